What follows belongs to an exercise in optimizing a design on an open flow for small area, a short achievable clock period and few clock cycles; a production flow would make more cautious choices.
At most, simulation tests tie the RTL to the original design; equivalence was not proved.
Order is by start time. A run may have started before the one above it ended, and the first run may already hold edits.
Some runs may be left out. An edit can pass the tests and still lose a function that they never use.
Only the layout flow was run in runs 2 to 6, 9, 12, 13, 16 and 26; the RTL was not checked for function there.

### config.mk
export PLATFORM = sky130hd
export DESIGN_NAME = lmp_decoder
export DESIGN_NICKNAME = lmp_decoder
export VERILOG_FILES = /design/flow/design.v
export SDC_FILE = /design/flow/constraint.sdc
export NUM_CORES = 4
export LEC_CHECK = 0
export CAP_MARGIN = 20
export CORE_MARGIN = 2
export CORE_UTILIZATION = 40
export PLACE_DENSITY = 0.6
export SLEW_MARGIN = 20
### constraint.sdc
create_clock -name core_clock -period 8.0 [get_ports {clk}]
set_input_delay 1.6000 -clock core_clock [delete_from_list [all_inputs] [get_ports {clk}]]
set_output_delay 1.6000 -clock core_clock [all_outputs]
set_load 0.01 [all_outputs]
### design.v
module lmp_edge_pairer #(
    parameter FIFO_DEPTH = 4
) (
    input             clk,
    input             clear,       
    input             edge_valid,
    input             edge_fall,   
    input      [31:0] edge_time,
    output reg [15:0] nr,          
    output reg [15:0] nf,          
    output            pulse_valid,
    output     [31:0] pulse_width  
);
    localparam PW = $clog2(FIFO_DEPTH);
    reg [31:0]   fifo [0:FIFO_DEPTH-1];
    reg [PW-1:0] rd_ptr;
    reg [PW-1:0] wr_ptr;
    wire rises_ahead = nr > nf;
    wire falls_ahead = nf > nr;
    wire match = edge_valid & (edge_fall ? rises_ahead : falls_ahead);
    wire push  = edge_valid & ~match;
    wire [31:0] head = fifo[rd_ptr];
    assign pulse_valid = match;
    assign pulse_width = edge_fall ? (edge_time - head) : (head - edge_time);
    integer k;
    always @(posedge clk) begin
        if (clear) begin
            nr     <= 16'd0;
            nf     <= 16'd0;
            rd_ptr <= {PW{1'b0}};
            wr_ptr <= {PW{1'b0}};
            for (k = 0; k < FIFO_DEPTH; k = k + 1)
                fifo[k] <= 32'd0;
        end else if (edge_valid) begin
            if (edge_fall) nf <= nf + 16'd1;
            else           nr <= nr + 16'd1;
            if (match)
                rd_ptr <= rd_ptr + 1'b1;
            if (push) begin
                fifo[wr_ptr] <= edge_time;
                wr_ptr <= wr_ptr + 1'b1;
            end
        end
    end
endmodule
module lmp_classify (
    input  [31:0] w,
    input  [32:0] p,
    input         rb_zero,
    output [1:0]  verdict   
);
    localparam V_ZERO = 2'd0, V_ONE = 2'd1, V_IDLE = 2'd2, V_BAD = 2'd3;
    wire signed [36:0] w4 = {3'b000, w, 2'b00};
    wire signed [36:0] w2 = {4'b0000, w, 1'b0};
    wire signed [36:0] p1 = {4'b0000, p};
    wire signed [36:0] p3 = p1 + p1 + p1;
    wire signed [36:0] d_high = w4 - p3;
    wire signed [36:0] d_low  = w4 - p1;
    wire signed [36:0] d_idle = w2 - p1;
    wire [36:0] a_high = d_high[36] ? -d_high : d_high;
    wire [36:0] a_low  = d_low[36]  ? -d_low  : d_low;
    wire [36:0] a_idle = d_idle[36] ? -d_idle : d_idle;
    wire in_high = a_high <= 37'd80;
    wire in_low  = a_low  <= 37'd80;
    wire in_idle = a_idle <= 37'd40;
    assign verdict = in_high            ? V_ONE  :
                     in_low             ? V_ZERO :
                     (rb_zero & in_idle) ? V_IDLE : V_BAD;
endmodule
module lmp_freq_div (
    input             clk,
    input             rst,
    input             start,
    input      [31:0] f0,
    output            busy,
    output reg [63:0] freq
);
    localparam QBITS = 55;
    reg         running;
    reg         finishing;
    reg  [5:0]  count;
    reg  [32:0] divisor;     
    reg  [33:0] rem;
    reg  [54:0] quo;
    reg  signed [11:0] exp_base;  
    assign busy = running | finishing;
    wire [32:0] p = {f0, 1'b0};
    reg  [5:0]  msb;
    integer i;
    always @(*) begin
        msb = 6'd0;
        for (i = 0; i < 33; i = i + 1)
            if (p[i]) msb = i[5:0];
    end
    wire [32:0] p_norm = p << (6'd32 - msb);
    wire        q_bit   = rem >= {1'b0, divisor};
    wire [33:0] rem_sub = q_bit ? rem - {1'b0, divisor} : rem;
    wire        q_top    = quo[54];
    wire [52:0] mant     = q_top ? quo[54:2] : quo[53:1];
    wire        guard    = q_top ? quo[1] : quo[0];
    wire        sticky   = (q_top & quo[0]) | (rem != 34'd0);
    wire        round_up = guard & (sticky | mant[0]);
    wire [53:0] mant_r   = {1'b0, mant} + {53'd0, round_up};
    wire signed [11:0] exp_q = q_top ? exp_base : exp_base - 12'sd1;
    wire signed [11:0] exp_r = mant_r[53] ? exp_q + 12'sd1 : exp_q;
    wire [51:0] frac     = mant_r[53] ? mant_r[52:1] : mant_r[51:0];
    wire [11:0] exp_bias = exp_r + 12'sd1023;
    always @(posedge clk) begin
        if (rst) begin
            running   <= 1'b0;
            finishing <= 1'b0;
            count     <= 6'd0;
        end else if (start) begin
            if (f0 == 32'd0) begin
                freq      <= 64'h7FF0000000000000;
                running   <= 1'b0;
                finishing <= 1'b0;
            end else begin
                divisor   <= p_norm;
                rem       <= {1'b0, 33'd1000 << 23};
                quo       <= 55'd0;
                exp_base  <= 12'sd9 - $signed({6'd0, msb});
                count     <= QBITS[5:0];
                running   <= 1'b1;
                finishing <= 1'b0;
            end
        end else if (running) begin
            quo   <= {quo[53:0], q_bit};
            rem   <= {rem_sub[32:0], 1'b0};
            count <= count - 6'd1;
            if (count == 6'd1) begin
                running   <= 1'b0;
                finishing <= 1'b1;
            end
        end else if (finishing) begin
            freq      <= {1'b0, exp_bias[10:0], frac};
            finishing <= 1'b0;
        end
    end
endmodule
module lmp_decoder (
    input             clk,
    input             rst,         
    input             ev_valid,
    output            ev_ready,
    input      [1:0]  ev_kind,     
    input      [31:0] ev_time,
    output reg        res_valid,
    output reg [3:0]  res_err,     
    output reg [32:0] res_period,
    output reg [63:0] res_freq,
    output reg [15:0] res_nbits,
    output reg [3:0]  res_nbytes,
    output reg [63:0] res_bytes
);
    localparam S_CAPTURE = 2'd0, S_FINISH = 2'd1;
    localparam E_OK = 4'd0, E_ASYM = 4'd7, E_EMPTY = 4'd8, E_FRAMING = 4'd9;
    reg [1:0] state;
    assign ev_ready = (state == S_CAPTURE);
    wire accept   = ev_valid & ev_ready;
    wire is_close = ev_kind[1];
    wire is_edge  = accept & ~is_close;
    wire close    = accept & is_close;
    wire        clear_capture;
    wire [15:0] nr, nf;
    wire        pair_valid;
    wire [31:0] pair_width;
    lmp_edge_pairer #(.FIFO_DEPTH(4)) u_pair (
        .clk        (clk),
        .clear      (clear_capture),
        .edge_valid (is_edge),
        .edge_fall  (ev_kind[0]),
        .edge_time  (ev_time),
        .nr         (nr),
        .nf         (nf),
        .pulse_valid(pair_valid),
        .pulse_width(pair_width)
    );
    reg        pv;
    reg [31:0] pw;
    reg        p_first;    
    reg        p_rb_zero;  
    reg [15:0] npulse;
    always @(posedge clk) begin
        if (clear_capture) begin
            pv     <= 1'b0;
            npulse <= 16'd0;
        end else begin
            pv <= pair_valid;
            if (pair_valid) begin
                pw        <= pair_width;
                p_first   <= (npulse == 16'd0);
                p_rb_zero <= (npulse[2:0] == 3'd1);
                npulse    <= npulse + 16'd1;
            end
        end
    end
    reg  [31:0] f0;
    wire [32:0] period = {f0, 1'b0};
    wire [1:0]  verdict;
    lmp_classify u_cls (
        .w      (pw),
        .p      (period),
        .rb_zero(p_rb_zero),
        .verdict(verdict)
    );
    wire        div_start = pv & p_first;
    wire        div_busy;
    wire [63:0] freq;
    lmp_freq_div u_div (
        .clk  (clk),
        .rst  (rst),
        .start(div_start),
        .f0   (pw),
        .busy (div_busy),
        .freq (freq)
    );
    reg [15:0] nbits;
    reg [63:0] bytes;
    reg        framing_err;
    wire is_bit = pv & ~p_first & ~verdict[1];
    always @(posedge clk) begin
        if (clear_capture) begin
            f0          <= 32'd0;
            nbits       <= 16'd0;
            bytes       <= 64'd0;
            framing_err <= 1'b0;
        end else if (pv) begin
            if (p_first) begin
                f0 <= pw;
            end else if (verdict == 2'd3) begin
                framing_err <= 1'b1;
            end else if (is_bit) begin
                if (nbits < 16'd64)
                    bytes[nbits[5:0]] <= verdict[0];
                nbits <= nbits + 16'd1;
            end
        end
    end
    wire [3:0] nbytes = (nbits >= 16'd64) ? 4'd8 : nbits[6:3] + {3'd0, |nbits[2:0]};
    wire [3:0] err    = (nr != nf)          ? E_ASYM    :
                        (nr == 16'd0)       ? E_EMPTY   :
                        framing_err         ? E_FRAMING : E_OK;
    wire finish = (state == S_FINISH) & ~div_busy;
    assign clear_capture = rst | finish;
    always @(posedge clk) begin
        if (rst) begin
            state     <= S_CAPTURE;
            res_valid <= 1'b0;
        end else begin
            res_valid <= 1'b0;
            case (state)
                S_CAPTURE: if (close) state <= S_FINISH;
                default: if (finish) begin
                    res_valid  <= 1'b1;
                    res_err    <= err;
                    res_period <= period;
                    res_freq   <= freq;
                    res_nbits  <= nbits;
                    res_nbytes <= nbytes;
                    res_bytes  <= bytes;
                    state      <= S_CAPTURE;
                end
            endcase
        end
    end
endmodule
### run.sh
#!/bin/bash
# synth_recipe.tcl (not shown) runs the flow's synth.tcl, then flattens the netlist and writes it again
# the make line also repeats each setting of config.mk as NAME=value (left out here)
make -C /OpenROAD-flow-scripts/flow DESIGN_CONFIG=/design/flow/config.mk WORK_HOME=/design/flow/orfs CLKGATE_MAP_FILE= SYNTH_SCRIPT=/design/flow/synth_recipe.tcl finish
==> qor.csv, run 1 <==
stage,metric,value,unit
detailed_routing,DR pass1 iterations,6,
outcome,status,"complete, no violations",
sta,final worst-path cycle share,85.1,%
layout,post-route cell area,53600,um^2
die,Rows,125,
clock_network,clock tree sinks,711,
logic_synthesis,fraction of registers with async set/reset,0,%
worst_setup_path,startpoint types,register,
worst_setup_path,RR Endpoint,nbits[9],
global_routing,Overall Global Routing Usage,21.9,%
detailed_routing,DR vias/cell,5.70,
clock_network,Clock Path Buffers,3,
worst_setup_path,Reg2Reg Setup Slack,1.19,ns
worst_setup_path,Critical Path Start,pw[0],
die,area of the die,120000,um^2
logic_synthesis,post-synth top area share,34.0,%
layout,Multi-input gate area,25700,um^2
worst_setup_path,FF-to-FF Start,pw[0],
clock_network,TritonCTS clock tree,built,
logic_synthesis,post-synth top area cell,edfxtp_1,
worst_setup_path,worst setup path endpoint,nbits[9],
clock_network,H-tree levels,3,
logic_synthesis,Yosys warning count,3,
sta,fmax,147,MHz
clock_network,"Hold-fix buffers, CTS",0,
detailed_routing,ANT nets after route,0,
logic_synthesis,Synth top cells by count,"edfxtp_1 (533), nand2_1 (519), nor2_1 (429)",
worst_setup_path,data required time of the worst path,8.58,ns
run,max_cap viols,0,
global_routing,largest net degree at the start of global routing,159,
placed_design,Post-DP HPWL,101,mm
placed_design,DP Area,50700,um^2
clock_network,Clock Latency Late Sink,0.67,ns
worst_setup_path,crit path max fanout,63,
worst_setup_path,WS Path Type,register to register,
detailed_routing,1st-iter DRT viols,2747,
global_routing,first-pass GRT wire length,211,mm
logic_synthesis,Most used DFF post-synth,edfxtp_1,
detailed_routing,number of remaining DRC errors,0,
logic_synthesis,Mapped Area,47000,um^2
sta,Least-Margin Pin Slew,1.06,ns
logic_synthesis,synthesized instance count,4985,
global_routing,initial antenna violation count,2,
detailed_routing,WL/cell,20.2,um
logic_synthesis,number of synthesized register bits,711,
logic_synthesis,sequential area share after synthesis,41.6,%
detailed_routing,Detailed Route WL,136,mm
sta,Max transition margin,29.0,%
min_path,hold crit path type,register to register,
sta,final setup violation count,0,
worst_setup_path,R2R cell count,20,
die,DIE HEIGHT,347,um
placed_design,Port Buffers,221,
die,Starting Density,40.4,%
layout,FF+latch area,19600,um^2
layout,Post-Layout Cell Count,6711,
sta,final clock skew,0.0264,ns
sta,final hold vios,0,
layout,synthesis-to-layout area growth,14.0,%
layout,share of cells above drive strength 1,6.40,%
die,Core ar.,116000,um^2
sta,worst hold slack,0.412,ns
worst_setup_path,crit path capture type,register,
logic_synthesis,ranking of synthesized cells by area,"edfxtp_1 (34%), dfxtp_1 (7.6%), ha_1 (6.1%)",
placed_design,placer congestion estimate,0.985,
clock_network,Resized cells post-CTS,0,
global_routing,Overflow after GRT,0,
global_routing,vias in the first global route,36200,
detailed_routing,via count,38300,
worst_setup_path,crit path DAT,7.39,ns
sta,"Slew Viols, Final",0,
clock_network,CTS buffer count,82,
clock_network,clk slew on worst S/H paths,0.06,ns
clock_network,postcts setup bufs,0,
sta,Tmin final,6.81,ns
die,DIE WIDTH,347,um
placed_design,Placed Cells,6555,
sta,RSZ-0062 raised after global routing,false,
logic_synthesis,most common cell in the netlist,edfxtp_1,
logic_synthesis,number of flops mapped to enable cells by yosys,533,
logic_synthesis,Syn Area/Cell,9.44,um^2
die,io pins,224,
layout,fill count,11100,
clock_network,CTS root buffer,clkbuf_16,
layout,Nets,5420,
logic_synthesis,count of different cell masters after synthesis,115,
==> state kept, by name, indices dropped and copies added, names as in the netlist, 16 cells and up, named ones only <==
| signal | cells |
|---|---|
| u_div.quo | 55 |
| res_nbits | 16 |
| u_pair.nf | 16 |
| res_period | 32 |
| res_freq | 63 |
| u_pair.fifo | 128 |
| npulse | 16 |
| f0 | 32 |
| u_div.freq | 63 |
| u_div.rem | 32 |
| u_pair.nr | 16 |
| pw | 32 |
| res_bytes | 64 |
| nbits | 16 |
| u_div.divisor | 32 |
| bytes | 64 |
==> worst max-delay path, stage by stage (launching register included) <==
cell and delay, ns:
edfxtp_1 0.57, inv_1 0.16, fa_1 0.60, ha_1 0.25, nor2b_1 0.25, o21ai_1 0.19
a211oi_1 0.53, nor2_1 0.17, xnor2_1 0.24, or4_1 0.61, nor4_2 0.66, nand3_1 0.22
o21ai_0 0.27, nor4b_1 0.27, nand4_1 0.18, nor4_1 0.30, buf_4 0.21, nor2_4 0.03
buf_4 0.31, nor4_2 0.41, mux2i_1 0.22
==> layout make-up <==
type | count | area share [%]
antenna | 1 | 0.00467
clock buffer | 103 | 4.15
clock inverter | 51 | 1.22
inverter | 277 | 1.94
multi-input combinational | 3779 | 47.9
sequential | 711 | 36.5
tap | 1524 | 3.56
timing repair buffer | 265 | 4.79
==> cells in the final DEF, fill, tap and decap left out, types with 23 or more instances in the layout <==
cell,instances
a211oi_1,52
a21o_1,118
a21oi_1,345
a31oi_1,34
and2_1,172
and3_1,39
buf_4,42
clkbuf_16,85
clkdlybuf4s50_1,221
dfxtp_1,177
edfxtp_1,533
fa_1,36
ha_1,230
inv_1,277
mux2i_1,125
mux4_2,42
nand2_1,518
nand2b_1,38
nand3_1,136
nand4_1,83
nor2_1,424
nor2b_1,50
nor3_1,151
nor4_1,56
o211ai_1,41
o21a_1,42
o21ai_0,195
o21bai_1,27
o22ai_1,34
o31a_1,26
o31ai_1,44
or3_1,59
or4_1,23
xnor2_1,154
xor2_1,104
==> cell families (layout without fill, tap and decap cells) <==
| family | count (synthesis) | after routing | share of synthesized area, % |
|---|---|---|---|
| buffers and inverters | 496 | 696 | 4.16 |
| XOR/XNOR | 262 | 262 | 4.91 |
| other | 1 | 3 | 0.00797 |
| flip-flops | 711 | 711 | 41.6 |
| multiplexers | 176 | 176 | 4.89 |
| AO/OA/AOI/OAI | 1192 | 1192 | 16.7 |
| AND/OR/NAND/NOR | 1880 | 1880 | 20.0 |
| adder cells (fa/ha/maj) | 267 | 267 | 7.68 |
==> per-stage QoR <==
step	util (%)	setup WS, ns	TNS [ns]
global placement	43.6	1.26	0
CTS	46.1	1.31	0
floorplan	-	-0.114	-20.79
detailed placement	43.6	1.37	0
global route	46.1	0.666	0
finish	46.1	1.19	0
==> layer usage <==
layer  track usage, %  vias to the layer above  wire [um]
li1                 -                    18600          -
met1             29.0                    18300      59200
met3             3.26                      265       7450
met2             36.1                     1144      63300
met5                0                        -          0
met4             8.64                        0       5700
==> how the worst min path moves through the flow <==
stage	from	cells after the start	slack, ns	endpoint
CTS	bytes[29]	0	0.41	res_bytes[29]
floorplan	bytes[10]	0	0.40	res_bytes[10]
detailed placement	u_div.freq[19]	0	0.40	res_freq[19]
finish	bytes[29]	0	0.41	res_bytes[29]
global placement	u_div.freq[56]	0	0.40	res_freq[56]
global route	u_div.freq[27]	0	0.42	res_freq[27]
Testbench counts, summed over its fixed seeds: cycles 31,112.
Power of run 1 is not shown: the default activity estimate is doubtful for this run.
==> run 2, diff against run 1 <==
==> design.v (replaced) <==
module lmp_edge_pairer (
    input             clk,
    input             rst,
    input             ev_v,        
    input      [1:0]  ev_k,
    input      [31:0] ev_t,
    output reg        p_v,         
    output reg [31:0] p_w,         
    output reg        p_first,     
    output reg        p_rb0,       
    output reg        p_close,     
    output reg        p_asym,      
    output reg        p_empty,     
    output            p0_now       
);
    reg signed [3:0] diff;         
    reg        seen;
    reg        got0;
    reg [2:0]  rbc;
    reg [1:0]  rd, wr;
    reg [31:0] fifo0, fifo1, fifo2, fifo3;
    wire is_close = ev_k[1];
    wire is_fall  = ev_k[0];
    wire edge_v   = ev_v & ~is_close;
    wire close_v  = ev_v & is_close;
    wire ahead_r  = ~diff[3] & (diff != 4'sd0);
    wire ahead_f  = diff[3];
    wire match    = edge_v & (is_fall ? ahead_r : ahead_f);
    wire push     = edge_v & ~match;
    wire [31:0] u    = is_fall ? ~ev_t : ev_t;
    reg  [31:0] head;
    always @(*) begin
        case (rd)
            2'd0: head = fifo0;
            2'd1: head = fifo1;
            2'd2: head = fifo2;
            default: head = fifo3;
        endcase
    end
    wire [31:0] sum = head + u;
    assign p0_now = match & ~got0;
    always @(posedge clk) begin
        if (push) begin
            case (wr)
                2'd0: fifo0 <= u;
                2'd1: fifo1 <= u;
                2'd2: fifo2 <= u;
                default: fifo3 <= u;
            endcase
        end
        p_w     <= ~sum;
        p_first <= ~got0;
        p_rb0   <= (rbc == 3'd0);
        p_asym  <= (diff != 4'sd0);
        p_empty <= ~seen;
    end
    always @(posedge clk) begin
        if (rst) begin
            p_v     <= 1'b0;
            p_close <= 1'b0;
            diff    <= 4'sd0;
            seen    <= 1'b0;
            got0    <= 1'b0;
            rbc     <= 3'd0;
            rd      <= 2'd0;
            wr      <= 2'd0;
        end else begin
            p_v     <= match;
            p_close <= close_v;
            if (close_v) begin
                diff <= 4'sd0;
                seen <= 1'b0;
                got0 <= 1'b0;
                rbc  <= 3'd0;
                rd   <= 2'd0;
                wr   <= 2'd0;
            end else if (edge_v) begin
                seen <= 1'b1;
                diff <= is_fall ? diff - 4'sd1 : diff + 4'sd1;
                if (match) begin
                    rd <= rd + 2'd1;
                    if (got0) rbc <= rbc + 3'd1;
                    got0 <= 1'b1;
                end else begin
                    wr <= wr + 2'd1;
                end
            end
        end
    end
endmodule
module lmp_classify (
    input  [31:0] w,
    input  [31:0] f0,
    input         rb_zero,
    output        is_bit,
    output        bit_val,
    output        bad
);
    wire signed [35:0] sw  = {4'b0000, w};
    wire signed [35:0] sf  = {4'b0000, f0};
    wire signed [35:0] d_high = (sw <<< 1) - sf - (sf <<< 1);
    wire signed [35:0] d_low  = (sw <<< 1) - sf;
    wire signed [35:0] d_idle = sw - sf;
    wire in_high = (d_high >= -36'sd40) & (d_high <= 36'sd40);
    wire in_low  = (d_low  >= -36'sd40) & (d_low  <= 36'sd40);
    wire in_idle = (d_idle >= -36'sd20) & (d_idle <= 36'sd20);
    assign is_bit  = in_high | in_low;
    assign bit_val = in_high;
    assign bad     = ~in_high & ~in_low & ~(rb_zero & in_idle);
endmodule
module lmp_freq_div (
    input             clk,
    input             rst,
    input             start,
    input      [31:0] f0_in,    
    input      [31:0] f0,       
    output            busy,
    output            near,     
    output reg        fin,      
    output     [63:0] freq
);
    reg         run;
    reg  [31:0] rem;
    reg  [54:0] quo;
    reg  [10:0] ce;             
    assign busy = run | fin;
    assign near = fin | (run & (quo[52] | quo[51]));
    assign freq = {1'b0, ce, quo[51:0]};
    wire b1 = (ce == 11'd1085) | (ce == 11'd1083) | (ce == 11'd1081) | (ce == 11'd1079);
    wire b2 = (ce == 11'd1085) | (ce == 11'd1083);
    wire [32:0] t1  = {rem, b1};
    wire        q1  = t1 >= {1'b0, f0};
    wire [31:0] r1  = q1 ? t1[31:0] - f0 : t1[31:0];
    wire [32:0] t2  = {r1, b2};
    wire        q2  = t2 >= {1'b0, f0};
    wire [31:0] r2  = q2 ? t2[31:0] - f0 : t2[31:0];
    wire        top   = quo[54];
    wire [51:0] mfrac = top ? quo[53:2] : quo[52:1];
    wire        guard = top ? quo[1] : quo[0];
    wire [51:0] frac  = mfrac + {51'd0, guard};
    wire big = |f0_in[31:7] | (f0_in[6:0] > 7'd125);
    always @(posedge clk) begin
        if (rst) begin
            run <= 1'b0;
            fin <= 1'b0;
        end else if (start) begin
            quo <= 55'd0;
            if (f0_in == 32'd0) begin
                run <= 1'b0;
                fin <= 1'b1;
                ce  <= 11'h7FF;
            end else begin
                run <= 1'b1;
                fin <= 1'b0;
                rem <= big ? 32'd125 : 32'd0;
                ce  <= big ? 11'd1078 : 11'd1085;
            end
        end else if (run) begin
            rem <= r2;
            quo <= {quo[52:0], q1, q2};
            ce  <= ce - 11'd2;
            if (quo[52] | quo[51]) begin
                run <= 1'b0;
                fin <= 1'b1;
            end
        end else if (fin) begin
            quo[51:0] <= frac;
            ce  <= ce + {10'd0, top};
            fin <= 1'b0;
        end
    end
endmodule
module lmp_decoder (
    input             clk,
    input             rst,         
    input             ev_valid,
    output            ev_ready,
    input      [1:0]  ev_kind,     
    input      [31:0] ev_time,
    output reg        res_valid,
    output reg [3:0]  res_err,     
    output     [32:0] res_period,
    output     [63:0] res_freq,
    output     [15:0] res_nbits,
    output     [3:0]  res_nbytes,
    output     [63:0] res_bytes
);
    localparam E_OK = 4'd0, E_ASYM = 4'd7, E_EMPTY = 4'd8, E_FRAMING = 4'd9;
    reg hold;
    assign ev_ready = ~hold;
    reg        s1_v;
    reg [1:0]  s1_k;
    reg [31:0] s1_t;
    wire take = ev_valid & ~hold;
    always @(posedge clk) begin
        s1_v <= take & ~rst;
        s1_k <= ev_kind;
        s1_t <= ev_time;
    end
    wire        p_v, p_first, p_rb0, p_close, p_asym, p_empty, p0_now;
    wire [31:0] p_w;
    lmp_edge_pairer u_pair (
        .clk    (clk),
        .rst    (rst),
        .ev_v   (s1_v),
        .ev_k   (s1_k),
        .ev_t   (s1_t),
        .p_v    (p_v),
        .p_w    (p_w),
        .p_first(p_first),
        .p_rb0  (p_rb0),
        .p_close(p_close),
        .p_asym (p_asym),
        .p_empty(p_empty),
        .p0_now (p0_now)
    );
    reg  [31:0] f0;
    wire        is_bit, bit_val, bad;
    lmp_classify u_cls (
        .w      (p_w),
        .f0     (f0),
        .rb_zero(p_rb0),
        .is_bit (is_bit),
        .bit_val(bit_val),
        .bad    (bad)
    );
    wire        div_start = p_v & p_first;
    wire        div_busy, div_near, div_fin;
    lmp_freq_div u_div (
        .clk   (clk),
        .rst   (rst),
        .start (div_start),
        .f0_in (p_w),
        .f0    (f0),
        .busy  (div_busy),
        .near  (div_near),
        .fin   (div_fin),
        .freq  (res_freq)
    );
    reg [15:0] nbits;
    reg [63:0] bytes;
    reg        framing_err;
    wire pulse = p_v & ~p_first;
    wire wr_bit = pulse & is_bit;
    always @(posedge clk) begin
        if (div_start) begin
            f0          <= p_w;
            nbits       <= 16'd0;
            framing_err <= 1'b0;
        end else if (pulse) begin
            if (bad) framing_err <= 1'b1;
            if (is_bit) nbits <= nbits + 16'd1;
        end
    end
    genvar j;
    generate
        for (j = 0; j < 64; j = j + 1) begin : g_bits
            always @(posedge clk)
                if (div_start | (wr_bit & (nbits[15:6] == 10'd0) & (nbits[5:0] == j)))
                    bytes[j] <= bit_val & ~div_start;
        end
    endgenerate
    assign res_period = {f0, 1'b0};
    assign res_nbits  = nbits;
    assign res_bytes  = bytes;
    assign res_nbytes = (nbits[15:6] != 10'd0) ? 4'd8 : {1'b0, nbits[5:3]} + {3'd0, |nbits[2:0]};
    reg  pend;           
    reg  dpend;          
    wire close_take = take & ev_kind[1];
    wire emit = (p_close | pend) & ~div_busy;
    always @(posedge clk) begin
        if (p_close)
            res_err <= p_asym ? E_ASYM : p_empty ? E_EMPTY :
                       framing_err ? E_FRAMING : E_OK;
    end
    always @(posedge clk) begin
        if (rst) begin
            res_valid <= 1'b0;
            pend      <= 1'b0;
            dpend     <= 1'b0;
            hold      <= 1'b0;
        end else begin
            res_valid <= emit;
            pend      <= (p_close | pend) & ~emit;
            if (p0_now)       dpend <= 1'b1;
            else if (div_fin) dpend <= 1'b0;
            hold <= hold ? ~(div_near | ~dpend) : (close_take & (dpend | p0_now));
        end
    end
endmodule
==> run 2 against run 1 <==
Synthesized cell count fell by 34%; design area fell by 34%; non-clock buffer count rose by 22; synthesized area fell by 35%; die area fell by 34%; count of clock-buffer cells in the layout fell by 33; register-to-register slack got worse by 0.78 ns; first-iteration DRC count fell by 21%.
==> qor.csv, run 2 <==
stage,metric,value,unit
logic_synthesis,Mapped Area,30700,um^2
logic_synthesis,synthesized instance count,3313,
die,Core ar.,75900,um^2
worst_setup_path,crit-path cells,inv_1 -> fa_1 -> a21o_1 -> a22oi_1 -> o211ai_1 -> and4b_1 -> o21ai_0 -> a21oi_1 -> a2111o_1 -> and2_1 -> ha_1 -> inv_1 -> nor4_1 -> a31oi_1 -> xnor2_1 -> nand2_1 -> or4_1 -> o41ai_2 -> a221oi_4 -> buf_12 -> o31ai_1,
logic_synthesis,number of synthesized register bits,434,
layout,FF+latch area,11900,um^2
layout,max reg flops,64,
clock_network,CTS buffer count,51,
layout,fill count,7337,
global_routing,largest net degree at the start of global routing,90,
run,max_cap viols,0,
worst_setup_path,R2R cell count,21,
worst_setup_path,crit path capture type,register,
die,Starting Density,40.4,%
sta,"Slew Viols, Final",0,
layout,Multi-input gate area,17300,um^2
worst_setup_path,crit-path max cell delay,0.58,ns
worst_setup_path,RR Endpoint,bytes[43],
layout,synthesis-to-layout area growth,15.7,%
outcome,status,"complete, no violations",
logic_synthesis,sequential area share after synthesis,38.9,%
global_routing,Overall Global Routing Usage,22.1,%
worst_setup_path,FF-to-FF Start,f0[1],
sta,final hold vios,0,
clock_network,clk slew on worst S/H paths,0.06,ns
logic_synthesis,post-synth top area cell,edfxtp_1,
placed_design,placer congestion estimate,0.911,
min_path,WHS Path Cells,1,
worst_setup_path,Worst path most repeated cell,inv_1,
detailed_routing,1st-iter DRT viols,2162,
logic_synthesis,simple-gate share of the synthesized area,17.4,%
logic_synthesis,count of different cell masters after synthesis,93,
logic_synthesis,number of flops mapped to enable cells by yosys,325,
worst_setup_path,worst setup path endpoint,bytes[43],
die,DIE HEIGHT,281,um
placed_design,Port Buffers,221,
layout,Nets,3721,
logic_synthesis,Compound-Gate Fraction of Synth Area,18.3,%
logic_synthesis,post-synthesis mux area share,3.45,%
global_routing,initial antenna violation count,0,
global_routing,first-pass GRT wire length,138,mm
detailed_routing,DR vias/cell,5.62,
logic_synthesis,ranking of synthesized cells by area,"edfxtp_1 (32%), ha_1 (8.8%), dfxtp_1 (7.1%)",
logic_synthesis,fraction of registers with async set/reset,0,%
die,area of the die,78900,um^2
layout,share of cells above drive strength 1,6.02,%
sta,final clock skew,0.0211,ns
layout,number of antenna diodes,0,
worst_setup_path,WS Path Type,register to register,
logic_synthesis,Yosys warning count,3,
logic_synthesis,xor/xnor share of the synthesized area,7.67,%
clock_network,Clock Latency Late Sink,0.61,ns
detailed_routing,Detailed Route WL,89.4,mm
detailed_routing,ANT nets after route,0,
clock_network,Clock Path Buffers,3,
die,io pins,224,
logic_synthesis,Adder-Cell Fraction of Synth Area,9.22,%
worst_setup_path,data required time of the worst path,8.28,ns
logic_synthesis,Most used DFF post-synth,edfxtp_1,
layout,Top Registers,"bytes x64, u_div.quo x55",
die,DIE WIDTH,281,um
clock_network,H-tree levels,2,
placed_design,Post-DP HPWL,65.2,mm
sta,Tmin final,7.59,ns
detailed_routing,via count,25500,
layout,"most common cell after layout, fill and taps aside",edfxtp_1,
worst_setup_path,crit path DAT,7.87,ns
logic_synthesis,post-synth top area share,31.8,%
sta,final setup violation count,0,
global_routing,vias in the first global route,23700,
worst_setup_path,startpoint types,register,
min_path,hold crit path type,register to register,
logic_synthesis,Syn Area/Cell,9.26,um^2
clock_network,CTS root buffer,clkbuf_16,
logic_synthesis,Synth top cells by count,"edfxtp_1 (325), nor2_1 (289), nand2_1 (282)",
clock_network,TritonCTS clock tree,built,
layout,Top reg by flops,bytes,
global_routing,Overflow after GRT,0,
clock_network,"Hold-fix buffers, CTS",0,
detailed_routing,number of remaining DRC errors,0,
sta,Least-Margin Pin Slew,1.06,ns
sta,fmax,132,MHz
detailed_routing,DR pass1 iterations,6,
detailed_routing,WL/cell,19.7,um
worst_setup_path,Reg2Reg Setup Slack,0.41,ns
worst_setup_path,Critical Path Start,f0[1],
clock_network,clock tree sinks,434,
sta,Fin Setup TNS,0,ns
worst_setup_path,crit path max fanout,85,
worst_setup_path,slowest CP cell,nor4_1,
layout,most frequent cells in the layout,"edfxtp_1 (325), nor2_1 (289), nand2_1 (281)",
sta,Max transition margin,28.1,%
sta,final worst-path cycle share,94.8,%
die,Rows,101,
sta,RSZ-0062 raised after global routing,false,
logic_synthesis,most common cell in the netlist,edfxtp_1,
logic_synthesis,main combinational cell family by area after synthesis,compound AO/OA/AOI/OAI gates,
## run 2: changes by cell type after synthesis, sizes merged, moves of 78 or more
cell and change:
nor3 -82, o21ai -78, and2 -130, nor2 -141, edfxtp -208, a21oi -103
inv -118, nand2 -237
## run 2: worst max-delay path, delay by kind of cell (launching register included)
| family | cells | cell delay, ns |
|---|---|---|
| AOI/OAI and AO/OA | 10 | 3.19 |
| xor gates and xnor gates | 1 | 0.37 |
| adders and majority gates | 2 | 0.88 |
| buffers and inverters | 3 | 0.57 |
| DFF | 1 | 0.42 |
| and+or+nand+nor | 5 | 1.70 |
## run 2: logic make-up after synthesis
logic type / count (synthesis)
other cells: 1
simple gates: 1090
fa+ha+maj: 222
buf+inv: 352
mux: 104
xor+xnor: 268
compound gates: 842
flops: 434
## run 2: worst min-delay path by stage
| stage | to | startpoint | slack, ns |
|---|---|---|---|
| 2_1_floorplan | u_pair.p_empty | u_pair.seen | 0.36 |
| 3_3_place_gp | u_pair.p_empty | u_pair.seen | 0.36 |
| 3_5_place_dp | u_pair.p_empty | u_pair.seen | 0.38 |
| 4_1_cts | u_pair.p_empty | u_pair.seen | 0.39 |
| 5_1_grt | u_pair.p_empty | u_pair.seen | 0.42 |
| 6_report | u_pair.p_empty | u_pair.seen | 0.39 |
## run 2: final cells by class
| type | count | share of cell area (%) |
|---|---|---|
| sequential | 434 | 33.6 |
| clock inverter | 25 | 0.726 |
| tap | 1030 | 3.63 |
| timing repair buffer | 287 | 7.66 |
| inverter | 159 | 1.69 |
| clock buffer | 70 | 3.96 |
| multi-input combinational | 2529 | 48.7 |
## run 2: routing by layer
layer / vias to the layer above / wire length, um / part of all wire (%) / global-route usage [%]
li1: 12500 / - / - / -
met1: 12100 / 40700 / 45 / 30.6
met2: 719 / 41400 / 46 / 36.2
met3: 133 / 4860 / 5.4 / 2.74
met4: 0 / 2460 / 2.7 / 6.23
met5: - / 0 / 0 / 0
## run 2: through the flow
stage	util, %	area, um^2	setup slack (ns)	instances	hold WS [ns]
2_1_floorplan	-	30700	0.489	3314	0.356
3_3_place_gp	44.5	33800	0.333	4435	0.365
3_5_place_dp	44.5	33800	0.178	4435	0.376
4_1_cts	46.7	35500	0.176	4530	0.388
5_1_grt	46.8	35500	0.0259	4534	0.418
6_report	46.8	35500	0.412	4534	0.387
## run 2: repair_timing
action | in CTS | in global routing
setup endpoints to repair | 0 | 31
gates resized for setup | 0 | 5
endpoints found under the hold margin | 0 | 0
setup buffers | 0 | 2
Power of run 2 is not shown: the default activity estimate is doubtful for this run.
==> run 3, diff against run 2 <==
--- a/design.v
+++ b/design.v
@@ -122,20 +122,15 @@
     reg         run;
-    reg  [31:0] rem;
-    reg  [54:0] quo;
+    reg  [32:0] rem;            
+    reg  [53:0] quo;
     reg  [10:0] ce;             
     assign busy = run | fin;
-    assign near = fin | (run & (quo[52] | quo[51]));
+    assign near = fin | (run & quo[52]);
     assign freq = {1'b0, ce, quo[51:0]};
-    wire b1 = (ce == 11'd1085) | (ce == 11'd1083) | (ce == 11'd1081) | (ce == 11'd1079);
-    wire b2 = (ce == 11'd1085) | (ce == 11'd1083);
-    wire [32:0] t1  = {rem, b1};
-    wire        q1  = t1 >= {1'b0, f0};
-    wire [31:0] r1  = q1 ? t1[31:0] - f0 : t1[31:0];
-    wire [32:0] t2  = {r1, b2};
-    wire        q2  = t2 >= {1'b0, f0};
-    wire [31:0] r2  = q2 ? t2[31:0] - f0 : t2[31:0];
-    wire        top   = quo[54];
-    wire [51:0] mfrac = top ? quo[53:2] : quo[52:1];
-    wire        guard = top ? quo[1] : quo[0];
-    wire [51:0] frac  = mfrac + {51'd0, guard};
+    wire b = (ce == 11'd1085) | (ce == 11'd1084) | (ce == 11'd1083) |
+             (ce == 11'd1082) | (ce == 11'd1081) | (ce == 11'd1079);
+    wire        neg = rem[32];
+    wire [32:0] dv  = {1'b0, f0} ^ {33{~neg}};
+    wire [32:0] nr  = {rem[31:0], b} + dv + {32'd0, ~neg};
+    wire        q   = ~nr[32];
+    wire [51:0] frac = quo[52:1] + {51'd0, quo[0]};
     wire big = |f0_in[31:7] | (f0_in[6:0] > 7'd125);
@@ -146,3 +141,3 @@
         end else if (start) begin
-            quo <= 55'd0;
+            quo <= 54'd0;
             if (f0_in == 32'd0) begin
@@ -154,3 +149,3 @@
                 fin <= 1'b0;
-                rem <= big ? 32'd125 : 32'd0;
+                rem <= big ? 33'd125 : 33'd0;
                 ce  <= big ? 11'd1078 : 11'd1085;
@@ -158,6 +153,6 @@
         end else if (run) begin
-            rem <= r2;
-            quo <= {quo[52:0], q1, q2};
-            ce  <= ce - 11'd2;
-            if (quo[52] | quo[51]) begin
+            rem <= nr;
+            quo <= {quo[52:0], q};
+            ce  <= ce - 11'd1;
+            if (quo[52]) begin
                 run <= 1'b0;
@@ -167,3 +162,2 @@
             quo[51:0] <= frac;
-            ce  <= ce + {10'd0, top};
             fin <= 1'b0;
@@ -239,2 +233,24 @@
     );
+    reg c_first, c_pulse, c_bit, c_val, c_bad, c_close, c_asym, c_empty;
+    always @(posedge clk) begin
+        c_bit   <= is_bit;
+        c_val   <= bit_val;
+        c_bad   <= bad;
+        c_asym  <= p_asym;
+        c_empty <= p_empty;
+    end
+    always @(posedge clk) begin
+        if (rst) begin
+            c_first <= 1'b0;
+            c_pulse <= 1'b0;
+            c_close <= 1'b0;
+        end else begin
+            c_first <= div_start;
+            c_pulse <= p_v & ~p_first;
+            c_close <= p_close;
+        end
+    end
+    always @(posedge clk) begin
+        if (div_start) f0 <= p_w;
+    end
     reg [15:0] nbits;
@@ -242,12 +258,10 @@
     reg        framing_err;
-    wire pulse = p_v & ~p_first;
-    wire wr_bit = pulse & is_bit;
-    always @(posedge clk) begin
-        if (div_start) begin
-            f0          <= p_w;
+    wire wr_bit = c_pulse & c_bit;
+    always @(posedge clk) begin
+        if (c_first) begin
             nbits       <= 16'd0;
             framing_err <= 1'b0;
-        end else if (pulse) begin
-            if (bad) framing_err <= 1'b1;
-            if (is_bit) nbits <= nbits + 16'd1;
+        end else if (c_pulse) begin
+            if (c_bad) framing_err <= 1'b1;
+            if (c_bit) nbits <= nbits + 16'd1;
         end
@@ -258,4 +272,4 @@
             always @(posedge clk)
-                if (div_start | (wr_bit & (nbits[15:6] == 10'd0) & (nbits[5:0] == j)))
-                    bytes[j] <= bit_val & ~div_start;
+                if (c_first | (wr_bit & (nbits[15:6] == 10'd0) & (nbits[5:0] == j)))
+                    bytes[j] <= c_val & ~c_first;
         end
@@ -269,6 +283,6 @@
     wire close_take = take & ev_kind[1];
-    wire emit = (p_close | pend) & ~div_busy;
-    always @(posedge clk) begin
-        if (p_close)
-            res_err <= p_asym ? E_ASYM : p_empty ? E_EMPTY :
+    wire emit = (c_close | pend) & ~div_busy;
+    always @(posedge clk) begin
+        if (c_close)
+            res_err <= c_asym ? E_ASYM : c_empty ? E_EMPTY :
                        framing_err ? E_FRAMING : E_OK;
@@ -283,3 +297,3 @@
             res_valid <= emit;
-            pend      <= (p_close | pend) & ~emit;
+            pend      <= (c_close | pend) & ~emit;
             if (p0_now)       dpend <= 1'b1;
--- a/config.mk
+++ b/config.mk
@@ -11,2 +11,3 @@
 export PLACE_DENSITY = 0.6
+export SETUP_SLACK_MARGIN = 4.5
 export SLEW_MARGIN = 20
==> run 3 against run 2 <==
Hold slack got worse by 0.062 ns; worst setup slack improved by 2.1 ns; die area fell by 13%; clock skew rose by 0.0040 ns; flip-flop and latch count rose by 7; cell count fell by 14%; synthesized cell count fell by 20%.
==> qor.csv, run 3 <==
stage,metric,value,unit
worst_setup_path,crit-path max cell delay,0.43,ns
logic_synthesis,fraction of registers with async set/reset,0,%
die,Starting Density,40.4,%
layout,max reg flops,64,
worst_setup_path,Worst path most repeated cell,o21a_1,
clock_network,TritonCTS clock tree,built,
placed_design,placer congestion estimate,0.887,
detailed_routing,ANT nets after route,0,
sta,final clock skew,0.0251,ns
outcome,status,"complete, no violations",
sta,final worst-path cycle share,69.0,%
logic_synthesis,Mapped Area,26600,um^2
logic_synthesis,post-synth top area share,36.6,%
sta,worst hold slack,0.325,ns
detailed_routing,DR pass1 iterations,7,
logic_synthesis,Most used DFF post-synth,edfxtp_1,
logic_synthesis,ranking of synthesized cells by area,"edfxtp_1 (37%), dfxtp_1 (8.8%), ha_1 (8.6%)",
worst_setup_path,crit-path cells,inv_4 -> ha_4 -> nor2b_4 -> o31ai_4 -> a211oi_4 -> a2111oi_4 -> o21a_1 -> nand2b_4 -> a21oi_4 -> xor2_2 -> ha_1 -> a21o_1 -> o21bai_4 -> a2111o_1 -> a31oi_2 -> inv_2 -> o2111a_1 -> o31a_1 -> o21ai_2 -> mux2_4 -> o21a_1 -> a32oi_2 -> o311ai_2 -> a311oi_1,
detailed_routing,number of remaining DRC errors,0,
detailed_routing,WL/cell,19.4,um
die,Core ar.,65700,um^2
logic_synthesis,most common cell in the netlist,edfxtp_1,
layout,number of antenna diodes,0,
run,max_cap viols,0,
sta,RSZ-0062 raised after global routing,true,
sta,PnR worst setup slack,2.48,ns
worst_setup_path,WS Path Type,register to register,
placed_design,Post-DP HPWL,52.1,mm
detailed_routing,via count,21400,
placed_design,DP Area,29500,um^2
layout,most frequent cells in the layout,"edfxtp_1 (324), nor2_1 (226), clkdlybuf4s50_1 (217)",
die,DIE WIDTH,262,um
worst_setup_path,CP top delay family,compound AO/OA/AOI/OAI gates,
worst_setup_path,data required time of the worst path,8.51,ns
logic_synthesis,synthesized instance count,2664,
sta,Fin Setup TNS,0,ns
detailed_routing,DR vias/cell,5.51,
clock_network,H-tree levels,2,
layout,share of cells above drive strength 1,16.4,%
logic_synthesis,Yosys warning count,3,
clock_network,CTS buffer count,51,
placed_design,worst slack at placement,1.93,ns
sta,"Slew Viols, Final",0,
layout,Top reg by flops,bytes,
global_routing,first-pass GRT wire length,116,mm
clock_network,clock tree sinks,441,
clock_network,Clock Path Buffers,3,
layout,fill count,5783,
worst_setup_path,startpoint types,register,
logic_synthesis,post-synth top area cell,edfxtp_1,
layout,Top Registers,"bytes x64, u_div.quo x53, u_div.rem x33",
clock_network,Clock Latency Late Sink,0.61,ns
global_routing,vias in the first global route,20900,
logic_synthesis,Synth top cells by count,"edfxtp_1 (324), nor2_1 (230), a21oi_1 (186)",
global_routing,Overflow after GRT,0,
global_routing,largest net degree at the start of global routing,70,
layout,"most common cell after layout, fill and taps aside",edfxtp_1,
die,DIE HEIGHT,262,um
sta,Least-Margin Pin Slew,1.05,ns
detailed_routing,Detailed Route WL,75.3,mm
clock_network,CTS root buffer,clkbuf_16,
sta,final setup violation count,0,
clock_network,clk slew on worst S/H paths,0.07,ns
global_routing,initial antenna violation count,1,
logic_synthesis,number of flops mapped to enable cells by yosys,324,
global_routing,Overall Global Routing Usage,21.4,%
worst_setup_path,worst path bufs/invs,2,
worst_setup_path,slowest CP cell,edfxtp_1,
logic_synthesis,Syn Area/Cell,9.98,um^2
detailed_routing,1st-iter DRT viols,1507,
sta,final hold vios,0,
sta,Tmin final,5.52,ns
min_path,hold crit path type,register to register,
sta,fmax,181,MHz
logic_synthesis,count of different cell masters after synthesis,84,
logic_synthesis,number of synthesized register bits,441,
die,io pins,224,
worst_setup_path,crit path DAT,6.03,ns
sta,Max transition margin,29.3,%
layout,post-route cell area,33800,um^2
worst_setup_path,crit path capture type,register,
layout,synthesis-to-layout area growth,27.0,%
worst_setup_path,crit path max fanout,4,
layout,Nets,3205,
die,area of the die,68500,um^2
die,Rows,94,
logic_synthesis,sequential area share after synthesis,45.4,%
placed_design,Port Buffers,221,
==> run 3: changes by cell type after synthesis, sizes merged, moves of 25 or more <==
| cell | before | now |
|---|---|---|
| a21oi | 244 | 187 |
| clkbuf | 109 | 69 |
| nand2 | 282 | 181 |
| nor2 | 289 | 230 |
| a21o | 95 | 55 |
| o31ai | 70 | 16 |
| mux2i | 89 | 42 |
| xor2 | 141 | 116 |
| ha | 215 | 183 |
==> run 3: final timing paths <==
check             to           start  cells past startpoint  slack, ns
min reg2reg  c_empty  u_pair.p_empty                      0       0.33
max reg2reg    c_bad           f0[1]                     24       2.48
max            c_bad           f0[1]                     24       2.48
min          c_empty  u_pair.p_empty                      0       0.33
==> run 3: area by class of cell <==
type	count	area [um^2]	area share (%)
Inverter	149	574	1.70
Timing Repair Buffer	396	3750	11.1
Multi-Input combinational cell	1940	14600	43.2
Clock buffer	73	1460	4.33
Clock inverter	22	213	0.630
Sequential cell	441	12100	35.9
Tap cell	864	1080	3.20
==> run 3: timing repair <==
item                                    CTS  global route
pin swaps                                68            89
hold buffers                              0             0
endpoints found under the hold margin     0             0
cloned                                    1             0
resized for setup                       167           133
setup buffers                           100            59
endpoints found under the setup margin   52            43
==> run 3: cell families after synthesis <==
group | count (synthesis) | share of synthesized area [%]
other cells | 1 | 0.0141
buf+inv | 284 | 4.80
mux | 45 | 1.71
fa+ha+maj | 189 | 9.07
compound gates | 643 | 15.7
simple gates | 811 | 15.1
xor+xnor | 250 | 8.24
flops | 441 | 45.4
==> run 3: per-stage QoR <==
stage | util (%) | std cells
2_1_floorplan | - | 2665
3_3_place_gp | 44.8 | 3629
3_5_place_dp | 44.8 | 3629
4_1_cts | 49.7 | 3825
5_1_grt | 51.3 | 3885
6_report | 51.3 | 3885
==> run 3: routing by layer <==
layer / global-route usage [%] / up-vias / wire, um
met5: 0 / - / 18
met4: 6.34 / 2 / 2060
met3: 2.68 / 129 / 3670
met2: 37.8 / 562 / 37200
met1: 27.3 / 10400 / 32300
li1: - / 10400 / -
Power of run 3 is not shown: the default activity estimate is doubtful for this run.
==> run 4, diff against run 3 <==
--- a/config.mk
+++ b/config.mk
@@ -11,3 +11,3 @@
 export PLACE_DENSITY = 0.6
-export SETUP_SLACK_MARGIN = 4.5
+export SETUP_SLACK_MARGIN = 3.5
 export SLEW_MARGIN = 20
==> run 4 against run 3 <==
Still clean; non-clock buffer count down 93; wire length fell by 3.7%; clock skew rose by 0.0026 ns; via count shrank 1.5%; critical endpoint unchanged.
==> qor.csv, run 4 <==
stage,metric,value,unit
outcome,status,"complete, no violations",
worst_setup_path,crit path DAT,6.17,ns
layout,synthesis-to-layout area growth,21.2,%
placed_design,Post-DP HPWL,52.1,mm
logic_synthesis,post-synth top area share,36.6,%
detailed_routing,DR vias/cell,5.56,
logic_synthesis,post-synth top area cell,edfxtp_1,
placed_design,Placed Cells,3629,
logic_synthesis,Mapped Area,26600,um^2
layout,share of cells above drive strength 1,10.3,%
layout,max reg flops,64,
clock_network,Clock Latency Late Sink,0.62,ns
layout,number of antenna diodes,0,
sta,Tmin final,5.64,ns
clock_network,clk slew on worst S/H paths,0.07,ns
logic_synthesis,ranking of synthesized cells by area,"edfxtp_1 (37%), dfxtp_1 (8.8%), ha_1 (8.6%)",
clock_network,CTS buffer count,52,
detailed_routing,DR pass1 iterations,6,
layout,Post-Layout Cell Count,3795,
sta,final setup violation count,0,
layout,"most common cell after layout, fill and taps aside",edfxtp_1,
detailed_routing,WL/cell,19.1,um
detailed_routing,Detailed Route WL,72.5,mm
logic_synthesis,fraction of registers with async set/reset,0,%
layout,Top Registers,"bytes x64, u_div.quo x53, u_div.rem x33",
placed_design,placer congestion estimate,0.899,
layout,Nets,3113,
worst_setup_path,crit path capture type,register,
die,DIE HEIGHT,262,um
logic_synthesis,Most used DFF post-synth,edfxtp_1,
sta,final worst-path cycle share,70.5,%
logic_synthesis,synthesized instance count,2664,
logic_synthesis,most common cell in the netlist,edfxtp_1,
worst_setup_path,CP top delay family,compound AO/OA/AOI/OAI gates,
worst_setup_path,Worst path most repeated cell,o21a_1,
sta,fmax,177,MHz
logic_synthesis,number of synthesized register bits,441,
die,Starting Density,40.4,%
worst_setup_path,crit-path max cell delay,0.47,ns
global_routing,initial antenna violation count,0,
sta,Fin Setup TNS,0,ns
clock_network,CTS root buffer,clkbuf_16,
layout,most frequent cells in the layout,"edfxtp_1 (324), nor2_1 (229), clkdlybuf4s50_1 (221)",
logic_synthesis,number of flops mapped to enable cells by yosys,324,
worst_setup_path,worst path bufs/invs,2,
clock_network,clock tree sinks,441,
worst_setup_path,WS Path Type,register to register,
worst_setup_path,crit-path cells,ha_2 -> and2_1 -> o21a_1 -> a2111oi_4 -> o21a_1 -> buf_4 -> xnor2_1 -> ha_1 -> a21oi_4 -> o21bai_4 -> a2111o_1 -> a31oi_2 -> inv_1 -> o2111a_1 -> o31a_1 -> o21ai_2 -> mux2_4 -> o21a_1 -> a32oi_2 -> o311ai_2 -> a311oi_1,
sta,RSZ-0062 raised after global routing,true,
global_routing,Overflow after GRT,0,
logic_synthesis,count of different cell masters after synthesis,84,
die,DIE WIDTH,262,um
min_path,hold crit path type,register to register,
sta,final hold vios,0,
layout,Top reg by flops,bytes,
layout,FF+latch area,12100,um^2
logic_synthesis,Yosys warning count,3,
sta,final clock skew,0.0276,ns
die,area of the die,68500,um^2
die,io pins,224,
sta,"Slew Viols, Final",0,
detailed_routing,via count,21100,
clock_network,H-tree levels,2,
logic_synthesis,sequential area share after synthesis,45.4,%
sta,Max transition margin,29.4,%
clock_network,Clock Path Buffers,3,
global_routing,vias in the first global route,20700,
worst_setup_path,startpoint types,register,
detailed_routing,number of remaining DRC errors,0,
worst_setup_path,slowest CP cell,dfxtp_1,
sta,Least-Margin Pin Slew,1.05,ns
logic_synthesis,Syn Area/Cell,9.98,um^2
global_routing,largest net degree at the start of global routing,86,
worst_setup_path,Reg2Reg Setup Slack,2.36,ns
global_routing,Overall Global Routing Usage,20.7,%
worst_setup_path,crit path max fanout,7,
logic_synthesis,Synth top cells by count,"edfxtp_1 (324), nor2_1 (230), a21oi_1 (186)",
placed_design,Port Buffers,221,
die,Rows,94,
die,Core ar.,65700,um^2
clock_network,TritonCTS clock tree,built,
detailed_routing,ANT nets after route,0,
run,max_cap viols,0,
layout,fill count,5955,
global_routing,first-pass GRT wire length,113,mm
layout,Multi-input gate area,13900,um^2
detailed_routing,1st-iter DRT viols,1409,
worst_setup_path,data required time of the worst path,8.52,ns
layout,"Core Util, Final",49.0,%
run 4: per-stage QoR:
step                      hold WS, ns  worst slack [ns]  instance area, um^2
after floorplan                 0.310              2.68                26600
after global placement          0.313              2.15                29400
after detailed placement        0.323              1.89                29400
after CTS                       0.337              2.40                31700
after global routing            0.341              2.05                32200
final                           0.335              2.36                32200
run 4: final timing paths:
kind,from,endpoint,cells after the start
max,u_pair.p_w[6],c_bad,21
min,u_pair.p_asym,c_asym,0
max reg2reg,u_pair.p_w[6],c_bad,21
min reg2reg,u_pair.p_asym,c_asym,0
run 4: layout make-up:
class / instances / share of cell area [%]
clock inverter: 27 / 0.761
multi-input combinational: 1940 / 43.0
tap: 864 / 3.35
timing repair buffer: 303 / 9.09
sequential: 441 / 37.5
clock buffer: 71 / 4.52
inverter: 149 / 1.74
run 4: repair_timing:
action,in CTS,in global routing
hold buffers,0,0
setup buffers,38,29
resized for setup,70,55
endpoints found under the setup margin,16,12
pin swaps,23,36
run 4: logic make-up after synthesis:
group	Yosys count	share of synthesized area, %
mux	45	1.71
other cells	1	0.0141
buf+inv	284	4.80
xor+xnor	250	8.24
simple gates	811	15.1
fa+ha+maj	189	9.07
flops	441	45.4
compound gates	643	15.7
run 4: per-layer routing:
layer	vias up	part of all wire [%]	track usage [%]
li1	10200	-	-
met1	10200	44	27.1
met2	581	48	35.5
met3	108	4.9	2.24
met4	0	3.0	7.37
met5	-	0	0
Power of run 4 is not shown: the default activity estimate is doubtful for this run.
==> run 5, diff against run 4 <==
--- a/design.v
+++ b/design.v
@@ -5,3 +5,3 @@
     input      [1:0]  ev_k,
-    input      [31:0] ev_t,
+    input      [31:0] ev_t,        
     output reg        p_v,         
@@ -29,3 +29,3 @@
     wire push     = edge_v & ~match;
-    wire [31:0] u    = is_fall ? ~ev_t : ev_t;
+    wire [31:0] u    = ev_t;
     reg  [31:0] head;
@@ -98,10 +98,24 @@
 );
-    wire signed [35:0] sw  = {4'b0000, w};
-    wire signed [35:0] sf  = {4'b0000, f0};
-    wire signed [35:0] d_high = (sw <<< 1) - sf - (sf <<< 1);
-    wire signed [35:0] d_low  = (sw <<< 1) - sf;
-    wire signed [35:0] d_idle = sw - sf;
-    wire in_high = (d_high >= -36'sd40) & (d_high <= 36'sd40);
-    wire in_low  = (d_low  >= -36'sd40) & (d_low  <= 36'sd40);
-    wire in_idle = (d_idle >= -36'sd20) & (d_idle <= 36'sd20);
+    wire [35:0] w2  = {3'b000, w, 1'b0};
+    wire [35:0] nf  = ~{4'b0000, f0};
+    wire [35:0] nf2 = ~{3'b000, f0, 1'b0};
+    wire [35:0] cs_s = w2 ^ nf ^ nf2;
+    wire [35:0] cs_c = (w2 & nf) | (w2 & nf2) | (nf & nf2);
+    wire [36:0] s_high = {cs_s, 1'b1} + {cs_c[34:0], 1'b1, 1'b1};
+    wire [36:0] s_low  = {w2, 1'b1} + {nf, 1'b1};
+    wire [36:0] s_idle = {4'b0000, w, 1'b1} + {nf, 1'b1};
+    wire [35:0] d_high = s_high[36:1];
+    wire [35:0] d_low  = s_low[36:1];
+    wire [35:0] d_idle = s_idle[36:1];
+    function automatic in40(input [35:0] d);
+        in40 = ((d[35:6] == 30'd0) & (d[5:0] <= 6'd40)) |
+               ((&d[35:6]) & (d[5:0] >= 6'd24));
+    endfunction
+    function automatic in20(input [35:0] d);
+        in20 = ((d[35:5] == 31'd0) & (d[4:0] <= 5'd20)) |
+               ((&d[35:5]) & (d[4:0] >= 5'd12));
+    endfunction
+    wire in_high = in40(d_high);
+    wire in_low  = in40(d_low);
+    wire in_idle = in20(d_idle);
     assign is_bit  = in_high | in_low;
@@ -118,3 +132,3 @@
     output            near,     
-    output reg        fin,      
+    output            done,     
     output     [63:0] freq
@@ -123,24 +137,42 @@
     reg  [32:0] rem;            
-    reg  [53:0] quo;
+    reg  [52:0] quo;
     reg  [10:0] ce;             
-    assign busy = run | fin;
-    assign near = fin | (run & quo[52]);
+    reg         bq;             
+    assign busy = run;
+    assign near = run & quo[51];
+    assign done = near | (start & (f0_in == 32'd0));
     assign freq = {1'b0, ce, quo[51:0]};
-    wire b = (ce == 11'd1085) | (ce == 11'd1084) | (ce == 11'd1083) |
-             (ce == 11'd1082) | (ce == 11'd1081) | (ce == 11'd1079);
     wire        neg = rem[32];
-    wire [32:0] dv  = {1'b0, f0} ^ {33{~neg}};
-    wire [32:0] nr  = {rem[31:0], b} + dv + {32'd0, ~neg};
+    wire [33:0] opa = {rem[31:0], bq, 1'b1};
+    wire [33:0] opb = {{1'b0, f0} ^ {33{~neg}}, ~neg};
+    wire [33:0] sum = opa + opb;
+    wire [32:0] nr  = sum[33:1];
     wire        q   = ~nr[32];
-    wire [51:0] frac = quo[52:1] + {51'd0, quo[0]};
+    wire b500 = (ce == 11'd1085) | (ce == 11'd1084) | (ce == 11'd1083) |
+                (ce == 11'd1082) | (ce == 11'd1081) | (ce == 11'd1079);
+    reg fb;
+    reg found;
+    integer k;
+    always @(*) begin
+        fb = 1'b0;
+        found = 1'b0;
+        for (k = 51; k >= 0; k = k - 1) begin
+            if (!found && quo[k]) begin
+                found = 1'b1;
+                if (k >= 20 && k <= 50) fb = f0[51 - k];
+            end
+        end
+    end
     wire big = |f0_in[31:7] | (f0_in[6:0] > 7'd125);
     always @(posedge clk) begin
+        rem <= start ? (big ? 33'd125 : 33'd0) : nr;
+        bq  <= start ? ~big : (b500 | fb);
+    end
+    always @(posedge clk) begin
         if (rst) begin
             run <= 1'b0;
-            fin <= 1'b0;
         end else if (start) begin
-            quo <= 54'd0;
+            quo <= 53'd0;
             if (f0_in == 32'd0) begin
                 run <= 1'b0;
-                fin <= 1'b1;
                 ce  <= 11'h7FF;
@@ -148,17 +180,8 @@
                 run <= 1'b1;
-                fin <= 1'b0;
-                rem <= big ? 33'd125 : 33'd0;
-                ce  <= big ? 11'd1078 : 11'd1085;
+                ce  <= big ? 11'd1077 : 11'd1084;
             end
         end else if (run) begin
-            rem <= nr;
-            quo <= {quo[52:0], q};
+            quo <= {quo[51:0], q};
             ce  <= ce - 11'd1;
-            if (quo[52]) begin
-                run <= 1'b0;
-                fin <= 1'b1;
-            end
-        end else if (fin) begin
-            quo[51:0] <= frac;
-            fin <= 1'b0;
+            if (quo[51]) run <= 1'b0;
         end
@@ -191,3 +214,3 @@
         s1_k <= ev_kind;
-        s1_t <= ev_time;
+        s1_t <= ev_kind[0] ? ~ev_time : ev_time;    
     end
@@ -221,3 +244,3 @@
     wire        div_start = p_v & p_first;
-    wire        div_busy, div_near, div_fin;
+    wire        div_busy, div_near, div_done;
     lmp_freq_div u_div (
@@ -230,3 +253,3 @@
         .near  (div_near),
-        .fin   (div_fin),
+        .done  (div_done),
         .freq  (res_freq)
@@ -299,3 +322,3 @@
             if (p0_now)       dpend <= 1'b1;
-            else if (div_fin) dpend <= 1'b0;
+            else if (div_done) dpend <= 1'b0;
             hold <= hold ? ~(div_near | ~dpend) : (close_take & (dpend | p0_now));
--- a/config.mk
+++ b/config.mk
@@ -11,3 +11,3 @@
 export PLACE_DENSITY = 0.6
-export SETUP_SLACK_MARGIN = 3.5
+export SETUP_SLACK_MARGIN = 4.5
 export SLEW_MARGIN = 20
==> run 5 against run 4 <==
Design area grew 2.2%; register-to-register slack gained 1.6 ns; count of clock-buffer cells in the layout shrank 10; global-route usage grew 0.29 points; critical path type unchanged; largest cell class unchanged.
==> qor.csv, run 5 <==
stage,metric,value,unit
outcome,status,"complete, no violations",
layout,most frequent cells in the layout,"edfxtp_1 (290), clkdlybuf4s50_1 (215), nor2_1 (166)",
worst_setup_path,crit path DAT,4.51,ns
sta,Least-Margin Pin Slew,0.945,ns
layout,Top Registers,"bytes x64, u_div.quo x52, u_div.rem x33",
global_routing,first-pass GRT wire length,110,mm
detailed_routing,number of remaining DRC errors,0,
sta,RSZ-0062 raised after global routing,true,
worst_setup_path,Worst path most repeated cell,inv_2,
sta,final setup violation count,0,
logic_synthesis,post-synth top area share,34.3,%
run,max_cap viols,0,
clock_network,H-tree levels,2,
logic_synthesis,post-synth top area cell,edfxtp_1,
global_routing,Overall Global Routing Usage,21.0,%
layout,post-route cell area,32900,um^2
placed_design,Port Buffers,221,
clock_network,Clock Latency Late Sink,0.59,ns
die,Rows,92,
worst_setup_path,CP top delay family,compound AO/OA/AOI/OAI gates,
sta,Fin Setup TNS,0,ns
detailed_routing,Detailed Route WL,71.1,mm
placed_design,DP Area,28700,um^2
sta,final clock skew,0.0122,ns
die,io pins,224,
global_routing,Overflow after GRT,0,
logic_synthesis,sequential area share after synthesis,46.1,%
layout,share of cells above drive strength 1,17.4,%
layout,Top reg by flops,bytes,
sta,Tmin final,4.05,ns
layout,fill count,5510,
worst_setup_path,WS Path Type,register to register,
clock_network,"Hold-fix buffers, CTS",0,
worst_setup_path,startpoint types,register,
clock_network,Clock Path Buffers,3,
die,Starting Density,40.4,%
global_routing,grt peak-use layer,met2,
global_routing,GR Util met1,28.1,%
logic_synthesis,Syn Area/Cell,10.5,um^2
global_routing,initial antenna violation count,1,
detailed_routing,1st-iter DRT viols,1330,
layout,synthesis-to-layout area growth,29.6,%
clock_network,clk slew on worst S/H paths,0.06,ns
worst_setup_path,crit-path max cell delay,0.42,ns
worst_setup_path,crit-path cells,inv_2 -> buf_6 -> ha_4 -> inv_2 -> ha_4 -> inv_2 -> fa_2 -> a211oi_4 -> o21bai_4 -> a31o_4 -> o21a_2 -> a211oi_2 -> o21ai_1 -> nor3_1 -> and4_1 -> and3_4 -> nor4b_4 -> nand4_1 -> o211ai_1 -> a311oi_1,
logic_synthesis,most common cell in the netlist,edfxtp_1,
die,area of the die,65600,um^2
global_routing,largest net degree at the start of global routing,71,
logic_synthesis,number of synthesized register bits,440,
min_path,hold crit path type,register to register,
logic_synthesis,Yosys warning count,4,
clock_network,TritonCTS clock tree,built,
layout,Nets,3049,
logic_synthesis,fraction of registers with async set/reset,0,%
layout,FF+latch area,11800,um^2
die,DIE HEIGHT,256,um
worst_setup_path,slowest CP cell,edfxtp_1,
clock_network,clock tree sinks,440,
logic_synthesis,Most used DFF post-synth,edfxtp_1,
logic_synthesis,number of flops mapped to enable cells by yosys,290,
detailed_routing,WL/cell,19.3,um
global_routing,vias in the first global route,19800,
sta,Max transition margin,37.0,%
sta,final worst-path cycle share,50.6,%
clock_network,CTS root buffer,clkbuf_16,
layout,Multi-input gate area,14200,um^2
worst_setup_path,worst path bufs/invs,4,
logic_synthesis,ranking of synthesized cells by area,"edfxtp_1 (34%), dfxtp_1 (12%), ha_1 (9.0%)",
logic_synthesis,synthesized instance count,2419,
worst_setup_path,data required time of the worst path,8.46,ns
logic_synthesis,Synth top cells by count,"edfxtp_1 (290), ha_1 (183), nor2_1 (172)",
global_routing,GR Layer Usage met3,2.50,%
layout,number of antenna diodes,0,
detailed_routing,DR vias/cell,5.42,
clock_network,CTS buffer count,49,
logic_synthesis,Mapped Area,25400,um^2
detailed_routing,via count,19900,
layout,"most common cell after layout, fill and taps aside",edfxtp_1,
placed_design,placer congestion estimate,0.919,
sta,final hold vios,0,
logic_synthesis,count of different cell masters after synthesis,88,
detailed_routing,ANT nets after route,0,
layout,max reg flops,64,
detailed_routing,DR pass1 iterations,7,
worst_setup_path,crit path capture type,register,
worst_setup_path,crit path max fanout,5,
global_routing,met2 GRT Util,35.6,%
placed_design,Post-DP HPWL,49.6,mm
die,DIE WIDTH,256,um
sta,fmax,247,MHz
sta,"Slew Viols, Final",0,
die,Core ar.,63000,um^2
==> run 5: cell types whose count changed after synthesis, moves of 21 or more <==
cell	before	now
nand3_1	78	55
buf_4	55	3
nand2_1	180	132
xnor2_1	134	113
and2_1	29	74
nor2_1	230	172
dfxtp_1	117	150
a21oi_1	186	141
fa_1	6	35
edfxtp_1	324	290
==> run 5: cells by family (layout without fill, tap and decap cells) <==
kind of cell	after synthesis	in the layout	share of synthesized area [%]
AND/OR/NAND/NOR	694	694	14.0
XOR/XNOR	222	222	7.65
buffers and inverters	201	615	3.02
flip-flops	440	440	46.1
adder cells (fa/ha/maj)	218	218	11.8
other	1	2	0.0148
multiplexers	43	43	1.72
AO/OA/AOI/OAI	600	600	15.7
==> run 5: area by class of cell <==
type	count	area share, %
Inverter	137	1.65
Sequential cell	440	35.7
Multi-Input combinational cell	1779	43.0
Timing Repair Buffer	387	11.2
Tap cell	846	3.21
Clock inverter	30	0.942
Clock buffer	61	4.21
==> run 5: path summary, 6_finish.rpt <==
path                                     start  slack, ns  endpoint  cells after the start
worst max register to register           f0[1]       3.95     c_bad                     20
worst max-delay path                     f0[1]       3.95     c_bad                     20
worst min register to register  u_pair.p_empty       0.33   c_empty                      0
worst min-delay path            u_pair.p_empty       0.33   c_empty                      0
==> run 5: per-layer routing <==
layer	part of all wire, %	vias up
met5	0	-
met4	3.1	0
met3	3.7	130
met2	48	471
met1	46	9640
li1	-	9688
==> run 5: what timing repair did <==
action / CTS / global route
pin swaps: 94 / 85
resized for setup: 194 / 76
gates cloned: 3 / 1
setup buffers: 107 / 43
endpoints found under the setup margin: 38 / 35
==> run 5: through the flow <==
stage	std cells	hold WS (ns)	setup WS, ns	utilization, %
global route	3680	0.331	3.73	52.3
CTS	3635	0.328	3.95	51.2
detailed placement	3434	0.313	3.48	45.7
global placement	3434	0.314	3.44	45.7
floorplan	2420	0.310	4.18	-
finish	3680	0.329	3.95	52.3
Power of run 5 is not shown: the default activity estimate is doubtful for this run.
==> run 6, diff against run 5 <==
--- a/config.mk
+++ b/config.mk
@@ -9,4 +9,4 @@
 export CORE_MARGIN = 2
-export CORE_UTILIZATION = 40
-export PLACE_DENSITY = 0.6
+export CORE_UTILIZATION = 60
+export PLACE_DENSITY = 0.75
 export SETUP_SLACK_MARGIN = 4.5
==> run 6 against run 5 <==
Still clean; global-route usage grew 10 points; register-to-register slack worse by 0.13 ns; worst setup slack worse by 0.13 ns; hold slack got worse by 0.0075 ns; synthesized area stayed put; clock skew rose by 0.010 ns; critical path depth down 5; utilization grew 25 points; count of clock-buffer cells in the layout down 4; sequential share of layout area is 0.58 points higher; wire length rose by 2.1%; first-iteration DRC count rose by 18%; critical endpoint unchanged.
==> qor.csv, run 6 <==
stage,metric,value,unit
layout,"Core Util, Final",77.4,%
sta,fmax,239,MHz
sta,Tmin final,4.18,ns
layout,fill count,2629,
clock_network,Clock Path Buffers,3,
detailed_routing,via count,21000,
layout,share of cells above drive strength 1,16.9,%
logic_synthesis,Most used DFF post-synth,edfxtp_1,
sta,final setup violation count,0,
global_routing,largest net degree at the start of global routing,72,
worst_setup_path,crit-path cells,inv_2 -> buf_4 -> buf_4 -> ha_1 -> or3_1 -> o2111ai_2 -> a21oi_1 -> o31ai_1 -> xnor2_1 -> nor4b_1 -> and4_1 -> nand4bb_1 -> mux2_2 -> o211ai_1 -> a311oi_1,
logic_synthesis,Yosys warning count,4,
sta,RSZ-0062 raised after global routing,true,
worst_setup_path,FF-to-FF Start,f0[6],
sta,Least-Margin Pin Slew,1.03,ns
detailed_routing,WL/cell,21.5,um
logic_synthesis,number of synthesized register bits,440,
logic_synthesis,number of flops mapped to enable cells by yosys,290,
clock_network,CTS buffer count,47,
min_path,Hold Startpoint,u_pair.p_empty,
sta,final worst-path cycle share,52.2,%
sta,Max transition margin,30.2,%
sta,"Slew Viols, Final",0,
logic_synthesis,post-synth top area share,34.3,%
clock_network,H-tree levels,2,
die,io pins,224,
placed_design,placer congestion estimate,1.00,
logic_synthesis,fraction of registers with async set/reset,0,%
die,Rows,75,
global_routing,vias in the first global route,20500,
sta,worst hold slack,0.322,ns
layout,"most common cell after layout, fill and taps aside",edfxtp_1,
outcome,status,"complete, no violations",
global_routing,Overall Global Routing Usage,31.3,%
sta,final hold vios,0,
logic_synthesis,synthesized instance count,2419,
worst_setup_path,slowest CP cell,o31ai_1,
logic_synthesis,post-synth top area cell,edfxtp_1,
layout,number of antenna diodes,0,
logic_synthesis,Mapped Area,25400,um^2
layout,FF+latch area,11800,um^2
logic_synthesis,Syn Area/Cell,10.5,um^2
worst_setup_path,data required time of the worst path,8.45,ns
run,max_cap viols,0,
worst_setup_path,Reg2Reg Setup Slack,3.82,ns
detailed_routing,Detailed Route WL,72.6,mm
worst_setup_path,crit path DAT,4.63,ns
global_routing,first-pass GRT wire length,109,mm
die,Core ar.,41900,um^2
detailed_routing,ANT nets after route,0,
clock_network,clk slew on worst S/H paths,0.07,ns
logic_synthesis,Synth top cells by count,"edfxtp_1 (290), ha_1 (183), nor2_1 (172)",
layout,post-route cell area,32400,um^2
detailed_routing,1st-iter DRT viols,1570,
die,DIE WIDTH,210,um
placed_design,DP Area,28300,um^2
worst_setup_path,crit path max fanout,5,
detailed_routing,DR pass1 iterations,6,
detailed_routing,DR vias/cell,6.23,
layout,Multi-input gate area,14100,um^2
min_path,hold crit path type,register to register,
sta,final clock skew,0.0225,ns
placed_design,Post-DP HPWL,47.3,mm
min_path,hold worst-path end,c_empty,
worst_setup_path,crit-path max cell delay,0.62,ns
clock_network,CTS root buffer,clkbuf_16,
logic_synthesis,ranking of synthesized cells by area,"edfxtp_1 (34%), dfxtp_1 (12%), ha_1 (9.0%)",
clock_network,TritonCTS clock tree,built,
layout,Top Registers,"bytes x64, u_div.quo x52, u_div.rem x33",
worst_setup_path,R2R cell count,15,
worst_setup_path,WS Path Type,register to register,
global_routing,initial antenna violation count,0,
logic_synthesis,sequential area share after synthesis,46.1,%
placed_design,Port Buffers,221,
global_routing,Overflow after GRT,0,
worst_setup_path,RR Endpoint,c_bad,
layout,Top reg by flops,bytes,
clock_network,clock tree sinks,440,
layout,most frequent cells in the layout,"edfxtp_1 (290), clkdlybuf4s50_1 (216), nor2_1 (168)",
detailed_routing,number of remaining DRC errors,0,
worst_setup_path,Worst path most repeated cell,buf_4,
worst_setup_path,crit path capture type,register,
die,Starting Density,60.7,%
logic_synthesis,most common cell in the netlist,edfxtp_1,
worst_setup_path,Critical Path Start,f0[6],
layout,max reg flops,64,
clock_network,Clock Latency Late Sink,0.58,ns
layout,Nets,3057,
worst_setup_path,startpoint types,register,
min_path,WHS Path Cells,0,
layout,synthesis-to-layout area growth,27.4,%
logic_synthesis,count of different cell masters after synthesis,88,
sta,Fin Setup TNS,0,ns
die,DIE HEIGHT,210,um
die,area of the die,44000,um^2
run 6: repair_timing:
item | CTS | global route
pin swaps | 89 | 82
gates resized for setup | 150 | 98
cloned | 1 | 1
setup endpoints to repair | 35 | 33
hold buffers | 0 | 0
setup buffers | 117 | 51
run 6: worst max-delay path by stage:
| stage | to | slack [ns] |
|---|---|---|
| CTS | c_bad | 3.93 |
| global placement | c_bad | 3.51 |
| floorplan | c_bad | 4.18 |
| detailed placement | c_bad | 3.40 |
| global route | c_bad | 3.68 |
| finish | c_bad | 3.82 |
run 6: cells by family (layout without fill, tap and decap cells):
logic type,count (synthesis),after routing,share of synthesized area (%)
DFF,440,440,46.1
adders and majority gates,218,218,11.8
and+or+nand+nor,694,694,14.0
other,1,2,0.0148
xor gates and xnor gates,222,222,7.65
muxes,43,43,1.72
buffers and inverters,201,620,3.02
AOI/OAI and AO/OA,600,600,15.7
run 6: metal layers:
layer / up-vias / part of all wire (%) / track usage [%] / wire length (um)
met5: - / 0 / 0 / 0
met4: 0 / 5.0 / 14.9 / 3620
met3: 222 / 6.7 / 4.10 / 4830
met2: 904 / 48 / 52.2 / 34700
met1: 10200 / 40 / 40.8 / 29400
li1: 9698 / - / - / -
run 6: layout make-up:
| cell class | instances | share of cell area, % |
|---|---|---|
| inverters | 137 | 1.65 |
| clock inverters | 29 | 1.02 |
| well taps | 539 | 2.08 |
| flip-flops and latches | 440 | 36.3 |
| multi-input cells | 1779 | 43.5 |
| clock buffers | 57 | 3.81 |
| repair buffers | 397 | 11.6 |
run 6: worst max-delay path, delay by kind of cell (launching register included):
family	cells	cell delay, ns
buffers and inverters	3	0.33
flip-flops	1	0.37
AND/OR/NAND/NOR	4	1.28
multiplexers	1	0.29
adder cells (fa/ha/maj)	1	0.22
XOR/XNOR	1	0.21
AO/OA/AOI/OAI	5	1.33
run 6: metrics by stage:
| step | worst slack (ns) | instances |
|---|---|---|
| 2_1_floorplan | 4.18 | 2420 |
| 3_3_place_gp | 3.51 | 3121 |
| 3_5_place_dp | 3.40 | 3121 |
| 4_1_cts | 3.93 | 3325 |
| 5_1_grt | 3.68 | 3378 |
| 6_report | 3.82 | 3378 |
Power of run 6 is not shown: the default activity estimate is doubtful for this run.
==> run 7, diff against run 6 <==
--- a/design.v
+++ b/design.v
@@ -19,4 +19,3 @@
     reg [2:0]  rbc;
-    reg [1:0]  rd, wr;
-    reg [31:0] fifo0, fifo1, fifo2, fifo3;
+    reg [31:0] e0, e1, e2, e3;
     wire is_close = ev_k[1];
@@ -29,23 +28,11 @@
     wire push     = edge_v & ~match;
-    wire [31:0] u    = ev_t;
-    reg  [31:0] head;
-    always @(*) begin
-        case (rd)
-            2'd0: head = fifo0;
-            2'd1: head = fifo1;
-            2'd2: head = fifo2;
-            default: head = fifo3;
-        endcase
-    end
-    wire [31:0] sum = head + u;
+    wire [2:0] cnt = diff[3] ? 3'd0 - diff[2:0] : diff[2:0];
+    wire [31:0] sum;
+    lmp_add #(.W(32)) u_add (.a(e0), .b(ev_t), .cin(1'b0), .s(sum));
     assign p0_now = match & ~got0;
     always @(posedge clk) begin
-        if (push) begin
-            case (wr)
-                2'd0: fifo0 <= u;
-                2'd1: fifo1 <= u;
-                2'd2: fifo2 <= u;
-                default: fifo3 <= u;
-            endcase
-        end
+        if (match | (push & (cnt == 3'd0))) e0 <= match ? e1 : ev_t;
+        if (match | (push & (cnt == 3'd1))) e1 <= match ? e2 : ev_t;
+        if (match | (push & (cnt == 3'd2))) e2 <= match ? e3 : ev_t;
+        if (push & (cnt == 3'd3))           e3 <= ev_t;
         p_w     <= ~sum;
@@ -64,4 +51,2 @@
             rbc     <= 3'd0;
-            rd      <= 2'd0;
-            wr      <= 2'd0;
         end else begin
@@ -74,4 +59,2 @@
                 rbc  <= 3'd0;
-                rd   <= 2'd0;
-                wr   <= 2'd0;
             end else if (edge_v) begin
@@ -80,7 +63,4 @@
                 if (match) begin
-                    rd <= rd + 2'd1;
                     if (got0) rbc <= rbc + 3'd1;
                     got0 <= 1'b1;
-                end else begin
-                    wr <= wr + 2'd1;
                 end
@@ -90,2 +70,34 @@
 endmodule
+module lmp_add #(
+    parameter W = 32
+) (
+    input  [W-1:0] a,
+    input  [W-1:0] b,
+    input          cin,
+    output [W-1:0] s
+);
+    localparam LG = $clog2(W);
+    wire [W-1:0] p0 = a ^ b;
+    wire [W-1:0] g0 = a & b;
+    reg [W-1:0] gc, pc, gn, pn;
+    integer l, i, j;
+    always @(*) begin
+        gc = {g0[W-1:1], g0[0] | (p0[0] & cin)};
+        pc = p0;
+        for (l = 0; l < LG; l = l + 1) begin
+            gn = gc;
+            pn = pc;
+            for (i = 0; i < W; i = i + 1) begin
+                if (((i >> l) & 1) == 1) begin
+                    j = ((i >> l) << l) - 1;
+                    gn[i] = gc[i] | (pc[i] & gc[j]);
+                    pn[i] = pc[i] & pc[j];
+                end
+            end
+            gc = gn;
+            pc = pn;
+        end
+    end
+    assign s = p0 ^ {gc[W-2:0], cin};
+endmodule
 module lmp_classify (
@@ -98,2 +110,3 @@
 );
+    wire [35:0] w1  = {4'b0000, w};
     wire [35:0] w2  = {3'b000, w, 1'b0};
@@ -103,19 +116,9 @@
     wire [35:0] cs_c = (w2 & nf) | (w2 & nf2) | (nf & nf2);
-    wire [36:0] s_high = {cs_s, 1'b1} + {cs_c[34:0], 1'b1, 1'b1};
-    wire [36:0] s_low  = {w2, 1'b1} + {nf, 1'b1};
-    wire [36:0] s_idle = {4'b0000, w, 1'b1} + {nf, 1'b1};
-    wire [35:0] d_high = s_high[36:1];
-    wire [35:0] d_low  = s_low[36:1];
-    wire [35:0] d_idle = s_idle[36:1];
-    function automatic in40(input [35:0] d);
-        in40 = ((d[35:6] == 30'd0) & (d[5:0] <= 6'd40)) |
-               ((&d[35:6]) & (d[5:0] >= 6'd24));
-    endfunction
-    function automatic in20(input [35:0] d);
-        in20 = ((d[35:5] == 31'd0) & (d[4:0] <= 5'd20)) |
-               ((&d[35:5]) & (d[4:0] >= 5'd12));
-    endfunction
-    wire in_high = in40(d_high);
-    wire in_low  = in40(d_low);
-    wire in_idle = in20(d_idle);
+    wire in_high, in_low, in_idle;
+    lmp_window #(.W(36), .L(6), .LIM(40)) u_high (
+        .a(cs_s), .b({cs_c[34:0], 1'b1}), .in(in_high));
+    lmp_window #(.W(36), .L(6), .LIM(40)) u_low (
+        .a(w2), .b(nf), .in(in_low));
+    lmp_window #(.W(36), .L(5), .LIM(20)) u_idle (
+        .a(w1), .b(nf), .in(in_idle));
     assign is_bit  = in_high | in_low;
@@ -124,2 +127,23 @@
 endmodule
+module lmp_window #(
+    parameter W = 36,
+    parameter L = 6,
+    parameter LIM = 40
+) (
+    input  [W-1:0] a,
+    input  [W-1:0] b,
+    output         in
+);
+    wire [L:0]   lo = {1'b0, a[L-1:0]} + {1'b0, b[L-1:0]} + {{L{1'b0}}, 1'b1};
+    wire         c  = lo[L];
+    wire [W-1:0] x = a ^ b;
+    wire [W-1:0] o = a | b;
+    wire [W-1:0] n = a & b;
+    wire zr = &(x[W-1:L+1] ~^ o[W-2:L]);
+    wire on = &(x[W-1:L+1] ^ n[W-2:L]);
+    wire hi_zero = zr & (x[L] == c);
+    wire hi_ones = on & (x[L] != c);
+    assign in = (hi_zero & (lo[L-1:0] <= LIM)) |
+                (hi_ones & (lo[L-1:0] >= (1 << L) - LIM));
+endmodule
 module lmp_freq_div (
@@ -145,6 +169,8 @@
     wire        neg = rem[32];
-    wire [33:0] opa = {rem[31:0], bq, 1'b1};
-    wire [33:0] opb = {{1'b0, f0} ^ {33{~neg}}, ~neg};
-    wire [33:0] sum = opa + opb;
-    wire [32:0] nr  = sum[33:1];
+    wire [32:0] nr;
+    lmp_add #(.W(33)) u_add (
+        .a  ({rem[31:0], bq}),
+        .b  ({1'b0, f0} ^ {33{~neg}}),
+        .cin(~neg),
+        .s  (nr));
     wire        q   = ~nr[32];
--- a/config.mk
+++ b/config.mk
@@ -9,5 +9,5 @@
 export CORE_MARGIN = 2
-export CORE_UTILIZATION = 60
-export PLACE_DENSITY = 0.75
-export SETUP_SLACK_MARGIN = 4.5
+export CORE_UTILIZATION = 40
+export PLACE_DENSITY = 0.6
+export SETUP_SLACK_MARGIN = 5
 export SLEW_MARGIN = 20
==> run 7 against run 6 <==
Design area is 7.2% lower; synthesized cell count is 8.5% lower; cell count is 0.12% lower; wire length is 14% lower; maximum frequency is 21% higher; global-route usage is 12 points lower; hold slack better by 0.0064 ns; worst setup slack better by 0.72 ns; non-clock buffer count is 60 lower; die area is 42% higher; synthesized area is 4.8% lower; utilization is 27 points lower; critical path type is now register to output pin.
==> qor.csv, run 7 <==
stage,metric,value,unit
sta,final clock skew,0.0318,ns
detailed_routing,max layer used,met4,
placed_design,Post-DP HPWL,45.5,mm
placed_design,DP Area,27300,um^2
detailed_routing,Detailed Route WL,62.5,mm
detailed_routing,WL/cell,18.5,um
layout,share of cells above drive strength 1,12.9,%
logic_synthesis,fraction of registers with async set/reset,0,%
die,DIE WIDTH,250,um
logic_synthesis,number of flops mapped to enable cells by yosys,290,
global_routing,first-pass GRT wire length,96.1,mm
logic_synthesis,Most used DFF post-synth,edfxtp_1,
placed_design,placer congestion estimate,0.915,
outcome,status,"complete, no violations",
logic_synthesis,post-synth top area share,36.0,%
detailed_routing,via count,16800,
logic_synthesis,Yosys warning count,5,
global_routing,Overflow after GRT,0,
layout,Top Registers,"bytes x64, u_div.quo x52, u_div.rem x33",
logic_synthesis,simple-gate share of the synthesized area,13.0,%
global_routing,vias in the first global route,16800,
clock_network,clock tree sinks,436,
sta,"Slew Viols, Final",0,
layout,"most common cell after layout, fill and taps aside",nand2_1,
die,io pins,224,
sta,Max transition margin,36.1,%
placed_design,Port Buffers,221,
detailed_routing,Met1 Wirelength,29.0,mm
clock_network,CTS root buffer,clkbuf_16,
worst_setup_path,startpoint types,register,
die,Starting Density,40.3,%
die,DIE HEIGHT,250,um
clock_network,H-tree levels,2,
sta,Fin Setup TNS,0,ns
worst_setup_path,WS Path Type,register to output pin,
layout,Nets,2884,
sta,final worst-path cycle share,43.3,%
layout,most frequent cells in the layout,"nand2_1 (295), edfxtp_1 (290), ha_1 (233)",
worst_setup_path,crit path DAT,1.86,ns
sta,fmax,289,MHz
clock_network,Clock Latency Late Sink,0.61,ns
clock_network,"Hold-fix buffers, CTS",0,
logic_synthesis,xor/xnor share of the synthesized area,10.8,%
layout,Top reg by flops,bytes,
logic_synthesis,Compound-Gate Fraction of Synth Area,7.43,%
detailed_routing,1st-iter DRT viols,950,
sta,Tmin final,3.46,ns
clock_network,Clock Path Buffers,3,
logic_synthesis,Mapped Area,24200,um^2
run,max_cap viols,0,
detailed_routing,Met2 Routed Length,29.6,mm
logic_synthesis,post-synthesis mux area share,0.331,%
die,Rows,90,
clock_network,CTS buffer count,50,
logic_synthesis,most common cell in the netlist,nand2_1,
layout,max reg flops,64,
clock_network,TritonCTS clock tree,built,
logic_synthesis,number of synthesized register bits,436,
logic_synthesis,main combinational cell family by area after synthesis,adder cells,
detailed_routing,number of remaining DRC errors,0,
worst_setup_path,crit path max fanout,2,
detailed_routing,DR vias/cell,4.98,
logic_synthesis,Adder-Cell Fraction of Synth Area,16.8,%
logic_synthesis,count of different cell masters after synthesis,68,
logic_synthesis,sequential area share after synthesis,48.1,%
layout,post-route cell area,30100,um^2
logic_synthesis,synthesized instance count,2214,
global_routing,Overall Global Routing Usage,19.8,%
detailed_routing,DR pass1 iterations,5,
clock_network,clk slew on worst S/H paths,0.06,ns
sta,RSZ-0062 raised after global routing,true,
worst_setup_path,data required time of the worst path,6.40,ns
logic_synthesis,ranking of synthesized cells by area,"edfxtp_1 (36%), ha_1 (13%), dfxtp_1 (12%)",
layout,"Core Util, Final",50.1,%
die,Core ar.,60000,um^2
global_routing,initial antenna violation count,0,
detailed_routing,met3 wire len,2.44,mm
layout,synthesis-to-layout area growth,24.3,%
sta,Least-Margin Pin Slew,0.958,ns
sta,final hold vios,0,
global_routing,largest net degree at the start of global routing,101,
logic_synthesis,Syn Area/Cell,10.9,um^2
worst_setup_path,crit path capture type,output pin,
logic_synthesis,Synth top cells by count,"nand2_1 (296), edfxtp_1 (290), ha_1 (253)",
detailed_routing,ANT nets after route,0,
die,area of the die,62400,um^2
sta,worst hold slack,0.328,ns
min_path,hold crit path type,register to register,
sta,final setup violation count,0,
logic_synthesis,post-synth top area cell,edfxtp_1,
[run 7: cell types whose count changed in the layout (fill, tap and decap cells not counted), moves of 66 or more]
cell | previous run | this run
clkdlybuf4s50_1 | 216 | 35
nor2_1 | 168 | 102
dlygate4sd2_1 | 0 | 154
nand2_1 | 126 | 295
ha_1 | 153 | 233
xnor2_1 | 99 | 177
[run 7: metal layers]
metal	global-route usage [%]	up-vias
li1	-	8274
met1	27.0	8111
met2	33.0	325
met3	2.65	98
met4	5.08	0
met5	0	-
[run 7: timing repair]
action / 4_1_cts / 5_1_grt
gates resized for setup: 298 / 92
endpoints found under the setup margin: 282 / 46
setup buffers: 82 / 22
endpoints found under the hold margin: 0 / 0
pin swaps: 16 / 40
[run 7: per-stage QoR]
| stage | instances | worst slack, ns |
|---|---|---|
| finish | 3374 | 4.54 |
| global placement | 3175 | 4.38 |
| detailed placement | 3175 | 4.31 |
| global route | 3373 | 4.44 |
| floorplan | 2215 | 4.94 |
| CTS | 3351 | 4.52 |
[run 7: layout make-up]
class,count,area [um^2]
well taps,782,978
multi-input cells,1558,12200
inverters,166,689
flip-flops and latches,436,11700
clock buffers,65,1390
fillers,5431,30000
repair buffers,337,2860
clock inverters,29,275
diodes,1,2.50
[run 7: final timing paths]
| check | endpoint | slack [ns] | cells past startpoint | from |
|---|---|---|---|---|
| worst max-delay path | res_nbytes[1] | 4.54 | 8 | nbits[1] |
| worst min-delay path | c_asym | 0.33 | 0 | u_pair.p_asym |
| worst max register to register | c_bad | 5.07 | 11 | f0[7] |
| worst min register to register | c_asym | 0.33 | 0 | u_pair.p_asym |
[run 7: logic make-up (layout without fill, tap and decap cells)]
group | count (synthesis) | in the layout
AOI/OAI and AO/OA | 288 | 288
xor gates and xnor gates | 298 | 298
adders and majority gates | 298 | 298
buffers and inverters | 221 | 597
DFF | 436 | 436
muxes | 8 | 8
other | 1 | 3
and+or+nand+nor | 664 | 664
[run 7: critical path, stage by stage (launching register included)]
cell	delay, ns
dfxtp_4	0.35
inv_4	0.06
ha_4	0.14
nand2b_4	0.06
ha_4	0.17
ha_4	0.25
inv_2	0.03
nor2_2	0.08
buf_2	0.13
Testbench counts for the RTL of run 7, summed over its fixed seeds: cycles 30,676.
Power of run 7 is not shown: the default activity estimate is doubtful for this run.
==> run 8, diff against run 7 <==
--- a/config.mk
+++ b/config.mk
@@ -11,3 +11,3 @@
 export PLACE_DENSITY = 0.6
-export SETUP_SLACK_MARGIN = 5
+export SETUP_SLACK_MARGIN = 4.5
 export SLEW_MARGIN = 20
==> run 8 against run 7 <==
Hold slack got worse by 0.0022 ns; register-to-register slack got worse by 0.38 ns; cell count fell by 2.8%; worst setup slack got worse by 0.040 ns; first-iteration DRC count rose by 0.32%; sequential share of layout area rose by 1.2 points; highest routed layer unchanged.
==> qor.csv, run 8 <==
stage,metric,value,unit
layout,Top reg by flops,bytes,
logic_synthesis,most common cell in the netlist,nand2_1,
detailed_routing,Detailed Route WL,60.3,mm
worst_setup_path,data required time of the worst path,6.40,ns
die,DIE WIDTH,250,um
sta,RSZ-0062 raised after global routing,true,
sta,Max transition margin,31.1,%
logic_synthesis,post-synth top area cell,edfxtp_1,
global_routing,largest net degree at the start of global routing,101,
worst_setup_path,Worst path most repeated cell,ha_4,
worst_setup_path,crit path capture type,output pin,
sta,final hold vios,0,
run,max_cap viols,0,
die,Rows,90,
layout,share of cells above drive strength 1,6.08,%
clock_network,"Hold-fix buffers, CTS",0,
detailed_routing,DR pass1 iterations,5,
clock_network,CTS buffer count,50,
worst_setup_path,crit path max fanout,2,
die,Starting Density,40.3,%
logic_synthesis,Most used DFF post-synth,edfxtp_1,
logic_synthesis,Syn Area/Cell,10.9,um^2
logic_synthesis,fraction of registers with async set/reset,0,%
logic_synthesis,count of different cell masters after synthesis,68,
detailed_routing,number of remaining DRC errors,0,
worst_setup_path,crit-path cells,inv_4 -> ha_4 -> nand2b_1 -> ha_2 -> ha_4 -> xnor2_2 -> nor2_1 -> buf_2,
layout,max reg flops,64,
worst_setup_path,startpoint types,register,
logic_synthesis,Synth top cells by count,"nand2_1 (296), edfxtp_1 (290), ha_1 (253)",
logic_synthesis,synthesized instance count,2214,
logic_synthesis,number of synthesized register bits,436,
layout,Nets,2792,
clock_network,Clock Path Buffers,3,
sta,Tmin final,3.50,ns
logic_synthesis,post-synth top area share,36.0,%
logic_synthesis,number of flops mapped to enable cells by yosys,290,
sta,final worst-path cycle share,43.8,%
layout,Top Registers,"bytes x64, u_div.quo x52, u_div.rem x33",
logic_synthesis,Yosys warning count,5,
sta,PnR worst setup slack,4.50,ns
logic_synthesis,Mapped Area,24200,um^2
layout,most frequent cells in the layout,"nand2_1 (295), edfxtp_1 (290), ha_1 (250)",
die,DIE HEIGHT,250,um
clock_network,CTS root buffer,clkbuf_16,
worst_setup_path,crit path DAT,1.90,ns
layout,fill count,5459,
sta,fmax,286,MHz
placed_design,placer congestion estimate,0.906,
sta,"Slew Viols, Final",0,
clock_network,Clock Latency Late Sink,0.60,ns
detailed_routing,WL/cell,18.4,um
layout,synthesis-to-layout area growth,20.5,%
sta,Fin Setup TNS,0,ns
worst_setup_path,crit-path max cell delay,0.35,ns
global_routing,initial antenna violation count,0,
sta,final setup violation count,0,
detailed_routing,1st-iter DRT viols,953,
die,Core ar.,60000,um^2
layout,number of antenna diodes,0,
global_routing,Overflow after GRT,0,
outcome,status,"complete, no violations",
global_routing,Overall Global Routing Usage,19.2,%
min_path,hold crit path type,register to register,
clock_network,H-tree levels,2,
layout,"most common cell after layout, fill and taps aside",nand2_1,
logic_synthesis,sequential area share after synthesis,48.1,%
clock_network,clock tree sinks,436,
die,area of the die,62400,um^2
placed_design,worst slack at placement,4.32,ns
logic_synthesis,ranking of synthesized cells by area,"edfxtp_1 (36%), ha_1 (13%), dfxtp_1 (12%)",
detailed_routing,ANT nets after route,0,
global_routing,vias in the first global route,16500,
detailed_routing,DR vias/cell,5.03,
clock_network,TritonCTS clock tree,built,
clock_network,clk slew on worst S/H paths,0.06,ns
worst_setup_path,WS Path Type,register to output pin,
detailed_routing,via count,16500,
die,io pins,224,
sta,final clock skew,0.0242,ns
worst_setup_path,slowest CP cell,dfxtp_4,
placed_design,Port Buffers,221,
global_routing,first-pass GRT wire length,94.2,mm
placed_design,Post-DP HPWL,45.4,mm
sta,Least-Margin Pin Slew,1.03,ns
run 8: per-stage QoR:
step | cell area [um^2] | std cells | utilization [%] | hold WS [ns]
2_1_floorplan | 24200 | 2215 | - | 0.310
3_3_place_gp | 27300 | 3174 | 45.4 | 0.313
3_5_place_dp | 27300 | 3174 | 45.4 | 0.315
4_1_cts | 29000 | 3270 | 48.3 | 0.329
5_1_grt | 29100 | 3280 | 48.5 | 0.336
6_report | 29100 | 3280 | 48.5 | 0.326
run 8: path summary, 6_finish.rpt:
kind | from | to | slack [ns] | depth (start not counted)
setup / recovery | nbits[0] | res_nbytes[2] | 4.50 | 8
hold / removal | u_pair.p_asym | c_asym | 0.33 | 0
setup reg to reg | f0[24] | c_bad | 4.69 | 10
hold reg to reg | u_pair.p_asym | c_asym | 0.33 | 0
run 8: layout make-up:
cell class,count,area (um^2),share of cell area [%]
timing repair buffer,245,2370,8.15
clock buffer,65,1390,4.78
multi-input combinational,1558,11800,40.6
sequential,436,11600,40.0
clock inverter,28,303,1.04
tap,782,978,3.36
inverter,166,628,2.16
run 8: worst max-delay path, delay by kind of cell (launching register included):
family | cells | cell delay [ns]
adders and majority gates | 3 | 0.48
DFF | 1 | 0.35
buffers and inverters | 2 | 0.19
and+or+nand+nor | 2 | 0.16
xor gates and xnor gates | 1 | 0.13
run 8: cells by family (layout without fill, tap and decap cells):
group           after synthesis  after routing  synth area share, %
buf+inv                     221            504                 3.48
fa+ha+maj                   298            298                 16.8
compound gates              288            288                 7.43
flops                       436            436                 48.1
mux                           8              8                0.331
xor+xnor                    298            298                 10.8
other cells                   1              2               0.0155
simple gates                664            664                 13.0
run 8: metal layers:
metal	track usage, %	vias up	share of wire [%]
met4	5.49	0	2.5
met2	32.6	351	48
met5	0	-	0
li1	-	8081	-
met1	25.6	7983	45
met3	2.69	90	4.2
run 8: what timing repair did:
action                                  CTS  global route
hold endpoints to repair                  0             0
pin swaps                                 1             4
endpoints found under the setup margin    6            25
gates resized for setup                  28            16
cloned                                    0             0
setup buffers                             3            10
Power of run 8 is not shown: the default activity estimate is doubtful for this run.
==> run 9, diff against run 8 <==
--- a/design.v
+++ b/design.v
@@ -308,2 +308,4 @@
     wire wr_bit = c_pulse & c_bit;
+    reg [3:0]  nbytes;      
+    wire       lt64 = (nbits[15:6] == 10'd0);
     always @(posedge clk) begin
@@ -311,2 +313,3 @@
             nbits       <= 16'd0;
+            nbytes      <= 4'd0;
             framing_err <= 1'b0;
@@ -314,3 +317,6 @@
             if (c_bad) framing_err <= 1'b1;
-            if (c_bit) nbits <= nbits + 16'd1;
+            if (c_bit) begin
+                nbits <= nbits + 16'd1;
+                if (lt64 & (nbits[2:0] == 3'd0)) nbytes <= nbytes + 4'd1;
+            end
         end
@@ -321,3 +327,3 @@
             always @(posedge clk)
-                if (c_first | (wr_bit & (nbits[15:6] == 10'd0) & (nbits[5:0] == j)))
+                if (c_first | (wr_bit & lt64 & (nbits[5:0] == j)))
                     bytes[j] <= c_val & ~c_first;
@@ -328,3 +334,3 @@
     assign res_bytes  = bytes;
-    assign res_nbytes = (nbits[15:6] != 10'd0) ? 4'd8 : {1'b0, nbits[5:3]} + {3'd0, |nbits[2:0]};
+    assign res_nbytes = nbytes;
     reg  pend;           
==> flow/run.sh (new file) <==
#!/bin/bash
# Standard layout, with plain buf_1 cells as the port buffers instead of the
# delay buffers buffer_ports picks by default.
set -euo pipefail
export BUFFER_PORTS_ARGS="-buffer_cell sky130_fd_sc_hd__buf_1"
bash standard.sh > standard.log 2>&1
==> standard.sh (new file) <==
#!/bin/bash
# synth_recipe.tcl (not shown) runs the flow's synth.tcl, then flattens the netlist and writes it again
# the make line also repeats each setting of config.mk as NAME=value (left out here)
make -C /OpenROAD-flow-scripts/flow DESIGN_CONFIG=/design/flow/config.mk WORK_HOME=/design/flow/orfs CLKGATE_MAP_FILE= SYNTH_SCRIPT=/design/flow/synth_recipe.tcl "${@:-finish}"
removed: run.sh
==> run 9 against run 8 <==
Die area up 0.79%; clock skew is 0.0012 ns lower; non-clock buffer count rose by 6; count of clock-buffer cells in the layout rose by 9; flip-flop and latch count rose by 4; register-to-register slack got worse by 0.15 ns; hold slack got worse by 0.0015 ns; maximum frequency increased by 1.2%; wire length up 5.0%; worst setup slack improved by 0.043 ns; sequential share of layout area increased by 1.8 points; critical path type is now register to register; highest routed layer unchanged; utilization down 2.1 points.
==> qor.csv, run 9 <==
stage,metric,value,unit
sta,Tmin final,3.46,ns
sta,final hold vios,0,
logic_synthesis,Most used DFF post-synth,edfxtp_1,
placed_design,Post-DP HPWL,47.6,mm
die,Rows,90,
worst_setup_path,WS Path Type,register to register,
logic_synthesis,Syn Area/Cell,11.0,um^2
clock_network,TritonCTS clock tree,built,
global_routing,largest net degree at the start of global routing,101,
logic_synthesis,ranking of synthesized cells by area,"edfxtp_1 (36%), ha_1 (13%), dfxtp_1 (12%)",
sta,final clock skew,0.0231,ns
global_routing,first-pass GRT wire length,96.6,mm
layout,max reg flops,64,
sta,Least-Margin Pin Slew,1.01,ns
detailed_routing,1st-iter DRT viols,1084,
outcome,status,"complete, no violations",
global_routing,Overflow after GRT,0,
logic_synthesis,number of synthesized register bits,440,
logic_synthesis,sequential area share after synthesis,48.0,%
clock_network,clock tree sinks,440,
detailed_routing,number of remaining DRC errors,0,
clock_network,Clock Path Buffers,3,
placed_design,Port Buffers,221,
layout,Top reg by flops,bytes,
worst_setup_path,crit path DAT,3.78,ns
logic_synthesis,Yosys warning count,5,
worst_setup_path,slowest CP cell,edfxtp_1,
layout,number of antenna diodes,0,
die,io pins,224,
worst_setup_path,startpoint types,register,
sta,Max transition margin,32.9,%
sta,Fin Setup TNS,0,ns
clock_network,Clock Latency Late Sink,0.59,ns
worst_setup_path,Worst path most repeated cell,a221oi_4,
worst_setup_path,crit path max fanout,7,
detailed_routing,DR vias/cell,5.08,
logic_synthesis,Synth top cells by count,"nand2_1 (291), edfxtp_1 (290), ha_1 (252)",
layout,Top Registers,"bytes x64, u_div.quo x52, u_div.rem x33",
global_routing,initial antenna violation count,0,
logic_synthesis,count of different cell masters after synthesis,69,
die,area of the die,62900,um^2
logic_synthesis,post-synth top area share,35.7,%
worst_setup_path,crit-path cells,xnor2_1 -> ha_1 -> or4_1 -> a2111o_1 -> a21oi_2 -> o21ai_2 -> a221oi_4 -> a31o_4 -> a221oi_4 -> mux2i_1 -> o211ai_1,
sta,final worst-path cycle share,43.2,%
sta,"Slew Viols, Final",0,
worst_setup_path,data required time of the worst path,8.32,ns
detailed_routing,DR pass1 iterations,5,
die,DIE WIDTH,251,um
worst_setup_path,crit path capture type,register,
run,max_cap viols,0,
layout,most frequent cells in the layout,"nand2_1 (290), edfxtp_1 (290), ha_1 (252)",
worst_setup_path,CP top delay family,compound AO/OA/AOI/OAI gates,
clock_network,CTS root buffer,clkbuf_16,
layout,FF+latch area,11700,um^2
worst_setup_path,worst path bufs/invs,0,
layout,share of cells above drive strength 1,6.04,%
logic_synthesis,Mapped Area,24400,um^2
clock_network,clk slew on worst S/H paths,0.06,ns
global_routing,vias in the first global route,16400,
sta,final setup violation count,0,
min_path,hold crit path type,register to register,
detailed_routing,ANT nets after route,0,
logic_synthesis,most common cell in the netlist,nand2_1,
logic_synthesis,synthesized instance count,2217,
global_routing,Overall Global Routing Usage,19.8,%
worst_setup_path,crit-path max cell delay,0.55,ns
placed_design,placer congestion estimate,0.924,
detailed_routing,WL/cell,19.3,um
die,DIE HEIGHT,251,um
layout,Nets,2795,
layout,Multi-input gate area,12000,um^2
clock_network,"Hold-fix buffers, CTS",0,
sta,RSZ-0062 raised after global routing,true,
die,Starting Density,40.4,%
clock_network,H-tree levels,2,
logic_synthesis,number of flops mapped to enable cells by yosys,290,
logic_synthesis,post-synth top area cell,edfxtp_1,
sta,fmax,289,MHz
layout,synthesis-to-layout area growth,14.9,%
clock_network,CTS buffer count,49,
detailed_routing,via count,16700,
die,Core ar.,60400,um^2
layout,fill count,5608,
detailed_routing,Detailed Route WL,63.3,mm
logic_synthesis,fraction of registers with async set/reset,0,%
[run 9: cell type report]
type | instances | area share, %
well taps | 782 | 3.49
flip-flops and latches | 440 | 41.8
inverters | 171 | 2.29
repair buffers | 251 | 3.95
multi-input cells | 1548 | 42.7
clock buffers | 74 | 5.30
clock inverters | 18 | 0.473
[run 9: path summary, 6_finish.rpt]
kind	from	to	slack (ns)	cells past startpoint
setup / recovery	f0[15]	u_div.quo[0]	4.54	11
hold / removal	u_pair.p_asym	c_asym	0.32	0
setup reg to reg	f0[15]	u_div.quo[0]	4.54	11
hold reg to reg	u_pair.p_asym	c_asym	0.32	0
[run 9: cells by family (layout without fill, tap and decap cells)]
logic type | count (synthesis) | count (layout) | synth area share [%]
buffers and inverters | 230 | 514 | 3.59
flip-flops | 440 | 440 | 48.0
AO/OA/AOI/OAI | 277 | 277 | 7.89
adder cells (fa/ha/maj) | 297 | 297 | 16.6
multiplexers | 8 | 8 | 0.339
other | 1 | 2 | 0.0154
XOR/XNOR | 307 | 307 | 11.0
AND/OR/NAND/NOR | 657 | 657 | 12.5
[run 9: metrics by stage]
stage          instance area, um^2  util, %  hold slack, ns  setup WS, ns  instances
6_report                     28000     46.4           0.325          4.54       3284
3_3_place_gp                 26100     43.3           0.312          4.22       3178
4_1_cts                      27800     46.0           0.328          4.41       3272
2_1_floorplan                24400        -           0.310          4.56       2218
3_5_place_dp                 26100     43.3           0.323          4.15       3178
5_1_grt                      28000     46.4           0.337          4.36       3284
[run 9: timing repair]
action	in CTS	in global routing
pin swaps	2	9
setup buffers	2	10
gates resized for setup	9	16
endpoints found under the setup margin	15	12
cloned	0	1
[run 9: metal layers]
metal	up-vias	global-route usage [%]	wire (um)
met1	8053	27.4	29100
met4	0	7.84	2450
li1	8087	-	-
met3	111	3.23	3200
met2	430	31.1	28500
met5	-	0	0
Power of run 9 is not shown: the default activity estimate is doubtful for this run.
==> run 10, diff against run 9 <==
--- a/design.v
+++ b/design.v
@@ -165,3 +165,3 @@
     assign busy = run;
-    assign near = run & quo[51];
+    assign near = run & (quo[51] | quo[50] | quo[49]);
     assign done = near | (start & (f0_in == 32'd0));
--- a/config.mk
+++ b/config.mk
@@ -10,2 +10,3 @@
 export CORE_UTILIZATION = 40
+export CTS_BUF_LIST = sky130_fd_sc_hd__clkbuf_4
 export PLACE_DENSITY = 0.6
==> run 10 against run 9 <==
Still clean on timing, DRC and antenna; critical path depth fell by 10; wire length shrank 3.4%; non-clock buffer count is 15 lower; register-to-register slack better by 0.19 ns; die area fell by 0.16%; utilization decreased by 0.51 points; critical path type is now register to output pin.
==> qor.csv, run 10 <==
stage,metric,value,unit
logic_synthesis,ranking of synthesized cells by area,"edfxtp_1 (36%), ha_1 (13%), dfxtp_1 (12%)",
clock_network,TritonCTS clock tree,built,
detailed_routing,DR pass1 iterations,5,
clock_network,clk slew on worst S/H paths,0.06,ns
logic_synthesis,xor/xnor share of the synthesized area,10.9,%
sta,Max transition margin,29.6,%
sta,fmax,302,MHz
worst_setup_path,slowest CP cell,dfxtp_1,
logic_synthesis,post-synth top area cell,edfxtp_1,
layout,Top Registers,"bytes x64, u_div.quo x52, u_div.rem x33",
logic_synthesis,most common cell in the netlist,nand2_1,
worst_setup_path,startpoint types,register,
logic_synthesis,synthesized instance count,2207,
logic_synthesis,simple-gate share of the synthesized area,12.6,%
logic_synthesis,Most used DFF post-synth,edfxtp_1,
logic_synthesis,main combinational cell family by area after synthesis,adder cells,
layout,most frequent cells in the layout,"nand2_1 (290), edfxtp_1 (290), ha_1 (252)",
clock_network,CTS root buffer,clkbuf_4,
sta,Least-Margin Pin Slew,1.05,ns
worst_setup_path,data required time of the worst path,6.40,ns
die,DIE HEIGHT,251,um
placed_design,Port Buffers,221,
placed_design,Post-DP HPWL,45.1,mm
min_path,hold crit path type,register to register,
global_routing,vias in the first global route,17200,
clock_network,H-tree levels,3,
clock_network,Clock Latency Late Sink,0.87,ns
run,max_cap viols,0,
logic_synthesis,number of flops mapped to enable cells by yosys,290,
logic_synthesis,Yosys warning count,5,
global_routing,first-pass GRT wire length,95.3,mm
layout,share of cells above drive strength 1,9.24,%
logic_synthesis,Syn Area/Cell,11.0,um^2
logic_synthesis,number of synthesized register bits,440,
clock_network,CTS buffer count,117,
sta,final worst-path cycle share,41.4,%
die,Rows,90,
sta,final hold vios,0,
logic_synthesis,sequential area share after synthesis,48.1,%
layout,synthesis-to-layout area growth,13.7,%
detailed_routing,via count,17100,
worst_setup_path,crit path max fanout,12,
logic_synthesis,Adder-Cell Fraction of Synth Area,16.7,%
logic_synthesis,post-synthesis mux area share,0.458,%
detailed_routing,1st-iter DRT viols,1149,
sta,final clock skew,0.0780,ns
layout,Nets,2840,
logic_synthesis,post-synth top area share,35.8,%
clock_network,clock tree sinks,440,
global_routing,largest net degree at the start of global routing,101,
logic_synthesis,Synth top cells by count,"nand2_1 (291), edfxtp_1 (290), ha_1 (252)",
outcome,status,"complete, no violations",
die,DIE WIDTH,251,um
sta,RSZ-0062 raised after global routing,false,
worst_setup_path,worst path bufs/invs,1,
detailed_routing,DR vias/cell,5.03,
worst_setup_path,crit path capture type,output pin,
sta,final setup violation count,0,
die,io pins,224,
logic_synthesis,Compound-Gate Fraction of Synth Area,7.88,%
worst_setup_path,crit-path max cell delay,0.65,ns
global_routing,initial antenna violation count,1,
die,Core ar.,60200,um^2
sta,Tmin final,3.31,ns
clock_network,Clock Path Buffers,3,
detailed_routing,WL/cell,18.0,um
sta,Fin Setup TNS,0,ns
worst_setup_path,WS Path Type,register to output pin,
detailed_routing,ANT nets after route,0,
global_routing,Overall Global Routing Usage,19.4,%
layout,Top reg by flops,bytes,
sta,"Slew Viols, Final",0,
worst_setup_path,crit path DAT,1.71,ns
worst_setup_path,crit-path cells,buf_1,
global_routing,Overflow after GRT,0,
logic_synthesis,Mapped Area,24300,um^2
detailed_routing,number of remaining DRC errors,0,
die,Starting Density,40.4,%
detailed_routing,Detailed Route WL,61.2,mm
die,area of the die,62800,um^2
placed_design,placer congestion estimate,0.916,
worst_setup_path,CP top delay family,flip-flops,
logic_synthesis,count of different cell masters after synthesis,72,
layout,max reg flops,64,
logic_synthesis,fraction of registers with async set/reset,0,%
## run 10: worst paths after layout
kind / start / slack (ns) / to / cells past startpoint
setup / recovery: nbits[2] / 4.69 / res_nbits[2] / 1
hold / removal: u_pair.p_empty / 0.33 / c_empty / 0
setup reg to reg: f0[14] / 4.73 / c_bad / 10
hold reg to reg: u_pair.p_empty / 0.33 / c_empty / 0
## run 10: routing by layer
metal	part of all wire (%)	up-vias	GRT usage [%]
li1	-	8241	-
met5	0	-	0
met2	46	469	31.1
met1	45	8235	25.9
met3	5.3	107	3.65
met4	3.1	0	8.04
## run 10: kinds of logic (layout without fill, tap and decap cells)
kind of cell             count (synthesis)  in the layout
multiplexers                            11             11
AND/OR/NAND/NOR                        659            659
XOR/XNOR                               302            302
other                                    1              3
buffers and inverters                  218            617
adder cells (fa/ha/maj)                297            297
AO/OA/AOI/OAI                          279            279
flip-flops                             440            440
## run 10: what timing repair did
action	in CTS	in global routing
endpoints found under the setup margin	2	0
hold buffers	0	0
setup buffers	0	0
endpoints found under the hold margin	0	0
gates resized for setup	1	0
## run 10: area by class of cell
type | count | area [um^2]
multi-input combinational | 1550 | 11800
antenna | 1 | 2.50
fill | 5687 | 32600
clock buffer | 187 | 1400
sequential | 440 | 11700
tap | 782 | 978
clock inverter | 33 | 163
inverter | 161 | 604
timing repair buffer | 236 | 956
## run 10: through the flow
| stage | std cells | util [%] | hold slack, ns | instance area [um^2] | setup WS (ns) |
|---|---|---|---|---|---|
| final | 3390 | 45.9 | 0.328 | 27700 | 4.69 |
| after detailed placement | 3168 | 43.3 | 0.315 | 26100 | 4.45 |
| after CTS | 3388 | 45.9 | 0.330 | 27600 | 4.56 |
| after global routing | 3390 | 45.9 | 0.338 | 27700 | 4.52 |
| after global placement | 3168 | 43.3 | 0.313 | 26100 | 4.54 |
| after floorplan | 2208 | - | 0.310 | 24400 | 4.72 |
Testbench counts for the RTL of run 10, summed over its fixed seeds: cycles 30,458.
Power of run 10 is not shown: the default activity estimate is doubtful for this run.
==> run 11, diff against run 10 <==
--- a/config.mk
+++ b/config.mk
@@ -10,3 +10,4 @@
 export CORE_UTILIZATION = 40
-export CTS_BUF_LIST = sky130_fd_sc_hd__clkbuf_4
+export CTS_BUF_LIST = sky130_fd_sc_hd__clkbuf_8
+export CTS_CLUSTER_SIZE = 20
 export PLACE_DENSITY = 0.6
==> run 11 against run 10 <==
Largest cell class unchanged; hold slack worse by 0.00066 ns; first-iteration DRC count down 1.0%; worst setup slack improved by 0.034 ns; critical path depth up 10; clock skew decreased by 0.044 ns; die area did not move; synthesized area did not move; count of clock-buffer cells in the layout down 100; maximum frequency rose by 1.0%; non-clock buffer count is 5 higher; still clean on timing, DRC and antenna; cell count down 1.9%; critical endpoint is now c_bad.
==> qor.csv, run 11 <==
stage,metric,value,unit
outcome,status,"complete, no violations",
sta,final clock skew,0.0340,ns
logic_synthesis,Yosys warning count,5,
global_routing,Overall Global Routing Usage,19.3,%
sta,Fin Setup TNS,0,ns
global_routing,Overflow after GRT,0,
min_path,Hold Startpoint,u_pair.p_empty,
global_routing,initial antenna violation count,1,
die,io pins,224,
sta,RSZ-0062 raised after global routing,false,
logic_synthesis,synthesized instance count,2207,
worst_setup_path,crit-path max cell delay,0.50,ns
layout,Top Registers,"bytes x64, u_div.quo x52, u_div.rem x33",
clock_network,H-tree levels,3,
logic_synthesis,Most used DFF post-synth,edfxtp_1,
global_routing,largest net degree at the start of global routing,101,
global_routing,vias in the first global route,16900,
logic_synthesis,most common cell in the netlist,nand2_1,
logic_synthesis,Mapped Area,24300,um^2
die,DIE HEIGHT,251,um
worst_setup_path,R2R cell count,11,
detailed_routing,DR vias/cell,5.07,
clock_network,TritonCTS clock tree,built,
min_path,WHS Path Cells,0,
logic_synthesis,post-synth top area share,35.8,%
layout,max reg flops,64,
worst_setup_path,worst path bufs/invs,2,
worst_setup_path,startpoint types,register,
min_path,hold worst-path end,c_empty,
sta,final worst-path cycle share,41.0,%
layout,synthesis-to-layout area growth,13.8,%
logic_synthesis,post-synth top area cell,edfxtp_1,
worst_setup_path,crit-path cells,inv_1 -> fa_1 -> inv_1 -> fa_1 -> xor2_1 -> nand4_1 -> nor4_1 -> nand4_1 -> a211o_1 -> o2111ai_1 -> a21oi_1,
worst_setup_path,Reg2Reg Setup Slack,4.72,ns
sta,final hold vios,0,
clock_network,Clock Latency Late Sink,0.66,ns
logic_synthesis,number of synthesized register bits,440,
layout,Nets,2807,
run,max_cap viols,0,
min_path,hold crit path type,register to register,
logic_synthesis,count of different cell masters after synthesis,72,
detailed_routing,Detailed Route WL,61.1,mm
worst_setup_path,CP top delay family,adder cells,
layout,most frequent cells in the layout,"nand2_1 (290), edfxtp_1 (290), ha_1 (252)",
logic_synthesis,sequential area share after synthesis,48.1,%
placed_design,placer congestion estimate,0.916,
logic_synthesis,fraction of registers with async set/reset,0,%
logic_synthesis,number of flops mapped to enable cells by yosys,290,
layout,share of cells above drive strength 1,6.10,%
worst_setup_path,crit path max fanout,5,
worst_setup_path,crit path DAT,3.80,ns
worst_setup_path,WS Path Type,register to register,
worst_setup_path,data required time of the worst path,8.53,ns
die,DIE WIDTH,251,um
clock_network,clock tree sinks,440,
die,Rows,90,
detailed_routing,1st-iter DRT viols,1137,
sta,Max transition margin,27.0,%
die,Core ar.,60200,um^2
clock_network,CTS root buffer,clkbuf_8,
clock_network,clk slew on worst S/H paths,0.06,ns
sta,final setup violation count,0,
sta,fmax,305,MHz
logic_synthesis,ranking of synthesized cells by area,"edfxtp_1 (36%), ha_1 (13%), dfxtp_1 (12%)",
global_routing,first-pass GRT wire length,94.9,mm
detailed_routing,WL/cell,18.4,um
worst_setup_path,RR Endpoint,c_bad,
die,area of the die,62800,um^2
worst_setup_path,crit path capture type,register,
sta,"Slew Viols, Final",0,
worst_setup_path,slowest CP cell,edfxtp_1,
detailed_routing,DR pass1 iterations,5,
clock_network,CTS buffer count,79,
detailed_routing,number of remaining DRC errors,0,
worst_setup_path,FF-to-FF Start,f0[30],
clock_network,Clock Path Buffers,3,
placed_design,Port Buffers,221,
die,Starting Density,40.4,%
logic_synthesis,Syn Area/Cell,11.0,um^2
detailed_routing,ANT nets after route,0,
logic_synthesis,Synth top cells by count,"nand2_1 (291), edfxtp_1 (290), ha_1 (252)",
sta,Tmin final,3.28,ns
sta,Least-Margin Pin Slew,1.08,ns
detailed_routing,via count,16900,
placed_design,Post-DP HPWL,45.1,mm
layout,Top reg by flops,bytes,
==> run 11: cell counts after synthesis <==
Identical to the previous run, type by type.
==> run 11: metrics by stage <==
| stage | instance area [um^2] | hold slack (ns) | setup slack, ns | utilization (%) | std cells |
|---|---|---|---|---|---|
| final | 27700 | 0.328 | 4.72 | 46.0 | 3324 |
| after CTS | 27600 | 0.329 | 4.72 | 45.8 | 3316 |
| after detailed placement | 26100 | 0.315 | 4.45 | 43.3 | 3168 |
| after global routing | 27700 | 0.337 | 4.50 | 46.0 | 3324 |
| after global placement | 26100 | 0.313 | 4.54 | 43.3 | 3168 |
| after floorplan | 24400 | 0.310 | 4.72 | - | 2208 |
==> run 11: logic make-up (layout without fill, tap and decap cells) <==
kind of cell,after synthesis,in the layout,synth area share (%)
multiplexers,11,11,0.458
flip-flops,440,440,48.1
AND/OR/NAND/NOR,659,659,12.6
other,1,4,0.0154
buffers and inverters,218,550,3.41
XOR/XNOR,302,302,10.9
adder cells (fa/ha/maj),297,297,16.7
AO/OA/AOI/OAI,279,279,7.88
==> run 11: what timing repair did <==
action / 4_1_cts / 5_1_grt
hold buffers: 0 / 0
setup buffers: 0 / 5
pin swaps: 0 / 0
endpoints found under the setup margin: 1 / 1
resized for setup: 1 / 3
==> run 11: per-layer routing <==
layer  up-vias  routed length (um)  track usage [%]
met4         0                1870             7.36
met1      8158               27900             26.1
met2       469               28100             31.0
met3       106                3270             3.44
met5         -                   0                0
li1       8117                   -                -
==> run 11: worst max path at each step <==
| stage | slack [ns] | end | cells after the start | startpoint |
|---|---|---|---|---|
| after floorplan | 4.72 | u_pair.e3[0] | 5 | u_pair.diff[0] |
| after global placement | 4.54 | u_div.quo[0] | 10 | u_div.rem[32] |
| after detailed placement | 4.45 | u_div.quo[0] | 10 | u_div.rem[32] |
| after CTS | 4.72 | c_bad | 10 | f0[14] |
| after global routing | 4.50 | c_bad | 11 | f0[1] |
| final | 4.72 | c_bad | 11 | f0[30] |
==> run 11: cell type report <==
type	instances	area (um^2)
Tap cell	782	978
Antenna cell	2	5.00
Timing Repair Buffer	241	993
Inverter	161	612
Clock inverter	61	347
Multi-Input combinational cell	1550	11800
Clock buffer	87	1200
Sequential cell	440	11700
Fill cell	5639	32600
Power of run 11 is not shown: the default activity estimate is doubtful for this run.
==> run 12, diff against run 11 <==
--- a/design.v
+++ b/design.v
@@ -103,3 +103,3 @@
 module lmp_classify (
-    input  [31:0] w,
+    input  [32:0] d,
     input  [31:0] f0,
@@ -110,15 +110,21 @@
 );
-    wire [35:0] w1  = {4'b0000, w};
-    wire [35:0] w2  = {3'b000, w, 1'b0};
-    wire [35:0] nf  = ~{4'b0000, f0};
-    wire [35:0] nf2 = ~{3'b000, f0, 1'b0};
-    wire [35:0] cs_s = w2 ^ nf ^ nf2;
-    wire [35:0] cs_c = (w2 & nf) | (w2 & nf2) | (nf & nf2);
-    wire in_high, in_low, in_idle;
-    lmp_window #(.W(36), .L(6), .LIM(40)) u_high (
-        .a(cs_s), .b({cs_c[34:0], 1'b1}), .in(in_high));
-    lmp_window #(.W(36), .L(6), .LIM(40)) u_low (
-        .a(w2), .b(nf), .in(in_low));
-    lmp_window #(.W(36), .L(5), .LIM(20)) u_idle (
-        .a(w1), .b(nf), .in(in_idle));
+    wire neg = d[32];
+    wire in_sel;
+    lmp_window #(.W(36), .L(6), .LIM(40)) u_sel (
+        .a  ({{2{d[32]}}, d, 1'b0}),
+        .b  ({4'b0000, f0} ^ {36{~neg}}),
+        .cin(~neg),
+        .in (in_sel));
+    wire in_idle = ((d[32:5] == 28'd0) & (d[4:0] <= 5'd20)) |
+                   ((&d[32:5]) & (d[4:0] >= 5'd12));
+    wire fsmall = (f0[31:6] == 26'd0) & (f0[5:0] <= 6'd40);
+    wire dsmall = (d[32:6] == 27'd0) | (&d[32:6]);
+    wire signed [8:0] d2  = {d[6], d[6:0], 1'b0};
+    wire signed [8:0] fs  = {3'b000, f0[5:0]};
+    wire signed [8:0] t1  = d2 - fs;
+    wire signed [8:0] t0  = d2 + fs;
+    wire s_one  = dsmall & (t1 >= -9'sd40) & (t1 <= 9'sd40);
+    wire s_zero = dsmall & (t0 >= -9'sd40) & (t0 <= 9'sd40);
+    wire in_high = fsmall ? s_one  : (~neg & in_sel);
+    wire in_low  = fsmall ? s_zero : (neg & in_sel);
     assign is_bit  = in_high | in_low;
@@ -134,5 +140,6 @@
     input  [W-1:0] b,
+    input          cin,
     output         in
 );
-    wire [L:0]   lo = {1'b0, a[L-1:0]} + {1'b0, b[L-1:0]} + {{L{1'b0}}, 1'b1};
+    wire [L:0]   lo = {1'b0, a[L-1:0]} + {1'b0, b[L-1:0]} + {{L{1'b0}}, cin};
     wire         c  = lo[L];
@@ -260,7 +267,19 @@
     reg  [31:0] f0;
+    reg  [32:0] d_d;
+    reg         d_first, d_pulse, d_rb0;
+    wire [32:0] dsum;
+    lmp_add #(.W(33)) u_dsub (
+        .a  ({1'b0, p_w}),
+        .b  (~{1'b0, f0}),
+        .cin(1'b1),
+        .s  (dsum));
+    always @(posedge clk) begin
+        d_d   <= dsum;
+        d_rb0 <= p_rb0;
+    end
     wire        is_bit, bit_val, bad;
     lmp_classify u_cls (
-        .w      (p_w),
+        .d      (d_d),
         .f0     (f0),
-        .rb_zero(p_rb0),
+        .rb_zero(d_rb0),
         .is_bit (is_bit),
@@ -292,2 +311,4 @@
         if (rst) begin
+            d_first <= 1'b0;
+            d_pulse <= 1'b0;
             c_first <= 1'b0;
@@ -296,4 +317,6 @@
         end else begin
-            c_first <= div_start;
-            c_pulse <= p_v & ~p_first;
+            d_first <= div_start;
+            d_pulse <= p_v & ~p_first;
+            c_first <= d_first;
+            c_pulse <= d_pulse;
             c_close <= p_close;
@@ -342,3 +365,3 @@
             res_err <= c_asym ? E_ASYM : c_empty ? E_EMPTY :
-                       framing_err ? E_FRAMING : E_OK;
+                       (~c_first & (framing_err | (c_pulse & c_bad))) ? E_FRAMING : E_OK;
     end
==> run 12 against run 11 <==
Global-route usage increased by 0.18 points; count of clock-buffer cells in the layout is 14 higher; register-to-register slack worse by 0.19 ns; synthesized area is 3.0% lower; worst setup slack got worse by 0.19 ns; wire length fell by 1.8%; sequential share of layout area rose by 2.9 points; non-clock buffer count increased by 35; die area down 3.0%; design area decreased by 0.74%; highest routed layer is now met5.
==> qor.csv, run 12 <==
stage,metric,value,unit
logic_synthesis,Synth top cells by count,"edfxtp_1 (290), nand2_1 (284), dfxtp_1 (186)",
global_routing,vias in the first global route,17000,
sta,fmax,288,MHz
clock_network,CTS root buffer,clkbuf_8,
worst_setup_path,crit path capture type,register,
logic_synthesis,count of different cell masters after synthesis,66,
worst_setup_path,slowest CP cell,fa_2,
sta,final setup violation count,0,
logic_synthesis,post-synthesis mux area share,0.307,%
detailed_routing,Detailed Route WL,60.0,mm
layout,max reg flops,64,
die,DIE HEIGHT,247,um
die,area of the die,61000,um^2
placed_design,Placed Cells,3123,
sta,worst hold slack,0.311,ns
logic_synthesis,main combinational cell family by area after synthesis,simple AND/OR/NAND/NOR gates,
die,io pins,224,
logic_synthesis,post-synth top area share,36.9,%
min_path,hold crit path type,register to register,
layout,fill count,5463,
clock_network,clock tree sinks,476,
worst_setup_path,CP top delay family,compound AO/OA/AOI/OAI gates,
clock_network,TritonCTS clock tree,built,
logic_synthesis,most common cell in the netlist,edfxtp_1,
layout,"most common cell after layout, fill and taps aside",edfxtp_1,
layout,Top reg by flops,bytes,
clock_network,Clock Latency Late Sink,0.68,ns
worst_setup_path,data required time of the worst path,8.54,ns
worst_setup_path,startpoint types,register,
worst_setup_path,crit-path cells,ha_2 -> fa_2 -> a211oi_4 -> o21a_2 -> o31ai_4 -> o31a_1 -> a41o_1 -> a211oi_4 -> o21ai_2 -> o41a_1 -> and4_4 -> or3_1,
layout,FF+latch area,12400,um^2
sta,Fin Setup TNS,0,ns
logic_synthesis,Syn Area/Cell,10.9,um^2
placed_design,Port Buffers,221,
die,Rows,89,
sta,final worst-path cycle share,43.3,%
layout,Post-Layout Cell Count,3317,
detailed_routing,1st-iter DRT viols,860,
logic_synthesis,Yosys warning count,5,
die,Starting Density,40.2,%
logic_synthesis,number of flops mapped to enable cells by yosys,290,
layout,most frequent cells in the layout,"edfxtp_1 (290), nand2_1 (283), buf_1 (220)",
global_routing,initial antenna violation count,4,
global_routing,Overall Global Routing Usage,19.5,%
detailed_routing,DR pass1 iterations,5,
sta,Least-Margin Pin Slew,1.07,ns
logic_synthesis,ranking of synthesized cells by area,"edfxtp_1 (37%), dfxtp_1 (16%), ha_1 (9.4%)",
global_routing,first-pass GRT wire length,92.0,mm
worst_setup_path,worst path bufs/invs,0,
sta,final clock skew,0.0578,ns
sta,final hold vios,0,
worst_setup_path,crit-path max cell delay,0.39,ns
detailed_routing,number of remaining DRC errors,0,
sta,"Slew Viols, Final",0,
placed_design,DP Area,25300,um^2
outcome,status,"complete, no violations",
layout,share of cells above drive strength 1,8.45,%
logic_synthesis,post-synth top area cell,edfxtp_1,
logic_synthesis,Most used DFF post-synth,edfxtp_1,
global_routing,largest net degree at the start of global routing,97,
layout,Multi-input gate area,10500,um^2
worst_setup_path,WS Path Type,register to register,
die,DIE WIDTH,247,um
logic_synthesis,synthesized instance count,2175,
run,max_cap viols,0,
logic_synthesis,xor/xnor share of the synthesized area,9.35,%
detailed_routing,WL/cell,18.1,um
clock_network,clk slew on worst S/H paths,0.06,ns
placed_design,Post-DP HPWL,42.6,mm
worst_setup_path,Worst path most repeated cell,a211oi_4,
worst_setup_path,crit path max fanout,3,
logic_synthesis,Compound-Gate Fraction of Synth Area,9.55,%
layout,Top Registers,"bytes x64, u_div.quo x52",
clock_network,H-tree levels,3,
worst_setup_path,crit path DAT,4.01,ns
sta,Tmin final,3.47,ns
logic_synthesis,Mapped Area,23600,um^2
layout,Nets,2706,
global_routing,Overflow after GRT,0,
logic_synthesis,simple-gate share of the synthesized area,13.8,%
detailed_routing,ANT nets after route,0,
sta,RSZ-0062 raised after global routing,true,
detailed_routing,via count,16700,
placed_design,placer congestion estimate,0.868,
logic_synthesis,number of synthesized register bits,476,
logic_synthesis,fraction of registers with async set/reset,0,%
layout,synthesis-to-layout area growth,16.4,%
layout,post-route cell area,27500,um^2
clock_network,Clock Path Buffers,3,
sta,Max transition margin,27.8,%
logic_synthesis,Adder-Cell Fraction of Synth Area,11.0,%
die,Core ar.,58700,um^2
clock_network,CTS buffer count,83,
logic_synthesis,sequential area share after synthesis,52.7,%
detailed_routing,DR vias/cell,5.04,
[run 12: changes by cell type after synthesis, sizes merged, moves of 10 or more]
cell   delta
a21o     +10
dfxtp    +36
nor2     +30
xnor2    -13
fa       -27
ha       -74
nor2b    +13
o31ai    +11
xor2     -37
inv      -14
a21oi    +18
o21a     +18
[run 12: metal layers]
metal	track usage (%)	vias to the layer above	share of wire, %
met1	24.5	8040	43
met2	31.5	424	46
li1	-	8124	-
met5	0	-	0.040
met4	9.21	4	4.0
met3	4.93	141	6.6
[run 12: cell families (layout without fill, tap and decap cells)]
group / Yosys count / after routing
adder cells (fa/ha/maj): 196 / 196
AND/OR/NAND/NOR: 701 / 701
XOR/XNOR: 252 / 252
AO/OA/AOI/OAI: 333 / 333
other: 1 / 3
multiplexers: 6 / 6
buffers and inverters: 210 / 577
flip-flops: 476 / 476
[run 12: metrics by stage]
| step | setup WS [ns] | util, % |
|---|---|---|
| floorplan | 4.15 | - |
| global placement | 3.81 | 43.2 |
| detailed placement | 3.73 | 43.2 |
| CTS | 4.41 | 46.4 |
| global route | 4.42 | 46.8 |
| finish | 4.53 | 46.8 |
[run 12: what timing repair did]
item                                    4_1_cts  5_1_grt
pin swaps                                    12       13
hold buffers                                  0        0
endpoints found under the setup margin       30       22
resized for setup                            12       15
setup buffers                                12       25
[run 12: worst paths after layout]
kind,startpoint,end,slack [ns],depth (start not counted)
worst max-delay path,u_pair.e0[0],u_pair.p_w[31],4.53,12
worst min-delay path,u_pair.p_empty,c_empty,0.31,0
worst max register to register,u_pair.e0[0],u_pair.p_w[31],4.53,12
worst min register to register,u_pair.p_empty,c_empty,0.31,0
[run 12: layout make-up]
type,instances,area share [%]
Multi-Input combinational cell,1490,38.3
Antenna cell,1,0.00910
Sequential cell,476,45.3
Clock inverter,54,1.25
Inverter,146,1.99
Tap cell,773,3.52
Timing Repair Buffer,276,4.64
Clock buffer,101,5.06
Power of run 12 is not shown: the default activity estimate is doubtful for this run.
==> run 13, diff against run 12 <==
==> flow/run.sh (replaced) <==
#!/bin/bash
# Standard layout, with plain buf_1 cells as the port buffers instead of the
# delay buffers buffer_ports picks by default, and clock tree synthesis
# without dummy loads.
set -euo pipefail
export BUFFER_PORTS_ARGS="-buffer_cell sky130_fd_sc_hd__buf_1"
export CTS_ARGS="-sink_clustering_enable -repair_clock_nets -sink_clustering_size 16 -sink_clustering_max_diameter 80 -buf_list sky130_fd_sc_hd__clkbuf_8 -dont_use_dummy_load"
bash standard.sh > standard.log 2>&1
--- a/config.mk
+++ b/config.mk
@@ -10,4 +10,2 @@
 export CORE_UTILIZATION = 40
-export CTS_BUF_LIST = sky130_fd_sc_hd__clkbuf_8
-export CTS_CLUSTER_SIZE = 20
 export PLACE_DENSITY = 0.6
==> run 13 against run 12 <==
Maximum frequency hardly changed; wire length shrank 1.3%; via count fell by 2.2%; hold slack better by 0.022 ns; die area unchanged; cell count is 3.6% lower; utilization fell by 2.1 points; critical endpoint unchanged; largest cell class unchanged.
==> qor.csv, run 13 <==
stage,metric,value,unit
sta,fmax,289,MHz
outcome,status,"complete, no violations",
worst_setup_path,crit path DAT,3.98,ns
worst_setup_path,crit path capture type,register,
logic_synthesis,Adder-Cell Fraction of Synth Area,11.0,%
layout,FF+latch area,12400,um^2
sta,Max transition margin,26.9,%
detailed_routing,DR vias/cell,5.12,
logic_synthesis,simple-gate share of the synthesized area,13.8,%
layout,Nets,2657,
layout,share of cells above drive strength 1,5.28,%
layout,fill count,5544,
sta,Fin Setup TNS,0,ns
global_routing,first-pass GRT wire length,90.8,mm
logic_synthesis,number of synthesized register bits,476,
logic_synthesis,main combinational cell family by area after synthesis,simple AND/OR/NAND/NOR gates,
worst_setup_path,startpoint types,register,
sta,final hold vios,0,
global_routing,vias in the first global route,16500,
worst_setup_path,data required time of the worst path,8.52,ns
die,DIE HEIGHT,247,um
die,DIE WIDTH,247,um
clock_network,H-tree levels,2,
detailed_routing,Detailed Route WL,59.2,mm
layout,synthesis-to-layout area growth,11.2,%
detailed_routing,number of remaining DRC errors,0,
global_routing,Overall Global Routing Usage,19.2,%
logic_synthesis,Syn Area/Cell,10.9,um^2
clock_network,clock tree sinks,476,
die,Rows,89,
logic_synthesis,count of different cell masters after synthesis,66,
layout,Top Registers,"bytes x64, u_div.quo x52",
die,Core ar.,58700,um^2
die,area of the die,61000,um^2
run,max_cap viols,0,
clock_network,Clock Latency Late Sink,0.64,ns
sta,final clock skew,0.0763,ns
layout,max reg flops,64,
logic_synthesis,Mapped Area,23600,um^2
logic_synthesis,fraction of registers with async set/reset,0,%
placed_design,Port Buffers,221,
layout,most frequent cells in the layout,"edfxtp_1 (290), nand2_1 (283), buf_1 (220)",
logic_synthesis,Yosys warning count,5,
detailed_routing,WL/cell,18.5,um
clock_network,TritonCTS clock tree,built,
logic_synthesis,Most used DFF post-synth,edfxtp_1,
global_routing,Overflow after GRT,0,
die,Starting Density,40.2,%
placed_design,placer congestion estimate,0.868,
logic_synthesis,sequential area share after synthesis,52.7,%
die,io pins,224,
worst_setup_path,crit path max fanout,3,
global_routing,initial antenna violation count,5,
layout,"most common cell after layout, fill and taps aside",edfxtp_1,
clock_network,Clock Path Buffers,3,
detailed_routing,ANT nets after route,0,
placed_design,Post-DP HPWL,42.6,mm
layout,Top reg by flops,bytes,
clock_network,CTS root buffer,clkbuf_8,
logic_synthesis,most common cell in the netlist,edfxtp_1,
logic_synthesis,xor/xnor share of the synthesized area,9.35,%
logic_synthesis,number of flops mapped to enable cells by yosys,290,
clock_network,CTS buffer count,38,
logic_synthesis,post-synth top area share,36.9,%
logic_synthesis,Compound-Gate Fraction of Synth Area,9.55,%
detailed_routing,via count,16400,
sta,Least-Margin Pin Slew,1.09,ns
logic_synthesis,synthesized instance count,2175,
clock_network,clk slew on worst S/H paths,0.10,ns
logic_synthesis,post-synth top area cell,edfxtp_1,
detailed_routing,1st-iter DRT viols,1004,
min_path,hold crit path type,register to register,
worst_setup_path,WS Path Type,register to register,
sta,Tmin final,3.46,ns
sta,final worst-path cycle share,43.3,%
sta,"Slew Viols, Final",0,
logic_synthesis,Synth top cells by count,"edfxtp_1 (290), nand2_1 (284), dfxtp_1 (186)",
detailed_routing,DR pass1 iterations,5,
layout,Multi-input gate area,10500,um^2
sta,final setup violation count,0,
logic_synthesis,post-synthesis mux area share,0.307,%
clock_network,"Hold-fix buffers, CTS",0,
sta,RSZ-0062 raised after global routing,true,
logic_synthesis,ranking of synthesized cells by area,"edfxtp_1 (37%), dfxtp_1 (16%), ha_1 (9.4%)",
global_routing,largest net degree at the start of global routing,97,
-- run 13: cell counts after synthesis --
No cell type changed its count.
-- run 13: kinds of logic after synthesis --
kind of cell	count (synthesis)
compound gates	333
xor+xnor	252
fa+ha+maj	196
buf+inv	210
flops	476
mux	6
other cells	1
simple gates	701
-- run 13: path summary, 6_finish.rpt --
path | startpoint | depth (start not counted) | endpoint | slack, ns
max | u_pair.e0[0] | 12 | u_pair.p_w[31] | 4.54
min | u_pair.p_empty | 0 | c_empty | 0.33
max reg2reg | u_pair.e0[0] | 12 | u_pair.p_w[31] | 4.54
min reg2reg | u_pair.p_empty | 0 | c_empty | 0.33
-- run 13: worst max-delay path, stage by stage (launching register included) --
cell and delay [ns]:
edfxtp_1 0.39, ha_2 0.19, fa_2 0.39, a211oi_4 0.28
o21a_2 0.20, o31ai_4 0.07, o31a_1 0.28, a41o_1 0.30
a211oi_4 0.27, o21ai_2 0.11, o41a_1 0.35, and4_4 0.19
or3_1 0.33
-- run 13: layout make-up --
cell class                      count  share of cell area (%)
Sequential cell                   476                    47.4
Multi-Input combinational cell   1490                    40.1
Timing Repair Buffer              272                    4.80
Tap cell                          773                    3.68
Inverter                          146                    2.09
Clock buffer                       38                    1.99
Antenna cell                        1                 0.00953
-- run 13: layer usage --
layer  wire [um]  track usage [%]  up-vias
met1       25700             24.6     7917
met4        2350             7.92        4
met3        3610             3.99      118
met5          24                0        -
met2       27500             31.7      380
li1            -                -     7949
-- run 13: what timing repair did --
action | 4_1_cts | 5_1_grt
resized for setup | 11 | 14
endpoints found under the setup margin | 29 | 21
setup buffers | 15 | 18
pin swaps | 12 | 12
-- run 13: stage by stage --
stage	utilization, %	instances	hold WS (ns)	area (um^2)	worst slack [ns]
6_report	44.7	3196	0.333	26300	4.54
5_1_grt	44.7	3196	0.354	26300	4.43
4_1_cts	44.3	3176	0.327	26000	4.46
3_5_place_dp	43.2	3123	0.316	25300	3.73
3_3_place_gp	43.2	3123	0.315	25300	3.81
2_1_floorplan	-	2176	0.310	23600	4.15
Power of run 13 is not shown: the default activity estimate is doubtful for this run.
==> run 14, diff against run 13 <==
--- a/design.v
+++ b/design.v
@@ -121,10 +121,8 @@
     wire dsmall = (d[32:6] == 27'd0) | (&d[32:6]);
-    wire signed [8:0] d2  = {d[6], d[6:0], 1'b0};
-    wire signed [8:0] fs  = {3'b000, f0[5:0]};
-    wire signed [8:0] t1  = d2 - fs;
-    wire signed [8:0] t0  = d2 + fs;
-    wire s_one  = dsmall & (t1 >= -9'sd40) & (t1 <= 9'sd40);
-    wire s_zero = dsmall & (t0 >= -9'sd40) & (t0 <= 9'sd40);
-    wire in_high = fsmall ? s_one  : (~neg & in_sel);
-    wire in_low  = fsmall ? s_zero : (neg & in_sel);
+    wire signed [8:0] d2 = {d[6], d[6:0], 1'b0};
+    wire signed [8:0] fs = {3'b000, f0[5:0]};
+    wire signed [8:0] t  = d2 + (fs ^ {9{neg}}) + {8'd0, neg};
+    wire other = fsmall & dsmall & (t >= -9'sd40) & (t <= 9'sd40);
+    wire in_high = neg ? other : in_sel;
+    wire in_low  = neg ? in_sel : other;
     assign is_bit  = in_high | in_low;
--- a/config.mk
+++ b/config.mk
@@ -11,3 +11,3 @@
 export PLACE_DENSITY = 0.6
-export SETUP_SLACK_MARGIN = 4.5
+export SETUP_SLACK_MARGIN = 4.8
 export SLEW_MARGIN = 20
==> run 14 against run 13 <==
Highest routed layer unchanged; hold slack better by 0.0069 ns; worst setup slack better by 0.30 ns; non-clock buffer count is 28 higher; sequential share of layout area is 0.29 points lower; synthesized area is 0.67% lower; register-to-register slack better by 0.31 ns; still clean; utilization is 0.97 points higher; count of clock-buffer cells in the layout stayed put; critical endpoint is now res_period[9].
==> qor.csv, run 14 <==
stage,metric,value,unit
clock_network,"Hold-fix buffers, CTS",0,
worst_setup_path,crit path max fanout,4,
placed_design,Port Buffers,221,
clock_network,H-tree levels,2,
sta,RSZ-0062 raised after global routing,true,
logic_synthesis,main combinational cell family by area after synthesis,simple AND/OR/NAND/NOR gates,
logic_synthesis,Syn Area/Cell,10.9,um^2
logic_synthesis,synthesized instance count,2153,
worst_setup_path,crit path DAT,1.56,ns
layout,synthesis-to-layout area growth,12.7,%
die,Core ar.,57800,um^2
logic_synthesis,Most used DFF post-synth,edfxtp_1,
logic_synthesis,fraction of registers with async set/reset,0,%
sta,worst hold slack,0.340,ns
layout,"most common cell after layout, fill and taps aside",nand2_1,
clock_network,Clock Path Buffers,3,
detailed_routing,DR pass1 iterations,5,
die,area of the die,60600,um^2
detailed_routing,WL/cell,19.0,um
logic_synthesis,Yosys warning count,5,
global_routing,first-pass GRT wire length,91.5,mm
die,io pins,224,
worst_setup_path,data required time of the worst path,6.40,ns
layout,max reg flops,64,
logic_synthesis,ranking of synthesized cells by area,"edfxtp_1 (37%), dfxtp_1 (16%), ha_1 (9.4%)",
detailed_routing,ANT nets after route,0,
die,Starting Density,40.6,%
placed_design,Post-DP HPWL,43.4,mm
sta,Tmin final,3.16,ns
sta,final setup violation count,0,
layout,Nets,2663,
worst_setup_path,startpoint types,register,
logic_synthesis,Compound-Gate Fraction of Synth Area,8.98,%
die,DIE HEIGHT,246,um
detailed_routing,number of remaining DRC errors,0,
min_path,WHS Path Cells,0,
logic_synthesis,Adder-Cell Fraction of Synth Area,10.9,%
logic_synthesis,count of different cell masters after synthesis,70,
logic_synthesis,simple-gate share of the synthesized area,13.7,%
clock_network,CTS buffer count,38,
die,DIE WIDTH,246,um
layout,most frequent cells in the layout,"nand2_1 (293), edfxtp_1 (290), buf_1 (219)",
layout,Top Registers,"bytes x64, u_div.quo x52",
global_routing,largest net degree at the start of global routing,100,
logic_synthesis,Mapped Area,23400,um^2
min_path,hold crit path type,register to register,
worst_setup_path,crit path capture type,output pin,
run,max_cap viols,0,
sta,final worst-path cycle share,39.5,%
outcome,status,"complete, no violations",
logic_synthesis,post-synth top area cell,edfxtp_1,
layout,Top reg by flops,bytes,
sta,Fin Setup TNS,0,ns
global_routing,Overflow after GRT,0,
clock_network,clock tree sinks,476,
detailed_routing,via count,16300,
logic_synthesis,sequential area share after synthesis,53.0,%
global_routing,vias in the first global route,15900,
logic_synthesis,post-synthesis mux area share,0.347,%
clock_network,CTS root buffer,clkbuf_8,
detailed_routing,Detailed Route WL,60.8,mm
sta,Least-Margin Pin Slew,1.06,ns
placed_design,placer congestion estimate,0.895,
logic_synthesis,number of synthesized register bits,476,
logic_synthesis,most common cell in the netlist,nand2_1,
clock_network,clk slew on worst S/H paths,0.11,ns
sta,final hold vios,0,
logic_synthesis,Synth top cells by count,"nand2_1 (294), edfxtp_1 (290), dfxtp_1 (186)",
sta,fmax,316,MHz
worst_setup_path,WS Path Type,register to output pin,
layout,share of cells above drive strength 1,7.24,%
detailed_routing,DR vias/cell,5.11,
logic_synthesis,number of flops mapped to enable cells by yosys,290,
global_routing,Overall Global Routing Usage,19.7,%
logic_synthesis,xor/xnor share of the synthesized area,9.52,%
sta,"Slew Viols, Final",0,
clock_network,TritonCTS clock tree,built,
die,Rows,88,
sta,Max transition margin,28.8,%
worst_setup_path,R2R cell count,11,
logic_synthesis,post-synth top area share,37.1,%
detailed_routing,1st-iter DRT viols,1015,
sta,final clock skew,0.102,ns
clock_network,Clock Latency Late Sink,0.66,ns
global_routing,initial antenna violation count,3,
-- run 14: cell count changes after synthesis, sizes merged, moves of 5 or more --
cell | before | now
a21o | 95 | 89
a31oi | 2 | 8
inv | 146 | 153
nand2 | 284 | 295
nand2b | 15 | 9
nand4 | 18 | 28
nor2 | 147 | 131
nor2b | 30 | 24
nor4 | 38 | 33
o21a | 32 | 17
o21bai | 8 | 13
xnor2 | 165 | 146
xor2 | 87 | 109
-- run 14: path summary, 6_finish.rpt --
| check | from | slack, ns | endpoint |
|---|---|---|---|
| setup / recovery | f0[8] | 4.84 | res_period[9] |
| hold / removal | u_pair.p_empty | 0.34 | c_empty |
| setup reg to reg | f0[8] | 4.85 | d_d[30] |
| hold reg to reg | u_pair.p_empty | 0.34 | c_empty |
-- run 14: per-layer routing --
| metal | track usage, % | part of all wire, % | vias up |
|---|---|---|---|
| li1 | - | - | 7948 |
| met4 | 7.06 | 3.4 | 4 |
| met1 | 25.8 | 44 | 7892 |
| met2 | 31.9 | 47 | 369 |
| met3 | 4.28 | 5.9 | 106 |
| met5 | 0 | 0.038 | - |
-- run 14: worst max-delay path, cell delays in order, from the launching register on --
cell	delay (ns)
edfxtp_1	0.60
buf_4	0.18
buf_1	0.17
-- run 14: area by class of cell --
type	instances	area (um^2)
tap	765	957
antenna	1	2.50
fill	5401	31400
sequential	476	12400
timing repair buffer	300	1520
clock buffer	38	523
inverter	153	574
multi-input combinational	1463	10400
-- run 14: per-stage QoR --
step           util, %  cell area, um^2  setup slack [ns]  cells
2_1_floorplan        -            23500              4.15   2154
3_3_place_gp      43.5            25100              4.26   3092
3_5_place_dp      43.5            25100              4.18   3092
4_1_cts           44.9            26000              4.75   3158
5_1_grt           45.7            26400              4.72   3196
6_report          45.7            26400              4.84   3196
-- run 14: what timing repair did --
action	in CTS	in global routing
cloned	0	1
gates resized for setup	11	27
setup endpoints to repair	39	30
pin swaps	1	13
setup buffers	28	35
-- run 14: kinds of logic (layout without fill, tap and decap cells) --
logic type / after synthesis / after routing
and+or+nand+nor: 685 / 685
DFF: 476 / 476
AOI/OAI and AO/OA: 319 / 319
xor gates and xnor gates: 255 / 255
buffers and inverters: 215 / 491
adders and majority gates: 194 / 194
muxes: 8 / 8
other: 1 / 3
Testbench counts for the RTL of run 14, summed over its fixed seeds: cycles 30,458.
Power of run 14 is not shown: the default activity estimate is doubtful for this run.
==> run 15, diff against run 14 <==
--- a/config.mk
+++ b/config.mk
@@ -11,3 +11,3 @@
 export PLACE_DENSITY = 0.6
-export SETUP_SLACK_MARGIN = 4.8
+export SETUP_SLACK_MARGIN = 5
 export SLEW_MARGIN = 20
==> run 15 against run 14 <==
Still clean; critical path type unchanged; cell count rose by 1.6%; sequential share of layout area down 1.1 points; count of clock-buffer cells in the layout fell by 1; critical endpoint is now res_period[2]; via count increased by 3.3%; maximum frequency up 4.7%.
==> qor.csv, run 15 <==
stage,metric,value,unit
run,max_cap viols,0,
outcome,status,"complete, no violations",
clock_network,H-tree levels,2,
layout,Nets,2713,
logic_synthesis,post-synth top area cell,edfxtp_1,
layout,Top reg by flops,bytes,
clock_network,clock tree sinks,476,
logic_synthesis,simple-gate share of the synthesized area,13.7,%
worst_setup_path,crit path max fanout,2,
worst_setup_path,Critical Path Start,f0[1],
logic_synthesis,xor/xnor share of the synthesized area,9.52,%
layout,max reg flops,64,
layout,"most common cell after layout, fill and taps aside",nand2_1,
detailed_routing,DR vias/cell,5.19,
worst_setup_path,WS Path Type,register to output pin,
logic_synthesis,Compound-Gate Fraction of Synth Area,8.98,%
logic_synthesis,post-synth top area share,37.1,%
global_routing,Overflow after GRT,0,
worst_setup_path,FF-to-FF Start,f0[0],
placed_design,placer congestion estimate,0.893,
sta,final clock skew,0.0599,ns
logic_synthesis,count of different cell masters after synthesis,70,
detailed_routing,via count,16900,
worst_setup_path,crit path capture type,output pin,
placed_design,Port Buffers,221,
logic_synthesis,Yosys warning count,5,
clock_network,Clock Path Buffers,3,
worst_setup_path,startpoint types,register,
global_routing,Overall Global Routing Usage,20.3,%
sta,Max transition margin,27.4,%
logic_synthesis,fraction of registers with async set/reset,0,%
logic_synthesis,Mapped Area,23400,um^2
layout,synthesis-to-layout area growth,15.4,%
sta,final hold vios,0,
global_routing,initial antenna violation count,2,
detailed_routing,Detailed Route WL,62.8,mm
die,area of the die,60600,um^2
global_routing,vias in the first global route,16500,
global_routing,first-pass GRT wire length,94.4,mm
logic_synthesis,Syn Area/Cell,10.9,um^2
clock_network,CTS root buffer,clkbuf_8,
sta,Fin Setup TNS,0,ns
sta,fmax,331,MHz
layout,Top Registers,"bytes x64, u_div.quo x52",
detailed_routing,1st-iter DRT viols,1165,
logic_synthesis,Synth top cells by count,"nand2_1 (294), edfxtp_1 (290), dfxtp_1 (186)",
die,Rows,88,
layout,share of cells above drive strength 1,11.0,%
sta,final worst-path cycle share,37.8,%
detailed_routing,number of remaining DRC errors,0,
sta,final setup violation count,0,
detailed_routing,WL/cell,19.3,um
logic_synthesis,synthesized instance count,2153,
detailed_routing,DR pass1 iterations,6,
logic_synthesis,ranking of synthesized cells by area,"edfxtp_1 (37%), dfxtp_1 (16%), ha_1 (9.4%)",
sta,"Slew Viols, Final",0,
clock_network,TritonCTS clock tree,built,
die,Starting Density,40.6,%
logic_synthesis,sequential area share after synthesis,53.0,%
logic_synthesis,number of synthesized register bits,476,
clock_network,Clock Latency Late Sink,0.62,ns
die,io pins,224,
global_routing,largest net degree at the start of global routing,100,
logic_synthesis,most common cell in the netlist,nand2_1,
logic_synthesis,Most used DFF post-synth,edfxtp_1,
clock_network,clk slew on worst S/H paths,0.09,ns
clock_network,CTS buffer count,37,
min_path,Hold Startpoint,u_pair.p_empty,
sta,Tmin final,3.02,ns
logic_synthesis,post-synthesis mux area share,0.347,%
detailed_routing,ANT nets after route,0,
min_path,hold crit path type,register to register,
sta,Least-Margin Pin Slew,1.08,ns
logic_synthesis,Adder-Cell Fraction of Synth Area,10.9,%
clock_network,"Hold-fix buffers, CTS",0,
worst_setup_path,crit path DAT,1.42,ns
sta,RSZ-0062 raised after global routing,true,
logic_synthesis,main combinational cell family by area after synthesis,simple AND/OR/NAND/NOR gates,
layout,most frequent cells in the layout,"nand2_1 (293), edfxtp_1 (290), buf_1 (198)",
sta,worst hold slack,0.334,ns
die,Core ar.,57800,um^2
die,DIE WIDTH,246,um
placed_design,Post-DP HPWL,43.8,mm
die,DIE HEIGHT,246,um
logic_synthesis,number of flops mapped to enable cells by yosys,290,
worst_setup_path,data required time of the worst path,6.40,ns
[run 15: logic make-up (layout without fill, tap and decap cells)]
kind of cell	Yosys count	in the layout
other	1	3
adders and majority gates	194	194
and+or+nand+nor	685	685
AOI/OAI and AO/OA	319	319
buffers and inverters	215	541
xor gates and xnor gates	255	255
DFF	476	476
muxes	8	8
[run 15: what timing repair did]
| item | CTS | global route |
|---|---|---|
| cloned | 1 | 0 |
| pin swaps | 8 | 38 |
| setup buffers | 85 | 26 |
| endpoints found under the setup margin | 189 | 53 |
| resized for setup | 59 | 63 |
[run 15: final cells by class]
class | count | area [um^2]
Timing Repair Buffer | 351 | 2030
Sequential cell | 476 | 12400
Fill cell | 5348 | 30700
Multi-Input combinational cell | 1463 | 10600
Tap cell | 765 | 957
Clock buffer | 37 | 509
Antenna cell | 1 | 2.50
Inverter | 153 | 574
[run 15: path summary, 6_finish.rpt]
check,endpoint,slack [ns],cells past startpoint
max,res_period[2],4.98,3
min,c_empty,0.33,0
max reg2reg,d_d[4],5.01,18
min reg2reg,c_empty,0.33,0
[run 15: worst max-delay path, stage by stage, from the launching register on]
cell and delay (ns):
edfxtp_1 0.43, buf_6 0.16, buf_6 0.12, buf_6 0.11
[run 15: layer usage]
layer  global-route usage [%]  up-vias  share of wire (%)
li1                         -     8045                  -
met1                     26.9     8186                 44
met2                     33.2      502                 47
met3                     4.08      119                6.8
met4                     6.67        2                3.1
met5                        0        -              0.016
[run 15: per-stage QoR]
stage	area, um^2	instances	worst slack [ns]	utilization (%)
2_1_floorplan	23500	2154	4.15	-
6_report	27100	3246	4.98	46.8
3_5_place_dp	25200	3095	4.29	43.5
4_1_cts	26600	3218	4.92	46.0
3_3_place_gp	25200	3094	4.32	43.5
5_1_grt	27100	3246	4.91	46.8
Power of run 15 is not shown: the default activity estimate is doubtful for this run.
==> run 16, diff against run 15 <==
--- a/design.v
+++ b/design.v
@@ -82,3 +82,3 @@
     reg [W-1:0] gc, pc, gn, pn;
-    integer l, i, j;
+    integer l, i;
     always @(*) begin
@@ -90,6 +90,5 @@
             for (i = 0; i < W; i = i + 1) begin
-                if (((i >> l) & 1) == 1) begin
-                    j = ((i >> l) << l) - 1;
-                    gn[i] = gc[i] | (pc[i] & gc[j]);
-                    pn[i] = pc[i] & pc[j];
+                if (i >= (1 << l)) begin
+                    gn[i] = gc[i] | (pc[i] & gc[i - (1 << l)]);
+                    pn[i] = pc[i] & pc[i - (1 << l)];
                 end
==> run 16 against run 15 <==
Still clean; design area increased by 4.3%; hold slack improved by 0.0030 ns; flip-flop and latch count unchanged; non-clock buffer count increased by 11; synthesized area increased by 3.8%; utilization about the same; synthesized cell count increased by 7.2%; sequential share of layout area decreased by 1.9 points; via count increased by 6.5%; global-route usage increased by 0.52 points; critical endpoint unchanged; largest cell class unchanged.
==> qor.csv, run 16 <==
stage,metric,value,unit
die,DIE WIDTH,251,um
logic_synthesis,Most used DFF post-synth,edfxtp_1,
logic_synthesis,count of different cell masters after synthesis,72,
detailed_routing,max layer used,met4,
detailed_routing,Met2 Routed Length,30.5,mm
detailed_routing,via count,17900,
min_path,hold crit path type,register to register,
logic_synthesis,Yosys warning count,5,
sta,RSZ-0062 raised after global routing,true,
detailed_routing,Detailed Route WL,67.1,mm
worst_setup_path,crit path capture type,output pin,
global_routing,initial antenna violation count,2,
global_routing,vias in the first global route,17300,
clock_network,CTS root buffer,clkbuf_8,
logic_synthesis,post-synth top area cell,edfxtp_1,
detailed_routing,DR vias/cell,5.23,
layout,"most common cell after layout, fill and taps aside",nand2_1,
logic_synthesis,Syn Area/Cell,10.5,um^2
detailed_routing,number of remaining DRC errors,0,
clock_network,CTS buffer count,38,
layout,share of cells above drive strength 1,11.5,%
outcome,status,"complete, no violations",
sta,Fin Setup TNS,0,ns
sta,Tmin final,3.06,ns
sta,"Slew Viols, Final",0,
sta,final hold vios,0,
die,Starting Density,40.4,%
placed_design,placer congestion estimate,0.935,
sta,Max transition margin,33.1,%
clock_network,H-tree levels,2,
die,DIE HEIGHT,251,um
sta,PnR worst setup slack,4.94,ns
placed_design,Port Buffers,221,
placed_design,Post-DP HPWL,46.4,mm
logic_synthesis,Mapped Area,24300,um^2
logic_synthesis,fraction of registers with async set/reset,0,%
logic_synthesis,number of synthesized register bits,476,
worst_setup_path,WS Path Type,register to output pin,
detailed_routing,1st-iter DRT viols,1284,
logic_synthesis,ranking of synthesized cells by area,"edfxtp_1 (36%), dfxtp_1 (15%), ha_1 (9.2%)",
clock_network,Clock Latency Late Sink,0.65,ns
global_routing,Overflow after GRT,0,
worst_setup_path,data required time of the worst path,6.40,ns
layout,Multi-input gate area,11600,um^2
detailed_routing,met3 wire len,3.78,mm
logic_synthesis,number of flops mapped to enable cells by yosys,290,
logic_synthesis,Synth top cells by count,"nand2_1 (293), edfxtp_1 (290), dfxtp_1 (186)",
worst_setup_path,crit path max fanout,4,
layout,Top Registers,"bytes x64, u_div.quo x52",
layout,FF+latch area,12400,um^2
layout,fill count,5530,
global_routing,largest net degree at the start of global routing,97,
layout,max reg flops,64,
layout,most frequent cells in the layout,"nand2_1 (292), edfxtp_1 (290), buf_1 (201)",
placed_design,Placed Cells,3264,
sta,fmax,327,MHz
detailed_routing,Met1 Wirelength,30.2,mm
clock_network,TritonCTS clock tree,built,
die,area of the die,62800,um^2
worst_setup_path,startpoint types,register,
global_routing,first-pass GRT wire length,101,mm
worst_setup_path,crit path DAT,1.46,ns
die,Rows,90,
detailed_routing,ANT nets after route,0,
logic_synthesis,synthesized instance count,2308,
die,io pins,224,
clock_network,Clock Path Buffers,3,
global_routing,Overall Global Routing Usage,20.8,%
layout,Nets,2872,
sta,Least-Margin Pin Slew,1.00,ns
sta,final clock skew,0.119,ns
clock_network,clock tree sinks,476,
logic_synthesis,sequential area share after synthesis,51.1,%
layout,Top reg by flops,bytes,
sta,final worst-path cycle share,38.2,%
layout,synthesis-to-layout area growth,16.0,%
layout,Post-Layout Cell Count,3432,
logic_synthesis,most common cell in the netlist,nand2_1,
clock_network,clk slew on worst S/H paths,0.09,ns
detailed_routing,DR pass1 iterations,6,
sta,final setup violation count,0,
run,max_cap viols,0,
detailed_routing,WL/cell,19.6,um
placed_design,worst slack at placement,4.20,ns
die,Core ar.,60200,um^2
logic_synthesis,post-synth top area share,35.8,%
==> run 16: cell types whose count changed after synthesis, sizes merged, moves of 9 or more <==
cell and change:
a21o +21, nor2 +9, xnor2 +19, nand2b +13, fa -12, o21ai +16
a21oi +37
==> run 16: path summary, 6_finish.rpt <==
path	cells past startpoint	to	from	slack (ns)
worst max-delay path	3	res_period[2]	f0[1]	4.94
worst min-delay path	0	c_empty	u_pair.p_empty	0.34
worst max register to register	9	u_div.rem[32]	f0[17]	4.97
worst min register to register	0	c_empty	u_pair.p_empty	0.34
==> run 16: cell type report <==
type | instances | area share (%)
diodes | 2 | 0.0177
clock buffers | 38 | 1.85
inverters | 152 | 2.03
multi-input cells | 1620 | 41.1
flip-flops and latches | 476 | 44.1
well taps | 782 | 3.47
repair buffers | 362 | 7.44
==> run 16: cell families after synthesis <==
kind of cell    Yosys count  synth area share (%)
other cells               1                0.0154
simple gates            728                  14.1
flops                   476                  51.1
buf+inv                 213                  3.33
compound gates          428                  11.7
mux                      11                 0.463
xor+xnor                266                  9.57
fa+ha+maj               185                  9.69
==> run 16: metrics by stage <==
| step | hold WS (ns) | utilization (%) | instance area, um^2 |
|---|---|---|---|
| detailed placement | 0.318 | 43.3 | 26100 |
| finish | 0.337 | 46.9 | 28200 |
| global route | 0.351 | 46.8 | 28200 |
| CTS | 0.342 | 45.7 | 27500 |
| floorplan | 0.310 | - | 24400 |
| global placement | 0.314 | 43.3 | 26100 |
==> run 16: routing by layer <==
metal	track usage (%)	up-vias
met3	3.59	133
met4	7.15	0
met5	0	-
li1	-	8723
met2	33.5	481
met1	28.3	8611
==> run 16: critical path: stages, from the launching register on <==
cell,delay [ns]
edfxtp_1,0.47
buf_6,0.16
buf_8,0.13
buf_6,0.12
==> run 16: repair_timing <==
| action | in CTS | in global routing |
|---|---|---|
| resized for setup | 51 | 92 |
| pin swaps | 16 | 37 |
| setup buffers | 88 | 39 |
| setup endpoints to repair | 135 | 62 |
| hold buffers | 0 | 0 |
Power of run 16 is not shown: the default activity estimate is doubtful for this run.
==> run 17, diff against run 16 <==
--- a/design.v
+++ b/design.v
@@ -82,3 +82,3 @@
     reg [W-1:0] gc, pc, gn, pn;
-    integer l, i;
+    integer l, i, j;
     always @(*) begin
@@ -90,5 +90,6 @@
             for (i = 0; i < W; i = i + 1) begin
-                if (i >= (1 << l)) begin
-                    gn[i] = gc[i] | (pc[i] & gc[i - (1 << l)]);
-                    pn[i] = pc[i] & pc[i - (1 << l)];
+                if (((i >> l) & 1) == 1) begin
+                    j = ((i >> l) << l) - 1;
+                    gn[i] = gc[i] | (pc[i] & gc[j]);
+                    pn[i] = pc[i] & pc[j];
                 end
==> flow/run.sh (replaced) <==
#!/bin/bash
# Standard layout, with plain buf_1 cells as the port buffers instead of the
# delay buffers buffer_ports picks by default, clock tree synthesis without
# dummy loads, and timing repair aiming at a 2.6 ns clock.
set -euo pipefail
export BUFFER_PORTS_ARGS="-buffer_cell sky130_fd_sc_hd__buf_1"
export CTS_ARGS="-sink_clustering_enable -repair_clock_nets -sink_clustering_size 16 -sink_clustering_max_diameter 80 -buf_list sky130_fd_sc_hd__clkbuf_8 -dont_use_dummy_load"
export SETUP_SLACK_MARGIN=5.4
bash standard.sh > standard.log 2>&1
--- a/config.mk
+++ b/config.mk
@@ -11,3 +11,2 @@
 export PLACE_DENSITY = 0.6
-export SETUP_SLACK_MARGIN = 5
 export SLEW_MARGIN = 20
==> run 17 against run 16 <==
Synthesized cell count is 6.7% lower; design area is 5.5% higher; global-route usage is 0.22 points lower; still clean on timing, DRC and antenna; non-clock buffer count is 160 higher; die area is 3.6% lower; critical path depth is 1 lower; highest routed layer is now met5; synthesized area is 3.7% lower; critical path type unchanged; flip-flop and latch count stayed put; hold slack worse by 0.0078 ns; cell count is 0.44% lower; wire length is 4.4% lower; register-to-register slack worse by 0.03 ns; largest cell class unchanged.
==> qor.csv, run 17 <==
stage,metric,value,unit
logic_synthesis,Syn Area/Cell,10.9,um^2
run,max_cap viols,0,
sta,final clock skew,0.0704,ns
layout,"most common cell after layout, fill and taps aside",nand2_1,
worst_setup_path,data required time of the worst path,6.40,ns
logic_synthesis,Yosys warning count,5,
global_routing,largest net degree at the start of global routing,100,
die,DIE HEIGHT,246,um
detailed_routing,DR pass1 iterations,5,
layout,Post-Layout Cell Count,3417,
layout,most frequent cells in the layout,"nand2_1 (291), edfxtp_1 (290), buf_4 (236)",
sta,final setup violation count,0,
clock_network,clk slew on worst S/H paths,0.11,ns
logic_synthesis,post-synth top area cell,edfxtp_1,
worst_setup_path,worst path bufs/invs,2,
logic_synthesis,Most used DFF post-synth,edfxtp_1,
clock_network,Clock Path Buffers,3,
placed_design,Placed Cells,3093,
layout,synthesis-to-layout area growth,27.0,%
layout,share of cells above drive strength 1,26.3,%
die,Rows,88,
clock_network,Clock Latency Late Sink,0.64,ns
worst_setup_path,WS Path Type,register to output pin,
outcome,status,"complete, no violations",
layout,post-route cell area,29800,um^2
logic_synthesis,number of flops mapped to enable cells by yosys,290,
detailed_routing,number of remaining DRC errors,0,
global_routing,vias in the first global route,17000,
placed_design,placer congestion estimate,0.894,
logic_synthesis,most common cell in the netlist,nand2_1,
logic_synthesis,ranking of synthesized cells by area,"edfxtp_1 (37%), dfxtp_1 (16%), ha_1 (9.4%)",
worst_setup_path,crit path capture type,output pin,
global_routing,initial antenna violation count,2,
worst_setup_path,startpoint types,register,
detailed_routing,WL/cell,18.8,um
detailed_routing,Detailed Route WL,64.2,mm
worst_setup_path,crit-path cells,buf_4 -> buf_2,
layout,Top Registers,"bytes x64, u_div.quo x52",
global_routing,Overall Global Routing Usage,20.6,%
placed_design,Port Buffers,221,
detailed_routing,DR vias/cell,5.09,
logic_synthesis,sequential area share after synthesis,53.0,%
clock_network,clock tree sinks,476,
clock_network,CTS root buffer,clkbuf_8,
die,Starting Density,40.6,%
sta,fmax,324,MHz
worst_setup_path,CP top delay family,flip-flops,
die,area of the die,60600,um^2
clock_network,H-tree levels,2,
logic_synthesis,number of synthesized register bits,476,
layout,Nets,2884,
logic_synthesis,post-synth top area share,37.1,%
sta,"Slew Viols, Final",0,
clock_network,"Hold-fix buffers, CTS",0,
logic_synthesis,Synth top cells by count,"nand2_1 (294), edfxtp_1 (290), dfxtp_1 (186)",
min_path,hold crit path type,register to register,
worst_setup_path,crit-path max cell delay,0.54,ns
detailed_routing,1st-iter DRT viols,942,
sta,RSZ-0062 raised after global routing,true,
sta,Fin Setup TNS,0,ns
die,io pins,224,
clock_network,CTS buffer count,37,
logic_synthesis,count of different cell masters after synthesis,70,
placed_design,Post-DP HPWL,42.2,mm
worst_setup_path,slowest CP cell,edfxtp_1,
global_routing,Overflow after GRT,0,
logic_synthesis,Mapped Area,23400,um^2
sta,final hold vios,0,
placed_design,DP Area,25300,um^2
sta,Tmin final,3.08,ns
worst_setup_path,crit path max fanout,4,
logic_synthesis,synthesized instance count,2153,
logic_synthesis,fraction of registers with async set/reset,0,%
layout,Top reg by flops,bytes,
sta,final worst-path cycle share,38.5,%
die,Core ar.,57800,um^2
global_routing,first-pass GRT wire length,96.1,mm
detailed_routing,via count,17400,
sta,Least-Margin Pin Slew,1.10,ns
clock_network,TritonCTS clock tree,built,
worst_setup_path,crit path DAT,1.48,ns
die,DIE WIDTH,246,um
layout,max reg flops,64,
sta,Max transition margin,26.0,%
detailed_routing,ANT nets after route,0,
run 17: cell types whose count changed in the layout (fill, tap and decap cells not counted), sizes merged, moves of 7 or more:
cell,change
buf,+95
clkbuf,+63
a21oi,-37
a21o,-21
xnor2,-19
o21ai,-16
nand2b,-13
fa,+12
nor2,-9
xor2,+8
and3,-7
run 17: final timing paths:
kind                                      end  cells after the start      startpoint  slack (ns)
worst min register to register        c_empty                      0  u_pair.p_empty        0.33
worst min-delay path                  c_empty                      0  u_pair.p_empty        0.33
worst max register to register        d_d[30]                     14           f0[2]        4.94
worst max-delay path            res_period[3]                      2           f0[2]        4.92
run 17: final cells by class:
| class | count | area (um^2) |
|---|---|---|
| Timing Repair Buffer | 522 | 4190 |
| Fill cell | 5124 | 28000 |
| Inverter | 153 | 577 |
| Antenna cell | 1 | 2.50 |
| Sequential cell | 476 | 12500 |
| Clock buffer | 37 | 509 |
| Tap cell | 765 | 957 |
| Multi-Input combinational cell | 1463 | 11100 |
run 17: metal layers:
metal | track usage (%) | up-vias | share of wire [%]
met3 | 3.33 | 106 | 4.9
met4 | 7.27 | 2 | 3.4
met2 | 34.2 | 365 | 48
li1 | - | 8390 | -
met5 | 0 | - | 0.017
met1 | 27.1 | 8533 | 44
run 17: kinds of logic (layout without fill, tap and decap cells):
logic type / Yosys count / count (layout) / share of synthesized area (%)
adder cells (fa/ha/maj): 194 / 194 / 10.9
other: 1 / 3 / 0.0160
multiplexers: 8 / 8 / 0.347
XOR/XNOR: 255 / 255 / 9.52
flip-flops: 476 / 476 / 53.0
AO/OA/AOI/OAI: 319 / 319 / 8.98
AND/OR/NAND/NOR: 685 / 685 / 13.7
buffers and inverters: 215 / 712 / 3.49
run 17: metrics by stage:
step	setup slack (ns)	hold WS (ns)	util [%]
final	4.92	0.330	51.5
after global routing	4.87	0.335	51.5
after CTS	4.99	0.318	49.5
after detailed placement	4.52	0.315	43.8
after global placement	4.63	0.314	43.8
after floorplan	4.93	0.310	-
run 17: repair_timing:
item / 4_1_cts / 5_1_grt
gates cloned: 2 / 0
pin swaps: 63 / 58
setup endpoints to repair: 249 / 279
gates resized for setup: 328 / 185
setup buffers: 209 / 74
Testbench counts for the RTL of run 17, summed over its fixed seeds: cycles 30,458.
Power of run 17 is not shown: the default activity estimate is doubtful for this run.
==> run 18, diff against run 17 <==
==> flow/run.sh (replaced) <==
#!/bin/bash
# Standard layout, with plain buf_1 cells as the port buffers instead of the
# delay buffers buffer_ports picks by default, and clock tree synthesis
# without dummy loads.
set -euo pipefail
export BUFFER_PORTS_ARGS="-buffer_cell sky130_fd_sc_hd__buf_1"
export CTS_ARGS="-sink_clustering_enable -repair_clock_nets -sink_clustering_size 16 -sink_clustering_max_diameter 80 -buf_list sky130_fd_sc_hd__clkbuf_8 -dont_use_dummy_load"
bash standard.sh > standard.log 2>&1
--- a/config.mk
+++ b/config.mk
@@ -7,2 +7,3 @@
 export LEC_CHECK = 0
+export ABC_AREA = 1
 export CAP_MARGIN = 20
@@ -11,2 +12,3 @@
 export PLACE_DENSITY = 0.6
+export SETUP_SLACK_MARGIN = 5
 export SLEW_MARGIN = 20
==> run 18 against run 17 <==
Design area fell by 7.4%; synthesized cell count up 8.8%; register-to-register slack lost 0.16 ns; cell count grew 1.5%; critical path type is now register to register; critical endpoint is now u_div.quo[0]; highest routed layer is now met4.
==> qor.csv, run 18 <==
stage,metric,value,unit
clock_network,Clock Latency Late Sink,0.62,ns
layout,max reg flops,64,
layout,"most common cell after layout, fill and taps aside",nand2_1,
worst_setup_path,crit path DAT,3.70,ns
die,DIE WIDTH,246,um
logic_synthesis,Syn Area/Cell,9.98,um^2
sta,RSZ-0062 raised after global routing,true,
worst_setup_path,FF-to-FF Start,f0[2],
detailed_routing,number of remaining DRC errors,0,
layout,share of cells above drive strength 1,13.4,%
clock_network,clk slew on worst S/H paths,0.10,ns
worst_setup_path,startpoint types,register,
global_routing,largest net degree at the start of global routing,99,
logic_synthesis,Synth top cells by count,"nand2_1 (419), inv_1 (304), edfxtp_1 (290)",
logic_synthesis,most common cell in the netlist,nand2_1,
sta,fmax,311,MHz
layout,Top reg by flops,bytes,
detailed_routing,WL/cell,18.0,um
run,max_cap viols,0,
worst_setup_path,R2R cell count,19,
layout,fill count,5419,
clock_network,clock tree sinks,476,
worst_setup_path,crit path max fanout,4,
logic_synthesis,post-synth top area cell,edfxtp_1,
detailed_routing,DR vias/cell,5.01,
logic_synthesis,sequential area share after synthesis,53.1,%
worst_setup_path,crit-path max cell delay,0.47,ns
sta,Fin Setup TNS,0,ns
min_path,WHS Path Cells,0,
detailed_routing,1st-iter DRT viols,1221,
die,DIE HEIGHT,246,um
worst_setup_path,crit-path cells,xor2_2 -> inv_1 -> ha_1 -> nand2_1 -> nor2_2 -> a211oi_4 -> o21ai_2 -> nand2_2 -> a21boi_2 -> nor2_4 -> o31ai_4 -> a21oi_2 -> buf_4 -> buf_6 -> buf_6 -> o21ai_4 -> xor2_1 -> inv_1 -> nor2_1,
logic_synthesis,number of synthesized register bits,476,
die,io pins,224,
sta,Tmin final,3.22,ns
worst_setup_path,crit path capture type,register,
clock_network,CTS buffer count,37,
worst_setup_path,RR Endpoint,u_div.quo[0],
global_routing,first-pass GRT wire length,93.8,mm
logic_synthesis,fraction of registers with async set/reset,0,%
layout,synthesis-to-layout area growth,17.9,%
detailed_routing,Detailed Route WL,62.3,mm
logic_synthesis,Most used DFF post-synth,edfxtp_1,
placed_design,Port Buffers,221,
logic_synthesis,Mapped Area,23400,um^2
clock_network,TritonCTS clock tree,built,
die,Rows,88,
detailed_routing,DR pass1 iterations,5,
worst_setup_path,Reg2Reg Setup Slack,4.78,ns
sta,"Slew Viols, Final",0,
placed_design,placer congestion estimate,0.884,
outcome,status,"complete, no violations",
placed_design,Post-DP HPWL,43.8,mm
worst_setup_path,slowest CP cell,edfxtp_1,
sta,final hold vios,0,
logic_synthesis,ranking of synthesized cells by area,"edfxtp_1 (37%), dfxtp_1 (16%), ha_1 (9.4%)",
logic_synthesis,simple-gate share of the synthesized area,15.0,%
sta,final worst-path cycle share,40.2,%
logic_synthesis,count of different cell masters after synthesis,65,
logic_synthesis,post-synthesis mux area share,0,%
clock_network,Clock Path Buffers,3,
logic_synthesis,Compound-Gate Fraction of Synth Area,7.97,%
min_path,Hold Startpoint,u_pair.p_empty,
die,area of the die,60400,um^2
global_routing,initial antenna violation count,2,
worst_setup_path,data required time of the worst path,8.48,ns
die,Core ar.,57800,um^2
logic_synthesis,Yosys warning count,5,
layout,most frequent cells in the layout,"nand2_1 (381), inv_1 (298), edfxtp_1 (290)",
logic_synthesis,Adder-Cell Fraction of Synth Area,11.0,%
sta,Least-Margin Pin Slew,0.999,ns
logic_synthesis,synthesized instance count,2343,
clock_network,CTS root buffer,clkbuf_8,
logic_synthesis,main combinational cell family by area after synthesis,simple AND/OR/NAND/NOR gates,
clock_network,H-tree levels,2,
die,Starting Density,40.5,%
sta,final setup violation count,0,
sta,worst hold slack,0.304,ns
logic_synthesis,post-synth top area share,37.2,%
logic_synthesis,number of flops mapped to enable cells by yosys,290,
sta,final clock skew,0.0719,ns
logic_synthesis,xor/xnor share of the synthesized area,6.96,%
layout,Nets,2934,
min_path,hold crit path type,register to register,
sta,Max transition margin,33.4,%
detailed_routing,via count,17400,
detailed_routing,ANT nets after route,0,
layout,Top Registers,"bytes x64, u_div.quo x52",
global_routing,vias in the first global route,16700,
global_routing,Overall Global Routing Usage,20.0,%
clock_network,"Hold-fix buffers, CTS",0,
min_path,hold worst-path end,c_empty,
worst_setup_path,WS Path Type,register to register,
global_routing,Overflow after GRT,0,
## run 18: cell types whose count changed after synthesis, sizes merged, moves of 24 or more
cell / before / now
and2: 56 / 2
a21o: 89 / 2
nand2: 295 / 424
o21ai: 45 / 147
nor2b: 24 / 0
xnor2: 146 / 79
nor2: 131 / 180
inv: 153 / 312
a21oi: 82 / 108
nand3: 32 / 59
## run 18: metal layers
metal / vias up / wire length (um) / global-route usage, %
li1: 8492 / - / -
met1: 8338 / 27400 / 27.1
met2: 455 / 29500 / 32.7
met3: 94 / 3740 / 3.36
met4: 0 / 1590 / 5.83
met5: - / 0 / 0
## run 18: worst max path at each step
stage / start / to / slack (ns) / cells past startpoint
finish: f0[2] / u_div.quo[0] / 4.78 / 19
global placement: u_div.rem[32] / u_div.rem[30] / 4.22 / 22
floorplan: f0[2] / u_div.rem[15] / 4.93 / 23
global route: f0[2] / u_div.rem[30] / 4.60 / 22
detailed placement: u_div.rem[32] / u_div.rem[30] / 4.10 / 22
CTS: u_pair.e0[0] / u_pair.p_w[16] / 4.82 / 23
## run 18: critical path, delay by kind of cell (launching register included)
family                   cells  cell delay, ns
buffers and inverters        5            0.49
adder cells (fa/ha/maj)      1            0.26
AO/OA/AOI/OAI                6            1.02
XOR/XNOR                     2            0.38
flip-flops                   1            0.47
AND/OR/NAND/NOR              5            0.45
## run 18: timing repair
action                                  4_1_cts  5_1_grt
endpoints found under the setup margin      276      133
cloned                                        0        2
resized for setup                            87      112
setup buffers                               113       26
hold endpoints to repair                      0        0
pin swaps                                    56       77
## run 18: through the flow
| stage | setup slack [ns] | cells | area [um^2] | utilization, % |
|---|---|---|---|---|
| 2_1_floorplan | 4.93 | 2344 | 23500 | - |
| 3_3_place_gp | 4.22 | 3287 | 25100 | 43.5 |
| 3_5_place_dp | 4.10 | 3287 | 25100 | 43.5 |
| 4_1_cts | 4.82 | 3437 | 26800 | 46.4 |
| 5_1_grt | 4.60 | 3467 | 27600 | 47.7 |
| 6_report | 4.78 | 3467 | 27600 | 47.7 |
## run 18: kinds of logic (layout without fill, tap and decap cells)
kind of cell,Yosys count,count (layout)
flip-flops,476,476
other,1,3
AO/OA/AOI/OAI,324,324
adder cells (fa/ha/maj),194,194
AND/OR/NAND/NOR,795,795
XOR/XNOR,186,186
buffers and inverters,367,724
## run 18: final cells by class
type | count | area [um^2] | area share (%)
multi-input cells | 1501 | 10200 | 37.0
clock buffers | 37 | 509 | 1.85
repair buffers | 374 | 2270 | 8.24
well taps | 765 | 957 | 3.47
flip-flops and latches | 476 | 12400 | 45.1
inverters | 313 | 1190 | 4.33
diodes | 1 | 2.50 | 0.00907
Power of run 18 is not shown: the default activity estimate is doubtful for this run.
==> run 19, diff against run 18 <==
--- a/config.mk
+++ b/config.mk
@@ -7,7 +7,6 @@
 export LEC_CHECK = 0
-export ABC_AREA = 1
 export CAP_MARGIN = 20
 export CORE_MARGIN = 2
-export CORE_UTILIZATION = 40
-export PLACE_DENSITY = 0.6
+export CORE_UTILIZATION = 55
+export PLACE_DENSITY = 0.7
 export SETUP_SLACK_MARGIN = 5
==> run 19 against run 18 <==
Flip-flop and latch count is the same; critical path depth shrank 16; hold slack gained 0.030 ns; largest cell class unchanged; sequential share of layout area grew 1.6 points.
==> qor.csv, run 19 <==
stage,metric,value,unit
placed_design,DP Area,24900,um^2
sta,final hold vios,0,
layout,fill count,3386,
layout,Multi-input gate area,10600,um^2
logic_synthesis,fraction of registers with async set/reset,0,%
sta,final setup violation count,0,
logic_synthesis,Mapped Area,23400,um^2
detailed_routing,1st-iter DRT viols,1338,
clock_network,TritonCTS clock tree,built,
worst_setup_path,crit path DAT,1.54,ns
logic_synthesis,simple-gate share of the synthesized area,13.7,%
worst_setup_path,CP top delay family,flip-flops,
logic_synthesis,number of flops mapped to enable cells by yosys,290,
detailed_routing,number of remaining DRC errors,0,
sta,Fin Setup TNS,0,ns
worst_setup_path,data required time of the worst path,6.40,ns
run,max_cap viols,0,
outcome,status,"complete, no violations",
detailed_routing,DR vias/cell,5.54,
worst_setup_path,crit-path cells,buf_6 -> buf_6 -> buf_6,
global_routing,vias in the first global route,16000,
layout,"most common cell after layout, fill and taps aside",nand2_1,
logic_synthesis,ranking of synthesized cells by area,"edfxtp_1 (37%), dfxtp_1 (16%), ha_1 (9.4%)",
worst_setup_path,WP depth,3,
detailed_routing,DR pass1 iterations,6,
worst_setup_path,worst path bufs/invs,3,
layout,post-route cell area,26600,um^2
die,DIE HEIGHT,210,um
detailed_routing,via count,16700,
die,DIE WIDTH,210,um
logic_synthesis,synthesized instance count,2153,
layout,Nets,2701,
logic_synthesis,Syn Area/Cell,10.9,um^2
global_routing,Overall Global Routing Usage,25.7,%
sta,"Slew Viols, Final",0,
worst_setup_path,crit path capture type,output pin,
layout,most frequent cells in the layout,"nand2_1 (292), edfxtp_1 (290), buf_1 (208)",
die,Rows,75,
die,io pins,224,
logic_synthesis,Yosys warning count,5,
logic_synthesis,post-synth top area share,37.1,%
die,Core ar.,42000,um^2
logic_synthesis,Synth top cells by count,"nand2_1 (294), edfxtp_1 (290), dfxtp_1 (186)",
global_routing,first-pass GRT wire length,87.6,mm
detailed_routing,ANT nets after route,0,
die,Starting Density,55.8,%
worst_setup_path,slowest CP cell,edfxtp_1,
layout,share of cells above drive strength 1,10.2,%
worst_setup_path,Worst path most repeated cell,buf_6,
die,area of the die,44300,um^2
logic_synthesis,Compound-Gate Fraction of Synth Area,8.98,%
worst_setup_path,startpoint types,register,
sta,RSZ-0062 raised after global routing,true,
layout,FF+latch area,12400,um^2
logic_synthesis,Most used DFF post-synth,edfxtp_1,
min_path,WHS Path Cells,0,
logic_synthesis,number of synthesized register bits,476,
logic_synthesis,sequential area share after synthesis,53.0,%
global_routing,Overflow after GRT,0,
layout,Top reg by flops,bytes,
logic_synthesis,post-synthesis mux area share,0.347,%
logic_synthesis,count of different cell masters after synthesis,70,
worst_setup_path,R2R cell count,13,
placed_design,placer congestion estimate,0.913,
clock_network,CTS buffer count,36,
global_routing,initial antenna violation count,0,
layout,synthesis-to-layout area growth,13.5,%
clock_network,Clock Latency Late Sink,0.63,ns
sta,fmax,319,MHz
layout,max reg flops,64,
placed_design,Post-DP HPWL,40.1,mm
detailed_routing,Detailed Route WL,58.1,mm
sta,final clock skew,0.0889,ns
clock_network,clock tree sinks,476,
logic_synthesis,xor/xnor share of the synthesized area,9.52,%
min_path,hold crit path type,register to register,
worst_setup_path,crit-path max cell delay,0.53,ns
layout,Top Registers,"bytes x64, u_div.quo x52",
sta,Least-Margin Pin Slew,1.06,ns
placed_design,Port Buffers,221,
global_routing,largest net degree at the start of global routing,100,
sta,Max transition margin,29.0,%
detailed_routing,WL/cell,19.3,um
logic_synthesis,post-synth top area cell,edfxtp_1,
layout,number of antenna diodes,0,
clock_network,CTS root buffer,clkbuf_8,
logic_synthesis,Adder-Cell Fraction of Synth Area,10.9,%
clock_network,clk slew on worst S/H paths,0.10,ns
worst_setup_path,crit path max fanout,6,
logic_synthesis,most common cell in the netlist,nand2_1,
sta,Tmin final,3.14,ns
clock_network,Clock Path Buffers,3,
sta,final worst-path cycle share,39.2,%
clock_network,H-tree levels,2,
worst_setup_path,WS Path Type,register to output pin,
logic_synthesis,main combinational cell family by area after synthesis,simple AND/OR/NAND/NOR gates,
run 19: worst register-to-register path, stage by stage (launching register included):
cell and delay, ns:
edfxtp_1 0.40, ha_2 0.19, fa_2 0.35, a211oi_2 0.28, o211ai_1 0.21, a31oi_2 0.32
buf_4 0.17, o31ai_4 0.07, a41oi_2 0.23, buf_4 0.15, o21ai_2 0.06, a21o_1 0.23
a21oi_2 0.15, xnor2_1 0.12
run 19: repair_timing:
| item | 4_1_cts | 5_1_grt |
|---|---|---|
| resized for setup | 42 | 56 |
| gates cloned | 1 | 0 |
| pin swaps | 12 | 31 |
| hold buffers | 0 | 0 |
| setup endpoints to repair | 82 | 57 |
| setup buffers | 69 | 30 |
run 19: final timing paths:
path,startpoint,to,slack (ns)
worst max-delay path,f0[0],res_period[1],4.86
worst min-delay path,u_pair.p_asym,c_asym,0.33
worst max register to register,u_pair.e0[0],u_pair.p_w[31],5.01
worst min register to register,u_pair.p_asym,c_asym,0.33
run 19: cells by family (layout without fill, tap and decap cells):
| family | Yosys count | in the layout |
|---|---|---|
| compound gates | 319 | 319 |
| mux | 8 | 8 |
| other cells | 1 | 2 |
| fa+ha+maj | 194 | 194 |
| simple gates | 685 | 685 |
| flops | 476 | 476 |
| buf+inv | 215 | 529 |
| xor+xnor | 255 | 255 |
run 19: layout make-up:
class / instances / share of cell area [%]
Clock buffer: 36 / 1.86
Inverter: 153 / 2.16
Multi-Input combinational cell: 1463 / 39.7
Sequential cell: 476 / 46.7
Tap cell: 539 / 2.53
Timing Repair Buffer: 340 / 7.04
run 19: stage by stage:
step	hold slack, ns	std cells	setup slack [ns]	utilization [%]
floorplan	0.310	2154	4.15	-
global placement	0.312	2870	4.37	59.2
detailed placement	0.318	2870	4.28	59.2
CTS	0.344	2976	4.90	62.2
global route	0.354	3007	4.82	63.3
finish	0.334	3007	4.86	63.3
run 19: per-layer routing:
layer	vias to the layer above	track usage (%)	wire length, um
li1	8025	-	-
met1	8015	34.8	25400
met2	505	41.7	26900
met3	123	4.38	3440
met4	0	10.2	2410
met5	-	0	0
Power of run 19 is not shown: the default activity estimate is doubtful for this run.
==> run 20, diff against run 19 <==
--- a/config.mk
+++ b/config.mk
@@ -9,5 +9,5 @@
 export CORE_MARGIN = 2
-export CORE_UTILIZATION = 55
-export PLACE_DENSITY = 0.7
-export SETUP_SLACK_MARGIN = 5
+export CORE_UTILIZATION = 40
+export PLACE_DENSITY = 0.6
+export SETUP_SLACK_MARGIN = 4.9
 export SLEW_MARGIN = 20
==> run 20 against run 19 <==
Count of clock-buffer cells in the layout grew 2; flip-flop and latch count is the same; critical path type unchanged; critical endpoint unchanged; first-iteration DRC count shrank 16%.
==> qor.csv, run 20 <==
stage,metric,value,unit
logic_synthesis,count of different cell masters after synthesis,70,
layout,most frequent cells in the layout,"nand2_1 (293), edfxtp_1 (290), buf_1 (212)",
global_routing,first-pass GRT wire length,95.2,mm
placed_design,Post-DP HPWL,44.7,mm
detailed_routing,number of remaining DRC errors,0,
layout,share of cells above drive strength 1,8.64,%
layout,Multi-input gate area,10500,um^2
layout,fill count,5403,
detailed_routing,DR vias/cell,5.12,
worst_setup_path,crit path capture type,output pin,
clock_network,CTS root buffer,clkbuf_8,
sta,RSZ-0062 raised after global routing,true,
worst_setup_path,R2R cell count,12,
die,io pins,224,
detailed_routing,DR pass1 iterations,5,
logic_synthesis,Syn Area/Cell,10.9,um^2
layout,"most common cell after layout, fill and taps aside",nand2_1,
detailed_routing,via count,16500,
placed_design,placer congestion estimate,0.915,
global_routing,GR Util met1,27.2,%
layout,FF+latch area,12400,um^2
logic_synthesis,Compound-Gate Fraction of Synth Area,8.98,%
worst_setup_path,startpoint types,register,
die,Core ar.,57800,um^2
worst_setup_path,FF-to-FF Start,u_div.rem[32],
logic_synthesis,post-synth top area cell,edfxtp_1,
logic_synthesis,most common cell in the netlist,nand2_1,
logic_synthesis,sequential area share after synthesis,53.0,%
logic_synthesis,xor/xnor share of the synthesized area,9.52,%
layout,synthesis-to-layout area growth,13.9,%
detailed_routing,ANT nets after route,0,
die,Starting Density,40.6,%
global_routing,Overall Global Routing Usage,20.5,%
global_routing,grt peak-use layer,met2,
logic_synthesis,main combinational cell family by area after synthesis,simple AND/OR/NAND/NOR gates,
sta,final hold vios,0,
clock_network,Clock Path Buffers,3,
logic_synthesis,number of flops mapped to enable cells by yosys,290,
logic_synthesis,Most used DFF post-synth,edfxtp_1,
worst_setup_path,Reg2Reg Setup Slack,4.94,ns
sta,Fin Setup TNS,0,ns
min_path,hold crit path type,register to register,
sta,fmax,322,MHz
die,area of the die,60600,um^2
clock_network,clock tree sinks,476,
die,Rows,88,
sta,Least-Margin Pin Slew,1.03,ns
clock_network,CTS buffer count,38,
logic_synthesis,Mapped Area,23400,um^2
global_routing,GR Layer Usage met3,4.66,%
logic_synthesis,post-synth top area share,37.1,%
logic_synthesis,simple-gate share of the synthesized area,13.7,%
logic_synthesis,post-synthesis mux area share,0.347,%
sta,Max transition margin,31.3,%
die,DIE HEIGHT,246,um
clock_network,TritonCTS clock tree,built,
min_path,Hold Startpoint,u_pair.p_rb0,
sta,final clock skew,0.110,ns
min_path,WHS Path Cells,0,
clock_network,Clock Latency Late Sink,0.65,ns
logic_synthesis,synthesized instance count,2153,
logic_synthesis,Synth top cells by count,"nand2_1 (294), edfxtp_1 (290), dfxtp_1 (186)",
outcome,status,"complete, no violations",
worst_setup_path,crit path DAT,1.51,ns
layout,Nets,2686,
run,max_cap viols,0,
worst_setup_path,RR Endpoint,u_div.rem[17],
global_routing,Overflow after GRT,0,
min_path,hold worst-path end,d_rb0,
logic_synthesis,Yosys warning count,5,
die,DIE WIDTH,246,um
placed_design,Port Buffers,221,
layout,Top Registers,"bytes x64, u_div.quo x52",
logic_synthesis,fraction of registers with async set/reset,0,%
clock_network,H-tree levels,2,
layout,max reg flops,64,
global_routing,met2 GRT Util,33.4,%
worst_setup_path,WS Path Type,register to output pin,
logic_synthesis,ranking of synthesized cells by area,"edfxtp_1 (37%), dfxtp_1 (16%), ha_1 (9.4%)",
global_routing,initial antenna violation count,3,
worst_setup_path,crit path max fanout,7,
logic_synthesis,number of synthesized register bits,476,
global_routing,largest net degree at the start of global routing,100,
clock_network,clk slew on worst S/H paths,0.10,ns
layout,Top reg by flops,bytes,
logic_synthesis,Adder-Cell Fraction of Synth Area,10.9,%
sta,final setup violation count,0,
sta,Tmin final,3.11,ns
global_routing,vias in the first global route,16200,
worst_setup_path,data required time of the worst path,6.40,ns
sta,final worst-path cycle share,38.8,%
sta,"Slew Viols, Final",0,
detailed_routing,WL/cell,19.5,um
detailed_routing,1st-iter DRT viols,1129,
detailed_routing,Detailed Route WL,62.9,mm
[run 20: changes by cell type in the layout (fill, tap and decap cells not counted), sizes merged]
cell	delta
buf	-22
clkbuf	+6
a21oi	+1
diode	+1
[run 20: per-layer routing]
layer  part of all wire, %  wire [um]  up-vias
met5                 0.021         13        -
met4                   2.8       1750        2
met3                   6.5       4090       96
met2                    47      29500      394
met1                    44      27500     7977
li1                      -          -     7997
[run 20: through the flow]
stage,instances,hold WS [ns],worst slack (ns),util (%),area [um^2]
after floorplan,2154,0.310,4.15,-,23500
after global placement,3090,0.317,4.31,43.5,25100
after detailed placement,3090,0.312,4.26,43.5,25100
after CTS,3192,0.336,4.90,45.5,26300
after global routing,3219,0.347,4.76,46.2,26700
final,3219,0.335,4.89,46.2,26700
[run 20: kinds of logic after synthesis]
group	count (synthesis)
AOI/OAI and AO/OA	319
xor gates and xnor gates	255
adders and majority gates	194
buffers and inverters	215
DFF	476
muxes	8
other	1
and+or+nand+nor	685
[run 20: worst max-delay path, stage by stage, from the launching register on]
cell and delay [ns]:
edfxtp_1 0.50, buf_4 0.16, buf_1 0.23
[run 20: worst max path at each step]
stage	from	slack [ns]	to
2_1_floorplan	u_pair.diff[0]	4.15	u_pair.e0[0]
3_3_place_gp	u_div.rem[32]	4.31	u_div.rem[17]
3_5_place_dp	u_div.rem[32]	4.26	u_div.rem[17]
4_1_cts	f0[0]	4.90	d_d[31]
5_1_grt	f0[17]	4.76	u_div.quo[0]
6_report	f0[0]	4.89	res_period[1]
[run 20: final cells by class]
class	instances	area share (%)
antenna	1	0.00937
multi-input combinational	1464	39.2
clock buffer	38	1.96
inverter	153	2.15
tap	765	3.59
timing repair buffer	322	6.52
sequential	476	46.6
[run 20: repair_timing]
action,in CTS,in global routing
endpoints found under the hold margin,0,0
gates cloned,1,2
setup endpoints to repair,64,75
resized for setup,18,36
setup buffers,63,23
hold buffers,0,0
pin swaps,2,15
Power of run 20 is not shown: the default activity estimate is doubtful for this run.
==> run 21, diff against run 20 <==
--- a/config.mk
+++ b/config.mk
@@ -11,3 +11,4 @@
 export PLACE_DENSITY = 0.6
-export SETUP_SLACK_MARGIN = 4.9
+export SETUP_SLACK_MARGIN = 5
 export SLEW_MARGIN = 20
+export TNS_END_PERCENT = 0
==> run 21 against run 20 <==
Synthesized area is the same; critical endpoint is now res_period[18]; still clean on timing, DRC and antenna; flip-flop and latch count is the same; first-iteration DRC count shrank 4.5%; maximum frequency fell by 0.61%; critical path depth unchanged; hold slack worse by 0.0023 ns; die area is the same; via count hardly changed; critical path type unchanged; sequential share of layout area up 0.14 points; non-clock buffer count shrank 6; highest routed layer unchanged; synthesized cell count unchanged.
==> qor.csv, run 21 <==
stage,metric,value,unit
outcome,status,"complete, no violations",
run,max_cap viols,0,
logic_synthesis,Yosys warning count,5,
global_routing,Overall Global Routing Usage,19.7,%
placed_design,DP Area,25200,um^2
logic_synthesis,Syn Area/Cell,10.9,um^2
logic_synthesis,post-synth top area share,37.1,%
worst_setup_path,data required time of the worst path,6.40,ns
sta,final setup violation count,0,
detailed_routing,DR pass1 iterations,5,
logic_synthesis,ranking of synthesized cells by area,"edfxtp_1 (37%), dfxtp_1 (16%), ha_1 (9.4%)",
layout,most frequent cells in the layout,"nand2_1 (292), edfxtp_1 (290), buf_1 (216)",
logic_synthesis,Most used DFF post-synth,edfxtp_1,
sta,Fin Setup TNS,0,ns
clock_network,H-tree levels,2,
layout,Top Registers,"bytes x64, u_div.quo x52",
sta,Least-Margin Pin Slew,1.01,ns
worst_setup_path,crit path capture type,output pin,
global_routing,vias in the first global route,15900,
logic_synthesis,number of flops mapped to enable cells by yosys,290,
layout,share of cells above drive strength 1,8.14,%
clock_network,CTS root buffer,clkbuf_8,
detailed_routing,Detailed Route WL,60.8,mm
logic_synthesis,sequential area share after synthesis,53.0,%
layout,post-route cell area,26600,um^2
worst_setup_path,crit path DAT,1.53,ns
clock_network,clk slew on worst S/H paths,0.09,ns
detailed_routing,ANT nets after route,0,
worst_setup_path,worst path bufs/invs,2,
die,Starting Density,40.6,%
sta,final hold vios,0,
die,io pins,224,
logic_synthesis,post-synth top area cell,edfxtp_1,
sta,final clock skew,0.0580,ns
min_path,Hold Startpoint,u_pair.p_asym,
placed_design,Post-DP HPWL,43.5,mm
global_routing,first-pass GRT wire length,92.2,mm
worst_setup_path,slowest CP cell,edfxtp_1,
detailed_routing,number of remaining DRC errors,0,
worst_setup_path,crit path max fanout,6,
sta,final worst-path cycle share,39.1,%
clock_network,"Hold-fix buffers, CTS",0,
global_routing,initial antenna violation count,3,
sta,RSZ-0062 raised after global routing,true,
global_routing,Overflow after GRT,0,
die,area of the die,60600,um^2
die,Rows,88,
worst_setup_path,FF-to-FF Start,f0[7],
placed_design,placer congestion estimate,0.912,
sta,Max transition margin,31.9,%
worst_setup_path,Critical Path Start,f0[17],
sta,fmax,320,MHz
clock_network,CTS buffer count,38,
clock_network,Clock Latency Late Sink,0.64,ns
logic_synthesis,synthesized instance count,2153,
worst_setup_path,startpoint types,register,
die,DIE WIDTH,246,um
detailed_routing,via count,16500,
die,DIE HEIGHT,246,um
worst_setup_path,WS Path Type,register to output pin,
layout,fill count,5428,
logic_synthesis,count of different cell masters after synthesis,70,
logic_synthesis,Mapped Area,23400,um^2
die,Core ar.,57800,um^2
logic_synthesis,Synth top cells by count,"nand2_1 (294), edfxtp_1 (290), dfxtp_1 (186)",
detailed_routing,1st-iter DRT viols,1078,
worst_setup_path,CP top delay family,flip-flops,
global_routing,largest net degree at the start of global routing,97,
min_path,hold crit path type,register to register,
worst_setup_path,crit-path max cell delay,0.58,ns
sta,"Slew Viols, Final",0,
layout,"most common cell after layout, fill and taps aside",nand2_1,
logic_synthesis,number of synthesized register bits,476,
layout,max reg flops,64,
detailed_routing,WL/cell,18.9,um
layout,Top reg by flops,bytes,
sta,Tmin final,3.13,ns
logic_synthesis,most common cell in the netlist,nand2_1,
clock_network,Clock Path Buffers,3,
layout,synthesis-to-layout area growth,13.5,%
logic_synthesis,fraction of registers with async set/reset,0,%
worst_setup_path,crit-path cells,buf_4 -> buf_1,
placed_design,Port Buffers,221,
clock_network,TritonCTS clock tree,built,
clock_network,clock tree sinks,476,
detailed_routing,DR vias/cell,5.13,
layout,Nets,2679,
[run 21: cell counts after synthesis]
Identical to the previous run, type by type.
[run 21: metrics by stage]
step                      setup WS (ns)  utilization [%]  cells  hold slack, ns
after floorplan                    4.15                -   2154           0.310
after global placement             4.29             43.6   3097           0.315
final                              4.88             46.1   3212           0.333
after CTS                          4.74             44.7   3141           0.336
after detailed placement           4.20             43.6   3097           0.313
after global routing               4.78             46.1   3212           0.351
[run 21: metal layers]
layer	track usage, %	share of wire [%]	vias up
met3	3.62	5.6	106
met5	0	0.026	-
met4	6.58	3.4	2
met1	27.2	45	8014
li1	-	-	7974
met2	31.2	46	383
[run 21: timing repair]
| action | CTS | global route |
|---|---|---|
| setup endpoints to repair | 97 | 102 |
| pin swaps | 0 | 20 |
| endpoints found under the hold margin | 0 | 0 |
| cloned | 0 | 2 |
| gates resized for setup | 9 | 47 |
| setup buffers | 6 | 67 |
[run 21: cell families (layout without fill, tap and decap cells)]
kind of cell	Yosys count	count (layout)	synth area share [%]
muxes	8	8	0.347
other	1	3	0.0160
adders and majority gates	194	194	10.9
DFF	476	476	53.0
and+or+nand+nor	685	685	13.7
AOI/OAI and AO/OA	319	319	8.98
xor gates and xnor gates	255	255	9.52
buffers and inverters	215	507	3.49
[run 21: worst paths after layout]
| path | slack [ns] | cells past startpoint | end |
|---|---|---|---|
| max | 4.88 | 2 | res_period[18] |
| min | 0.33 | 0 | c_asym |
| max reg2reg | 4.91 | 11 | d_d[30] |
| min reg2reg | 0.33 | 0 | c_asym |
[run 21: final cells by class]
class / count / area (um^2) / area share (%)
Sequential cell: 476 / 12400 / 46.7
Multi-Input combinational cell: 1463 / 10500 / 39.3
Timing Repair Buffer: 316 / 1660 / 6.24
Tap cell: 765 / 957 / 3.60
Inverter: 153 / 574 / 2.16
Clock buffer: 38 / 523 / 1.96
Antenna cell: 1 / 2.50 / 0.00940
Power of run 21 is not shown: the default activity estimate is doubtful for this run.
==> run 22, diff against run 21 <==
--- a/config.mk
+++ b/config.mk
@@ -13,2 +13,2 @@
 export SLEW_MARGIN = 20
-export TNS_END_PERCENT = 0
+export TNS_END_PERCENT = 10
==> run 22 against run 21 <==
Utilization is 0.60 points higher; via count is 1.1% higher; die area stayed put; critical endpoint is now res_period[26]; flip-flop and latch count stayed put; first-iteration DRC count is 0.46% higher; cell count is 0.44% higher; non-clock buffer count is 14 higher; global-route usage is 0.27 points higher; hold slack better by 0.00099 ns; still clean; worst setup slack worse by 0.0098 ns.
==> qor.csv, run 22 <==
stage,metric,value,unit
outcome,status,"complete, no violations",
worst_setup_path,worst path bufs/invs,1,
clock_network,clk slew on worst S/H paths,0.09,ns
sta,Tmin final,3.13,ns
sta,worst hold slack,0.334,ns
global_routing,Overflow after GRT,0,
die,DIE HEIGHT,246,um
min_path,hold crit path type,register to register,
logic_synthesis,Mapped Area,23400,um^2
logic_synthesis,most common cell in the netlist,nand2_1,
detailed_routing,DR vias/cell,5.17,
worst_setup_path,startpoint types,register,
sta,RSZ-0062 raised after global routing,true,
global_routing,largest net degree at the start of global routing,97,
logic_synthesis,sequential area share after synthesis,53.0,%
worst_setup_path,slowest CP cell,edfxtp_1,
global_routing,vias in the first global route,16200,
die,Rows,88,
layout,Top Registers,"bytes x64, u_div.quo x52",
layout,most frequent cells in the layout,"nand2_1 (291), edfxtp_1 (290), buf_1 (220)",
layout,fill count,5369,
logic_synthesis,number of flops mapped to enable cells by yosys,290,
clock_network,"Hold-fix buffers, CTS",0,
logic_synthesis,Syn Area/Cell,10.9,um^2
logic_synthesis,number of synthesized register bits,476,
die,area of the die,60600,um^2
detailed_routing,number of remaining DRC errors,0,
worst_setup_path,CP top delay family,flip-flops,
sta,fmax,319,MHz
clock_network,Clock Latency Late Sink,0.66,ns
logic_synthesis,post-synth top area cell,edfxtp_1,
die,Starting Density,40.6,%
detailed_routing,via count,16700,
clock_network,Clock Path Buffers,3,
clock_network,CTS buffer count,38,
worst_setup_path,crit path max fanout,6,
global_routing,Overall Global Routing Usage,20.0,%
worst_setup_path,crit-path cells,buf_1,
worst_setup_path,crit path DAT,1.53,ns
sta,final clock skew,0.123,ns
sta,final worst-path cycle share,39.2,%
logic_synthesis,Yosys warning count,5,
global_routing,first-pass GRT wire length,92.8,mm
logic_synthesis,Synth top cells by count,"nand2_1 (294), edfxtp_1 (290), dfxtp_1 (186)",
sta,final setup violation count,0,
logic_synthesis,ranking of synthesized cells by area,"edfxtp_1 (37%), dfxtp_1 (16%), ha_1 (9.4%)",
logic_synthesis,fraction of registers with async set/reset,0,%
layout,Multi-input gate area,10700,um^2
sta,final hold vios,0,
placed_design,Post-DP HPWL,43.5,mm
logic_synthesis,synthesized instance count,2153,
worst_setup_path,crit path capture type,output pin,
layout,Nets,2693,
sta,Max transition margin,35.1,%
sta,Fin Setup TNS,0,ns
clock_network,CTS root buffer,clkbuf_8,
worst_setup_path,data required time of the worst path,6.40,ns
die,Core ar.,57800,um^2
placed_design,placer congestion estimate,0.864,
clock_network,clock tree sinks,476,
layout,max reg flops,64,
sta,"Slew Viols, Final",0,
layout,share of cells above drive strength 1,9.80,%
global_routing,initial antenna violation count,2,
run,max_cap viols,0,
layout,FF+latch area,12400,um^2
detailed_routing,DR pass1 iterations,5,
worst_setup_path,WS Path Type,register to output pin,
detailed_routing,1st-iter DRT viols,1083,
logic_synthesis,post-synth top area share,37.1,%
clock_network,H-tree levels,2,
layout,Top reg by flops,bytes,
die,DIE WIDTH,246,um
die,io pins,224,
logic_synthesis,Most used DFF post-synth,edfxtp_1,
detailed_routing,ANT nets after route,0,
clock_network,TritonCTS clock tree,built,
placed_design,Port Buffers,221,
sta,Least-Margin Pin Slew,0.965,ns
detailed_routing,WL/cell,19.3,um
worst_setup_path,crit-path max cell delay,0.73,ns
layout,synthesis-to-layout area growth,15.0,%
layout,"most common cell after layout, fill and taps aside",nand2_1,
logic_synthesis,count of different cell masters after synthesis,70,
detailed_routing,Detailed Route WL,62.1,mm
run 22: cell counts after synthesis:
No cell type changed its count.
run 22: repair_timing:
action,CTS,global route
gates resized for setup,29,65
endpoints found under the setup margin,102,95
setup buffers,59,34
gates cloned,2,0
pin swaps,7,44
run 22: layout make-up:
cell class              count  share of cell area (%)
repair buffers            330                    6.61
diodes                      1                 0.00928
inverters                 153                    2.13
multi-input cells        1463                    39.6
flip-flops and latches    476                    46.1
clock buffers              38                    1.94
well taps                 765                    3.55
run 22: cell families (layout without fill, tap and decap cells):
| logic type | Yosys count | count (layout) | share of synthesized area [%] |
|---|---|---|---|
| flops | 476 | 476 | 53.0 |
| simple gates | 685 | 685 | 13.7 |
| mux | 8 | 8 | 0.347 |
| other cells | 1 | 3 | 0.0160 |
| buf+inv | 215 | 521 | 3.49 |
| fa+ha+maj | 194 | 194 | 10.9 |
| compound gates | 319 | 319 | 8.98 |
| xor+xnor | 255 | 255 | 9.52 |
run 22: metrics by stage:
step / setup slack, ns / utilization [%] / area, um^2 / std cells
2_1_floorplan: 4.15 / - / 23500 / 2154
3_3_place_gp: 4.31 / 43.5 / 25100 / 3091
3_5_place_dp: 4.28 / 43.5 / 25100 / 3091
4_1_cts: 4.79 / 45.6 / 26300 / 3190
5_1_grt: 4.78 / 46.6 / 27000 / 3226
6_report: 4.87 / 46.6 / 27000 / 3226
run 22: path summary, 6_finish.rpt:
kind	start	endpoint	slack [ns]	cells past startpoint
worst max-delay path	f0[25]	res_period[26]	4.87	1
worst max register to register	f0[8]	d_d[23]	5.00	12
worst min-delay path	u_pair.p_empty	c_empty	0.33	0
worst min register to register	u_pair.p_empty	c_empty	0.33	0
run 22: per-layer routing:
| layer | global-route usage (%) | vias up | routed length, um |
|---|---|---|---|
| met3 | 4.03 | 131 | 3880 |
| li1 | - | 8003 | - |
| met4 | 6.97 | 0 | 2630 |
| met2 | 32.1 | 457 | 28400 |
| met5 | 0 | - | 0 |
| met1 | 26.8 | 8073 | 27300 |
Power of run 22 is not shown: the default activity estimate is doubtful for this run.
==> run 23, diff against run 22 <==
==> flow/run.sh (replaced) <==
#!/bin/bash
# Standard layout, with plain buf_1 cells as the port buffers instead of the
# delay buffers buffer_ports picks by default, and clock tree synthesis
# without dummy loads.
set -euo pipefail
export BUFFER_PORTS_ARGS="-buffer_cell sky130_fd_sc_hd__buf_1"
export CTS_ARGS="-sink_clustering_enable -repair_clock_nets -sink_clustering_size 12 -sink_clustering_max_diameter 60 -buf_list sky130_fd_sc_hd__clkbuf_8 -dont_use_dummy_load"
bash standard.sh > standard.log 2>&1
--- a/config.mk
+++ b/config.mk
@@ -13,2 +13 @@
 export SLEW_MARGIN = 20
-export TNS_END_PERCENT = 10
==> run 23 against run 22 <==
Utilization rose by 0.73 points; maximum frequency fell by 0.57%; clock skew fell by 0.018 ns.
==> qor.csv, run 23 <==
stage,metric,value,unit
outcome,status,"complete, no violations",
logic_synthesis,number of synthesized register bits,476,
sta,"Slew Viols, Final",0,
logic_synthesis,count of different cell masters after synthesis,70,
placed_design,Port Buffers,221,
sta,fmax,317,MHz
min_path,hold crit path type,register to register,
detailed_routing,Detailed Route WL,63.5,mm
die,io pins,224,
layout,"most common cell after layout, fill and taps aside",nand2_1,
clock_network,CTS buffer count,50,
worst_setup_path,WS Path Type,register to output pin,
sta,final setup violation count,0,
worst_setup_path,crit-path cells,buf_4 -> buf_6 -> buf_6 -> buf_6,
worst_setup_path,crit path DAT,1.55,ns
logic_synthesis,Yosys warning count,5,
layout,synthesis-to-layout area growth,16.8,%
global_routing,Overflow after GRT,0,
layout,max reg flops,64,
clock_network,clock tree sinks,476,
worst_setup_path,crit-path max cell delay,0.41,ns
logic_synthesis,post-synth top area cell,edfxtp_1,
sta,final hold vios,0,
logic_synthesis,Syn Area/Cell,10.9,um^2
sta,RSZ-0062 raised after global routing,true,
worst_setup_path,FF-to-FF Start,f0[2],
worst_setup_path,data required time of the worst path,6.40,ns
placed_design,Post-DP HPWL,43.8,mm
clock_network,"Hold-fix buffers, CTS",0,
logic_synthesis,sequential area share after synthesis,53.0,%
layout,Top reg by flops,bytes,
global_routing,initial antenna violation count,2,
worst_setup_path,startpoint types,register,
run,max_cap viols,0,
logic_synthesis,ranking of synthesized cells by area,"edfxtp_1 (37%), dfxtp_1 (16%), ha_1 (9.4%)",
clock_network,Clock Latency Late Sink,0.66,ns
logic_synthesis,Mapped Area,23400,um^2
logic_synthesis,synthesized instance count,2153,
die,Core ar.,57800,um^2
layout,Nets,2737,
clock_network,clk slew on worst S/H paths,0.09,ns
die,DIE WIDTH,246,um
placed_design,placer congestion estimate,0.893,
logic_synthesis,post-synth top area share,37.1,%
sta,final worst-path cycle share,39.4,%
die,area of the die,60600,um^2
layout,most frequent cells in the layout,"nand2_1 (293), edfxtp_1 (290), buf_1 (188)",
worst_setup_path,slowest CP cell,edfxtp_1,
detailed_routing,1st-iter DRT viols,1142,
worst_setup_path,Worst path most repeated cell,buf_6,
clock_network,Clock Path Buffers,3,
detailed_routing,WL/cell,19.4,um
detailed_routing,ANT nets after route,0,
clock_network,TritonCTS clock tree,built,
worst_setup_path,Critical Path Start,f0[0],
layout,Top Registers,"bytes x64, u_div.quo x52",
detailed_routing,DR vias/cell,5.16,
global_routing,largest net degree at the start of global routing,100,
logic_synthesis,Synth top cells by count,"nand2_1 (294), edfxtp_1 (290), dfxtp_1 (186)",
sta,Fin Setup TNS,0,ns
clock_network,H-tree levels,2,
logic_synthesis,most common cell in the netlist,nand2_1,
die,Starting Density,40.6,%
logic_synthesis,fraction of registers with async set/reset,0,%
global_routing,vias in the first global route,16600,
sta,final clock skew,0.105,ns
sta,Max transition margin,34.8,%
die,DIE HEIGHT,246,um
die,Rows,88,
detailed_routing,DR pass1 iterations,5,
layout,share of cells above drive strength 1,12.2,%
worst_setup_path,R2R cell count,12,
clock_network,CTS root buffer,clkbuf_8,
sta,Least-Margin Pin Slew,0.978,ns
logic_synthesis,number of flops mapped to enable cells by yosys,290,
worst_setup_path,RR Endpoint,u_div.rem[17],
sta,Tmin final,3.15,ns
global_routing,Overall Global Routing Usage,20.5,%
worst_setup_path,Reg2Reg Setup Slack,4.96,ns
logic_synthesis,Most used DFF post-synth,edfxtp_1,
global_routing,first-pass GRT wire length,95.2,mm
worst_setup_path,crit path capture type,output pin,
detailed_routing,number of remaining DRC errors,0,
detailed_routing,via count,16900,
worst_setup_path,worst setup path endpoint,res_period[1],
worst_setup_path,crit path max fanout,5,
[run 23: cell types whose count changed in the layout (fill, tap and decap cells not counted), sizes merged]
| cell | previous run | this run |
|---|---|---|
| buf | 328 | 358 |
| clkbuf | 39 | 53 |
[run 23: metal layers]
metal / GRT usage, % / vias to the layer above / wire, um
li1: - / 8088 / -
met1: 27.3 / 8221 / 28000
met2: 33.6 / 469 / 29700
met3: 4.36 / 100 / 4170
met4: 5.81 / 2 / 1580
met5: 0 / - / 10
[run 23: timing repair]
action	in CTS	in global routing
cloned	1	0
gates resized for setup	86	50
pin swaps	13	42
setup buffers	94	28
setup endpoints to repair	201	63
endpoints found under the hold margin	0	0
[run 23: cell families (layout without fill, tap and decap cells)]
family	after synthesis	in the layout	share of synthesized area, %
AOI/OAI and AO/OA	319	319	8.98
other	1	3	0.0160
muxes	8	8	0.347
and+or+nand+nor	685	685	13.7
adders and majority gates	194	194	10.9
DFF	476	476	53.0
buffers and inverters	215	565	3.49
xor gates and xnor gates	255	255	9.52
[run 23: how the worst min path moves through the flow]
stage / from / end / slack, ns / cells after the start
2_1_floorplan: u_pair.p_asym / c_asym / 0.31 / 0
3_3_place_gp: u_pair.p_rb0 / d_rb0 / 0.32 / 0
3_5_place_dp: u_pair.p_empty / c_empty / 0.32 / 0
4_1_cts: u_pair.p_asym / c_asym / 0.31 / 0
5_1_grt: u_pair.p_asym / c_asym / 0.32 / 0
6_report: u_pair.p_asym / c_asym / 0.31 / 0
[run 23: area by class of cell]
type / instances / area, um^2
clock buffer: 50 / 688
inverter: 153 / 574
multi-input combinational: 1463 / 10600
sequential: 476 / 12400
tap: 765 / 957
timing repair buffer: 362 / 2130
antenna: 1 / 2.50
fill: 5321 / 30400
[run 23: critical path, delay by kind of cell, from the launching register on]
family,cells,cell delay (ns)
buffers and inverters,4,0.52
DFF,1,0.41
[run 23: per-stage QoR]
step           std cells  cell area, um^2  setup slack [ns]  utilization (%)  hold WS [ns]
4_1_cts             3240            26900              4.92             46.6         0.313
3_5_place_dp        3095            25200              4.29             43.5         0.316
3_3_place_gp        3094            25200              4.32             43.5         0.316
5_1_grt             3270            27400              4.79             47.4         0.318
2_1_floorplan       2154            23500              4.15                -         0.310
6_report            3270            27400              4.85             47.4         0.307
Power of run 23 is not shown: the default activity estimate is doubtful for this run.
==> run 24, diff against run 23 <==
==> flow/run.sh (replaced) <==
#!/bin/bash
# Standard layout, with plain buf_1 cells as the port buffers instead of the
# delay buffers buffer_ports picks by default, and clock tree synthesis
# without dummy loads.
set -euo pipefail
export BUFFER_PORTS_ARGS="-buffer_cell sky130_fd_sc_hd__buf_1"
export CTS_ARGS="-sink_clustering_enable -repair_clock_nets -sink_clustering_size 16 -sink_clustering_max_diameter 80 -buf_list sky130_fd_sc_hd__clkbuf_8 -root_buf sky130_fd_sc_hd__clkbuf_16 -dont_use_dummy_load"
bash standard.sh > standard.log 2>&1
==> run 24 against run 23 <==
Still clean on timing, DRC and antenna; sequential share of layout area grew 0.84 points; cell count shrank 1.3%; die area is the same; first-iteration DRC count grew 3.5%; register-to-register slack gained 0.08 ns; hold slack gained 0.027 ns; critical path type unchanged.
==> qor.csv, run 24 <==
stage,metric,value,unit
layout,Top reg by flops,bytes,
layout,most frequent cells in the layout,"nand2_1 (293), edfxtp_1 (290), buf_1 (214)",
placed_design,Port Buffers,221,
worst_setup_path,Worst path most repeated cell,buf_6,
placed_design,placer congestion estimate,0.893,
detailed_routing,Detailed Route WL,62.4,mm
clock_network,TritonCTS clock tree,built,
clock_network,clk slew on worst S/H paths,0.09,ns
run,max_cap viols,0,
outcome,status,"complete, no violations",
logic_synthesis,Most used DFF post-synth,edfxtp_1,
logic_synthesis,Synth top cells by count,"nand2_1 (294), edfxtp_1 (290), dfxtp_1 (186)",
min_path,WHS Path Cells,0,
sta,Tmin final,3.02,ns
logic_synthesis,sequential area share after synthesis,53.0,%
layout,synthesis-to-layout area growth,14.7,%
sta,PnR worst setup slack,4.98,ns
logic_synthesis,post-synth top area cell,edfxtp_1,
worst_setup_path,crit-path cells,buf_6 -> buf_6 -> buf_6 -> buf_6,
detailed_routing,1st-iter DRT viols,1182,
logic_synthesis,count of different cell masters after synthesis,70,
worst_setup_path,WP depth,4,
sta,fmax,331,MHz
global_routing,first-pass GRT wire length,93.8,mm
clock_network,Clock Latency Late Sink,0.54,ns
global_routing,grt peak-use layer,met2,
logic_synthesis,Mapped Area,23400,um^2
logic_synthesis,synthesized instance count,2153,
layout,Nets,2695,
logic_synthesis,fraction of registers with async set/reset,0,%
logic_synthesis,number of synthesized register bits,476,
logic_synthesis,post-synth top area share,37.1,%
global_routing,vias in the first global route,16400,
sta,final worst-path cycle share,37.7,%
global_routing,Overflow after GRT,0,
layout,"most common cell after layout, fill and taps aside",nand2_1,
clock_network,H-tree levels,2,
die,DIE WIDTH,246,um
worst_setup_path,CP top delay family,buffers and inverters,
detailed_routing,DR pass1 iterations,7,
worst_setup_path,crit path capture type,output pin,
layout,"Core Util, Final",46.5,%
detailed_routing,number of remaining DRC errors,0,
detailed_routing,WL/cell,19.3,um
global_routing,initial antenna violation count,1,
sta,RSZ-0062 raised after global routing,true,
die,Rows,88,
clock_network,CTS root buffer,clkbuf_16,
worst_setup_path,Reg2Reg Setup Slack,5.04,ns
global_routing,GR Layer Usage met3,3.85,%
worst_setup_path,worst path bufs/invs,4,
logic_synthesis,Yosys warning count,5,
placed_design,Post-DP HPWL,43.8,mm
die,io pins,224,
worst_setup_path,startpoint types,register,
die,area of the die,60600,um^2
worst_setup_path,crit-path max cell delay,0.39,ns
layout,share of cells above drive strength 1,9.34,%
die,DIE HEIGHT,246,um
logic_synthesis,ranking of synthesized cells by area,"edfxtp_1 (37%), dfxtp_1 (16%), ha_1 (9.4%)",
logic_synthesis,Syn Area/Cell,10.9,um^2
layout,Top Registers,"bytes x64, u_div.quo x52",
clock_network,clock tree sinks,476,
logic_synthesis,most common cell in the netlist,nand2_1,
min_path,hold crit path type,register to register,
detailed_routing,DR vias/cell,5.17,
worst_setup_path,slowest CP cell,edfxtp_1,
global_routing,largest net degree at the start of global routing,100,
sta,final hold vios,0,
sta,final clock skew,0.0476,ns
logic_synthesis,number of flops mapped to enable cells by yosys,290,
clock_network,CTS buffer count,37,
clock_network,Clock Path Buffers,3,
sta,"Slew Viols, Final",0,
clock_network,"Hold-fix buffers, CTS",0,
layout,max reg flops,64,
worst_setup_path,crit path max fanout,4,
die,Core ar.,57800,um^2
placed_design,Placed Cells,3095,
layout,number of antenna diodes,0,
detailed_routing,ANT nets after route,0,
sta,Max transition margin,30.1,%
worst_setup_path,crit path DAT,1.42,ns
worst_setup_path,R2R cell count,10,
global_routing,met2 GRT Util,32.9,%
placed_design,worst slack at placement,4.29,ns
sta,Least-Margin Pin Slew,1.04,ns
layout,fill count,5372,
sta,final setup violation count,0,
worst_setup_path,data required time of the worst path,6.40,ns
layout,Post-Layout Cell Count,3227,
sta,Fin Setup TNS,0,ns
global_routing,GR Util met1,26.9,%
global_routing,Overall Global Routing Usage,20.2,%
die,Starting Density,40.6,%
worst_setup_path,WS Path Type,register to output pin,
detailed_routing,via count,16700,
[run 24: final timing paths]
check | start | endpoint
min | u_pair.p_empty | c_empty
max | f0[1] | res_period[2]
max reg2reg | f0[30] | c_bad
min reg2reg | u_pair.p_empty | c_empty
[run 24: cells by family after synthesis]
| logic type | count (synthesis) | share of synthesized area [%] |
|---|---|---|
| other cells | 1 | 0.0160 |
| flops | 476 | 53.0 |
| mux | 8 | 0.347 |
| buf+inv | 215 | 3.49 |
| xor+xnor | 255 | 9.52 |
| fa+ha+maj | 194 | 10.9 |
| compound gates | 319 | 8.98 |
| simple gates | 685 | 13.7 |
[run 24: worst register-to-register path, stage by stage, from the launching register on]
cell,delay [ns]
edfxtp_1,0.55
xnor2_1,0.29
inv_1,0.07
ha_1,0.32
xnor2_1,0.14
or4_1,0.47
nor4_1,0.29
nand4_1,0.23
o2bb2ai_2,0.25
nand2b_1,0.18
a21oi_1,0.05
[run 24: layout make-up]
| class | instances | area [um^2] | area share [%] |
|---|---|---|---|
| sequential | 476 | 12400 | 46.3 |
| tap | 765 | 957 | 3.56 |
| inverter | 153 | 574 | 2.14 |
| multi-input combinational | 1463 | 10500 | 39.1 |
| timing repair buffer | 333 | 1840 | 6.84 |
| clock buffer | 37 | 566 | 2.10 |
[run 24: per-layer routing]
layer | wire, um | part of all wire (%) | vias to the layer above
met5 | 16 | 0.026 | -
met2 | 29100 | 47 | 467
met1 | 27500 | 44 | 8098
met4 | 1970 | 3.2 | 2
li1 | - | - | 8000
met3 | 3800 | 6.1 | 113
[run 24: stage by stage]
stage          hold slack (ns)  area [um^2]
2_1_floorplan            0.310        23500
3_3_place_gp             0.316        25200
3_5_place_dp             0.316        25200
4_1_cts                  0.339        26500
5_1_grt                  0.343        26900
6_report                 0.334        26900
[run 24: what timing repair did]
action	4_1_cts	5_1_grt
cloned	1	1
setup buffers	72	20
pin swaps	6	34
resized for setup	31	54
endpoints found under the setup margin	171	44
Power of run 24 is not shown: the default activity estimate is doubtful for this run.
==> run 25, diff against run 24 <==
==> flow/run.sh (replaced) <==
#!/bin/bash
# Standard layout, with plain buf_1 cells as the port buffers instead of the
# delay buffers buffer_ports picks by default, and clock tree synthesis
# without dummy loads.
set -euo pipefail
export BUFFER_PORTS_ARGS="-buffer_cell sky130_fd_sc_hd__buf_1"
export CTS_ARGS="-sink_clustering_enable -repair_clock_nets -sink_clustering_size 24 -sink_clustering_max_diameter 80 -buf_list sky130_fd_sc_hd__clkbuf_16 -root_buf sky130_fd_sc_hd__clkbuf_16 -dont_use_dummy_load"
bash standard.sh > standard.log 2>&1
==> run 25 against run 24 <==
Still clean; flip-flop and latch count unchanged; first-iteration DRC count down 15%; critical path depth unchanged; count of clock-buffer cells in the layout down 9; worst setup slack worse by 0.11 ns; via count down 0.46%; cell count down 0.40%; wire length down 0.64%; die area unchanged; maximum frequency down 3.4%; utilization up 0.27 points; global-route usage down 0.24 points.
==> qor.csv, run 25 <==
stage,metric,value,unit
outcome,status,"complete, no violations",
placed_design,placer congestion estimate,0.893,
sta,Fin Setup TNS,0,ns
die,Rows,88,
min_path,hold worst-path end,d_rb0,
layout,share of cells above drive strength 1,9.51,%
detailed_routing,via count,16600,
logic_synthesis,synthesized instance count,2153,
detailed_routing,DR pass1 iterations,5,
global_routing,first-pass GRT wire length,93.4,mm
worst_setup_path,crit path capture type,output pin,
clock_network,Clock Latency Late Sink,0.58,ns
logic_synthesis,number of flops mapped to enable cells by yosys,290,
clock_network,H-tree levels,1,
logic_synthesis,number of synthesized register bits,476,
sta,final hold vios,0,
logic_synthesis,Synth top cells by count,"nand2_1 (294), edfxtp_1 (290), dfxtp_1 (186)",
sta,final worst-path cycle share,39.1,%
die,Starting Density,40.6,%
logic_synthesis,post-synth top area cell,edfxtp_1,
logic_synthesis,post-synth top area share,37.1,%
detailed_routing,number of remaining DRC errors,0,
logic_synthesis,sequential area share after synthesis,53.0,%
detailed_routing,Detailed Route WL,62.0,mm
worst_setup_path,data required time of the worst path,6.40,ns
die,DIE HEIGHT,246,um
global_routing,Overflow after GRT,0,
sta,"Slew Viols, Final",0,
min_path,hold crit path type,register to register,
logic_synthesis,Mapped Area,23400,um^2
worst_setup_path,crit path DAT,1.53,ns
sta,Max transition margin,34.8,%
sta,fmax,320,MHz
sta,Tmin final,3.13,ns
die,Core ar.,57800,um^2
sta,RSZ-0062 raised after global routing,true,
layout,Top Registers,"bytes x64, u_div.quo x52",
detailed_routing,1st-iter DRT viols,1007,
clock_network,clk slew on worst S/H paths,0.10,ns
worst_setup_path,crit path max fanout,2,
clock_network,CTS root buffer,clkbuf_16,
logic_synthesis,Yosys warning count,5,
worst_setup_path,startpoint types,register,
worst_setup_path,FF-to-FF Start,f0[2],
global_routing,largest net degree at the start of global routing,100,
die,area of the die,60600,um^2
logic_synthesis,count of different cell masters after synthesis,70,
layout,number of antenna diodes,0,
sta,Least-Margin Pin Slew,0.979,ns
worst_setup_path,RR Endpoint,d_d[30],
sta,final clock skew,0.0456,ns
logic_synthesis,Most used DFF post-synth,edfxtp_1,
layout,"most common cell after layout, fill and taps aside",nand2_1,
global_routing,initial antenna violation count,1,
logic_synthesis,most common cell in the netlist,nand2_1,
logic_synthesis,fraction of registers with async set/reset,0,%
worst_setup_path,WS Path Type,register to output pin,
logic_synthesis,ranking of synthesized cells by area,"edfxtp_1 (37%), dfxtp_1 (16%), ha_1 (9.4%)",
layout,most frequent cells in the layout,"nand2_1 (293), edfxtp_1 (290), buf_1 (203)",
die,io pins,224,
worst_setup_path,R2R cell count,13,
layout,Top reg by flops,bytes,
clock_network,CTS buffer count,28,
detailed_routing,DR vias/cell,5.17,
min_path,WHS Path Cells,0,
clock_network,Clock Path Buffers,3,
placed_design,Port Buffers,221,
placed_design,Post-DP HPWL,43.8,mm
layout,Nets,2682,
sta,final setup violation count,0,
layout,max reg flops,64,
detailed_routing,WL/cell,19.3,um
die,DIE WIDTH,246,um
global_routing,vias in the first global route,16300,
clock_network,TritonCTS clock tree,built,
clock_network,clock tree sinks,476,
worst_setup_path,Reg2Reg Setup Slack,4.99,ns
min_path,Hold Startpoint,u_pair.p_rb0,
global_routing,Overall Global Routing Usage,19.9,%
run,max_cap viols,0,
layout,synthesis-to-layout area growth,15.3,%
logic_synthesis,Syn Area/Cell,10.9,um^2
detailed_routing,ANT nets after route,0,
-- run 25: cell type report --
type / count / area, um^2
fillers: 5359 / 30800
inverters: 153 / 574
multi-input cells: 1463 / 10600
clock buffers: 28 / 701
well taps: 765 / 957
flip-flops and latches: 476 / 12400
repair buffers: 329 / 1810
-- run 25: logic make-up (layout without fill, tap and decap cells) --
family	count (synthesis)	count (layout)	share of synthesized area [%]
XOR/XNOR	255	255	9.52
AO/OA/AOI/OAI	319	319	8.98
flip-flops	476	476	53.0
adder cells (fa/ha/maj)	194	194	10.9
AND/OR/NAND/NOR	685	685	13.7
multiplexers	8	8	0.347
other	1	2	0.0160
buffers and inverters	215	510	3.49
-- run 25: repair_timing --
item	4_1_cts	5_1_grt
resized for setup	44	52
hold buffers	0	0
gates cloned	2	0
setup buffers	64	24
endpoints found under the setup margin	180	53
pin swaps	5	39
-- run 25: worst max path at each step --
stage	from	to	slack, ns	cells past startpoint
2_1_floorplan	u_pair.diff[0]	u_pair.e0[0]	4.15	7
3_3_place_gp	u_div.rem[32]	u_div.rem[17]	4.32	11
3_5_place_dp	u_div.rem[32]	u_div.rem[17]	4.29	11
4_1_cts	f0[1]	u_div.rem[17]	4.89	12
5_1_grt	f0[2]	res_period[3]	4.82	4
6_report	f0[2]	res_period[3]	4.87	4
-- run 25: layer usage --
metal / wire, um / GRT usage, %
met5: 16 / 0
met4: 1820 / 5.72
met3: 3970 / 3.86
met2: 28800 / 32.7
met1: 27400 / 26.6
-- run 25: worst max-delay path, stage by stage, from the launching register on --
cell and delay (ns):
edfxtp_1 0.43, buf_6 0.16, buf_6 0.11, buf_6 0.11
buf_6 0.12
-- run 25: stage by stage --
step / cell area, um^2 / std cells / setup slack (ns) / hold WS, ns / utilization (%)
after floorplan: 23500 / 2154 / 4.15 / 0.310 / -
after global placement: 25200 / 3094 / 4.32 / 0.316 / 43.5
after detailed placement: 25200 / 3095 / 4.29 / 0.316 / 43.5
after CTS: 26600 / 3189 / 4.89 / 0.337 / 46.1
after global routing: 27000 / 3214 / 4.82 / 0.341 / 46.8
final: 27000 / 3214 / 4.87 / 0.328 / 46.8
Power of run 25 is not shown: the default activity estimate is doubtful for this run.
==> run 26, diff against run 25 <==
--- a/design.v
+++ b/design.v
@@ -16,3 +16,2 @@
     reg signed [3:0] diff;         
-    reg        seen;
     reg        got0;
@@ -41,3 +40,3 @@
         p_asym  <= (diff != 4'sd0);
-        p_empty <= ~seen;
+        p_empty <= ~got0;      
     end
@@ -48,3 +47,2 @@
             diff    <= 4'sd0;
-            seen    <= 1'b0;
             got0    <= 1'b0;
@@ -56,3 +54,2 @@
                 diff <= 4'sd0;
-                seen <= 1'b0;
                 got0 <= 1'b0;
@@ -60,3 +57,2 @@
             end else if (edge_v) begin
-                seen <= 1'b1;
                 diff <= is_fall ? diff - 4'sd1 : diff + 4'sd1;
@@ -266,3 +262,3 @@
     reg  [32:0] d_d;
-    reg         d_first, d_pulse, d_rb0;
+    reg         d_pulse, d_rb0;
     wire [32:0] dsum;
@@ -299,3 +295,3 @@
     );
-    reg c_first, c_pulse, c_bit, c_val, c_bad, c_close, c_asym, c_empty;
+    reg c_pulse, c_bit, c_val, c_bad, c_close, c_asym, c_empty;
     always @(posedge clk) begin
@@ -309,5 +305,3 @@
         if (rst) begin
-            d_first <= 1'b0;
             d_pulse <= 1'b0;
-            c_first <= 1'b0;
             c_pulse <= 1'b0;
@@ -315,5 +309,3 @@
         end else begin
-            d_first <= div_start;
             d_pulse <= p_v & ~p_first;
-            c_first <= d_first;
             c_pulse <= d_pulse;
@@ -332,3 +324,3 @@
     always @(posedge clk) begin
-        if (c_first) begin
+        if (div_start) begin
             nbits       <= 16'd0;
@@ -348,4 +340,4 @@
             always @(posedge clk)
-                if (c_first | (wr_bit & lt64 & (nbits[5:0] == j)))
-                    bytes[j] <= c_val & ~c_first;
+                if (div_start | (wr_bit & lt64 & (nbits[5:0] == j)))
+                    bytes[j] <= c_val & ~div_start;
         end
@@ -363,3 +355,3 @@
             res_err <= c_asym ? E_ASYM : c_empty ? E_EMPTY :
-                       (~c_first & (framing_err | (c_pulse & c_bad))) ? E_FRAMING : E_OK;
+                       (framing_err | (c_pulse & c_bad)) ? E_FRAMING : E_OK;
     end
@@ -376,3 +368,3 @@
             else if (div_done) dpend <= 1'b0;
-            hold <= hold ? ~(div_near | ~dpend) : (close_take & (dpend | p0_now));
+            hold <= hold ? ~(div_near | ~dpend) : (close_take & (dpend | p0_now) & ~div_near);
         end
==> flow/run.sh (replaced) <==
#!/bin/bash
# Standard layout, with plain buf_1 cells as the port buffers instead of the
# delay buffers buffer_ports picks by default, and clock tree synthesis
# without dummy loads.
set -euo pipefail
export BUFFER_PORTS_ARGS="-buffer_cell sky130_fd_sc_hd__buf_1"
export CTS_ARGS="-sink_clustering_enable -repair_clock_nets -sink_clustering_size 16 -sink_clustering_max_diameter 80 -buf_list sky130_fd_sc_hd__clkbuf_8 -root_buf sky130_fd_sc_hd__clkbuf_16 -dont_use_dummy_load"
bash standard.sh > standard.log 2>&1
==> run 26 against run 25 <==
Still clean on timing, DRC and antenna; worst setup slack got worse by 0.15 ns; non-clock buffer count decreased by 6; flip-flop and latch count decreased by 4; clock skew increased by 0.033 ns; critical path type is now register to register; highest routed layer unchanged.
==> qor.csv, run 26 <==
stage,metric,value,unit
outcome,status,"complete, no violations",
placed_design,Port Buffers,221,
detailed_routing,1st-iter DRT viols,946,
logic_synthesis,ranking of synthesized cells by area,"edfxtp_1 (37%), dfxtp_1 (16%), ha_1 (9.4%)",
detailed_routing,max layer used,met5,
sta,Max transition margin,30.2,%
worst_setup_path,R2R cell count,11,
global_routing,first-pass GRT wire length,93.8,mm
logic_synthesis,Most used DFF post-synth,edfxtp_1,
detailed_routing,ANT nets after route,0,
detailed_routing,DR vias/cell,5.19,
detailed_routing,Met2 Routed Length,28.6,mm
sta,final setup violation count,0,
clock_network,CTS root buffer,clkbuf_16,
worst_setup_path,WS Path Type,register to register,
die,DIE WIDTH,246,um
worst_setup_path,crit path capture type,register,
layout,"most common cell after layout, fill and taps aside",nand2_1,
detailed_routing,WL/cell,19.1,um
min_path,WHS Path Cells,0,
worst_setup_path,data required time of the worst path,8.40,ns
layout,max reg flops,64,
sta,final hold vios,0,
sta,Least-Margin Pin Slew,1.05,ns
clock_network,"Hold-fix buffers, CTS",0,
logic_synthesis,Syn Area/Cell,10.8,um^2
worst_setup_path,startpoint types,register,
clock_network,clk slew on worst S/H paths,0.10,ns
logic_synthesis,post-synth top area cell,edfxtp_1,
clock_network,H-tree levels,2,
layout,Top Registers,"bytes x64, u_div.quo x52",
die,DIE HEIGHT,246,um
logic_synthesis,fraction of registers with async set/reset,0,%
detailed_routing,Detailed Route WL,61.7,mm
worst_setup_path,Worst path most repeated cell,a21o_1,
layout,Top reg by flops,bytes,
logic_synthesis,sequential area share after synthesis,52.8,%
detailed_routing,via count,16700,
worst_setup_path,crit path DAT,3.67,ns
logic_synthesis,most common cell in the netlist,nand2_1,
global_routing,initial antenna violation count,2,
logic_synthesis,synthesized instance count,2162,
layout,most frequent cells in the layout,"nand2_1 (308), edfxtp_1 (290), buf_1 (213)",
clock_network,Clock Latency Late Sink,0.55,ns
worst_setup_path,CP top delay family,simple AND/OR/NAND/NOR gates,
worst_setup_path,crit path max fanout,2,
run,max_cap viols,0,
worst_setup_path,worst path bufs/invs,0,
placed_design,placer congestion estimate,0.906,
layout,synthesis-to-layout area growth,15.1,%
detailed_routing,number of remaining DRC errors,0,
logic_synthesis,number of synthesized register bits,472,
layout,Multi-input gate area,10700,um^2
sta,Fin Setup TNS,0,ns
global_routing,largest net degree at the start of global routing,114,
clock_network,clock tree sinks,472,
min_path,hold crit path type,register to register,
sta,RSZ-0062 raised after global routing,true,
layout,fill count,5387,
logic_synthesis,Synth top cells by count,"nand2_1 (309), edfxtp_1 (290), dfxtp_1 (182)",
layout,FF+latch area,12400,um^2
sta,fmax,305,MHz
detailed_routing,DR pass1 iterations,5,
logic_synthesis,number of flops mapped to enable cells by yosys,290,
logic_synthesis,post-synth top area share,37.2,%
layout,Nets,2696,
placed_design,Post-DP HPWL,43.3,mm
sta,"Slew Viols, Final",0,
sta,Tmin final,3.28,ns
detailed_routing,met3 wire len,3.82,mm
logic_synthesis,Mapped Area,23400,um^2
worst_setup_path,crit-path cells,xnor2_4 -> ha_4 -> a21o_1 -> or4_4 -> or3_4 -> and3_4 -> a211o_1 -> a21o_1 -> fa_2 -> xnor2_2 -> nor2_1,
sta,final worst-path cycle share,41.0,%
die,area of the die,60400,um^2
global_routing,Overflow after GRT,0,
layout,"Core Util, Final",46.6,%
logic_synthesis,Yosys warning count,5,
layout,share of cells above drive strength 1,9.87,%
global_routing,vias in the first global route,16600,
detailed_routing,Met1 Wirelength,27.0,mm
clock_network,TritonCTS clock tree,built,
sta,final clock skew,0.0786,ns
die,io pins,224,
worst_setup_path,slowest CP cell,edfxtp_1,
worst_setup_path,Reg2Reg Setup Slack,4.72,ns
logic_synthesis,count of different cell masters after synthesis,74,
clock_network,Clock Path Buffers,3,
clock_network,CTS buffer count,37,
die,Rows,88,
worst_setup_path,WP depth,11,
die,Starting Density,40.5,%
global_routing,Overall Global Routing Usage,20.0,%
die,Core ar.,57800,um^2
worst_setup_path,crit-path max cell delay,0.53,ns
[run 26: metal layers]
layer | global-route usage, % | vias to the layer above
met4 | 7.25 | 2
met3 | 4.47 | 107
met2 | 32.9 | 398
met5 | 0 | -
met1 | 25.9 | 8151
li1 | - | 8089
[run 26: kinds of logic after synthesis]
kind of cell | synth area share (%)
other | 0.0160
XOR/XNOR | 9.29
adder cells (fa/ha/maj) | 11.0
flip-flops | 52.8
multiplexers | 0.305
AND/OR/NAND/NOR | 14.1
buffers and inverters | 3.40
AO/OA/AOI/OAI | 9.16
[run 26: metrics by stage]
stage | hold WS, ns | area [um^2] | std cells | setup slack (ns)
global placement | 0.316 | 25100 | 3102 | 4.38
floorplan | 0.310 | 23500 | 2163 | 4.79
finish | 0.328 | 26900 | 3229 | 4.72
global route | 0.336 | 26900 | 3228 | 4.63
CTS | 0.331 | 26400 | 3200 | 4.73
detailed placement | 0.317 | 25100 | 3102 | 4.33
[run 26: area by class of cell]
cell class,count,area share [%]
Clock buffer,37,2.10
Multi-Input combinational cell,1482,39.9
Antenna cell,1,0.00930
Sequential cell,472,45.9
Timing Repair Buffer,323,6.42
Tap cell,765,3.56
Inverter,149,2.11
[run 26: worst paths after layout]
kind	endpoint	from
max	u_div.rem[17]	f0[8]
min	c_asym	u_pair.p_asym
max reg2reg	u_div.rem[17]	f0[8]
min reg2reg	c_asym	u_pair.p_asym
[run 26: repair_timing]
action,in CTS,in global routing
gates resized for setup,46,65
pin swaps,17,39
gates cloned,2,0
setup buffers,59,28
setup endpoints to repair,66,43
Power of run 26 is not shown: the default activity estimate is doubtful for this run.

## separate check: timing with driven ports
The results above use ideal ports. As a check the final layouts listed here were re-extracted and re-timed, cells and wires unchanged.
Step 1: set_driving_cell puts a clkbuf_16 on clk and a buf_2 on each other input, an assumption about the parent block.
Step 2 moves the port delays by t, midway between the first and last clock arrival at a register: inputs arrive t later, outputs are due t later. That takes back most of the time a late clock gives input paths.
Three values: no drivers, after step 1, after step 2; two values: the first two.
run | shift t [ns] | setup slack, ns | hold WS [ns]
run 1 | 0.726 | 1.192 / 1.192 / 1.192 | 0.412 / 0.412 / 0.412
run 2 | 0.663 | 0.412 / 0.412 / 0.412 | 0.387 / 0.387 / 0.387
run 3 | 0.664 | 2.479 / 2.479 / 2.479 | 0.325 / 0.325 / 0.325
run 4 | 0.665 | 2.356 / 2.356 / 2.356 | 0.335 / 0.335 / 0.335
run 5 | 0.643 | 3.951 / 3.951 / 3.951 | 0.329 / 0.329 / 0.329
run 6 | 0.634 | 3.822 / 3.822 / 3.822 | 0.322 / 0.322 / 0.322
run 7 | 0.655 | 4.539 / 4.479 / 4.478 | 0.328 / 0.328 / 0.328
run 8 | 0.639 | 4.499 / 4.444 / 4.263 | 0.326 / 0.326 / 0.326
run 9 | 0.639 | 4.542 / 4.542 / 4.542 | 0.325 / 0.325 / 0.325
run 10 | 0.889 | 4.686 / 4.632 / 4.729 | 0.328 / 0.328 / 0.328
run 11 | 0.697 | 4.721 / 4.721 / 4.721 | 0.328 / 0.328 / 0.328
run 12 | 0.712 | 4.533 / 4.533 / 4.445 | 0.311 / 0.311 / 0.311
run 13 | 0.656 | 4.536 / 4.536 / 4.476 | 0.333 / 0.333 / 0.333
run 14 | 0.658 | 4.837 / 4.786 / 4.451 | 0.340 / 0.340 / 0.340
run 15 | 0.643 | 4.979 / 4.927 / 4.483 | 0.334 / 0.334 / 0.334
run 16 | 0.643 | 4.942 / 4.888 / 4.950 | 0.337 / 0.337 / 0.337
run 17 | 0.648 | 4.917 / 4.860 / 4.872 | 0.330 / 0.330 / 0.330
run 18 | 0.637 | 4.782 / 4.776 / 4.690 | 0.304 / 0.304 / 0.304
run 19 | 0.635 | 4.864 / 4.810 / 4.745 | 0.334 / 0.334 / 0.334
run 20 | 0.647 | 4.894 / 4.840 / 4.533 | 0.335 / 0.335 / 0.335
run 21 | 0.655 | 4.875 / 4.820 / 4.470 | 0.333 / 0.333 / 0.333
run 22 | 0.648 | 4.865 / 4.816 / 4.458 | 0.334 / 0.334 / 0.334
run 23 | 0.667 | 4.847 / 4.793 / 4.487 | 0.307 / 0.307 / 0.307
run 24 | 0.574 | 4.981 / 4.925 / 4.690 | 0.334 / 0.334 / 0.334
run 25 | 0.626 | 4.874 / 4.818 / 4.511 | 0.328 / 0.328 / 0.328
run 26 | 0.578 | 4.722 / 4.722 / 4.722 | 0.328 / 0.328 / 0.328
After both steps every run listed still meets setup and hold. The setup slack of run 15, which loses most, moves by -0.052 ns with the drivers and by -0.496 ns with both steps.
